Background: an optimization exercise with open tools, aiming at small area and a short achievable clock period. Do not read the settings as production practice. Function was checked by simulation only, so behaviour that the tests miss may differ from the original. Order is by start time. A run may have started before the one above it ended, and the first run may already hold edits. Not every run is shown, and edits may drop behaviour that the tests do not exercise. No activity file was given, so power comes from the tool's default toggle rates.

File: flow/design.v
module viking_core (
    input  wire        clk,
    input  wire        rst,           
    input  wire [31:0] budget,        
    output wire        mem_req,
    output wire        mem_we,
    output wire [14:0] mem_addr,
    output wire [23:0] mem_wdata,
    input  wire [23:0] mem_rdata,
    input  wire        mem_ready,
    output wire        done,
    output wire [23:0] reg_a,
    output wire [23:0] reg_b,
    output wire [14:0] reg_x1,
    output wire [14:0] reg_x2,
    output wire [14:0] reg_x3,
    output wire [14:0] reg_pc,
    output wire        flag_overflow,
    output wire        flag_halted,
    output wire [63:0] cost_cycles,
    output reg         diag_valid,
    output reg  [5:0]  diag_op,
    output reg  [14:0] diag_fa
);
    localparam [5:0] OP_HLT = 6'o00, OP_XEC = 6'o02, OP_STB = 6'o03, OP_STA = 6'o05,
                     OP_ADD = 6'o10, OP_SUB = 6'o11, OP_SKG = 6'o12, OP_SKN = 6'o13,
                     OP_ANA = 6'o15, OP_ORA = 6'o16, OP_ERA = 6'o17,
                     OP_LDB = 6'o23, OP_LDA = 6'o24, OP_JSL = 6'o27,
                     OP_MPY = 6'o34, OP_DIV = 6'o35, OP_ARS = 6'o40, OP_ALS = 6'o41,
                     OP_TAB = 6'o55, OP_LDX = 6'o56, OP_IAB = 6'o57, OP_SIX = 6'o66,
                     OP_JPL = 6'o70, OP_JZE = 6'o71, OP_JMI = 6'o72, OP_JNZ = 6'o73,
                     OP_JMP = 6'o74, OP_NOP = 6'o77;
    localparam [3:0] XEC_DEPTH_LIMIT = 4'd8;    
    localparam [63:0] COST_UNIMPL    = 64'd5;
    localparam [2:0] S_FETCH = 3'd0, S_IND = 3'd1, S_EXEC = 3'd2,
                     S_MUL = 3'd3, S_DIV = 3'd4;
    reg [23:0] A, B;
    reg [14:0] X1, X2, X3, PC;
    reg        overflow, halted;
    reg [63:0] cycles;
    reg [2:0]  state;
    reg [5:0]  ir_op;      
    reg [1:0]  ir_x;       
    reg [14:0] fa;
    reg [14:0] ea;
    reg [3:0]  depth;
    reg [4:0]  md_cnt;
    reg [22:0] md_x;       
    reg [22:0] md_hi;      
    reg [22:0] md_lo;      
    reg        md_sign;
    wire [5:0]  op   = ir_op;
    wire [1:0]  xsel = ir_x;
    wire [14:0] x_exec  = (xsel == 2'd1) ? X1 :
                          (xsel == 2'd2) ? X2 :
                          (xsel == 2'd3) ? X3 : 15'd0;
    wire [14:0] x_fetch = (mem_rdata[16:15] == 2'd1) ? X1 :
                          (mem_rdata[16:15] == 2'd2) ? X2 :
                          (mem_rdata[16:15] == 2'd3) ? X3 : 15'd0;
    wire op_impl  = (op == OP_HLT) || (op == OP_XEC) || (op == OP_STB) || (op == OP_STA) ||
                    (op == OP_ADD) || (op == OP_SUB) || (op == OP_SKG) || (op == OP_SKN) ||
                    (op == OP_ANA) || (op == OP_ORA) || (op == OP_ERA) || (op == OP_LDB) ||
                    (op == OP_LDA) || (op == OP_JSL) || (op == OP_MPY) || (op == OP_DIV) ||
                    (op == OP_ARS) || (op == OP_ALS) || (op == OP_TAB) || (op == OP_LDX) ||
                    (op == OP_IAB) || (op == OP_SIX) || (op == OP_JPL) || (op == OP_JZE) ||
                    (op == OP_JMI) || (op == OP_JNZ) || (op == OP_JMP) || (op == OP_NOP);
    wire op_read  = (op == OP_LDA) || (op == OP_LDB) || (op == OP_ADD) || (op == OP_SUB) ||
                    (op == OP_ANA) || (op == OP_ORA) || (op == OP_ERA) || (op == OP_MPY) ||
                    (op == OP_DIV) || (op == OP_SKG) || (op == OP_SKN) ||
                    ((op == OP_LDX) && (xsel != 2'd0));
    wire op_write = (op == OP_STA) || (op == OP_STB) || (op == OP_JSL) || (op == OP_SIX);
    wire budget_hit = (budget != 32'd0) && (cycles >= {32'd0, budget});
    wire stopped    = halted || budget_hit;
    assign done     = (state == S_FETCH) && (depth == 4'd0) && stopped;
    reg        bus_req, bus_we;
    reg [14:0] bus_addr;
    reg [23:0] bus_wdata;
    always @(*) begin
        bus_req   = 1'b0;
        bus_we    = 1'b0;
        bus_addr  = PC;
        bus_wdata = 24'd0;
        case (state)
            S_FETCH: begin
                bus_req  = !((depth == 4'd0) && stopped);
                bus_addr = PC;
            end
            S_IND: begin
                bus_req  = 1'b1;
                bus_addr = ea;
            end
            S_EXEC: begin
                bus_addr = ea;
                if (op_read) begin
                    bus_req = 1'b1;
                end else if (op_write) begin
                    bus_req = 1'b1;
                    bus_we  = 1'b1;
                    case (op)
                        OP_STA:  bus_wdata = A;
                        OP_STB:  bus_wdata = B;
                        OP_JSL:  bus_wdata = {9'd0, PC};
                        default: bus_wdata = {9'd0, x_exec};
                    endcase
                end
            end
            default: ;
        endcase
    end
    assign mem_req   = bus_req;
    assign mem_we    = bus_we;
    assign mem_addr  = bus_addr;
    assign mem_wdata = bus_wdata;
    wire [23:0] m        = mem_rdata;
    wire        m_sgn    = (op == OP_SUB) ? ~m[23] : m[23];
    wire [23:0] sum_same = {1'b0, A[22:0]} + {1'b0, m[22:0]};
    wire        a_ge_m   = A[22:0] >= m[22:0];
    wire [22:0] diff_mag = a_ge_m ? (A[22:0] - m[22:0]) : (m[22:0] - A[22:0]);
    reg  [23:0] add_res;
    reg         add_ovf;
    always @(*) begin
        if (A[23] == m_sgn) begin
            add_ovf = sum_same[23];
            add_res = {(A[23] && (sum_same != 24'd0)), sum_same[22:0]};
        end else begin
            add_ovf = 1'b0;
            if (diff_mag == 23'd0)
                add_res = 24'd0;
            else
                add_res = {(a_ge_m ? A[23] : m_sgn), diff_mag};
        end
    end
    wire a_zero = (A[22:0] == 23'd0);
    wire m_zero = (m[22:0] == 23'd0);
    wire a_neg  = A[23] && !a_zero;
    wire m_neg  = m[23] && !m_zero;
    reg  skg_gt;
    always @(*) begin
        if (!a_neg && m_neg)       skg_gt = 1'b1;
        else if (a_neg && !m_neg)  skg_gt = 1'b0;
        else if (!a_neg)           skg_gt = A[22:0] > m[22:0];
        else                       skg_gt = A[22:0] < m[22:0];
    end
    wire [4:0]  sh_n   = ea[4:0];
    wire [22:0] ars_m  = A[22:0] >> sh_n;
    wire [22:0] als_m  = A[22:0] << sh_n;
    wire [23:0] mul_sum = {1'b0, md_hi} + (md_lo[0] ? {1'b0, md_x} : 24'd0);
    wire [23:0] div_rem = {md_hi, md_lo[22]};
    wire        div_ge  = div_rem >= {1'b0, md_x};
    wire [23:0] div_sub = div_rem - {1'b0, md_x};
    wire [14:0] pc_inc  = PC + 15'd1;
    wire [14:0] ea_idx  = mem_rdata[14:0] + x_fetch;
    always @(posedge clk) begin
        diag_valid <= 1'b0;
        if (rst) begin
            A        <= 24'd0;
            B        <= 24'd0;
            X1       <= 15'd0;
            X2       <= 15'd0;
            X3       <= 15'd0;
            PC       <= 15'd0;
            overflow <= 1'b0;
            halted   <= 1'b0;
            cycles   <= 64'd0;
            state    <= S_FETCH;
            depth    <= 4'd0;
            diag_op  <= 6'd0;
            diag_fa  <= 15'd0;
        end else begin
            case (state)
                S_FETCH: begin
                    if (bus_req && mem_ready) begin
                        ir_op <= mem_rdata[23:18];
                        ir_x  <= mem_rdata[16:15];
                        fa    <= PC;
                        PC    <= pc_inc;
                        ea    <= ea_idx;
                        state <= mem_rdata[17] ? S_IND : S_EXEC;
                    end
                end
                S_IND: begin
                    if (mem_ready) begin
                        ea    <= mem_rdata[14:0];
                        state <= S_EXEC;
                    end
                end
                S_EXEC: begin
                    if (!op_impl) begin
                        halted     <= 1'b1;
                        diag_valid <= 1'b1;
                        diag_op    <= op;
                        diag_fa    <= fa;
                        cycles     <= cycles + COST_UNIMPL;
                        depth      <= 4'd0;
                        state      <= S_FETCH;
                    end else if ((op_read || op_write) && !mem_ready) begin
                    end else begin
                        depth <= 4'd0;
                        state <= S_FETCH;
                        case (op)
                            OP_HLT: begin
                                halted <= 1'b1;
                                PC     <= PC - 15'd1;
                                cycles <= cycles + 64'd5;
                            end
                            OP_NOP: cycles <= cycles + 64'd5;
                            OP_XEC: begin
                                if (depth + 4'd1 > XEC_DEPTH_LIMIT) begin
                                    halted     <= 1'b1;
                                    diag_valid <= 1'b1;
                                    diag_op    <= op;
                                    diag_fa    <= fa;
                                    cycles     <= cycles + COST_UNIMPL;
                                end else begin
                                    PC     <= ea;
                                    depth  <= depth + 4'd1;
                                    cycles <= cycles + 64'd5;
                                end
                            end
                            OP_LDA: begin A <= m; cycles <= cycles + 64'd10; end
                            OP_LDB: begin B <= m; cycles <= cycles + 64'd10; end
                            OP_STA, OP_STB, OP_JSL, OP_SIX: begin
                                cycles <= cycles + 64'd10;
                                if (op == OP_JSL) PC <= ea + 15'd1;
                            end
                            OP_ADD, OP_SUB: begin
                                A <= add_res;
                                if (add_ovf) overflow <= 1'b1;
                                cycles <= cycles + 64'd10;
                            end
                            OP_ANA: begin A <= A & m; cycles <= cycles + 64'd10; end
                            OP_ORA: begin A <= A | m; cycles <= cycles + 64'd10; end
                            OP_ERA: begin A <= A ^ m; cycles <= cycles + 64'd10; end
                            OP_SKG: begin
                                if (skg_gt) PC <= pc_inc;
                                cycles <= cycles + 64'd10;
                            end
                            OP_SKN: begin
                                if (A != m) PC <= pc_inc;
                                cycles <= cycles + 64'd10;
                            end
                            OP_MPY: begin
                                md_x    <= B[22:0];
                                md_hi   <= 23'd0;
                                md_lo   <= m[22:0];
                                md_sign <= B[23] ^ m[23];
                                md_cnt  <= 5'd0;
                                state   <= S_MUL;
                            end
                            OP_DIV: begin
                                if (A[22:0] >= m[22:0]) begin
                                    overflow <= 1'b1;
                                    cycles   <= cycles + 64'd44;
                                end else begin
                                    md_x    <= m[22:0];
                                    md_hi   <= A[22:0];
                                    md_lo   <= B[22:0];
                                    md_sign <= A[23] ^ m[23];
                                    md_cnt  <= 5'd0;
                                    state   <= S_DIV;
                                end
                            end
                            OP_ARS: begin
                                A      <= {A[23], ars_m};
                                cycles <= cycles + 64'd5 + {59'd0, sh_n};
                            end
                            OP_ALS: begin
                                A      <= {A[23], als_m};
                                cycles <= cycles + 64'd5 + {59'd0, sh_n};
                            end
                            OP_TAB: begin B <= A; cycles <= cycles + 64'd5; end
                            OP_IAB: begin A <= B; B <= A; cycles <= cycles + 64'd10; end
                            OP_LDX: begin
                                case (xsel)
                                    2'd1: X1 <= m[14:0];
                                    2'd2: X2 <= m[14:0];
                                    2'd3: X3 <= m[14:0];
                                    default: ;
                                endcase
                                cycles <= cycles + 64'd5;
                            end
                            OP_JMP: begin PC <= ea; cycles <= cycles + 64'd5; end
                            OP_JPL: begin
                                if (!A[23] && !a_zero) PC <= ea;
                                cycles <= cycles + 64'd6;
                            end
                            OP_JZE: begin
                                if (a_zero) PC <= ea;
                                cycles <= cycles + 64'd6;
                            end
                            OP_JMI: begin
                                if (A[23]) PC <= ea;
                                cycles <= cycles + 64'd6;
                            end
                            OP_JNZ: begin
                                if (!a_zero) PC <= ea;
                                cycles <= cycles + 64'd6;
                            end
                            default: ;
                        endcase
                    end
                end
                S_MUL: begin
                    md_hi  <= mul_sum[23:1];
                    md_lo  <= {mul_sum[0], md_lo[22:1]};
                    md_cnt <= md_cnt + 5'd1;
                    if (md_cnt == 5'd22) begin
                        if (md_sign && ({mul_sum[23:1], mul_sum[0], md_lo[22:1]} != 46'd0)) begin
                            A <= {1'b1, mul_sum[23:1]};
                            B <= {1'b1, mul_sum[0], md_lo[22:1]};
                        end else begin
                            A <= {1'b0, mul_sum[23:1]};
                            B <= {1'b0, mul_sum[0], md_lo[22:1]};
                        end
                        cycles <= cycles + 64'd28;
                        depth  <= 4'd0;
                        state  <= S_FETCH;
                    end
                end
                S_DIV: begin
                    md_hi  <= div_ge ? div_sub[22:0] : div_rem[22:0];
                    md_lo  <= {md_lo[21:0], div_ge};
                    md_cnt <= md_cnt + 5'd1;
                    if (md_cnt == 5'd22) begin
                        B <= {md_sign && ({md_lo[21:0], div_ge} != 23'd0), md_lo[21:0], div_ge};
                        A <= {A[23] && ((div_ge ? div_sub[22:0] : div_rem[22:0]) != 23'd0),
                              (div_ge ? div_sub[22:0] : div_rem[22:0])};
                        cycles <= cycles + 64'd44;
                        depth  <= 4'd0;
                        state  <= S_FETCH;
                    end
                end
                default: state <= S_FETCH;
            endcase
        end
    end
    assign reg_a         = A;
    assign reg_b         = B;
    assign reg_x1        = X1;
    assign reg_x2        = X2;
    assign reg_x3        = X3;
    assign reg_pc        = PC;
    assign flag_overflow = overflow;
    assign flag_halted   = halted;
    assign cost_cycles   = cycles;
endmodule
File: flow/run.sh
#!/bin/bash
# synth_recipe.tcl (not shown) runs the flow's synth.tcl, then flattens the netlist and writes it again
# the make line also repeats each setting of config.mk as NAME=value (left out here)
make -C /OpenROAD-flow-scripts/flow DESIGN_CONFIG=/design/flow/config.mk WORK_HOME=/design/flow/orfs CLKGATE_MAP_FILE= SYNTH_SCRIPT=/design/flow/synth_recipe.tcl finish
File: flow/config.mk
export PLATFORM = sky130hd
export DESIGN_NAME = viking_core
export DESIGN_NICKNAME = viking_core
export VERILOG_FILES = /design/flow/design.v
export SDC_FILE = /design/flow/constraint.sdc
export NUM_CORES = 4
export LEC_CHECK = 0
export CAP_MARGIN = 20
export CORE_MARGIN = 2
export CORE_UTILIZATION = 40
export PLACE_DENSITY = 0.6
export SLEW_MARGIN = 20
File: flow/constraint.sdc
create_clock -name core_clock -period 12.0 [get_ports {clk}]
set_input_delay 2.4000 -clock core_clock [delete_from_list [all_inputs] [get_ports {clk}]]
set_output_delay 2.4000 -clock core_clock [all_outputs]
set_load 0.01 [all_outputs]
==> results of run 1 <==
## how the worst min path moves through the flow
| stage | start | endpoint | slack [ns] | depth (start not counted) |
|---|---|---|---|---|
| floorplan | fa[0] | diag_fa[0] | 0.47 | 2 |
| global placement | diag_fa[6] | diag_fa[6] | 0.44 | 2 |
| detailed placement | diag_op[4] | diag_op[4] | 0.45 | 2 |
| CTS | diag_op[4] | diag_op[4] | 0.46 | 2 |
| global route | diag_fa[13] | diag_fa[13] | 0.47 | 2 |
| finish | diag_op[4] | diag_op[4] | 0.45 | 2 |
## routing by layer
metal,global-route usage [%],up-vias,wire [um]
li1,-,19284,-
met1,51.9,21023,78100
met2,61.5,2969,85300
met3,9.55,666,22400
met4,25.2,6,14600
met5,0,-,38
## flip-flops by register name, indices dropped and copies added (netlist names)
| signal | cells |
|---|---|
| A | 24 |
| B | 24 |
| PC | 15 |
| X1 | 15 |
| X2 | 15 |
| X3 | 15 |
| cycles | 64 |
| depth | 4 |
| diag_fa | 15 |
| diag_op | 6 |
| diag_valid | 1 |
| ea | 15 |
| fa | 15 |
| halted | 1 |
| ir_op | 6 |
| ir_x | 2 |
| md_cnt | 5 |
| md_hi | 23 |
| md_lo | 23 |
| md_sign | 1 |
| md_x | 23 |
| overflow | 1 |
| state | 3 |
## area by class of cell
cell class,count,area share (%)
antenna,6,0.0353
clock buffer,52,2.63
clock inverter,22,0.615
inverter,192,1.69
multi-input combinational,4251,64.8
sequential,316,17.5
tap,1186,3.49
timing repair buffer,420,9.18
## logic make-up (layout without fill, tap and decap cells)
family,Yosys count,count (layout),synth area share (%)
flops,316,316,20.1
other cells,0,6,0
xor+xnor,279,279,6.60
buf+inv,593,686,6.10
simple gates,1850,1850,24.1
mux,203,203,6.14
fa+ha+maj,211,211,7.29
compound gates,1708,1708,29.6
## critical path, delay by kind of cell
kind            cells  cell delay [ns]
buf+inv             3             1.59
fa+ha+maj           1             0.18
simple gates        2             1.00
compound gates      8             1.33
## power groups by stage
stage / Clock, mW / Sequential, mW / Combinational (mW)
3_3_place_gp: 0 / 1.68 / 4.10
5_1_grt: 1.37 / 1.69 / 4.49
3_5_place_dp: 0 / 1.68 / 4.09
2_1_floorplan: 0 / 1.49 / 2.59
6_report: 1.33 / 1.68 / 4.27
4_1_cts: 1.32 / 1.66 / 4.11
## stage by stage
step / power (mW) / hold slack, ns
2_1_floorplan: 4.08 / 0.471
3_3_place_gp: 5.78 / 0.445
3_5_place_dp: 5.77 / 0.447
4_1_cts: 7.09 / 0.456
5_1_grt: 7.54 / 0.472
6_report: 7.28 / 0.452
## cells in the final DEF, fill, tap and decap left out, types with 31 or more instances in the layout
cell / Yosys / final
nor2_1: 591 / 581
nand2_1: 476 / 474
o21ai_0: 451 / 451
a21oi_1: 435 / 434
clkdlybuf4s50_1: 0 / 295
dfxtp_1: 203 / 203
ha_1: 203 / 203
inv_1: 185 / 185
xnor2_1: 180 / 180
mux2i_1: 154 / 154
nor3_1: 154 / 149
buf_4: 2 / 122
nand3_1: 119 / 118
edfxtp_1: 113 / 113
xor2_1: 99 / 98
a22oi_1: 93 / 93
o22ai_1: 79 / 79
nand4_1: 74 / 74
o211ai_1: 71 / 71
nor4_1: 79 / 69
a221oi_1: 68 / 68
a21o_1: 58 / 58
and2_1: 56 / 56
o221ai_1: 56 / 56
a211oi_1: 53 / 51
a31oi_1: 44 / 43
clkbuf_16: 0 / 41
and3_1: 37 / 37
nand2b_1: 33 / 33
mux2_2: 33 / 33
nor2b_1: 33 / 32
or4_1: 31 / 31
==> results.tsv, run 1 <==
stage	metric	value	unit
timing	final_hold_viol_count	0	
cts	cts.reportedPaths.clkPinSlew	0.06	ns
layout	drive_above_1_share	6.57	%
drt	drt-total-wl	200	mm
critical_path	setup.worst_path.start_class	input port	
cts	clock_path_buffers	3	
placement	dp_slack	2.84	ns
power_and_ir_drop	switching_power	3.76	mW
floorplanning	design.die.area	0.0950	mm^2
yosys	synth_top_area_share	11.0	%
placement	dpl_cell_area	0.0411	mm^2
timing	worst_pin_slew	1.14	ns
cts	numCtsBuffers	41	
global_routing	grt_pass1_vias	40439	
critical_path	cp_max_fo	5	
floorplanning	die_x	308	um
yosys	syn_area	0.0370	mm^2
drt	post_drt_wl_per_cell	31.1	um
timing	max_freq	112	MHz
timing	finClkSkew	0.0722	ns
power_and_ir_drop	p_comb_share	58.7	%
yosys	synth-warning-count	1	
critical_path	r2r_slack	5.33	ns
run_status	status	complete, no violations	
yosys	synthTopCellsByArea	dfxtp_1 (11%), edfxtp_1 (9.2%), ha_1 (6.9%)	
drt	detail-route-antenna-nets	0	
global_routing	grt-ovfl-total	0	
layout	final_util	46.4	%
drt	vias	43948	
placement	gp_congestion	1.07	
critical_path	endpoint	done	
layout	multi_input_area	0.0276	mm^2
critical_path	required	9.60	ns
critical_path	r2r-end	cycles[55]	
timing	slew_violations	0	
floorplanning	start_util	40.4	%
critical_path	crit_slowest_cell	or4_1	
yosys	async_flop_share	0	%
drt	first_pass_iters	9	
cts	ctsHoldBuffers	0	
yosys	yosysTopAreaCell	dfxtp_1	
yosys	ys_top_cells_by_count	nor2_1 (591), nand2_1 (476), o21ai_0 (451), a21oi_1 (435), clkbuf_1 (350)	
timing	finalCriticalPeriod	8.91	ns
placement	io_buffer_count	296	
critical_path	critPathCaptureType	output pin	
layout	fillers	9360	
placement	place_inst	6364	
power_and_ir_drop	vdd_drop_max	114	uV
cts	clock-sinks	316	
yosys	synthCells	5160	
global_routing	grt_first_pass_wirelength	287	mm
yosys	synth.most_common_cell	nor2_1	
critical_path	r2r.worst_path.cells	14	
power_and_ir_drop	power_leakage	14.7	nW
hold_path	min_path_type	reg2reg	
timing	finalSetupViolations	0	
global_routing	antenna_found_initial	7	
critical_path	critPathMostFrequentCell	a21o_1	
critical_path	crit_chain	clkdlybuf4s50_1 -> inv_1 -> ha_1 -> a21o_1 -> a21o_1 -> a21o_1 -> a21o_1 -> a21oi_1 -> o21ai_0 -> a21oi_1 -> or4_1 -> a2111o_1 -> nand2_1 -> clkdlybuf4s50_1	
yosys	avgSynthCellArea	7.18	um^2
timing	relSlewSlack	23.4	%
floorplanning	coreArea	0.0917	mm^2
run	drv_cap	0	
critical_path	slowest_delay	0.80	ns
cts	cts_resized	0	
global_routing	track_usage	40.6	%
drt	drc	0	
layout	stdcell_count	6445	
yosys	synth_nets	5430	
placement	detailed_place_hpwl	147	mm
layout	final_nets	5492	
timing	timing.final.ws_setup	3.09	ns
timing	tns	0	ns
cts	root_buffer	clkbuf_16	
cts	htree_levels	2	
drt	drt_iter0_markers	6172	
global_routing	grt_max_degree	78	
critical_path	timing.rr.start	A[10]	
yosys	yosysUniqueCellTypes	98	
timing	post-route-period-util	74.2	%
critical_path	critPathLaunch	budget[8]	
timing	rsz0062_at_grt	false	
power_and_ir_drop	swShare	51.6	%
critical_path	path_class	in2out	
yosys	ys_seq_elements	316	
power_and_ir_drop	p_seq_share	23.1	%
drt	via_per_inst	6.82	
layout	seq_area	0.00746	mm^2
layout	area_delta_synth_final	14.9	%
power_and_ir_drop	p_per_area	171	mW/mm^2
cts	cts_setup_buffers	0	
critical_path	critPathArrivalTime	6.51	ns
yosys	synth_seq_area_share	20.1	%
floorplanning	die_y	308	um
cts	worst_skew_pair.late_latency	0.69	ns
yosys	synth-edff-count	113	
power_and_ir_drop	p_clk_share	18.2	%
layout	final_area	0.0425	mm^2
yosys	synth_top_flop_cell	dfxtp_1	
floorplanning	top_level_ports	297	
cts	cts_tree	done	
floorplanning	rows	111	
power_and_ir_drop	p_int	3.52	mW
Testbench counts, summed over its fixed seeds: clk cycles 437,233.
==> run 2, diff against run 1 <==
==> flow/design.v (replaced) <==
module viking_core (
    input  wire        clk,
    input  wire        rst,           
    input  wire [31:0] budget,        
    output wire        mem_req,
    output wire        mem_we,
    output wire [14:0] mem_addr,
    output wire [23:0] mem_wdata,
    input  wire [23:0] mem_rdata,
    input  wire        mem_ready,
    output wire        done,
    output wire [23:0] reg_a,
    output wire [23:0] reg_b,
    output wire [14:0] reg_x1,
    output wire [14:0] reg_x2,
    output wire [14:0] reg_x3,
    output wire [14:0] reg_pc,
    output wire        flag_overflow,
    output wire        flag_halted,
    output wire [63:0] cost_cycles,
    output wire        diag_valid,
    output wire [5:0]  diag_op,
    output wire [14:0] diag_fa
);
    localparam [5:0] OP_HLT = 6'o00, OP_XEC = 6'o02, OP_STB = 6'o03, OP_STA = 6'o05,
                     OP_ADD = 6'o10, OP_SUB = 6'o11, OP_SKG = 6'o12, OP_SKN = 6'o13,
                     OP_ANA = 6'o15, OP_ORA = 6'o16, OP_ERA = 6'o17,
                     OP_LDB = 6'o23, OP_LDA = 6'o24, OP_JSL = 6'o27,
                     OP_MPY = 6'o34, OP_DIV = 6'o35, OP_ARS = 6'o40, OP_ALS = 6'o41,
                     OP_TAB = 6'o55, OP_LDX = 6'o56, OP_IAB = 6'o57, OP_SIX = 6'o66,
                     OP_JPL = 6'o70, OP_JZE = 6'o71, OP_JMI = 6'o72, OP_JNZ = 6'o73,
                     OP_JMP = 6'o74, OP_NOP = 6'o77;
    localparam [1:0] S_F = 2'd0, S_I = 2'd1, S_E = 2'd2;
    reg [23:0] A, B;
    reg [14:0] X1, X2, X3, P;
    reg        overflow, halted;
    reg [63:0] cycles;
    reg [1:0]  st;
    reg        fresh;      
    reg [5:0]  op;
    reg [1:0]  xsel;
    reg [14:0] ea;
    reg [3:0]  depth;
    reg        bstop;      
    reg [23:0] M;          
    reg        wp;         
    reg        md_busy, md_div, md_fix;
    reg [3:0]  md_cnt;
    wire stopped  = halted | bstop;
    wire boundary = (st == S_F) | fresh;
    assign done   = boundary & stopped & ~md_busy & ~wp;
    wire d_hlt = (op == OP_HLT), d_xec = (op == OP_XEC), d_stb = (op == OP_STB),
         d_sta = (op == OP_STA), d_add = (op == OP_ADD), d_sub = (op == OP_SUB),
         d_skg = (op == OP_SKG), d_skn = (op == OP_SKN), d_ana = (op == OP_ANA),
         d_ora = (op == OP_ORA), d_era = (op == OP_ERA), d_ldb = (op == OP_LDB),
         d_lda = (op == OP_LDA), d_jsl = (op == OP_JSL), d_mpy = (op == OP_MPY),
         d_div = (op == OP_DIV), d_ars = (op == OP_ARS), d_als = (op == OP_ALS),
         d_tab = (op == OP_TAB), d_ldx = (op == OP_LDX), d_iab = (op == OP_IAB),
         d_six = (op == OP_SIX), d_jpl = (op == OP_JPL), d_jze = (op == OP_JZE),
         d_jmi = (op == OP_JMI), d_jnz = (op == OP_JNZ), d_jmp = (op == OP_JMP),
         d_nop = (op == OP_NOP);
    wire impl = d_hlt | d_xec | d_stb | d_sta | d_add | d_sub | d_skg | d_skn | d_ana |
                d_ora | d_era | d_ldb | d_lda | d_jsl | d_mpy | d_div | d_ars | d_als |
                d_tab | d_ldx | d_iab | d_six | d_jpl | d_jze | d_jmi | d_jnz | d_jmp | d_nop;
    wire op_rd  = d_lda | d_ldb | d_add | d_sub | d_ana | d_ora | d_era | d_mpy | d_div |
                  d_skg | d_skn | (d_ldx & (xsel != 2'd0));
    wire op_wr  = d_sta | d_stb | d_jsl | d_six;
    wire op_mem = op_rd | op_wr;
    wire op_w   = d_add | d_sub | d_ana | d_ora | d_era | d_mpy | d_div;
    wire xec_lim = d_xec & (depth == 4'd8);
    wire op_halt = d_hlt | ~impl | xec_lim;
    wire a_zero = (A[22:0] == 23'd0);
    wire taken  = d_jmp | d_xec | (d_jpl & ~A[23] & ~a_zero) | (d_jze & a_zero) |
                  (d_jmi & A[23]) | (d_jnz & ~a_zero);
    wire [14:0] x_exec = (xsel == 2'd1) ? X1 : (xsel == 2'd2) ? X2 :
                         (xsel == 2'd3) ? X3 : 15'd0;
    wire [14:0] x_fetch = (mem_rdata[16:15] == 2'd1) ? X1 :
                          (mem_rdata[16:15] == 2'd2) ? X2 :
                          (mem_rdata[16:15] == 2'd3) ? X3 : 15'd0;
    wire [14:0] pinc = P + 15'd1;
    wire e_hold = (fresh & stopped) | md_busy;
    wire e_bus  = ~op_halt;                  
    wire e_go   = (st == S_E) & ~e_hold & (mem_ready | ~e_bus);
    wire e_fetch = ~op_mem & ~op_halt;       
    reg        bus_req, bus_we;
    reg [14:0] bus_addr;
    reg [23:0] bus_wdata;
    always @(*) begin
        bus_req   = 1'b0;
        bus_we    = 1'b0;
        bus_addr  = P;
        bus_wdata = {9'd0, x_exec};
        if (d_sta) bus_wdata = A;
        else if (d_stb) bus_wdata = B;
        else if (d_jsl) bus_wdata = {9'd0, pinc};
        case (st)
            S_F: begin
                bus_req  = ~stopped;
                bus_addr = P;
            end
            S_I: begin
                bus_req  = ~(fresh & stopped);
                bus_addr = ea;
            end
            default: begin
                bus_req  = ~e_hold & e_bus;
                bus_we   = op_wr;
                bus_addr = (op_mem | taken) ? ea : pinc;
            end
        endcase
    end
    assign mem_req   = bus_req;
    assign mem_we    = bus_we;
    assign mem_addr  = bus_addr;
    assign mem_wdata = bus_wdata;
    wire f_go = ((st == S_F) & ~stopped & mem_ready) | (e_go & e_fetch);
    reg [5:0] cost;
    always @(*) begin
        if (op_halt | d_nop | d_xec | d_tab | d_ldx | d_jmp) cost = 6'd5;
        else if (d_jpl | d_jze | d_jmi | d_jnz) cost = 6'd6;
        else if (d_mpy) cost = 6'd28;
        else if (d_div) cost = 6'd44;
        else if (d_ars | d_als) cost = 6'd5 + {1'b0, ea[4:0]};
        else cost = 6'd10;
    end
    wire [63:0] cycles_nx = cycles + (e_go ? {58'd0, cost} : 64'd0);
    wire        halted_nx = halted | (e_go & op_halt & ~d_hlt) | (e_go & d_hlt);
    wire [23:0] rd = mem_rdata;
    wire rd_zero = (rd[22:0] == 23'd0);
    wire a_neg   = A[23] & ~a_zero;
    wire r_neg   = rd[23] & ~rd_zero;
    reg  skg_gt;
    always @(*) begin
        if (!a_neg && r_neg)      skg_gt = 1'b1;
        else if (a_neg && !r_neg) skg_gt = 1'b0;
        else if (!a_neg)          skg_gt = A[22:0] > rd[22:0];
        else                      skg_gt = A[22:0] < rd[22:0];
    end
    wire skip = (d_skg & skg_gt) | (d_skn & (A != rd));
    wire [22:0] mA = A[22:0], mM = M[22:0];
    wire        m_sgn    = d_sub ? ~M[23] : M[23];
    wire        eff_sub  = (A[23] != m_sgn) | d_div;
    wire [23:0] s1       = {1'b0, mA} + {1'b0, mM ^ {23{eff_sub}}} + {23'd0, eff_sub};
    wire [22:0] s2       = mM - mA;
    wire        a_ge_m   = s1[23];             
    reg  [23:0] add_res;
    reg         add_ovf;
    always @(*) begin
        add_ovf = 1'b0;
        if (!eff_sub) begin
            add_ovf = s1[23];
            add_res = {(A[23] && (s1 != 24'd0)), s1[22:0]};
        end else if (a_ge_m) begin
            add_res = (s1[22:0] == 23'd0) ? 24'd0 : {A[23], s1[22:0]};
        end else begin
            add_res = {m_sgn, s2};
        end
    end
    wire        w_md  = wp & (d_mpy | (d_div & ~a_ge_m));    
    wire        mdiv  = wp ? d_div : md_div;
    wire [22:0] hi0   = (wp & d_mpy) ? 23'd0 : A[22:0];
    wire [23:0] a1    = mdiv ? {hi0, B[22]} : {1'b0, hi0};
    wire [23:0] b1    = mdiv ? {1'b1, ~mM} : {1'b0, mM & {23{B[0]}}};
    wire [24:0] t1    = {1'b0, a1} + {1'b0, b1} + {24'd0, mdiv};
    wire        q1    = t1[24];
    wire [22:0] hi1   = mdiv ? (q1 ? t1[22:0] : a1[22:0]) : t1[23:1];
    wire [23:0] a2    = mdiv ? {hi1, B[21]} : {1'b0, hi1};
    wire [23:0] b2    = mdiv ? {1'b1, ~mM} : {1'b0, mM & {23{B[1]}}};
    wire [24:0] t2    = {1'b0, a2} + {1'b0, b2} + {24'd0, mdiv};
    wire        q2    = t2[24];
    wire [22:0] hi2   = mdiv ? (q2 ? t2[22:0] : a2[22:0]) : t2[23:1];
    wire [22:0] lo1   = mdiv ? {B[21:0], q1} : {t1[0], B[22:1]};
    wire [22:0] lo2   = mdiv ? {B[20:0], q1, q2} : {t2[0], t1[0], B[22:2]};
    wire [22:0] ars_m = A[22:0] >> ea[4:0];
    wire [22:0] als_m = A[22:0] << ea[4:0];
    wire [14:0] ea_f = mem_rdata[14:0] + x_fetch;
    always @(posedge clk) begin
        if (rst) begin
            A        <= 24'd0;
            B        <= 24'd0;
            X1       <= 15'd0;
            X2       <= 15'd0;
            X3       <= 15'd0;
            P        <= 15'd0;
            overflow <= 1'b0;
            halted   <= 1'b0;
            cycles   <= 64'd0;
            st       <= S_F;
            fresh    <= 1'b0;
            depth    <= 4'd0;
            bstop    <= 1'b0;
            wp       <= 1'b0;
            md_busy  <= 1'b0;
            md_fix   <= 1'b0;
        end else begin
            cycles <= cycles_nx;
            halted <= halted_nx;
            bstop  <= (budget != 32'd0) && (cycles_nx >= {32'd0, budget});
            wp     <= 1'b0;
            if (wp) begin
                if (d_add | d_sub) begin
                    A <= add_res;
                    if (add_ovf) overflow <= 1'b1;
                end
                if (d_ana) A <= A & M;
                if (d_ora) A <= A | M;
                if (d_era) A <= A ^ M;
                if (d_div & a_ge_m) overflow <= 1'b1;
                if (w_md) begin
                    A[22:0] <= hi1;
                    B[22:0] <= lo1;
                    md_busy <= 1'b1;
                    md_div  <= d_div;
                    md_fix  <= 1'b0;
                    md_cnt  <= 4'd0;
                    if (d_mpy) begin
                        A[23] <= (B[23] ^ M[23]) & (B[22:0] != 23'd0) & (mM != 23'd0);
                        B[23] <= (B[23] ^ M[23]) & (B[22:0] != 23'd0) & (mM != 23'd0);
                    end else begin
                        B[23] <= A[23] ^ M[23];
                    end
                end
            end
            if (md_busy) begin
                if (md_fix) begin
                    A[23]   <= A[23] & (A[22:0] != 23'd0);
                    B[23]   <= B[23] & (B[22:0] != 23'd0);
                    md_busy <= 1'b0;
                end else begin
                    A[22:0] <= hi2;
                    B[22:0] <= lo2;
                    md_cnt  <= md_cnt + 4'd1;
                    if (md_cnt == 4'd10) begin
                        if (md_div) md_fix <= 1'b1;
                        else        md_busy <= 1'b0;
                    end
                end
            end
            if (f_go) begin
                op    <= mem_rdata[23:18];
                xsel  <= mem_rdata[16:15];
                ea    <= ea_f;
                P     <= mem_addr;
                st    <= mem_rdata[17] ? S_I : S_E;
            end
            case (st)
                S_F: if (f_go) fresh <= 1'b0;
                S_I: if (mem_ready && !(fresh && stopped)) begin
                    ea <= mem_rdata[14:0];
                    st <= S_E;
                end
                default: if (e_go) begin
                    depth <= d_xec & ~xec_lim ? depth + 4'd1 : 4'd0;
                    if (op_halt) begin
                        st <= S_F;
                        fresh <= 1'b0;
                        if (!d_hlt) P <= pinc;
                    end else if (op_mem) begin
                        st    <= S_F;
                        fresh <= 1'b0;
                        P     <= d_jsl ? ea + 15'd1 : (skip ? P + 15'd2 : pinc);
                        wp    <= op_w;
                        M     <= mem_rdata;
                        if (d_lda) A <= mem_rdata;
                        if (d_ldb) B <= mem_rdata;
                        if (d_ldx) begin
                            case (xsel)
                                2'd1: X1 <= mem_rdata[14:0];
                                2'd2: X2 <= mem_rdata[14:0];
                                2'd3: X3 <= mem_rdata[14:0];
                                default: ;
                            endcase
                        end
                    end else begin
                        fresh <= ~d_xec;
                        if (d_ars) A <= {A[23], ars_m};
                        if (d_als) A <= {A[23], als_m};
                        if (d_tab) B <= A;
                        if (d_iab) begin A <= B; B <= A; end
                    end
                end
            endcase
        end
    end
    assign diag_valid    = e_go & (~impl | xec_lim);
    assign diag_op       = op;
    assign diag_fa       = P;
    assign reg_a         = A;
    assign reg_b         = B;
    assign reg_x1        = X1;
    assign reg_x2        = X2;
    assign reg_x3        = X3;
    assign reg_pc        = P;
    assign flag_overflow = overflow;
    assign flag_halted   = halted;
    assign cost_cycles   = cycles;
endmodule
==> results.tsv, run 2 <==
stage	metric	value	unit
run_status	status	complete, no violations	
floorplanning	design.die.area	0.0749	mm^2
critical_path	r2r.worst_path.cells	30	
timing	finClkSkew	0.0351	ns
global_routing	grt-ovfl-total	0	
drt	post_drt_wl_per_cell	29.5	um
critical_path	r2r_slack	1.80	ns
cts	cts_tree	done	
yosys	ys_top_cells_by_count	nand2_1 (539), nor2_1 (392), a21oi_1 (372), o21ai_0 (282), clkbuf_1 (235)	
timing	final_hold_viol_count	0	
layout	final_common_cell	nand2_1	
yosys	synth_mux_area_share	5.72	%
cts	htree_levels	2	
timing	worst_pin_slew	1.23	ns
cts	worst_skew_pair.late_latency	0.58	ns
global_routing	antenna_found_initial	8	
drt	detail-route-antenna-nets	0	
timing	slew_violations	0	
timing	timing.final.ws_setup	1.80	ns
timing	post-route-period-util	85.0	%
yosys	yosys.area_share.xor_xnor	6.33	%
yosys	synthTopCellsByArea	dfxtp_1 (13%), ha_1 (9.5%), nand2_1 (7.0%)	
power_and_ir_drop	vdd_drop_max	75.5	uV
drt	drc	0	
cts	numCtsBuffers	35	
power_and_ir_drop	p_per_area	90.0	mW/mm^2
cts	cts_setup_buffers	0	
yosys	ys_seq_elements	237	
timing	relSlewSlack	17.1	%
yosys	synth-warning-count	1	
timing	finalSetupViolations	0	
global_routing	grt_first_pass_wirelength	222	mm
layout	final_nets	4542	
critical_path	setup.worst_path.start_class	flip-flop	
drt	via_per_inst	6.59	
placement	place_inst	5167	
critical_path	crit_slowest_cell	edfxtp_1	
layout	stdcell_count	5237	
cts	root_buffer	clkbuf_16	
critical_path	critPathCaptureType	flip-flop	
critical_path	cp_max_fo	41	
layout	largest-register	cycles	
placement	dp_slack	2.10	ns
drt	drt_iter0_markers	5175	
layout	drive_above_1_share	7.06	%
cts	cts.reportedPaths.clkPinSlew	0.06	ns
placement	gp_congestion	1.04	
placement	detailed_place_hpwl	112	mm
yosys	async_flop_share	0	%
global_routing	grt_pass1_vias	31941	
hold_path	whs_path_depth	2	
layout	final_cell_mix	nand2_1 (538), nor2_1 (386), a21oi_1 (370)	
yosys	synth-adder-area-share	10.0	%
global_routing	track_usage	39.7	%
yosys	yosysUniqueCellTypes	95	
cts	cts_resized	0	
timing	tns	0	ns
floorplanning	rows	98	
yosys	synth_nets	4401	
critical_path	r2r-end	A[9]	
drt	first_pass_iters	8	
timing	max_freq	98.1	MHz
critical_path	path_class	reg2reg	
yosys	synth_top_flop_cell	dfxtp_1	
yosys	synthCells	4114	
timing	rsz0062_at_grt	false	
critical_path	required	12.40	ns
timing	fin_hold_ws	0.487	ns
floorplanning	die_y	274	um
cts	clock-sinks	237	
power_and_ir_drop	power_leakage	12.9	nW
layout	final_util	47.7	%
yosys	synthSimpleGateAreaFrac	23.3	%
yosys	synth-edff-count	52	
floorplanning	die_x	274	um
floorplanning	coreArea	0.0717	mm^2
hold_path	min_from	X3[14]	
yosys	syn_area	0.0291	mm^2
run	drv_cap	0	
layout	area_delta_synth_final	17.6	%
drt	drt-total-wl	155	mm
layout	largest_reg_flops	64	
yosys	avgSynthCellArea	7.07	um^2
yosys	synth_comb_area_leader	compound AO/OA/AOI/OAI gates	
hold_path	min_path_type	reg2reg	
hold_path	min_to	X3[14]	
cts	clock_path_buffers	3	
yosys	synth_seq_area_share	18.1	%
global_routing	grt_max_degree	94	
drt	vias	34534	
critical_path	timing.rr.start	op[4]	
yosys	synth_compound_area_share	29.6	%
yosys	synth.most_common_cell	nand2_1	
floorplanning	start_util	40.5	%
timing	finalCriticalPeriod	10.20	ns
critical_path	slowest_delay	0.83	ns
critical_path	critPathArrivalTime	10.59	ns
yosys	synth_top_area_share	12.7	%
floorplanning	top_level_ports	297	
yosys	yosysTopAreaCell	dfxtp_1	
placement	io_buffer_count	296	
cts	ctsHoldBuffers	0	
## run 2: worst max-delay path by stage
stage / from / end / slack [ns] / cells after the start
after floorplan: op[5] / A[7] / 3.42 / 39
after global placement: op[4] / A[9] / 2.18 / 30
after detailed placement: op[4] / A[9] / 2.10 / 30
after CTS: op[4] / A[9] / 2.07 / 30
after global routing: op[4] / A[9] / 1.27 / 30
final: op[4] / A[9] / 1.80 / 30
## run 2: logic make-up after synthesis
| group | count (synthesis) |
|---|---|
| and+or+nand+nor | 1478 |
| AOI/OAI and AO/OA | 1329 |
| buffers and inverters | 502 |
| DFF | 237 |
| adders and majority gates | 228 |
| xor gates and xnor gates | 207 |
| muxes | 133 |
## run 2: critical path, delay by kind of cell, from the launching register on
family,cells,cell delay (ns)
AOI/OAI and AO/OA,15,4.29
and+or+nand+nor,7,2.38
adders and majority gates,3,1.04
buffers and inverters,3,0.83
DFF,1,0.83
muxes,2,0.62
## run 2: area by class of cell
| class | instances | area (um^2) |
|---|---|---|
| clock buffer | 57 | 1120 |
| tap | 950 | 1190 |
| fill | 7334 | 37500 |
| antenna | 7 | 17.5 |
| sequential | 237 | 5270 |
| multi-input combinational | 3375 | 21900 |
| clock inverter | 5 | 68.8 |
| timing repair buffer | 422 | 3920 |
| inverter | 184 | 692 |
## run 2: through the flow
step / cell area, um^2 / power (mW)
floorplan: 29100 / 1.55
global placement: 32900 / 1.94
detailed placement: 33000 / 1.94
CTS: 34200 / 3.04
global route: 34200 / 3.17
finish: 34200 / 3.08
## run 2: power by group
part,total (mW),switching [mW],internal [mW]
Clock,1.11,0.442,0.663
Sequential,0.930,0.0726,0.858
Combinational,1.04,0.658,0.386
## run 2: layer usage
layer / wire [um] / track usage (%) / share of wire, % / vias to the layer above
met1: 59000 / 50.7 / 38 / 16150
met5: 85 / 0 / 0.055 / -
met3: 21400 / 13.6 / 14 / 590
met2: 63000 / 57.2 / 41 / 2457
met4: 11100 / 24.1 / 7.2 / 12
li1: - / - / - / 15325
Testbench counts for the RTL of run 2, summed over its fixed seeds: clk cycles 299,903.
==> run 3, diff against run 2 <==
==> flow/design.v (replaced) <==
module viking_core (
    input  wire        clk,
    input  wire        rst,           
    input  wire [31:0] budget,        
    output wire        mem_req,
    output wire        mem_we,
    output wire [14:0] mem_addr,
    output wire [23:0] mem_wdata,
    input  wire [23:0] mem_rdata,
    input  wire        mem_ready,
    output wire        done,
    output wire [23:0] reg_a,
    output wire [23:0] reg_b,
    output wire [14:0] reg_x1,
    output wire [14:0] reg_x2,
    output wire [14:0] reg_x3,
    output wire [14:0] reg_pc,
    output wire        flag_overflow,
    output wire        flag_halted,
    output wire [63:0] cost_cycles,
    output wire        diag_valid,
    output wire [5:0]  diag_op,
    output wire [14:0] diag_fa
);
    localparam [5:0] OP_HLT = 6'o00, OP_XEC = 6'o02, OP_STB = 6'o03, OP_STA = 6'o05,
                     OP_ADD = 6'o10, OP_SUB = 6'o11, OP_SKG = 6'o12, OP_SKN = 6'o13,
                     OP_ANA = 6'o15, OP_ORA = 6'o16, OP_ERA = 6'o17,
                     OP_LDB = 6'o23, OP_LDA = 6'o24, OP_JSL = 6'o27,
                     OP_MPY = 6'o34, OP_DIV = 6'o35, OP_ARS = 6'o40, OP_ALS = 6'o41,
                     OP_TAB = 6'o55, OP_LDX = 6'o56, OP_IAB = 6'o57, OP_SIX = 6'o66,
                     OP_JPL = 6'o70, OP_JZE = 6'o71, OP_JMI = 6'o72, OP_JNZ = 6'o73,
                     OP_JMP = 6'o74, OP_NOP = 6'o77;
    localparam [1:0] S_F = 2'd0, S_I = 2'd1, S_E = 2'd2;
    reg [23:0] A, B;
    reg [14:0] X1, X2, X3, P;
    reg        overflow, halted;
    reg [63:0] cycles;
    reg [1:0]  st;
    reg        fresh;      
    reg [5:0]  op;
    reg [1:0]  xsel;
    reg [14:0] ea;
    reg [14:0] N;          
    reg [3:0]  depth;
    reg        bstop;      
    reg        az;         
    reg [23:0] M;          
    reg        k_mem, k_wr, k_bad, k_hlt, k_xec, k_jmp, k_jpl, k_jze, k_jmi, k_jnz;
    reg        k_sh, k_lda, k_ldb, k_ldx, k_tab, k_iab, k_als, k_w;
    reg        k_sta, k_stb, k_jsl, k_skg, k_skn, k_add, k_sub, k_ana, k_ora, k_era;
    reg        k_mpy, k_div;
    reg [5:0]  k_cost;
    reg        w_add, w_dif, w_swap, w_sgn, w_and, w_or, w_xor, w_mpy, w_div, w_dovf;
    reg        wp;
    reg        md_busy, md_div, md_fin, md_sgn, md_cin;
    reg [4:0]  md_cnt;
    reg [23:0] Cr;         
    wire stopped  = halted | bstop;
    wire boundary = (st == S_F) | fresh;
    assign done   = boundary & stopped & ~md_busy & ~wp;
    wire xec_lim = k_xec & (depth == 4'd8);
    wire op_halt = k_hlt | k_bad | xec_lim;
    wire taken   = k_jmp | k_xec | (k_jpl & ~A[23] & ~az) | (k_jze & az) |
                   (k_jmi & A[23]) | (k_jnz & ~az);
    wire [14:0] x_exec = (xsel == 2'd1) ? X1 : (xsel == 2'd2) ? X2 :
                         (xsel == 2'd3) ? X3 : 15'd0;
    wire e_hold  = (fresh & stopped) | md_busy;
    wire e_act   = (st == S_E) & ~e_hold;
    wire e_go    = e_act & (mem_ready | op_halt);
    wire e_fetch = ~k_mem & ~op_halt;       
    wire sel_ea = (st == S_I) | ((st == S_E) & (k_mem | taken));
    assign mem_addr  = sel_ea ? ea : N;
    assign mem_req   = (st == S_F) ? ~stopped :
                       (st == S_I) ? ~(fresh & stopped) : (e_act & ~op_halt);
    assign mem_we    = e_act & k_wr;
    assign mem_wdata = k_sta ? A : k_stb ? B : k_jsl ? {9'd0, N} : {9'd0, x_exec};
    wire [14:0] addr_inc = mem_addr + 15'd1;
    wire f_go = ((st == S_F) & ~stopped & mem_ready) | (e_go & e_fetch);
    wire [23:0] rd = mem_rdata;
    wire [5:0]  ro = rd[23:18];
    wire r_hlt = (ro == OP_HLT), r_xec = (ro == OP_XEC), r_stb = (ro == OP_STB),
         r_sta = (ro == OP_STA), r_add = (ro == OP_ADD), r_sub = (ro == OP_SUB),
         r_skg = (ro == OP_SKG), r_skn = (ro == OP_SKN), r_ana = (ro == OP_ANA),
         r_ora = (ro == OP_ORA), r_era = (ro == OP_ERA), r_ldb = (ro == OP_LDB),
         r_lda = (ro == OP_LDA), r_jsl = (ro == OP_JSL), r_mpy = (ro == OP_MPY),
         r_div = (ro == OP_DIV), r_ars = (ro == OP_ARS), r_als = (ro == OP_ALS),
         r_tab = (ro == OP_TAB), r_ldx = (ro == OP_LDX), r_iab = (ro == OP_IAB),
         r_six = (ro == OP_SIX), r_jpl = (ro == OP_JPL), r_jze = (ro == OP_JZE),
         r_jmi = (ro == OP_JMI), r_jnz = (ro == OP_JNZ), r_jmp = (ro == OP_JMP),
         r_nop = (ro == OP_NOP);
    wire r_impl = r_hlt | r_xec | r_stb | r_sta | r_add | r_sub | r_skg | r_skn | r_ana |
                  r_ora | r_era | r_ldb | r_lda | r_jsl | r_mpy | r_div | r_ars | r_als |
                  r_tab | r_ldx | r_iab | r_six | r_jpl | r_jze | r_jmi | r_jnz | r_jmp | r_nop;
    wire r_wr  = r_sta | r_stb | r_jsl | r_six;
    wire r_w   = r_add | r_sub | r_ana | r_ora | r_era | r_mpy | r_div;
    wire r_mem = r_wr | r_w | r_lda | r_ldb | r_skg | r_skn | (r_ldx & (rd[16:15] != 2'd0));
    reg [5:0] r_cost;
    always @(*) begin
        if (r_jpl | r_jze | r_jmi | r_jnz) r_cost = 6'd6;
        else if (r_mpy) r_cost = 6'd28;
        else if (r_div) r_cost = 6'd44;
        else if (r_ldx) r_cost = 6'd5;
        else if (r_mem | r_iab) r_cost = 6'd10;
        else r_cost = 6'd5;
    end
    wire [14:0] x_fetch = (rd[16:15] == 2'd1) ? X1 : (rd[16:15] == 2'd2) ? X2 :
                          (rd[16:15] == 2'd3) ? X3 : 15'd0;
    wire [14:0] ea_f = rd[14:0] + x_fetch;
    wire [5:0]  cost   = k_cost + (k_sh ? {1'b0, ea[4:0]} : 6'd0);
    wire [6:0]  c_lo   = {1'b0, cycles[5:0]} + {1'b0, (e_go ? cost : 6'd0)};
    wire [57:0] c_hi   = cycles[63:6] + {57'd0, c_lo[6]};
    wire [63:0] cycles_nx = {c_hi, c_lo[5:0]};
    wire        bstop_nx  = (budget != 32'd0) &&
                            ((cycles_nx[63:32] != 32'd0) || (cycles_nx[31:0] >= budget));
    wire        rd_zero = (rd[22:0] == 23'd0);
    wire        gt      = A[22:0] > rd[22:0];
    wire        eqm     = A[22:0] == rd[22:0];
    wire        a_neg   = A[23] & ~az;
    wire        r_neg   = rd[23] & ~rd_zero;
    wire        skg_gt  = (~a_neg & r_neg) | (~a_neg & ~r_neg & gt) |
                          (a_neg & r_neg & ~gt & ~eqm);
    wire        skip    = (k_skg & skg_gt) | (k_skn & ~(eqm & (A[23] == rd[23])));
    wire        m_sgn   = k_sub ? ~rd[23] : rd[23];
    wire        eff_sub = A[23] ^ m_sgn;
    wire [22:0] mA = A[22:0], mM = M[22:0];
    wire        div_step = w_div | (md_busy & md_div);
    wire        mpy_fin  = md_busy & md_fin;
    reg  [23:0] a1, b1;
    reg         c1;
    always @(*) begin
        if (div_step) begin
            a1 = {mA, B[22]};  b1 = {1'b1, ~mM}; c1 = 1'b1;
        end else if (mpy_fin) begin
            a1 = A;            b1 = Cr;          c1 = md_cin;
        end else if (w_swap) begin
            a1 = {1'b0, mM};   b1 = {1'b1, ~mA}; c1 = 1'b1;
        end else if (w_dif) begin
            a1 = {1'b0, mA};   b1 = {1'b1, ~mM}; c1 = 1'b1;
        end else begin
            a1 = {1'b0, mA};   b1 = {1'b0, mM};  c1 = 1'b0;
        end
    end
    wire [24:0] t1 = {1'b0, a1} + {1'b0, b1} + {24'd0, c1};
    wire        dq      = t1[24];
    wire [22:0] drem    = dq ? t1[22:0] : a1[22:0];
    wire        d_last  = md_busy & md_div & (md_cnt == 5'd0);
    wire        drem_nz = dq ? (a1 != {1'b0, mM}) : (a1 != 24'd0);
    wire        dq_nz   = dq | (B[21:0] != 22'd0);
    wire        mfirst = w_mpy;
    wire [27:0] cs_s   = mfirst ? 28'd0 : {4'd0, A};
    wire [27:0] cs_c   = mfirst ? 28'd0 : {4'd0, Cr};
    wire [27:0] pp0    = {5'd0, mM & {23{B[0]}}};
    wire [27:0] pp1    = {4'd0, mM & {23{B[1]}}, 1'b0};
    wire [27:0] pp2    = {3'd0, mM & {23{B[2]}}, 2'b0};
    wire [27:0] pp3    = {2'd0, mM & {23{B[3]}}, 3'b0};
    wire [27:0] l1s    = cs_s ^ cs_c ^ pp0;
    wire [27:0] l1c    = {((cs_s & cs_c) | (cs_s & pp0) | (cs_c & pp0)), 1'b0};
    wire [27:0] l2s    = pp1 ^ pp2 ^ pp3;
    wire [27:0] l2c    = {((pp1 & pp2) | (pp1 & pp3) | (pp2 & pp3)), 1'b0};
    wire [27:0] l3s    = l1s ^ l1c ^ l2s;
    wire [27:0] l3c    = {((l1s & l1c) | (l1s & l2s) | (l1c & l2s)), 1'b0};
    wire [27:0] l4s    = l3s ^ l3c ^ l2c;
    wire [27:0] l4c    = {((l3s & l3c) | (l3s & l2c) | (l3c & l2c)), 1'b0};
    wire [4:0]  mlow   = {1'b0, l4s[3:0]} + {1'b0, l4c[3:0]} + {4'd0, (mfirst ? 1'b0 : md_cin)};
    wire [23:0] mlo_in = mfirst ? {1'b0, B[22:0]} : B;
    function [22:0] rev23(input [22:0] v);
        integer i;
        begin
            for (i = 0; i < 23; i = i + 1) rev23[i] = v[22 - i];
        end
    endfunction
    wire [22:0] sh_in  = k_als ? rev23(A[22:0]) : A[22:0];
    wire [22:0] sh_r   = sh_in >> ea[4:0];
    wire [22:0] sh_out = k_als ? rev23(sh_r) : sh_r;
    reg [23:0] A_nx, B_nx;
    always @(*) begin
        A_nx = A;
        B_nx = B;
        if (e_go) begin
            if (k_lda) A_nx = rd;
            if (k_ldb) B_nx = rd;
            if (k_sh)  A_nx = {A[23], sh_out};
            if (k_tab) B_nx = A;
            if (k_iab) begin A_nx = B; B_nx = A; end
        end
        if (w_add | w_dif) A_nx = {w_sgn, t1[22:0]};
        if (w_and) A_nx = A & M;
        if (w_or)  A_nx = A | M;
        if (w_xor) A_nx = A ^ M;
        if (w_mpy | (md_busy & ~md_div & ~md_fin)) begin
            A_nx = l4s[27:4];
            B_nx = {mlow[3:0], mlo_in[23:4]};
        end
        if (mpy_fin) begin
            A_nx = {md_sgn, t1[21:0], B[23]};
            B_nx = {md_sgn, B[22:0]};
        end
        if (w_div) begin
            A_nx = {A[23], drem};
            B_nx = {A[23] ^ M[23], B[21:0], dq};
        end
        if (md_busy & md_div) begin
            A_nx = {A[23] & (~d_last | drem_nz), drem};
            B_nx = {B[23] & (~d_last | dq_nz), B[21:0], dq};
        end
    end
    always @(posedge clk) begin
        if (rst) begin
            A        <= 24'd0;
            B        <= 24'd0;
            az       <= 1'b1;
            X1       <= 15'd0;
            X2       <= 15'd0;
            X3       <= 15'd0;
            P        <= 15'd0;
            N        <= 15'd0;
            overflow <= 1'b0;
            halted   <= 1'b0;
            cycles   <= 64'd0;
            st       <= S_F;
            fresh    <= 1'b0;
            depth    <= 4'd0;
            bstop    <= 1'b0;
            wp       <= 1'b0;
            w_add    <= 1'b0;
            w_dif    <= 1'b0;
            w_swap   <= 1'b0;
            w_and    <= 1'b0;
            w_or     <= 1'b0;
            w_xor    <= 1'b0;
            w_mpy    <= 1'b0;
            w_div    <= 1'b0;
            w_dovf   <= 1'b0;
            md_busy  <= 1'b0;
        end else begin
            A      <= A_nx;
            B      <= B_nx;
            az     <= (A_nx[22:0] == 23'd0);
            cycles <= cycles_nx;
            bstop  <= bstop_nx;
            if (e_go & op_halt) halted <= 1'b1;
            wp     <= 1'b0;
            w_add  <= 1'b0;
            w_dif  <= 1'b0;
            w_swap <= 1'b0;
            w_and  <= 1'b0;
            w_or   <= 1'b0;
            w_xor  <= 1'b0;
            w_mpy  <= 1'b0;
            w_div  <= 1'b0;
            w_dovf <= 1'b0;
            if ((w_add & t1[23]) | w_dovf) overflow <= 1'b1;
            if (w_mpy | w_div) begin
                md_busy <= 1'b1;
                md_div  <= w_div;
                md_fin  <= 1'b0;
                md_cnt  <= w_div ? 5'd21 : 5'd4;
                md_cin  <= mlow[4];
                Cr      <= l4c[27:4];
            end
            if (md_busy) begin
                md_cnt <= md_cnt - 5'd1;
                if (md_fin) begin
                    md_busy <= 1'b0;
                end else if (!md_div) begin
                    md_cin <= mlow[4];
                    Cr     <= l4c[27:4];
                    if (md_cnt == 5'd0) md_fin <= 1'b1;
                end else if (md_cnt == 5'd0) begin
                    md_busy <= 1'b0;
                end
            end
            if (f_go) begin
                op     <= ro;
                xsel   <= rd[16:15];
                ea     <= ea_f;
                P      <= mem_addr;
                N      <= addr_inc;
                st     <= rd[17] ? S_I : S_E;
                k_mem  <= r_mem;
                k_wr   <= r_wr;
                k_bad  <= ~r_impl;
                k_hlt  <= r_hlt;
                k_xec  <= r_xec;
                k_jmp  <= r_jmp;
                k_jpl  <= r_jpl;
                k_jze  <= r_jze;
                k_jmi  <= r_jmi;
                k_jnz  <= r_jnz;
                k_sh   <= r_ars | r_als;
                k_als  <= r_als;
                k_lda  <= r_lda;
                k_ldb  <= r_ldb;
                k_ldx  <= r_ldx & (rd[16:15] != 2'd0);
                k_tab  <= r_tab;
                k_iab  <= r_iab;
                k_w    <= r_w;
                k_sta  <= r_sta;
                k_stb  <= r_stb;
                k_jsl  <= r_jsl;
                k_skg  <= r_skg;
                k_skn  <= r_skn;
                k_add  <= r_add;
                k_sub  <= r_sub;
                k_ana  <= r_ana;
                k_ora  <= r_ora;
                k_era  <= r_era;
                k_mpy  <= r_mpy;
                k_div  <= r_div;
                k_cost <= r_cost;
            end
            case (st)
                S_F: if (f_go) fresh <= 1'b0;
                S_I: if (mem_ready && !(fresh && stopped)) begin
                    ea <= rd[14:0];
                    st <= S_E;
                end
                default: if (e_go) begin
                    depth <= (k_xec & ~xec_lim) ? depth + 4'd1 : 4'd0;
                    if (op_halt) begin
                        st    <= S_F;
                        fresh <= 1'b0;
                        if (!k_hlt) begin P <= N; end
                        else        begin N <= P; end
                    end else if (k_mem) begin
                        st    <= S_F;
                        fresh <= 1'b0;
                        if (k_jsl) begin
                            P <= addr_inc;
                            N <= addr_inc;
                        end else if (skip) begin
                            P <= N + 15'd1;
                            N <= N + 15'd1;
                        end else begin
                            P <= N;
                        end
                        M      <= rd;
                        wp     <= k_w;
                        w_add  <= (k_add | k_sub) & ~eff_sub;
                        w_dif  <= (k_add | k_sub) & eff_sub;
                        w_swap <= (k_add | k_sub) & eff_sub & ~gt & ~eqm;
                        w_sgn  <= eff_sub ? (~eqm & (gt ? A[23] : m_sgn))
                                          : (A[23] & ~(az & rd_zero));
                        w_and  <= k_ana;
                        w_or   <= k_ora;
                        w_xor  <= k_era;
                        w_mpy  <= k_mpy;
                        w_div  <= k_div & ~(gt | eqm);
                        w_dovf <= k_div & (gt | eqm);
                        md_sgn <= (B[23] ^ rd[23]) & (B[22:0] != 23'd0) & ~rd_zero;
                        if (k_ldx) begin
                            case (xsel)
                                2'd1: X1 <= rd[14:0];
                                2'd2: X2 <= rd[14:0];
                                2'd3: X3 <= rd[14:0];
                                default: ;
                            endcase
                        end
                    end else begin
                        fresh <= ~k_xec;
                    end
                end
            endcase
        end
    end
    assign diag_valid    = e_act & (k_bad | xec_lim);
    assign diag_op       = op;
    assign diag_fa       = P;
    assign reg_a         = A;
    assign reg_b         = B;
    assign reg_x1        = X1;
    assign reg_x2        = X2;
    assign reg_x3        = X3;
    assign reg_pc        = P;
    assign flag_overflow = overflow;
    assign flag_halted   = halted;
    assign cost_cycles   = cycles;
endmodule
==> results.tsv, run 3 <==
stage	metric	value	unit
cts	ctsHoldBuffers	0	
timing	tns	0	ns
yosys	yosysTopAreaCell	dfxtp_1	
cts	clock_path_buffers	3	
cts	cts_resized	0	
critical_path	critPathArrivalTime	8.78	ns
timing	rsz0062_at_grt	false	
yosys	yosysUniqueCellTypes	94	
yosys	ys_seq_elements	326	
yosys	synth.most_common_cell	nor2_1	
yosys	synth-warning-count	1	
cts	worst_skew_pair.late_latency	0.61	ns
yosys	synthCells	3990	
yosys	avgSynthCellArea	7.87	um^2
layout	area_delta_synth_final	16.8	%
placement	detailed_place_hpwl	99.9	mm
cts	clock-sinks	326	
placement	gp_congestion	1.02	
global_routing	antenna_found_initial	7	
layout	largest_reg_flops	64	
global_routing	grt_pass1_vias	31015	
yosys	synthTopCellsByArea	dfxtp_1 (13%), edfxtp_1 (11%), ha_1 (6.7%)	
power_and_ir_drop	finalPower	4.11	mW
timing	finClkSkew	0.0378	ns
cts	root_buffer	clkbuf_16	
yosys	synth_top_flop_cell	dfxtp_1	
timing	finalCriticalPeriod	8.30	ns
power_and_ir_drop	p_per_area	112	mW/mm^2
timing	relSlewSlack	20.3	%
power_and_ir_drop	power_leakage	14.6	nW
layout	final_area	0.0367	mm^2
timing	post-route-period-util	69.2	%
yosys	synth_nets	4311	
timing	slew_violations	0	
placement	io_buffer_count	296	
yosys	ys_top_cells_by_count	nor2_1 (426), nand2_1 (369), inv_1 (277), a21oi_1 (253), clkbuf_1 (253)	
run_status	status	complete, no violations	
critical_path	cp_max_fo	6	
timing	worst_pin_slew	1.17	ns
critical_path	setup.worst_path.start_class	input port	
layout	final_common_cell	nor2_1	
floorplanning	die_y	284	um
yosys	async_flop_share	0	%
run	drv_cap	0	
yosys	synth-edff-count	117	
layout	final_nets	4438	
placement	dpl_cell_area	0.0352	mm^2
timing	max_freq	120	MHz
global_routing	grt-ovfl-total	0	
drt	drt-total-wl	139	mm
floorplanning	coreArea	0.0776	mm^2
layout	fillers	7870	
yosys	synth_seq_area_share	24.5	%
critical_path	slowest_delay	0.57	ns
floorplanning	design.die.area	0.0807	mm^2
floorplanning	die_x	284	um
layout	drive_above_1_share	7.49	%
critical_path	crit_slowest_cell	clkdlybuf4s50_1	
global_routing	grt_max_degree	98	
timing	finalSetupViolations	0	
cts	htree_levels	2	
floorplanning	rows	102	
hold_path	min_path_type	reg2reg	
drt	drt_iter0_markers	3997	
cts	cts_tree	done	
power_and_ir_drop	vdd_drop_max	89.1	uV
global_routing	track_usage	33.5	%
floorplanning	start_util	40.4	%
cts	cts.reportedPaths.clkPinSlew	0.06	ns
global_routing	grt_first_pass_wirelength	207	mm
cts	cts_setup_buffers	0	
drt	post_drt_wl_per_cell	26.8	um
cts	numCtsBuffers	44	
layout	stdcell_count	5197	
critical_path	critPathCaptureType	flip-flop	
critical_path	path_class	in2reg	
drt	via_per_inst	6.24	
critical_path	required	12.47	ns
layout	largest-register	cycles	
floorplanning	top_level_ports	297	
timing	fin_hold_ws	0.431	ns
layout	final_cell_mix	nor2_1 (420), nand2_1 (367), clkdlybuf4s50_1 (295)	
placement	place_inst	5110	
yosys	syn_area	0.0314	mm^2
drt	drc	0	
drt	vias	32448	
drt	detail-route-antenna-nets	0	
timing	final_hold_viol_count	0	
drt	first_pass_iters	8	
yosys	synth_top_area_share	13.3	%
-- run 3: power breakdown --
group | switching (mW) | internal, mW | leakage, nW
logic | 0.910 | 0.530 | 11.1
clock network | 0.573 | 0.776 | 0.702
registers | 0.102 | 1.21 | 2.79
total | 1.58 | 2.52 | 14.6
-- run 3: path summary, 6_finish.rpt --
check        startpoint     to  slack (ns)  depth (start not counted)
min               k_era  w_xor        0.43                          1
max           mem_ready  bstop        3.70                         31
max reg2reg      md_fin     az        4.84                         18
min reg2reg       k_era  w_xor        0.43                          1
-- run 3: area by class of cell --
| class | instances | area [um^2] | share of cell area (%) |
|---|---|---|---|
| clock inverter | 24 | 228 | 0.621 |
| antenna | 6 | 15.0 | 0.0409 |
| sequential | 326 | 7700 | 21.0 |
| clock buffer | 56 | 1200 | 3.27 |
| inverter | 282 | 1060 | 2.89 |
| multi-input combinational | 3064 | 21400 | 58.4 |
| timing repair buffer | 399 | 3760 | 10.2 |
| tap | 1040 | 1300 | 3.55 |
-- run 3: routing by layer --
layer	global-route usage [%]	wire length, um	vias up
met1	43.4	54900	15500
met2	52.1	61500	2005
met3	7.42	14600	495
met4	18.0	8550	0
li1	-	-	14448
met5	0	0	-
-- run 3: kinds of logic (layout without fill, tap and decap cells) --
| group | after synthesis | count (layout) | synth area share (%) |
|---|---|---|---|
| XOR/XNOR | 178 | 178 | 4.97 |
| other | 0 | 6 | 0 |
| flip-flops | 326 | 326 | 24.5 |
| buffers and inverters | 600 | 761 | 7.54 |
| AND/OR/NAND/NOR | 1391 | 1391 | 20.9 |
| adder cells (fa/ha/maj) | 262 | 262 | 12.7 |
| multiplexers | 216 | 216 | 8.03 |
| AO/OA/AOI/OAI | 1017 | 1017 | 21.3 |
-- run 3: worst max-delay path: cells and delay by family --
family	cells	cell delay (ns)
compound gates	11	2.04
xor+xnor	1	0.15
fa+ha+maj	4	0.91
buf+inv	4	0.77
simple gates	11	2.49
-- run 3: through the flow --
step                utilization (%)  worst slack [ns]
detailed placement             45.4              3.10
finish                         47.3              3.70
global route                   47.2              3.32
floorplan                         -              2.86
global placement               45.4              3.13
CTS                            47.2              3.70
Testbench counts for the RTL of run 3, summed over its fixed seeds: clk cycles 292,368.
==> run 4, diff against run 3 <==
--- a/flow/design.v
+++ b/flow/design.v
@@ -41,6 +41,8 @@
     reg [1:0]  xsel;
     reg [14:0] ea;
     reg [14:0] N;          
+    reg [14:0] N2;         
+    reg        skipf;      
     reg [3:0]  depth;
     reg        bstop;      
     reg        az;         
@@ -69,12 +71,13 @@
     wire e_go    = e_act & (mem_ready | op_halt);
     wire e_fetch = ~k_mem & ~op_halt;       
     wire sel_ea = (st == S_I) | ((st == S_E) & (k_mem | taken));
-    assign mem_addr  = sel_ea ? ea : N;
+    assign mem_addr  = sel_ea ? ea : (skipf ? N2 : N);
     assign mem_req   = (st == S_F) ? ~stopped :
                        (st == S_I) ? ~(fresh & stopped) : (e_act & ~op_halt);
     assign mem_we    = e_act & k_wr;
     assign mem_wdata = k_sta ? A : k_stb ? B : k_jsl ? {9'd0, N} : {9'd0, x_exec};
     wire [14:0] addr_inc = mem_addr + 15'd1;
+    wire [14:0] addr_in2 = {mem_addr[14:1] + 14'd1, mem_addr[0]};
     wire f_go = ((st == S_F) & ~stopped & mem_ready) | (e_go & e_fetch);
     wire [23:0] rd = mem_rdata;
     wire [5:0]  ro = rd[23:18];
@@ -107,11 +110,18 @@
                           (rd[16:15] == 2'd3) ? X3 : 15'd0;
     wire [14:0] ea_f = rd[14:0] + x_fetch;
     wire [5:0]  cost   = k_cost + (k_sh ? {1'b0, ea[4:0]} : 6'd0);
-    wire [6:0]  c_lo   = {1'b0, cycles[5:0]} + {1'b0, (e_go ? cost : 6'd0)};
-    wire [57:0] c_hi   = cycles[63:6] + {57'd0, c_lo[6]};
-    wire [63:0] cycles_nx = {c_hi, c_lo[5:0]};
-    wire        bstop_nx  = (budget != 32'd0) &&
-                            ((cycles_nx[63:32] != 32'd0) || (cycles_nx[31:0] >= budget));
+    wire [63:0] cycles_sum = cycles + {58'd0, cost};
+    wire [33:0] bo1 = {2'b00, cycles[31:0]};
+    wire [33:0] bo2 = {2'b00, ~budget};
+    wire [33:0] bo3 = {28'd0, k_cost};
+    wire [33:0] bo4 = {29'd0, (k_sh ? ea[4:0] : 5'd0)};
+    wire [33:0] bs1 = bo1 ^ bo2 ^ bo3;
+    wire [33:0] bc1 = {((bo1 & bo2) | (bo1 & bo3) | (bo2 & bo3)), 1'b0};
+    wire [33:0] bs2 = bs1 ^ bc1 ^ bo4;
+    wire [33:0] bc2 = {((bs1 & bc1) | (bs1 & bo4) | (bc1 & bo4)), 1'b0};
+    wire [33:0] bsum = bs2 + bc2 + 34'd1;
+    wire        bstop_sum = (budget != 32'd0) &&
+                            ((cycles[63:32] != 32'd0) || (bsum[33:32] != 2'd0));
     wire        rd_zero = (rd[22:0] == 23'd0);
     wire        gt      = A[22:0] > rd[22:0];
     wire        eqm     = A[22:0] == rd[22:0];
@@ -123,14 +133,11 @@
     wire        m_sgn   = k_sub ? ~rd[23] : rd[23];
     wire        eff_sub = A[23] ^ m_sgn;
     wire [22:0] mA = A[22:0], mM = M[22:0];
-    wire        div_step = w_div | (md_busy & md_div);
     wire        mpy_fin  = md_busy & md_fin;
     reg  [23:0] a1, b1;
     reg         c1;
     always @(*) begin
-        if (div_step) begin
-            a1 = {mA, B[22]};  b1 = {1'b1, ~mM}; c1 = 1'b1;
-        end else if (mpy_fin) begin
+        if (mpy_fin) begin
             a1 = A;            b1 = Cr;          c1 = md_cin;
         end else if (w_swap) begin
             a1 = {1'b0, mM};   b1 = {1'b1, ~mA}; c1 = 1'b1;
@@ -141,11 +148,23 @@
         end
     end
     wire [24:0] t1 = {1'b0, a1} + {1'b0, b1} + {24'd0, c1};
-    wire        dq      = t1[24];
-    wire [22:0] drem    = dq ? t1[22:0] : a1[22:0];
+    wire [23:0] da      = {mA, B[22]};
+    wire [24:0] td      = {1'b0, da} + {1'b0, 1'b1, ~mM} + 25'd1;
+    wire        dq      = td[24];
+    wire [22:0] drem    = dq ? td[22:0] : da[22:0];
+    wire [23:0] a2s     = {td[22:0], B[21]};            
+    wire [23:0] a2r     = {mA[21:0], B[22], B[21]};     
+    wire [24:0] t2s     = {1'b0, a2s} + {1'b0, 1'b1, ~mM} + 25'd1;
+    wire [24:0] t2r     = {1'b0, a2r} + {1'b0, 1'b1, ~mM} + 25'd1;
+    wire [23:0] a2      = dq ? a2s : a2r;
+    wire        dq2     = dq ? t2s[24] : t2r[24];
+    wire [22:0] drem2   = dq ? (t2s[24] ? t2s[22:0] : a2s[22:0])
+                             : (t2r[24] ? t2r[22:0] : a2r[22:0]);
     wire        d_last  = md_busy & md_div & (md_cnt == 5'd0);
-    wire        drem_nz = dq ? (a1 != {1'b0, mM}) : (a1 != 24'd0);
-    wire        dq_nz   = dq | (B[21:0] != 22'd0);
+    wire        nz_s    = t2s[24] ? (a2s != {1'b0, mM}) : (a2s != 24'd0);
+    wire        nz_r    = t2r[24] ? (a2r != {1'b0, mM}) : (a2r != 24'd0);
+    wire        drem_nz = dq ? nz_s : nz_r;
+    wire        dq_nz   = dq | dq2 | (B[20:0] != 21'd0);
     wire        mfirst = w_mpy;
     wire [27:0] cs_s   = mfirst ? 28'd0 : {4'd0, A};
     wire [27:0] cs_c   = mfirst ? 28'd0 : {4'd0, Cr};
@@ -199,9 +218,15 @@
             A_nx = {A[23], drem};
             B_nx = {A[23] ^ M[23], B[21:0], dq};
         end
+    end
+    wire az_nx = (md_busy & md_div) ? ~drem_nz : (A_nx[22:0] == 23'd0);
+    reg [23:0] A_d, B_d;
+    always @(*) begin
+        A_d = A_nx;
+        B_d = B_nx;
         if (md_busy & md_div) begin
-            A_nx = {A[23] & (~d_last | drem_nz), drem};
-            B_nx = {B[23] & (~d_last | dq_nz), B[21:0], dq};
+            A_d = {A[23] & (~d_last | drem_nz), drem2};
+            B_d = {B[23] & (~d_last | dq_nz), B[20:0], dq, dq2};
         end
     end
     always @(posedge clk) begin
@@ -214,6 +239,8 @@
             X3       <= 15'd0;
             P        <= 15'd0;
             N        <= 15'd0;
+            N2       <= 15'd1;
+            skipf    <= 1'b0;
             overflow <= 1'b0;
             halted   <= 1'b0;
             cycles   <= 64'd0;
@@ -233,11 +260,11 @@
             w_dovf   <= 1'b0;
             md_busy  <= 1'b0;
         end else begin
-            A      <= A_nx;
-            B      <= B_nx;
-            az     <= (A_nx[22:0] == 23'd0);
-            cycles <= cycles_nx;
-            bstop  <= bstop_nx;
+            A      <= A_d;
+            B      <= B_d;
+            az     <= az_nx;
+            if (e_go) cycles <= cycles_sum;
+            if (e_go) bstop  <= bstop_sum;
             if (e_go & op_halt) halted <= 1'b1;
             wp     <= 1'b0;
             w_add  <= 1'b0;
@@ -254,7 +281,7 @@
                 md_busy <= 1'b1;
                 md_div  <= w_div;
                 md_fin  <= 1'b0;
-                md_cnt  <= w_div ? 5'd21 : 5'd4;
+                md_cnt  <= w_div ? 5'd10 : 5'd4;
                 md_cin  <= mlow[4];
                 Cr      <= l4c[27:4];
             end
@@ -276,6 +303,8 @@
                 ea     <= ea_f;
                 P      <= mem_addr;
                 N      <= addr_inc;
+                N2     <= addr_in2;
+                skipf  <= 1'b0;
                 st     <= rd[17] ? S_I : S_E;
                 k_mem  <= r_mem;
                 k_wr   <= r_wr;
@@ -326,13 +355,12 @@
                         st    <= S_F;
                         fresh <= 1'b0;
                         if (k_jsl) begin
-                            P <= addr_inc;
-                            N <= addr_inc;
-                        end else if (skip) begin
-                            P <= N + 15'd1;
-                            N <= N + 15'd1;
+                            P  <= addr_inc;
+                            N  <= addr_inc;
+                            N2 <= addr_in2;
                         end else begin
-                            P <= N;
+                            P     <= N;
+                            skipf <= skip;
                         end
                         M      <= rd;
                         wp     <= k_w;
@@ -371,7 +399,7 @@
     assign reg_x1        = X1;
     assign reg_x2        = X2;
     assign reg_x3        = X3;
-    assign reg_pc        = P;
+    assign reg_pc        = skipf ? N2 : P;
     assign flag_overflow = overflow;
     assign flag_halted   = halted;
     assign cost_cycles   = cycles;
==> flow/flow/run.sh (new file) <==
#!/bin/bash
set -uo pipefail
bash standard.sh SETUP_SLACK_MARGIN=7 finish > standard_make.log 2>&1
status=$?
exit $status
==> flow/standard.sh (new file) <==
#!/bin/bash
# synth_recipe.tcl (not shown) runs the flow's synth.tcl, then flattens the netlist and writes it again
# the make line also repeats each setting of config.mk as NAME=value (left out here)
make -C /OpenROAD-flow-scripts/flow DESIGN_CONFIG=/design/flow/config.mk WORK_HOME=/design/flow/orfs CLKGATE_MAP_FILE= SYNTH_SCRIPT=/design/flow/synth_recipe.tcl "${@:-finish}"
removed: flow/run.sh
==> results.tsv, run 4 <==
stage	metric	value	unit
global_routing	grt_pass1_vias	36103	
critical_path	critPathCaptureType	flip-flop	
timing	max_freq	191	MHz
critical_path	cp_max_fo	16	
placement	gp_congestion	1.07	
critical_path	required	12.51	ns
yosys	synth.most_common_cell	nand2_1	
global_routing	track_usage	35.6	%
floorplanning	start_util	40.5	%
critical_path	setup.worst_path.start_class	flip-flop	
hold_path	whs_path_depth	1	
drt	detail-route-antenna-nets	0	
power_and_ir_drop	vdd_drop_max	97.4	uV
cts	clock-sinks	342	
cts	worst_skew_pair.late_latency	0.61	ns
power_and_ir_drop	p_per_area	137	mW/mm^2
critical_path	critPathArrivalTime	5.73	ns
cts	clock_path_buffers	3	
yosys	ys_top_cells_by_count	nand2_1 (563), nor2_1 (441), a21oi_1 (370), inv_1 (331), o21ai_0 (320)	
critical_path	r2r_slack	6.78	ns
floorplanning	coreArea	0.0888	mm^2
critical_path	timing.rr.start	A[8]	
timing	finClkSkew	0.0306	ns
drt	first_pass_iters	6	
yosys	yosysTopAreaCell	dfxtp_1	
hold_path	min_path_type	reg2reg	
timing	rsz0062_at_grt	true	
cts	cts_tree	done	
yosys	ys_seq_elements	342	
global_routing	antenna_found_initial	8	
timing	finalSetupViolations	0	
layout	final_util	49.1	%
critical_path	r2r-end	az	
cts	htree_levels	2	
placement	detailed_place_hpwl	123	mm
global_routing	grt_first_pass_wirelength	246	mm
yosys	synth_nets	5144	
layout	fillers	8793	
power_and_ir_drop	switching_power	2.65	mW
hold_path	min_from	k_era	
global_routing	grt-ovfl-total	0	
yosys	synth-edff-count	117	
floorplanning	design.die.area	0.0923	mm^2
layout	drive_above_1_share	11.5	%
yosys	synthTopCellsByArea	dfxtp_1 (13%), ha_1 (9.9%), edfxtp_1 (9.8%)	
timing	relSlewSlack	13.0	%
drt	drt_iter0_markers	4442	
power_and_ir_drop	p_clk_share	24.8	%
critical_path	path_class	reg2reg	
power_and_ir_drop	p_seq_share	23.9	%
placement	dp_slack	5.68	ns
run_status	status	complete, no violations	
timing	post-route-period-util	43.5	%
yosys	async_flop_share	0	%
placement	io_buffer_count	296	
floorplanning	top_level_ports	297	
power_and_ir_drop	p_int	3.33	mW
cts	numCtsBuffers	44	
power_and_ir_drop	p_comb_share	51.2	%
yosys	avgSynthCellArea	7.67	um^2
drt	post_drt_wl_per_cell	28.0	um
power_and_ir_drop	finalPower	5.98	mW
floorplanning	die_x	304	um
global_routing	grt_max_degree	82	
layout	largest-register	cycles	
hold_path	min_to	w_xor	
yosys	syn_area	0.0360	mm^2
drt	vias	38524	
layout	final_cell_mix	nand2_1 (560), nor2_1 (426), a21oi_1 (344)	
timing	worst_pin_slew	1.30	ns
yosys	synth_top_area_share	12.5	%
power_and_ir_drop	power_leakage	18.2	nW
run	drv_cap	0	
timing	tns	0	ns
critical_path	r2r.worst_path.cells	14	
yosys	synth_seq_area_share	22.3	%
floorplanning	rows	109	
yosys	synth-warning-count	1	
cts	root_buffer	clkbuf_16	
drt	via_per_inst	6.27	
cts	cts.reportedPaths.clkPinSlew	0.06	ns
power_and_ir_drop	swShare	44.4	%
yosys	yosysUniqueCellTypes	93	
layout	area_delta_synth_final	21.3	%
drt	drt-total-wl	172	mm
timing	fin_hold_ws	0.476	ns
cts	ctsHoldBuffers	0	
timing	slew_violations	0	
yosys	synthCells	4690	
floorplanning	die_y	304	um
layout	final_nets	5401	
timing	finalCriticalPeriod	5.22	ns
layout	largest_reg_flops	64	
yosys	synth_top_flop_cell	dfxtp_1	
timing	final_hold_viol_count	0	
timing	timing.final.ws_setup	6.78	ns
layout	final_common_cell	nand2_1	
drt	drc	0	
run 4: cell types whose count changed after synthesis, moves of 27 or more:
cell	previous run	this run
nand2_1	369	563
ha_1	167	286
a21oi_1	253	370
o21ai_0	234	320
inv_1	277	331
and2_1	162	121
a21o_1	32	69
a211oi_1	138	103
o21a_1	12	39
run 4: logic make-up (layout without fill, tap and decap cells):
group | Yosys count | after routing | synth area share, %
other cells | 0 | 2 | 0
compound gates | 1292 | 1292 | 23.0
simple gates | 1639 | 1642 | 21.1
flops | 342 | 342 | 22.3
buf+inv | 636 | 925 | 6.71
xor+xnor | 204 | 204 | 4.97
mux | 182 | 182 | 5.89
fa+ha+maj | 395 | 395 | 16.0
run 4: timing repair:
item / 4_1_cts / 5_1_grt
endpoints found under the setup margin: 94 / 80
gates resized for setup: 163 / 163
setup buffers: 51 / 41
gates cloned: 5 / 0
pin swaps: 19 / 50
run 4: area by class of cell:
cell class | instances | area, um^2 | area share [%]
Clock inverter | 23 | 298 | 0.683
Timing Repair Buffer | 506 | 4710 | 10.8
Sequential cell | 342 | 8030 | 18.4
Clock buffer | 58 | 1290 | 2.95
Multi-Input combinational cell | 3715 | 26500 | 60.8
Tap cell | 1165 | 1460 | 3.34
Antenna cell | 2 | 5.00 | 0.0115
Inverter | 338 | 1290 | 2.97
run 4: how the worst max path moves through the flow:
stage                             start           end  slack (ns)  depth (start not counted)
after floorplan           mem_rdata[16]        ea[14]        6.67                         16
after global placement    mem_rdata[15]        ea[14]        5.71                         16
after detailed placement  mem_rdata[15]        ea[14]        5.68                         16
after CTS                       xsel[1]  mem_wdata[6]        6.79                          9
after global routing            md_busy            az        6.76                         21
final                              A[8]            az        6.78                         14
run 4: per-stage QoR:
| step | area [um^2] | std cells |
|---|---|---|
| 3_5_place_dp | 40200 | 5969 |
| 4_1_cts | 42800 | 6106 |
| 2_1_floorplan | 36100 | 4690 |
| 3_3_place_gp | 40200 | 5969 |
| 5_1_grt | 43600 | 6148 |
| 6_report | 43600 | 6149 |
run 4: power groups by stage:
stage / Clock (mW) / Combinational (mW) / Sequential [mW]
2_1_floorplan: 0 / 1.69 / 1.43
3_3_place_gp: 0 / 2.72 / 1.45
3_5_place_dp: 0 / 2.73 / 1.45
4_1_cts: 1.49 / 2.88 / 1.43
5_1_grt: 1.53 / 3.25 / 1.44
6_report: 1.48 / 3.06 / 1.43
run 4: layer usage:
layer | part of all wire [%] | GRT usage (%) | vias up
li1 | - | - | 17239
met1 | 38 | 44.5 | 18398
met2 | 45 | 56.3 | 2311
met3 | 11 | 8.82 | 566
met4 | 6.2 | 19.3 | 10
met5 | 0.044 | 0 | -
run 4: critical path: stages (launching register included):
cell and delay (ns):
dfxtp_1 0.31, buf_4 0.27, inv_1 0.54, nor2_1 0.15, fa_1 0.56, inv_1 0.05
fa_1 0.53, inv_1 0.06, fa_1 0.58, a2111oi_0 0.78, a31oi_1 0.23, a221o_1 0.34
nor4_4 0.40, nand4_1 0.15, o221ai_1 0.18
Testbench counts for the RTL of run 4, summed over its fixed seeds: clk cycles 269,191.
==> run 5, diff against run 4 <==
--- a/flow/design.v
+++ b/flow/design.v
@@ -48,10 +48,8 @@
     reg        az;         
     reg [23:0] M;          
     reg        k_mem, k_wr, k_bad, k_hlt, k_xec, k_jmp, k_jpl, k_jze, k_jmi, k_jnz;
-    reg        k_sh, k_lda, k_ldb, k_ldx, k_tab, k_iab, k_als, k_w;
-    reg        k_sta, k_stb, k_jsl, k_skg, k_skn, k_add, k_sub, k_ana, k_ora, k_era;
-    reg        k_mpy, k_div;
-    reg [5:0]  k_cost;
+    reg        k_sta, k_stb, k_jsl;
+    reg        k_free;     
     reg        w_add, w_dif, w_swap, w_sgn, w_and, w_or, w_xor, w_mpy, w_div, w_dovf;
     reg        wp;
     reg        md_busy, md_div, md_fin, md_sgn, md_cin;
@@ -60,13 +58,29 @@
     wire stopped  = halted | bstop;
     wire boundary = (st == S_F) | fresh;
     assign done   = boundary & stopped & ~md_busy & ~wp;
+    wire k_sh  = (op == OP_ARS) | (op == OP_ALS), k_als = (op == OP_ALS);
+    wire k_lda = (op == OP_LDA), k_ldb = (op == OP_LDB), k_tab = (op == OP_TAB);
+    wire k_iab = (op == OP_IAB), k_ldx = (op == OP_LDX);
+    wire k_skg = (op == OP_SKG), k_skn = (op == OP_SKN), k_add = (op == OP_ADD);
+    wire k_sub = (op == OP_SUB), k_ana = (op == OP_ANA), k_ora = (op == OP_ORA);
+    wire k_era = (op == OP_ERA), k_mpy = (op == OP_MPY), k_div = (op == OP_DIV);
+    wire k_w   = k_add | k_sub | k_ana | k_ora | k_era | k_mpy | k_div;
+    reg [5:0] k_cost;
+    always @(*) begin
+        if ((op == OP_JPL) | (op == OP_JZE) | (op == OP_JMI) | (op == OP_JNZ)) k_cost = 6'd6;
+        else if (k_mpy) k_cost = 6'd28;
+        else if (k_div) k_cost = 6'd44;
+        else if (k_ldx) k_cost = 6'd5;
+        else if (k_mem | k_iab) k_cost = 6'd10;
+        else k_cost = 6'd5;
+    end
     wire xec_lim = k_xec & (depth == 4'd8);
     wire op_halt = k_hlt | k_bad | xec_lim;
     wire taken   = k_jmp | k_xec | (k_jpl & ~A[23] & ~az) | (k_jze & az) |
                    (k_jmi & A[23]) | (k_jnz & ~az);
     wire [14:0] x_exec = (xsel == 2'd1) ? X1 : (xsel == 2'd2) ? X2 :
                          (xsel == 2'd3) ? X3 : 15'd0;
-    wire e_hold  = (fresh & stopped) | md_busy;
+    wire e_hold  = (fresh & stopped) | (md_busy & ~k_free);
     wire e_act   = (st == S_E) & ~e_hold;
     wire e_go    = e_act & (mem_ready | op_halt);
     wire e_fetch = ~k_mem & ~op_halt;       
@@ -97,15 +111,6 @@
     wire r_wr  = r_sta | r_stb | r_jsl | r_six;
     wire r_w   = r_add | r_sub | r_ana | r_ora | r_era | r_mpy | r_div;
     wire r_mem = r_wr | r_w | r_lda | r_ldb | r_skg | r_skn | (r_ldx & (rd[16:15] != 2'd0));
-    reg [5:0] r_cost;
-    always @(*) begin
-        if (r_jpl | r_jze | r_jmi | r_jnz) r_cost = 6'd6;
-        else if (r_mpy) r_cost = 6'd28;
-        else if (r_div) r_cost = 6'd44;
-        else if (r_ldx) r_cost = 6'd5;
-        else if (r_mem | r_iab) r_cost = 6'd10;
-        else r_cost = 6'd5;
-    end
     wire [14:0] x_fetch = (rd[16:15] == 2'd1) ? X1 : (rd[16:15] == 2'd2) ? X2 :
                           (rd[16:15] == 2'd3) ? X3 : 15'd0;
     wire [14:0] ea_f = rd[14:0] + x_fetch;
@@ -316,27 +321,10 @@
                 k_jze  <= r_jze;
                 k_jmi  <= r_jmi;
                 k_jnz  <= r_jnz;
-                k_sh   <= r_ars | r_als;
-                k_als  <= r_als;
-                k_lda  <= r_lda;
-                k_ldb  <= r_ldb;
-                k_ldx  <= r_ldx & (rd[16:15] != 2'd0);
-                k_tab  <= r_tab;
-                k_iab  <= r_iab;
-                k_w    <= r_w;
                 k_sta  <= r_sta;
+                k_free <= r_xec | r_jmp | r_jsl | r_hlt | ~r_impl | r_ldx | r_nop | r_six;
                 k_stb  <= r_stb;
                 k_jsl  <= r_jsl;
-                k_skg  <= r_skg;
-                k_skn  <= r_skn;
-                k_add  <= r_add;
-                k_sub  <= r_sub;
-                k_ana  <= r_ana;
-                k_ora  <= r_ora;
-                k_era  <= r_era;
-                k_mpy  <= r_mpy;
-                k_div  <= r_div;
-                k_cost <= r_cost;
             end
             case (st)
                 S_F: if (f_go) fresh <= 1'b0;
@@ -362,7 +350,7 @@
                             P     <= N;
                             skipf <= skip;
                         end
-                        M      <= rd;
+                        if (k_w) M <= rd;
                         wp     <= k_w;
                         w_add  <= (k_add | k_sub) & ~eff_sub;
                         w_dif  <= (k_add | k_sub) & eff_sub;
@@ -375,7 +363,7 @@
                         w_mpy  <= k_mpy;
                         w_div  <= k_div & ~(gt | eqm);
                         w_dovf <= k_div & (gt | eqm);
-                        md_sgn <= (B[23] ^ rd[23]) & (B[22:0] != 23'd0) & ~rd_zero;
+                        if (k_mpy) md_sgn <= (B[23] ^ rd[23]) & (B[22:0] != 23'd0) & ~rd_zero;
                         if (k_ldx) begin
                             case (xsel)
                                 2'd1: X1 <= rd[14:0];
==> results.tsv, run 5 <==
stage	metric	value	unit
yosys	synth-adder-area-share	16.7	%
timing	rsz0062_at_grt	true	
critical_path	critPathArrivalTime	3.05	ns
hold_path	min_path_type	reg2reg	
drt	drt-total-wl	170	mm
cts	cts.reportedPaths.clkPinSlew	0.06	ns
yosys	synth-edff-count	95	
timing	tns	0	ns
yosys	synth_seq_area_share	21.4	%
cts	numCtsBuffers	43	
floorplanning	die_y	297	um
run_status	status	complete, no violations	
floorplanning	rows	107	
yosys	synth_compound_area_share	23.7	%
yosys	synth_top_area_share	13.1	%
layout	stdcell_count	6018	
yosys	ys_top_cells_by_count	nor2_1 (478), nand2_1 (469), a21oi_1 (368), inv_1 (316), o21ai_0 (304)	
cts	clock-sinks	320	
global_routing	grt-ovfl-total	0	
yosys	yosys.area_share.xor_xnor	5.07	%
timing	finalCriticalPeriod	5.45	ns
floorplanning	top_level_ports	297	
critical_path	path_class	reg2out	
critical_path	r2r_slack	6.98	ns
cts	htree_levels	2	
yosys	syn_area	0.0343	mm^2
cts	root_buffer	clkbuf_16	
critical_path	required	9.60	ns
timing	fin_hold_ws	0.463	ns
yosys	yosysTopAreaCell	dfxtp_1	
layout	final_cell_mix	nor2_1 (469), nand2_1 (459), a21oi_1 (332)	
yosys	synthCells	4474	
yosys	avgSynthCellArea	7.68	um^2
yosys	synthSimpleGateAreaFrac	21.0	%
drt	post_drt_wl_per_cell	28.3	um
yosys	synth-warning-count	1	
drt	drc	0	
drt	via_per_inst	6.30	
yosys	synth_nets	4927	
global_routing	grt_pass1_vias	35780	
placement	io_buffer_count	296	
placement	detailed_place_hpwl	120	mm
global_routing	grt_first_pass_wirelength	246	mm
power_and_ir_drop	finalPower	4.52	mW
timing	finalSetupViolations	0	
yosys	synthTopCellsByArea	dfxtp_1 (13%), ha_1 (10%), edfxtp_1 (8.3%)	
floorplanning	design.die.area	0.0882	mm^2
global_routing	antenna_found_initial	9	
timing	finClkSkew	0.0408	ns
floorplanning	start_util	40.3	%
cts	clock_path_buffers	3	
cts	cts_tree	done	
drt	first_pass_iters	9	
timing	max_freq	184	MHz
drt	vias	37931	
layout	largest-register	cycles	
yosys	synth.most_common_cell	nor2_1	
drt	drt_iter0_markers	4968	
floorplanning	die_x	297	um
layout	drive_above_1_share	16.1	%
global_routing	track_usage	36.9	%
power_and_ir_drop	p_per_area	104	mW/mm^2
yosys	synth_top_flop_cell	dfxtp_1	
timing	post-route-period-util	45.4	%
layout	final_common_cell	nor2_1	
timing	slew_violations	0	
yosys	synth_mux_area_share	5.31	%
critical_path	cp_max_fo	12	
layout	area_delta_synth_final	26.9	%
run	drv_cap	0	
layout	largest_reg_flops	64	
power_and_ir_drop	vdd_drop_max	112	uV
global_routing	grt_max_degree	160	
yosys	yosysUniqueCellTypes	104	
critical_path	setup.worst_path.start_class	flip-flop	
layout	fillers	8243	
floorplanning	coreArea	0.0851	mm^2
timing	relSlewSlack	21.5	%
critical_path	critPathCaptureType	output pin	
layout	final_nets	5287	
cts	worst_skew_pair.late_latency	0.63	ns
power_and_ir_drop	power_leakage	17.8	nW
layout	final_util	51.2	%
timing	final_hold_viol_count	0	
yosys	ys_seq_elements	320	
yosys	synth_comb_area_leader	compound AO/OA/AOI/OAI gates	
placement	place_inst	5736	
placement	gp_congestion	1.07	
timing	worst_pin_slew	1.16	ns
drt	detail-route-antenna-nets	0	
yosys	async_flop_share	0	%
run 5: changes by cell type after synthesis, sizes merged, moves of 15 or more:
cell / before / now
a31oi: 27 / 45
inv: 332 / 317
nor2: 441 / 481
mux2i: 115 / 86
clkbuf: 254 / 238
edfxtp: 117 / 95
nand2: 564 / 470
nor3: 104 / 89
run 5: area by class of cell:
cell class / count / area [um^2] / share of cell area, %
antenna: 6 / 15.0 / 0.0345
clock buffer: 66 / 1310 / 3.01
clock inverter: 13 / 159 / 0.365
inverter: 322 / 1280 / 2.93
multi-input combinational: 3547 / 26500 / 60.8
sequential: 320 / 7370 / 16.9
tap: 1144 / 1430 / 3.29
timing repair buffer: 600 / 5510 / 12.6
run 5: kinds of logic (layout without fill, tap and decap cells):
family | after synthesis | after routing
AO/OA/AOI/OAI | 1263 | 1263
adder cells (fa/ha/maj) | 394 | 394
flip-flops | 320 | 320
other | 0 | 6
XOR/XNOR | 199 | 199
multiplexers | 150 | 150
AND/OR/NAND/NOR | 1539 | 1541
buffers and inverters | 609 | 1001
run 5: layer usage:
metal | track usage, % | vias to the layer above | part of all wire, %
met5 | 0 | - | 0.041
met4 | 24.0 | 10 | 7.6
met3 | 11.1 | 659 | 12
met2 | 54.7 | 2579 | 42
met1 | 46.6 | 17978 | 38
li1 | - | 16705 | -
run 5: worst max-delay path: stages (launching register included):
cell	delay, ns
edfxtp_1	0.38
buf_4	0.13
nor2b_4	0.16
buf_12	0.19
a221oi_2	0.11
a211oi_2	0.46
a211oi_1	0.11
a21oi_2	0.28
clkdlybuf4s50_1	0.60
run 5: worst paths after layout:
kind	start	end	depth (start not counted)
worst min-delay path	N2[2]	N2[2]	2
worst min register to register	N2[2]	N2[2]	2
worst max-delay path	xsel[1]	mem_wdata[5]	8
worst max register to register	A[13]	az	14
run 5: report_power, final:
part           switching, mW  leakage, nW  internal, mW  total [mW]
clock network          0.593        0.718         0.804        1.40
registers             0.0734         2.72          1.18        1.26
logic                   1.15         14.3         0.717        1.86
total                   1.81         17.8          2.70        4.52
run 5: metrics by stage:
stage | instance area (um^2) | setup slack (ns)
finish | 43600 | 6.55
global route | 43600 | 6.56
CTS | 42300 | 6.53
detailed placement | 38600 | 5.27
global placement | 38600 | 5.36
floorplan | 34500 | 6.26
run 5: repair_timing:
| action | CTS | global route |
|---|---|---|
| hold buffers | 0 | 0 |
| setup buffers | 135 | 57 |
| setup endpoints to repair | 179 | 90 |
| gates resized for setup | 326 | 226 |
| pin swaps | 77 | 118 |
| gates cloned | 3 | 2 |
| endpoints found under the hold margin | 0 | 0 |
Testbench counts for the RTL of run 5, summed over its fixed seeds: clk cycles 266,924.
==> run 6, diff against run 5 <==
--- a/flow/design.v
+++ b/flow/design.v
@@ -48,7 +48,7 @@
     reg        az;         
     reg [23:0] M;          
     reg        k_mem, k_wr, k_bad, k_hlt, k_xec, k_jmp, k_jpl, k_jze, k_jmi, k_jnz;
-    reg        k_sta, k_stb, k_jsl;
+    reg        k_sta, k_stb, k_jsl, k_six1, k_six2, k_six3;
     reg        k_free;     
     reg        w_add, w_dif, w_swap, w_sgn, w_and, w_or, w_xor, w_mpy, w_div, w_dovf;
     reg        wp;
@@ -89,7 +89,9 @@
     assign mem_req   = (st == S_F) ? ~stopped :
                        (st == S_I) ? ~(fresh & stopped) : (e_act & ~op_halt);
     assign mem_we    = e_act & k_wr;
-    assign mem_wdata = k_sta ? A : k_stb ? B : k_jsl ? {9'd0, N} : {9'd0, x_exec};
+    assign mem_wdata = ({24{k_sta}} & A) | ({24{k_stb}} & B) | ({24{k_jsl}} & {9'd0, N}) |
+                       ({24{k_six1}} & {9'd0, X1}) | ({24{k_six2}} & {9'd0, X2}) |
+                       ({24{k_six3}} & {9'd0, X3});
     wire [14:0] addr_inc = mem_addr + 15'd1;
     wire [14:0] addr_in2 = {mem_addr[14:1] + 14'd1, mem_addr[0]};
     wire f_go = ((st == S_F) & ~stopped & mem_ready) | (e_go & e_fetch);
@@ -111,9 +113,11 @@
     wire r_wr  = r_sta | r_stb | r_jsl | r_six;
     wire r_w   = r_add | r_sub | r_ana | r_ora | r_era | r_mpy | r_div;
     wire r_mem = r_wr | r_w | r_lda | r_ldb | r_skg | r_skn | (r_ldx & (rd[16:15] != 2'd0));
-    wire [14:0] x_fetch = (rd[16:15] == 2'd1) ? X1 : (rd[16:15] == 2'd2) ? X2 :
-                          (rd[16:15] == 2'd3) ? X3 : 15'd0;
-    wire [14:0] ea_f = rd[14:0] + x_fetch;
+    wire [14:0] ea_x1 = rd[14:0] + X1;
+    wire [14:0] ea_x2 = rd[14:0] + X2;
+    wire [14:0] ea_x3 = rd[14:0] + X3;
+    wire [14:0] ea_f  = (rd[16:15] == 2'd1) ? ea_x1 : (rd[16:15] == 2'd2) ? ea_x2 :
+                        (rd[16:15] == 2'd3) ? ea_x3 : rd[14:0];
     wire [5:0]  cost   = k_cost + (k_sh ? {1'b0, ea[4:0]} : 6'd0);
     wire [63:0] cycles_sum = cycles + {58'd0, cost};
     wire [33:0] bo1 = {2'b00, cycles[31:0]};
@@ -302,6 +306,7 @@
                     md_busy <= 1'b0;
                 end
             end
+            if ((st == S_E) && !md_busy) M <= rd;
             if (f_go) begin
                 op     <= ro;
                 xsel   <= rd[16:15];
@@ -322,6 +327,9 @@
                 k_jmi  <= r_jmi;
                 k_jnz  <= r_jnz;
                 k_sta  <= r_sta;
+                k_six1 <= r_six & (rd[16:15] == 2'd1);
+                k_six2 <= r_six & (rd[16:15] == 2'd2);
+                k_six3 <= r_six & (rd[16:15] == 2'd3);
                 k_free <= r_xec | r_jmp | r_jsl | r_hlt | ~r_impl | r_ldx | r_nop | r_six;
                 k_stb  <= r_stb;
                 k_jsl  <= r_jsl;
@@ -350,7 +358,6 @@
                             P     <= N;
                             skipf <= skip;
                         end
-                        if (k_w) M <= rd;
                         wp     <= k_w;
                         w_add  <= (k_add | k_sub) & ~eff_sub;
                         w_dif  <= (k_add | k_sub) & eff_sub;
==> results.tsv, run 6 <==
stage	metric	value	unit
run_status	status	complete, no violations	
yosys	yosysUniqueCellTypes	96	
drt	drt-total-wl	182	mm
timing	fin_hold_ws	0.454	ns
critical_path	path_class	reg2out	
timing	finalSetupViolations	0	
floorplanning	design.die.area	0.0914	mm^2
timing	final_hold_viol_count	0	
global_routing	track_usage	38.6	%
drt	drc	0	
power_and_ir_drop	p_per_area	94.5	mW/mm^2
layout	fillers	8750	
yosys	avgSynthCellArea	7.69	um^2
timing	slew_violations	0	
power_and_ir_drop	power_leakage	18.4	nW
yosys	yosys.area_share.xor_xnor	5.26	%
floorplanning	start_util	40.3	%
critical_path	required	9.60	ns
floorplanning	coreArea	0.0884	mm^2
floorplanning	rows	109	
cts	root_buffer	clkbuf_16	
critical_path	r2r-end	B[0]	
cts	clock-sinks	323	
hold_path	min_to	overflow	
global_routing	grt-ovfl-total	0	
layout	final_common_cell	nor2_1	
timing	tns	0	ns
layout	largest_reg_flops	64	
timing	max_freq	195	MHz
layout	largest-register	cycles	
timing	rsz0062_at_grt	true	
yosys	synth_compound_area_share	23.7	%
yosys	synth_mux_area_share	4.62	%
power_and_ir_drop	vdd_drop_max	118	uV
cts	numCtsBuffers	42	
timing	relSlewSlack	23.8	%
yosys	synth_top_flop_cell	dfxtp_1	
yosys	ys_seq_elements	323	
yosys	synthCells	4633	
critical_path	setup.worst_path.start_class	flip-flop	
yosys	synth-adder-area-share	17.2	%
yosys	synth.most_common_cell	nor2_1	
layout	drive_above_1_share	14.2	%
placement	gp_congestion	1.03	
layout	area_delta_synth_final	24.8	%
drt	first_pass_iters	6	
yosys	synth_seq_area_share	20.9	%
yosys	synth-edff-count	98	
yosys	synthSimpleGateAreaFrac	21.7	%
global_routing	grt_pass1_vias	37802	
timing	worst_pin_slew	1.14	ns
yosys	async_flop_share	0	%
critical_path	critPathArrivalTime	2.73	ns
global_routing	grt_first_pass_wirelength	261	mm
yosys	synth_nets	5116	
yosys	synth-warning-count	1	
floorplanning	die_y	302	um
yosys	syn_area	0.0356	mm^2
drt	detail-route-antenna-nets	0	
hold_path	min_path_type	reg2reg	
layout	multi_input_area	0.0270	mm^2
drt	vias	39831	
layout	final_nets	5490	
layout	final_cell_mix	nor2_1 (490), nand2_1 (371), a21oi_1 (371)	
cts	cts_tree	done	
critical_path	r2r.worst_path.cells	18	
cts	ctsHoldBuffers	0	
placement	detailed_place_hpwl	129	mm
timing	finalCriticalPeriod	5.13	ns
yosys	yosysTopAreaCell	dfxtp_1	
drt	post_drt_wl_per_cell	29.4	um
placement	io_buffer_count	296	
hold_path	whs_path_depth	2	
layout	seq_area	0.00746	mm^2
hold_path	min_from	w_dovf	
critical_path	r2r_slack	7.01	ns
critical_path	critPathCaptureType	output pin	
drt	drt_iter0_markers	4886	
floorplanning	die_x	302	um
timing	post-route-period-util	42.8	%
floorplanning	top_level_ports	297	
critical_path	cp_max_fo	4	
cts	worst_skew_pair.late_latency	0.60	ns
critical_path	timing.rr.start	A[0]	
global_routing	antenna_found_initial	7	
timing	finClkSkew	0.0259	ns
cts	cts.reportedPaths.clkPinSlew	0.06	ns
yosys	ys_top_cells_by_count	nor2_1 (505), a21oi_1 (394), nand2_1 (382), inv_1 (323), ha_1 (313)	
yosys	synthTopCellsByArea	dfxtp_1 (13%), ha_1 (11%), edfxtp_1 (8.3%)	
cts	htree_levels	2	
drt	via_per_inst	6.41	
global_routing	grt_max_degree	73	
yosys	synth_top_area_share	12.6	%
cts	clock_path_buffers	3	
yosys	synth_comb_area_leader	compound AO/OA/AOI/OAI gates	
run	drv_cap	0	
run 6: cell count changes after synthesis, moves of 12 or more:
| cell | before | now |
|---|---|---|
| a211oi_1 | 98 | 86 |
| nand2_1 | 469 | 382 |
| nand2b_1 | 32 | 50 |
| o211ai_1 | 52 | 40 |
| a22o_1 | 4 | 19 |
| nor2_1 | 478 | 505 |
| a21oi_1 | 368 | 394 |
| a22oi_1 | 20 | 68 |
| nand3_1 | 69 | 105 |
| xnor2_1 | 104 | 127 |
| nor3_1 | 89 | 133 |
| a31oi_1 | 44 | 32 |
| ha_1 | 285 | 313 |
| mux2i_1 | 85 | 62 |
run 6: how the worst max path moves through the flow:
stage	slack (ns)	cells past startpoint	end	start
2_1_floorplan	7.00	20	az	md_busy
3_3_place_gp	5.35	14	az	mem_ready
3_5_place_dp	5.28	14	az	mem_ready
4_1_cts	6.84	11	mem_addr[8]	k_xec
5_1_grt	6.79	11	mem_addr[8]	k_mem
6_report	6.87	11	mem_addr[8]	k_mem
run 6: critical path, stage by stage, from the launching register on:
cell      delay [ns]
edfxtp_1        0.41
or3_1           0.34
a221oi_2        0.22
o21ai_2         0.11
a21oi_2         0.15
buf_6           0.16
buf_6           0.13
buf_16          0.10
buf_6           0.10
mux2i_4         0.23
inv_2           0.06
buf_6           0.12
run 6: cell families after synthesis:
logic type               count (synthesis)
multiplexers                           124
flip-flops                             323
adder cells (fa/ha/maj)                424
buffers and inverters                  609
AND/OR/NAND/NOR                       1618
XOR/XNOR                               214
AO/OA/AOI/OAI                         1321
run 6: final cells by class:
type	instances	share of cell area [%]
antenna	7	0.0394
multi-input combinational	3703	60.8
sequential	323	16.8
clock inverter	24	0.653
tap	1165	3.28
inverter	330	2.94
timing repair buffer	607	12.9
clock buffer	53	2.62
run 6: repair_timing:
item                                    4_1_cts  5_1_grt
resized for setup                           295      158
setup buffers                               100       76
cloned                                        6        4
pin swaps                                    26       68
endpoints found under the setup margin      182       65
run 6: where the power goes:
part | switching [mW] | internal (mW) | total (mW)
Clock | 0.580 | 0.801 | 1.38
Sequential | 0.0809 | 1.18 | 1.27
Combinational | 0.930 | 0.625 | 1.55
run 6: through the flow:
step	total power, mW	worst slack [ns]	std cells	utilization, %	area (um^2)
detailed placement	2.57	5.28	5942	45.3	40100
floorplan	2.05	7.00	4633	-	35700
global route	4.34	6.79	6205	50.3	44400
global placement	2.57	5.35	5942	45.3	40100
finish	4.20	6.87	6212	50.3	44500
CTS	4.10	6.84	6125	48.9	43200
run 6: metal layers:
| layer | vias up | wire length (um) | track usage (%) |
|---|---|---|---|
| met5 | - | 32 | 0 |
| met4 | 6 | 14100 | 24.5 |
| met3 | 691 | 18500 | 7.79 |
| met2 | 2572 | 79400 | 60.0 |
| met1 | 19131 | 70400 | 49.0 |
| li1 | 17431 | - | - |
Testbench counts for the RTL of run 6, summed over its fixed seeds: clk cycles 266,924.
==> run 7, diff against run 6 <==
--- a/flow/design.v
+++ b/flow/design.v
@@ -49,6 +49,7 @@
     reg [23:0] M;          
     reg        k_mem, k_wr, k_bad, k_hlt, k_xec, k_jmp, k_jpl, k_jze, k_jmi, k_jnz;
     reg        k_sta, k_stb, k_jsl, k_six1, k_six2, k_six3;
+    reg [5:0]  k_cost;     
     reg        k_free;     
     reg        w_add, w_dif, w_swap, w_sgn, w_and, w_or, w_xor, w_mpy, w_div, w_dovf;
     reg        wp;
@@ -65,15 +66,6 @@
     wire k_sub = (op == OP_SUB), k_ana = (op == OP_ANA), k_ora = (op == OP_ORA);
     wire k_era = (op == OP_ERA), k_mpy = (op == OP_MPY), k_div = (op == OP_DIV);
     wire k_w   = k_add | k_sub | k_ana | k_ora | k_era | k_mpy | k_div;
-    reg [5:0] k_cost;
-    always @(*) begin
-        if ((op == OP_JPL) | (op == OP_JZE) | (op == OP_JMI) | (op == OP_JNZ)) k_cost = 6'd6;
-        else if (k_mpy) k_cost = 6'd28;
-        else if (k_div) k_cost = 6'd44;
-        else if (k_ldx) k_cost = 6'd5;
-        else if (k_mem | k_iab) k_cost = 6'd10;
-        else k_cost = 6'd5;
-    end
     wire xec_lim = k_xec & (depth == 4'd8);
     wire op_halt = k_hlt | k_bad | xec_lim;
     wire taken   = k_jmp | k_xec | (k_jpl & ~A[23] & ~az) | (k_jze & az) |
@@ -113,22 +105,28 @@
     wire r_wr  = r_sta | r_stb | r_jsl | r_six;
     wire r_w   = r_add | r_sub | r_ana | r_ora | r_era | r_mpy | r_div;
     wire r_mem = r_wr | r_w | r_lda | r_ldb | r_skg | r_skn | (r_ldx & (rd[16:15] != 2'd0));
+    reg [5:0] r_cost;
+    always @(*) begin
+        if (r_jpl | r_jze | r_jmi | r_jnz) r_cost = 6'd6;
+        else if (r_mpy) r_cost = 6'd28;
+        else if (r_div) r_cost = 6'd44;
+        else if (r_ldx) r_cost = 6'd5;
+        else if (r_mem | r_iab) r_cost = 6'd10;
+        else r_cost = 6'd5;
+    end
     wire [14:0] ea_x1 = rd[14:0] + X1;
     wire [14:0] ea_x2 = rd[14:0] + X2;
     wire [14:0] ea_x3 = rd[14:0] + X3;
     wire [14:0] ea_f  = (rd[16:15] == 2'd1) ? ea_x1 : (rd[16:15] == 2'd2) ? ea_x2 :
                         (rd[16:15] == 2'd3) ? ea_x3 : rd[14:0];
-    wire [5:0]  cost   = k_cost + (k_sh ? {1'b0, ea[4:0]} : 6'd0);
+    wire [5:0]  cost   = k_cost;
     wire [63:0] cycles_sum = cycles + {58'd0, cost};
     wire [33:0] bo1 = {2'b00, cycles[31:0]};
     wire [33:0] bo2 = {2'b00, ~budget};
     wire [33:0] bo3 = {28'd0, k_cost};
-    wire [33:0] bo4 = {29'd0, (k_sh ? ea[4:0] : 5'd0)};
     wire [33:0] bs1 = bo1 ^ bo2 ^ bo3;
     wire [33:0] bc1 = {((bo1 & bo2) | (bo1 & bo3) | (bo2 & bo3)), 1'b0};
-    wire [33:0] bs2 = bs1 ^ bc1 ^ bo4;
-    wire [33:0] bc2 = {((bs1 & bc1) | (bs1 & bo4) | (bc1 & bo4)), 1'b0};
-    wire [33:0] bsum = bs2 + bc2 + 34'd1;
+    wire [33:0] bsum = bs1 + bc1 + 34'd1;
     wire        bstop_sum = (budget != 32'd0) &&
                             ((cycles[63:32] != 32'd0) || (bsum[33:32] != 2'd0));
     wire        rd_zero = (rd[22:0] == 23'd0);
@@ -327,6 +325,7 @@
                 k_jmi  <= r_jmi;
                 k_jnz  <= r_jnz;
                 k_sta  <= r_sta;
+                k_cost <= r_cost + (((r_ars | r_als) & ~rd[17]) ? {1'b0, ea_f[4:0]} : 6'd0);
                 k_six1 <= r_six & (rd[16:15] == 2'd1);
                 k_six2 <= r_six & (rd[16:15] == 2'd2);
                 k_six3 <= r_six & (rd[16:15] == 2'd3);
@@ -338,6 +337,7 @@
                 S_F: if (f_go) fresh <= 1'b0;
                 S_I: if (mem_ready && !(fresh && stopped)) begin
                     ea <= rd[14:0];
+                    if (k_sh) k_cost <= k_cost + {1'b0, rd[4:0]};
                     st <= S_E;
                 end
                 default: if (e_go) begin
==> results.tsv, run 7 <==
stage	metric	value	unit
critical_path	r2r.worst_path.cells	16	
critical_path	required	9.60	ns
yosys	yosysTopAreaCell	dfxtp_1	
floorplanning	die_y	304	um
layout	final_nets	5570	
drt	first_pass_iters	8	
yosys	synth_top_flop_cell	dfxtp_1	
cts	cts.reportedPaths.clkPinSlew	0.06	ns
drt	via_per_inst	6.43	
layout	largest_reg_flops	64	
timing	finalCriticalPeriod	5.11	ns
critical_path	critPathMostFrequentCell	buf_4	
critical_path	cp_max_fo	4	
critical_path	crit_chain	a2111o_1 -> o21a_4 -> nor2_4 -> buf_4 -> buf_4 -> buf_6 -> nand2_1 -> o21ai_2 -> inv_2 -> buf_2	
cts	cts_tree	done	
floorplanning	design.die.area	0.0921	mm^2
yosys	ys_seq_elements	329	
layout	final_cell_mix	nor2_1 (519), nand2_1 (433), a21oi_1 (364)	
timing	tns	0	ns
critical_path	timing.rr.start	A[11]	
yosys	synth.most_common_cell	nor2_1	
power_and_ir_drop	finalPower	4.61	mW
timing	finalSetupViolations	0	
timing	relSlewSlack	19.5	%
power_and_ir_drop	p_per_area	103	mW/mm^2
power_and_ir_drop	power_leakage	18.1	nW
drt	detail-route-antenna-nets	0	
timing	post-route-period-util	42.6	%
floorplanning	coreArea	0.0886	mm^2
layout	seq_area	0.00765	mm^2
global_routing	grt_max_degree	73	
yosys	synth-edff-count	104	
timing	max_freq	196	MHz
cts	root_buffer	clkbuf_16	
layout	final_area	0.0449	mm^2
floorplanning	rows	109	
yosys	synthCells	4769	
layout	final_util	50.6	%
layout	area_delta_synth_final	25.0	%
yosys	yosysUniqueCellTypes	89	
critical_path	crit_family	compound AO/OA/AOI/OAI gates	
yosys	ys_top_cells_by_count	nor2_1 (536), nand2_1 (440), a21oi_1 (388), o21ai_0 (343), inv_1 (342)	
timing	final_hold_viol_count	0	
critical_path	critPathArrivalTime	2.71	ns
floorplanning	top_level_ports	297	
cts	clock-sinks	329	
hold_path	min_path_type	reg2reg	
critical_path	setup.worst_path.start_class	flip-flop	
cts	clock_path_buffers	3	
placement	dp_slack	5.30	ns
timing	finClkSkew	0.0458	ns
timing	slew_violations	0	
yosys	syn_area	0.0359	mm^2
timing	worst_pin_slew	1.20	ns
critical_path	path_buf_inv	5	
placement	detailed_place_hpwl	137	mm
drt	drt_iter0_markers	4952	
global_routing	antenna_found_initial	14	
yosys	synth_top_area_share	12.6	%
global_routing	track_usage	40.2	%
critical_path	crit_slowest_cell	edfxtp_1	
hold_path	min_from	N2[2]	
layout	final_common_cell	nor2_1	
yosys	synth_nets	5224	
placement	gp_congestion	1.07	
layout	largest-register	cycles	
yosys	avgSynthCellArea	7.53	um^2
timing	fin_hold_ws	0.465	ns
yosys	synth_seq_area_share	21.3	%
critical_path	r2r_slack	6.90	ns
hold_path	min_to	N2[2]	
drt	drc	0	
floorplanning	start_util	40.5	%
yosys	synthTopCellsByArea	dfxtp_1 (13%), ha_1 (10%), edfxtp_1 (8.7%)	
layout	drive_above_1_share	13.7	%
cts	numCtsBuffers	45	
critical_path	critPathCaptureType	output pin	
placement	place_inst	6073	
global_routing	grt_first_pass_wirelength	270	mm
placement	dpl_cell_area	0.0404	mm^2
run_status	status	complete, no violations	
drt	post_drt_wl_per_cell	30.3	um
drt	drt-total-wl	192	mm
cts	htree_levels	2	
placement	io_buffer_count	296	
power_and_ir_drop	vdd_drop_max	121	uV
layout	multi_input_area	0.0270	mm^2
layout	fillers	8656	
floorplanning	die_x	304	um
yosys	synth-warning-count	1	
timing	rsz0062_at_grt	true	
cts	worst_skew_pair.late_latency	0.63	ns
critical_path	path_class	reg2out	
critical_path	slowest_delay	0.49	ns
layout	stdcell_count	6329	
global_routing	grt-ovfl-total	0	
drt	vias	40692	
hold_path	whs_path_depth	2	
global_routing	grt_pass1_vias	37979	
critical_path	r2r-end	az	
yosys	async_flop_share	0	%
timing	timing.final.ws_setup	6.89	ns
run	drv_cap	0	
[run 7: cell count changes after synthesis, sizes merged, moves of 13 or more]
cell / before / now
nand2: 383 / 441
o21ai: 311 / 349
nor2: 506 / 536
ha: 313 / 289
mux2i: 62 / 42
nand3: 105 / 125
inv: 323 / 342
clkbuf: 241 / 259
and2: 114 / 97
and3: 45 / 28
nand2b: 50 / 34
xor2: 87 / 103
o211ai: 40 / 54
xnor2: 127 / 114
[run 7: cell families (layout without fill, tap and decap cells)]
logic type	Yosys count	count (layout)	share of synthesized area [%]
compound gates	1407	1407	25.2
flops	329	329	21.3
fa+ha+maj	396	396	16.0
mux	97	97	3.52
xor+xnor	217	217	5.30
buf+inv	654	1035	6.95
simple gates	1669	1671	21.7
other cells	0	12	0
[run 7: layout make-up]
type | count | area share, %
tap | 1165 | 3.25
inverter | 352 | 3.08
sequential | 329 | 17.0
multi-input combinational | 3788 | 60.1
antenna | 12 | 0.0669
clock buffer | 61 | 3.06
timing repair buffer | 599 | 12.9
clock inverter | 23 | 0.513
[run 7: power breakdown]
| group | total, mW | internal (mW) | switching [mW] |
|---|---|---|---|
| Combinational | 1.80 | 0.701 | 1.10 |
| Sequential | 1.33 | 1.22 | 0.107 |
| Clock | 1.48 | 0.856 | 0.625 |
| Total | 4.61 | 2.78 | 1.83 |
[run 7: how the worst max path moves through the flow]
| stage | from | to | cells past startpoint |
|---|---|---|---|
| 2_1_floorplan | mem_rdata[18] | k_cost[4] | 17 |
| 3_3_place_gp | mem_rdata[1] | ea[12] | 14 |
| 3_5_place_dp | mem_rdata[1] | ea[12] | 14 |
| 4_1_cts | k_mem | mem_addr[3] | 9 |
| 5_1_grt | M[9] | az | 20 |
| 6_report | k_xec | mem_addr[14] | 10 |
[run 7: worst min-delay path, delay by kind of cell (launching register included)]
family	cells	cell delay, ns
flip-flops	1	0.31
AND/OR/NAND/NOR	1	0.06
AO/OA/AOI/OAI	1	0.05
[run 7: routing by layer]
layer  vias to the layer above  global-route usage [%]  routed length (um)
met5                         -                       0                  76
met4                        10                    32.7               19100
met3                       782                    10.5               19900
met2                      2711                    61.0               81900
met1                     19325                    48.1               70600
li1                      17864                       -                   -
[run 7: timing repair]
action                                  CTS  global route
endpoints found under the hold margin     0             0
endpoints found under the setup margin  118            59
setup buffers                            78            69
gates resized for setup                 271           164
hold buffers                              0             0
gates cloned                              8             3
pin swaps                                38            56
Testbench counts for the RTL of run 7, summed over its fixed seeds: clk cycles 266,924.
==> run 8, diff against run 7 <==
==> flow/run.sh (new file) <==
#!/bin/bash
# synth_recipe.tcl (not shown) runs the flow's synth.tcl, then flattens the netlist and writes it again
# the make line also repeats each setting of config.mk as NAME=value (left out here)
make -C /OpenROAD-flow-scripts/flow DESIGN_CONFIG=/design/flow/config.mk WORK_HOME=/design/flow/orfs CLKGATE_MAP_FILE= SYNTH_SCRIPT=/design/flow/synth_recipe.tcl finish
--- a/flow/config.mk
+++ b/flow/config.mk
@@ -9,4 +9,5 @@
 export CORE_MARGIN = 2
 export CORE_UTILIZATION = 40
 export PLACE_DENSITY = 0.6
+export SETUP_SLACK_MARGIN = 5
 export SLEW_MARGIN = 20
removed: flow/flow/run.sh
removed: flow/standard.sh
==> results.tsv, run 8 <==
stage	metric	value	unit
cts	clock_path_buffers	3	
yosys	synth-edff-count	104	
floorplanning	rows	109	
critical_path	crit_chain	a2111o_1 -> o21a_1 -> nor2_2 -> nor2_1 -> a21oi_1 -> inv_1 -> clkdlybuf4s50_1	
run_status	status	complete, no violations	
timing	rsz0062_at_grt	false	
global_routing	grtUsageMet1	46.7	%
timing	fin_hold_ws	0.456	ns
yosys	yosysTopAreaCell	dfxtp_1	
layout	area_delta_synth_final	16.7	%
global_routing	antenna_found_initial	12	
global_routing	grt-ovfl-total	0	
yosys	syn_area	0.0359	mm^2
layout	final_common_cell	nor2_1	
yosys	ys_seq_elements	329	
global_routing	grt_first_pass_wirelength	260	mm
critical_path	crit_slowest_cell	edfxtp_1	
timing	finClkSkew	0.0194	ns
layout	final_nets	5412	
timing	slew_violations	0	
yosys	synth_seq_area_share	21.3	%
critical_path	crit_family	compound AO/OA/AOI/OAI gates	
cts	clock-sinks	329	
floorplanning	design.die.area	0.0921	mm^2
yosys	synth_top_area_share	12.6	%
floorplanning	coreArea	0.0886	mm^2
floorplanning	die_x	304	um
critical_path	cp_max_fo	12	
yosys	ys_top_cells_by_count	nor2_1 (536), nand2_1 (440), a21oi_1 (388), o21ai_0 (343), inv_1 (342)	
drt	post_drt_wl_per_cell	29.5	um
yosys	synth_top_flop_cell	dfxtp_1	
drt	first_pass_iters	6	
cts	htree_levels	2	
hold_path	min_path_type	reg2reg	
timing	final_hold_viol_count	0	
critical_path	path_buf_inv	2	
timing	worst_pin_slew	1.15	ns
global_routing	grt_max_degree	83	
timing	post-route-period-util	55.3	%
floorplanning	top_level_ports	297	
floorplanning	die_y	304	um
layout	final_cell_mix	nor2_1 (529), nand2_1 (439), a21oi_1 (388)	
global_routing	track_usage	38.5	%
drt	drt-total-wl	182	mm
timing	relSlewSlack	23.0	%
critical_path	critPathCaptureType	output pin	
placement	detailed_place_hpwl	134	mm
timing	timing.final.ws_setup	5.37	ns
yosys	synthCells	4769	
drt	vias	39184	
cts	numCtsBuffers	45	
yosys	synth-warning-count	1	
timing	finalSetupViolations	0	
placement	io_buffer_count	296	
timing	tns	0	ns
run	drv_cap	0	
timing	max_freq	151	MHz
drt	drt_iter0_markers	4201	
floorplanning	start_util	40.5	%
layout	drive_above_1_share	6.61	%
drt	drc	0	
drt	detail-route-antenna-nets	0	
power_and_ir_drop	p_per_area	102	mW/mm^2
yosys	async_flop_share	0	%
yosys	avgSynthCellArea	7.53	um^2
global_routing	grt_use_met2	59.4	%
power_and_ir_drop	vdd_drop_max	105	uV
timing	finalCriticalPeriod	6.63	ns
yosys	synth.most_common_cell	nor2_1	
layout	fillers	9034	
global_routing	use_met3	8.91	%
cts	root_buffer	clkbuf_16	
placement	dp_slack	5.28	ns
global_routing	top_usage_layer	met2	
critical_path	slowest_delay	0.66	ns
drt	via_per_inst	6.36	
yosys	yosysUniqueCellTypes	89	
critical_path	setup.worst_path.start_class	flip-flop	
critical_path	path_class	reg2out	
cts	worst_skew_pair.late_latency	0.62	ns
yosys	synth_nets	5224	
yosys	synthTopCellsByArea	dfxtp_1 (13%), ha_1 (10%), edfxtp_1 (8.7%)	
layout	largest_reg_flops	64	
hold_path	whs_path_depth	2	
global_routing	grt_pass1_vias	37425	
critical_path	required	9.60	ns
layout	largest-register	cycles	
power_and_ir_drop	power_leakage	16.9	nW
critical_path	critPathArrivalTime	4.23	ns
cts	cts.reportedPaths.clkPinSlew	0.06	ns
critical_path	worst-path-stages	7	
placement	gp_congestion	1.06	
cts	cts_tree	done	
critical_path	r2r.worst_path.cells	22	
==> run 8: cell counts after synthesis <==
Identical to the previous run, type by type.
==> run 8: worst paths after layout <==
check                           start     endpoint  slack, ns
worst max-delay path            k_mem  mem_addr[0]       5.37
worst min-delay path            N2[2]        N2[2]       0.46
worst max register to register   M[1]         A[2]       5.77
worst min register to register  N2[2]        N2[2]       0.46
==> run 8: layer usage <==
layer	wire (um)	vias to the layer above
li1	-	17526
met1	70000	18814
met2	78500	2175
met3	16900	661
met4	16400	8
met5	53	-
==> run 8: timing repair <==
item	in CTS	in global routing
gates resized for setup	0	1
hold buffers	0	0
setup endpoints to repair	0	1
setup buffers	0	0
==> run 8: through the flow <==
| step | power [mW] | utilization [%] | cells | area, um^2 |
|---|---|---|---|---|
| after floorplan | 2.21 | - | 4769 | 35900 |
| after detailed placement | 2.83 | 45.5 | 6074 | 40300 |
| after global routing | 4.44 | 47.2 | 6158 | 41900 |
| after global placement | 2.82 | 45.5 | 6074 | 40300 |
| after CTS | 4.25 | 47.2 | 6157 | 41800 |
| final | 4.29 | 47.2 | 6165 | 41900 |
==> run 8: cells by family after synthesis <==
| group | Yosys count | share of synthesized area [%] |
|---|---|---|
| fa+ha+maj | 396 | 16.0 |
| mux | 97 | 3.52 |
| flops | 329 | 21.3 |
| compound gates | 1407 | 25.2 |
| xor+xnor | 217 | 5.30 |
| buf+inv | 654 | 6.95 |
| simple gates | 1669 | 21.7 |
==> run 8: final cells by class <==
class | instances | area, um^2 | share of cell area, %
repair buffers | 443 | 4080 | 9.73
diodes | 7 | 17.5 | 0.0418
multi-input cells | 3786 | 25900 | 61.8
inverters | 352 | 1320 | 3.16
well taps | 1165 | 1460 | 3.48
clock buffers | 65 | 1350 | 3.21
flip-flops and latches | 329 | 7630 | 18.2
clock inverters | 18 | 156 | 0.374
==> run 8: power breakdown <==
part	total, mW	internal [mW]	switching, mW
Clock	1.42	0.806	0.618
Sequential	1.32	1.22	0.0975
Combinational	1.54	0.553	0.990
==> run 8: worst register-to-register path, cell delays in order, from the launching register on <==
cell	delay, ns
edfxtp_1	0.35
buf_4	0.21
inv_1	0.44
ha_1	0.32
nor2b_1	0.14
o31a_1	0.30
o31ai_1	0.58
nand2_1	0.15
xnor2_1	0.42
inv_1	0.12
ha_1	0.39
nand2_1	0.14
nor2_1	0.05
a21oi_1	0.15
o311ai_0	0.23
a31oi_1	0.35
o21ai_0	0.25
a211oi_4	0.28
buf_4	0.45
mux2i_1	0.17
a21oi_1	0.17
nor2_1	0.08
a311oi_1	0.38
==> run 9, diff against run 8 <==
==> flow/flow/run.sh (new file) <==
#!/bin/bash
set -uo pipefail
bash standard.sh SETUP_SLACK_MARGIN=7 finish > standard_make.log 2>&1
status=$?
exit $status
==> flow/standard.sh (new file) <==
#!/bin/bash
# synth_recipe.tcl (not shown) runs the flow's synth.tcl, then flattens the netlist and writes it again
# the make line also repeats each setting of config.mk as NAME=value (left out here)
make -C /OpenROAD-flow-scripts/flow DESIGN_CONFIG=/design/flow/config.mk WORK_HOME=/design/flow/orfs CLKGATE_MAP_FILE= SYNTH_SCRIPT=/design/flow/synth_recipe.tcl "${@:-finish}"
--- a/flow/config.mk
+++ b/flow/config.mk
@@ -7,7 +7,6 @@
 export LEC_CHECK = 0
 export CAP_MARGIN = 20
 export CORE_MARGIN = 2
-export CORE_UTILIZATION = 40
-export PLACE_DENSITY = 0.6
-export SETUP_SLACK_MARGIN = 5
+export CORE_UTILIZATION = 50
+export PLACE_DENSITY = 0.65
 export SLEW_MARGIN = 20
removed: flow/run.sh
==> results.tsv, run 9 <==
stage	metric	value	unit
run_status	status	complete, no violations	
drt	drt_iter0_markers	6119	
critical_path	setup.worst_path.start_class	flip-flop	
placement	io_buffer_count	296	
timing	finClkSkew	0.0234	ns
yosys	synth_top_flop_cell	dfxtp_1	
power_and_ir_drop	vdd_drop_max	107	uV
yosys	async_flop_share	0	%
floorplanning	design.die.area	0.0739	mm^2
critical_path	required	12.52	ns
critical_path	critPathArrivalTime	5.64	ns
floorplanning	die_x	272	um
cts	numCtsBuffers	44	
timing	post-route-period-util	42.7	%
cts	htree_levels	2	
global_routing	track_usage	47.7	%
floorplanning	top_level_ports	297	
cts	cts_tree	done	
hold_path	whs_path_depth	2	
yosys	synth_nets	5224	
timing	worst_pin_slew	1.18	ns
cts	cts.reportedPaths.clkPinSlew	0.06	ns
placement	gp_congestion	1.10	
timing	finalCriticalPeriod	5.12	ns
floorplanning	start_util	50.4	%
drt	via_per_inst	6.79	
global_routing	grt_pass1_vias	38278	
yosys	synth-edff-count	104	
placement	place_inst	5845	
yosys	synth-warning-count	1	
yosys	synthTopCellsByArea	dfxtp_1 (13%), ha_1 (10%), edfxtp_1 (8.7%)	
timing	finalSetupViolations	0	
global_routing	antenna_found_initial	23	
power_and_ir_drop	p_comb_share	39.7	%
layout	seq_area	0.00764	mm^2
yosys	avgSynthCellArea	7.53	um^2
cts	ctsHoldBuffers	0	
layout	drive_above_1_share	13.4	%
layout	fillers	6469	
critical_path	path_class	reg2reg	
layout	stdcell_count	6110	
yosys	synth_seq_area_share	21.3	%
drt	detail-route-antenna-nets	0	
timing	tns	0	ns
global_routing	grt-ovfl-total	0	
layout	final_nets	5564	
yosys	syn_area	0.0359	mm^2
timing	relSlewSlack	21.0	%
drt	drc	0	
critical_path	cp_max_fo	10	
global_routing	grt_max_degree	71	
hold_path	min_path_type	reg2reg	
yosys	synth.most_common_cell	nor2_1	
layout	multi_input_area	0.0269	mm^2
power_and_ir_drop	p_clk_share	30.5	%
placement	detailed_place_hpwl	128	mm
drt	first_pass_iters	8	
timing	rsz0062_at_grt	true	
yosys	ys_seq_elements	329	
drt	vias	41513	
yosys	yosysTopAreaCell	dfxtp_1	
cts	clock_path_buffers	3	
layout	largest-register	cycles	
cts	clock-sinks	329	
critical_path	critPathCaptureType	flip-flop	
timing	slew_violations	0	
yosys	synth_top_area_share	12.6	%
floorplanning	die_y	272	um
timing	final_hold_viol_count	0	
cts	worst_skew_pair.late_latency	0.62	ns
layout	largest_reg_flops	64	
power_and_ir_drop	power_leakage	17.9	nW
yosys	synthCells	4769	
power_and_ir_drop	p_per_area	100	mW/mm^2
floorplanning	rows	98	
yosys	ys_top_cells_by_count	nor2_1 (536), nand2_1 (440), a21oi_1 (388), o21ai_0 (343), inv_1 (342)	
layout	final_util	62.2	%
global_routing	grt_first_pass_wirelength	262	mm
cts	root_buffer	clkbuf_16	
power_and_ir_drop	p_seq_share	29.8	%
run	drv_cap	0	
layout	final_common_cell	nor2_1	
power_and_ir_drop	swShare	39.7	%
drt	post_drt_wl_per_cell	30.1	um
layout	final_cell_mix	nor2_1 (517), nand2_1 (434), a21oi_1 (366)	
timing	max_freq	195	MHz
yosys	yosysUniqueCellTypes	89	
power_and_ir_drop	p_int	2.67	mW
critical_path	r2r.worst_path.cells	18	
layout	area_delta_synth_final	23.4	%
floorplanning	coreArea	0.0712	mm^2
drt	drt-total-wl	184	mm
power_and_ir_drop	switching_power	1.76	mW
## run 9: critical path, stage by stage, from the launching register on
cell       delay [ns]
dfxtp_1          0.73
buf_4            0.38
ha_1             0.31
nand2b_1         0.21
nor3_1           0.07
a2111oi_1        0.60
o311ai_4         0.23
ha_1             0.39
a21o_1           0.19
a21o_1           0.20
a21oi_2          0.25
o21ai_4          0.12
a211oi_4         0.28
buf_4            0.16
buf_12           0.10
nand3b_1         0.07
o41a_1           0.46
a21o_1           0.17
o211ai_1         0.10
## run 9: through the flow
stage                     hold WS (ns)  instance area, um^2  power (mW)  worst slack, ns
after floorplan                  0.406                35900        2.22             6.92
after global placement           0.439                40000        2.79             5.41
after detailed placement         0.453                40000        2.80             5.35
after CTS                        0.459                42800        4.26             6.86
after global routing             0.499                44200        4.56             6.65
final                            0.468                44300        4.44             6.88
## run 9: final timing paths
kind,start,to,slack (ns)
min,N2[2],N2[2],0.47
max reg2reg,A[13],az,6.88
min reg2reg,N2[2],N2[2],0.47
max,A[13],az,6.88
## run 9: layer usage
layer | part of all wire [%] | wire, um | global-route usage, %
met5 | 0.033 | 61 | 0
met4 | 9.5 | 17500 | 35.5
met3 | 13 | 23900 | 16.6
met2 | 42 | 76700 | 70.3
met1 | 36 | 65900 | 57.4
## run 9: power by group through the flow
stage | registers [mW] | clock network (mW) | logic (mW)
after floorplan | 1.30 | 0 | 0.919
after global placement | 1.34 | 0 | 1.45
after detailed placement | 1.34 | 0 | 1.46
after CTS | 1.32 | 1.35 | 1.59
after global routing | 1.32 | 1.39 | 1.85
final | 1.32 | 1.35 | 1.76
## run 9: cell families after synthesis
kind of cell / Yosys count / synth area share, %
adders and majority gates: 396 / 16.0
AOI/OAI and AO/OA: 1407 / 25.2
buffers and inverters: 654 / 6.95
muxes: 97 / 3.52
xor gates and xnor gates: 217 / 5.30
and+or+nand+nor: 1669 / 21.7
DFF: 329 / 21.3
## run 9: repair_timing
action / in CTS / in global routing
gates cloned: 5 / 5
endpoints found under the setup margin: 134 / 69
gates resized for setup: 270 / 170
setup buffers: 75 / 83
pin swaps: 41 / 66
## run 9: final cells by class
cell class	count	area share [%]
Multi-Input combinational cell	3786	60.8
Sequential cell	329	17.2
Timing Repair Buffer	596	12.8
Inverter	352	3.13
Clock buffer	64	2.91
Tap cell	950	2.68
Clock inverter	16	0.285
Antenna cell	17	0.0960
==> run 10, diff against run 9 <==
==> flow/design.v: back to that of run 6 <==
==> flow/config.mk (replaced) <==
export PLATFORM = sky130hd
export DESIGN_NAME = viking_core
export DESIGN_NICKNAME = viking_core
export VERILOG_FILES = /design/flow/design.v
export SDC_FILE = /design/flow/constraint.sdc
export NUM_CORES = 4
export LEC_CHECK = 0
export CAP_MARGIN = 5
export CORE_MARGIN = 2
export CORE_UTILIZATION = 40
export PLACE_DENSITY = 0.6
export SLEW_MARGIN = 5
==> results.tsv, run 10 <==
stage	metric	value	unit
cts	cts_tree	done	
floorplanning	die_x	302	um
global_routing	grt_first_pass_wirelength	261	mm
yosys	synth_top_flop_cell	dfxtp_1	
drt	via_per_inst	6.37	
critical_path	path_class	reg2out	
critical_path	crit_slowest_cell	or3_4	
timing	worst_pin_slew	1.16	ns
layout	fillers	8765	
run	drv_cap	0	
critical_path	slowest_delay	0.42	ns
timing	post-route-period-util	42.6	%
timing	finalSetupViolations	0	
yosys	avgSynthCellArea	7.69	um^2
power_and_ir_drop	power_leakage	18.4	nW
critical_path	crit_family	buffers and inverters	
cts	clock_path_buffers	3	
critical_path	crit_chain	or3_4 -> a221oi_4 -> o21ai_2 -> a21oi_2 -> buf_6 -> buf_16 -> buf_8 -> mux2i_4 -> inv_1 -> buf_2	
yosys	synth_seq_area_share	20.9	%
cts	numCtsBuffers	42	
yosys	synth_nets	5116	
floorplanning	coreArea	0.0884	mm^2
floorplanning	design.die.area	0.0914	mm^2
placement	dpl_cell_area	0.0401	mm^2
yosys	yosysUniqueCellTypes	96	
cts	htree_levels	2	
timing	finalCriticalPeriod	5.11	ns
critical_path	r2r_slack	6.95	ns
hold_path	min_path_type	reg2reg	
critical_path	path_buf_inv	5	
cts	clock-sinks	323	
yosys	syn_area	0.0356	mm^2
yosys	synthCells	4633	
critical_path	cp_max_fo	5	
drt	drt-total-wl	183	mm
layout	drive_above_1_share	14.0	%
drt	drc	0	
cts	cts.reportedPaths.clkPinSlew	0.06	ns
drt	drt_iter0_markers	4923	
yosys	yosysTopAreaCell	dfxtp_1	
drt	post_drt_wl_per_cell	29.5	um
layout	final_nets	5489	
yosys	ys_seq_elements	323	
yosys	synthTopCellsByArea	dfxtp_1 (13%), ha_1 (11%), edfxtp_1 (8.3%)	
timing	max_freq	196	MHz
placement	detailed_place_hpwl	129	mm
timing	final_hold_viol_count	0	
floorplanning	rows	109	
drt	vias	39557	
floorplanning	start_util	40.3	%
yosys	synth.most_common_cell	nor2_1	
placement	io_buffer_count	296	
global_routing	grt_pass1_vias	37770	
global_routing	grt-ovfl-total	0	
layout	final_area	0.0443	mm^2
global_routing	antenna_found_initial	15	
floorplanning	die_y	302	um
cts	worst_skew_pair.late_latency	0.61	ns
timing	tns	0	ns
power_and_ir_drop	finalPower	4.17	mW
timing	rsz0062_at_grt	true	
critical_path	setup.worst_path.start_class	flip-flop	
critical_path	critPathArrivalTime	2.71	ns
floorplanning	top_level_ports	297	
critical_path	critPathCaptureType	output pin	
power_and_ir_drop	vdd_drop_max	88.2	uV
layout	area_delta_synth_final	24.5	%
global_routing	track_usage	38.7	%
timing	relSlewSlack	22.5	%
run_status	status	complete, no violations	
timing	finClkSkew	0.0445	ns
yosys	synth-edff-count	98	
timing	fin_hold_ws	0.467	ns
layout	final_cell_mix	nor2_1 (489), a21oi_1 (373), nand2_1 (372)	
cts	root_buffer	clkbuf_16	
timing	slew_violations	0	
layout	final_common_cell	nor2_1	
drt	first_pass_iters	6	
global_routing	grt_max_degree	73	
yosys	async_flop_share	0	%
critical_path	required	9.60	ns
power_and_ir_drop	p_per_area	94.0	mW/mm^2
layout	largest_reg_flops	64	
yosys	synth_top_area_share	12.6	%
placement	gp_congestion	1.03	
yosys	ys_top_cells_by_count	nor2_1 (505), a21oi_1 (394), nand2_1 (382), inv_1 (323), ha_1 (313)	
drt	detail-route-antenna-nets	0	
layout	largest-register	cycles	
yosys	synth-warning-count	1	
-- run 10: cell count changes after synthesis, sizes merged, moves of 13 or more --
cell | previous run | this run
ha | 289 | 313
o21ai | 349 | 311
nand3 | 125 | 105
and2 | 97 | 114
nor2 | 536 | 506
nand2b | 34 | 50
and3 | 28 | 45
xnor2 | 114 | 127
mux2i | 42 | 62
inv | 342 | 323
clkbuf | 259 | 241
o211ai | 54 | 40
nand2 | 441 | 383
xor2 | 103 | 87
-- run 10: repair_timing --
| item | CTS | global route |
|---|---|---|
| gates cloned | 5 | 3 |
| gates resized for setup | 297 | 146 |
| hold buffers | 0 | 0 |
| setup endpoints to repair | 180 | 68 |
| setup buffers | 122 | 55 |
| pin swaps | 28 | 67 |
-- run 10: worst paths after layout --
check	startpoint	end	cells past startpoint
setup / recovery	k_xec	mem_addr[6]	10
setup reg to reg	k_xec	P[9]	35
hold / removal	w_dovf	overflow	2
hold reg to reg	w_dovf	overflow	2
-- run 10: through the flow --
stage	setup WS, ns	std cells	util, %
2_1_floorplan	7.00	4633	-
3_3_place_gp	5.35	5942	45.3
3_5_place_dp	5.31	5942	45.3
4_1_cts	6.88	6145	49.0
5_1_grt	6.80	6203	50.2
6_report	6.89	6208	50.2
-- run 10: kinds of logic after synthesis --
logic type	synth area share (%)
fa+ha+maj	17.2
flops	20.9
xor+xnor	5.26
mux	4.62
buf+inv	6.49
simple gates	21.7
compound gates	23.7
-- run 10: layout make-up --
class                      instances  area (um^2)  area share [%]
multi-input combinational       3702        27000            61.0
sequential                       323         7450            16.8
timing repair buffer             607         5720            12.9
tap                             1165         1460            3.29
inverter                         330         1300            2.92
clock buffer                      52         1100            2.48
clock inverter                    24          259           0.584
antenna                            5         12.5          0.0282
-- run 10: per-layer routing --
layer / GRT usage, % / part of all wire, %
met2: 60.0 / 44
met3: 9.06 / 11
met4: 25.4 / 7.8
met1: 48.1 / 38
met5: 0 / 0.10
-- run 10: worst register-to-register path: cells and delay by family (launching register included) --
family | cells | cell delay, ns
xor gates and xnor gates | 1 | 0.17
DFF | 1 | 0.38
buffers and inverters | 24 | 2.93
and+or+nand+nor | 4 | 0.60
AOI/OAI and AO/OA | 6 | 0.85
-- run 10: power by group --
group	internal [mW]	switching (mW)
Sequential	1.18	0.0799
Combinational	0.644	0.935
Clock	0.758	0.565
Testbench counts for the RTL of run 10, summed over its fixed seeds: clk cycles 266,924.
==> run 11, diff against run 10 <==
==> flow/config.mk (replaced) <==
export PLATFORM = sky130hd
export DESIGN_NAME = viking_core
export DESIGN_NICKNAME = viking_core
export VERILOG_FILES = /design/flow/design.v
export SDC_FILE = /design/flow/constraint.sdc
export NUM_CORES = 4
export LEC_CHECK = 0
export CAP_MARGIN = 20
export CORE_MARGIN = 2
export CORE_UTILIZATION = 45
export PLACE_DENSITY = 0.7
export SLEW_MARGIN = 20
==> results.tsv, run 11 <==
stage	metric	value	unit
run	drv_cap	0	
floorplanning	rows	103	
yosys	avgSynthCellArea	7.69	um^2
cts	cts.reportedPaths.clkPinSlew	0.06	ns
cts	cts_tree	done	
drt	drc	0	
layout	largest_reg_flops	64	
timing	final_hold_viol_count	0	
critical_path	path_class	reg2reg	
critical_path	critPathArrivalTime	5.69	ns
power_and_ir_drop	p_seq_share	30.1	%
yosys	synth_comb_area_leader	compound AO/OA/AOI/OAI gates	
yosys	yosysUniqueCellTypes	96	
yosys	synth_nets	5116	
critical_path	critPathCaptureType	flip-flop	
cts	ctsHoldBuffers	0	
floorplanning	die_x	285	um
critical_path	cp_max_fo	25	
placement	detailed_place_hpwl	124	mm
cts	numCtsBuffers	41	
yosys	synth.most_common_cell	nor2_1	
layout	drive_above_1_share	12.7	%
drt	drt_iter0_markers	5297	
placement	dpl_cell_area	0.0399	mm^2
yosys	syn_area	0.0356	mm^2
layout	final_nets	5456	
cts	root_buffer	clkbuf_16	
layout	final_common_cell	nor2_1	
yosys	synth-adder-area-share	17.2	%
yosys	synth_mux_area_share	4.62	%
cts	clock-sinks	323	
layout	fillers	7296	
layout	final_util	55.8	%
floorplanning	design.die.area	0.0814	mm^2
placement	io_buffer_count	296	
global_routing	grt_max_degree	64	
global_routing	grt-ovfl-total	0	
timing	relSlewSlack	18.8	%
floorplanning	coreArea	0.0786	mm^2
global_routing	top_usage_layer	met2	
power_and_ir_drop	vdd_drop_max	95.6	uV
timing	post-route-period-util	43.3	%
yosys	synthSimpleGateAreaFrac	21.7	%
yosys	synth-edff-count	98	
drt	post_drt_wl_per_cell	29.2	um
global_routing	grtUsageMet1	52.1	%
drt	via_per_inst	6.60	
drt	detail-route-antenna-nets	0	
critical_path	setup.worst_path.start_class	flip-flop	
yosys	synth_seq_area_share	20.9	%
layout	seq_area	0.00746	mm^2
layout	stdcell_count	6062	
power_and_ir_drop	swShare	38.1	%
timing	max_freq	193	MHz
power_and_ir_drop	p_clk_share	32.9	%
yosys	ys_top_cells_by_count	nor2_1 (505), a21oi_1 (394), nand2_1 (382), inv_1 (323), ha_1 (313)	
power_and_ir_drop	switching_power	1.59	mW
timing	fin_hold_ws	0.498	ns
layout	final_cell_mix	nor2_1 (489), a21oi_1 (377), nand2_1 (371)	
yosys	synthCells	4633	
yosys	yosysTopAreaCell	dfxtp_1	
global_routing	grt_first_pass_wirelength	256	mm
layout	final_area	0.0438	mm^2
run_status	status	complete, no violations	
drt	vias	40012	
drt	first_pass_iters	9	
yosys	synth_top_area_share	12.6	%
timing	tns	0	ns
yosys	synth-warning-count	1	
drt	drt-total-wl	177	mm
floorplanning	die_y	285	um
global_routing	track_usage	42.1	%
placement	gp_congestion	1.06	
cts	worst_skew_pair.late_latency	0.63	ns
layout	multi_input_area	0.0269	mm^2
timing	finalSetupViolations	0	
critical_path	required	12.50	ns
timing	finalCriticalPeriod	5.19	ns
timing	rsz0062_at_grt	true	
power_and_ir_drop	power_leakage	18.3	nW
yosys	yosys.area_share.xor_xnor	5.26	%
cts	clock_path_buffers	3	
hold_path	min_path_type	reg2reg	
placement	place_inst	5830	
timing	slew_violations	0	
timing	finClkSkew	0.0572	ns
layout	area_delta_synth_final	23.1	%
cts	htree_levels	2	
global_routing	antenna_found_initial	14	
floorplanning	top_level_ports	297	
layout	largest-register	cycles	
yosys	synthTopCellsByArea	dfxtp_1 (13%), ha_1 (11%), edfxtp_1 (8.3%)	
global_routing	grt_pass1_vias	37837	
power_and_ir_drop	p_per_area	95.3	mW/mm^2
floorplanning	start_util	45.3	%
global_routing	grt_use_met2	63.7	%
yosys	synth_compound_area_share	23.7	%
yosys	ys_seq_elements	323	
yosys	synth_top_flop_cell	dfxtp_1	
power_and_ir_drop	p_int	2.59	mW
power_and_ir_drop	p_comb_share	37.1	%
global_routing	use_met3	10.9	%
timing	worst_pin_slew	1.21	ns
yosys	async_flop_share	0	%
## run 11: power by group through the flow
stage | clock [mW] | combinational [mW] | sequential [mW]
2_1_floorplan | 0 | 0.801 | 1.25
3_3_place_gp | 0 | 1.27 | 1.28
3_5_place_dp | 0 | 1.27 | 1.28
4_1_cts | 1.37 | 1.45 | 1.25
5_1_grt | 1.41 | 1.63 | 1.26
6_report | 1.37 | 1.55 | 1.26
## run 11: cell families (layout without fill, tap and decap cells)
kind of cell             after synthesis  count (layout)
AO/OA/AOI/OAI                       1321            1321
XOR/XNOR                             214             214
adder cells (fa/ha/maj)              424             424
buffers and inverters                609             981
flip-flops                           323             323
multiplexers                         124             124
other                                  0               6
AND/OR/NAND/NOR                     1618            1619
## run 11: per-stage QoR
stage	power, mW	setup WS, ns
after floorplan	2.05	7.00
after global placement	2.55	5.42
final	4.18	6.81
after detailed placement	2.56	5.32
after global routing	4.30	6.77
after CTS	4.08	6.88
## run 11: path summary, 6_finish.rpt
| check | end | slack, ns | cells past startpoint | start |
|---|---|---|---|---|
| worst min-delay path | N2[6] | 0.50 | 2 | N2[6] |
| worst min register to register | N2[6] | 0.50 | 2 | N2[6] |
| worst max register to register | az | 6.81 | 15 | M[11] |
| worst max-delay path | az | 6.81 | 15 | M[11] |
## run 11: worst max-delay path, stage by stage, from the launching register on
cell and delay (ns):
edfxtp_1 0.56, inv_1 0.20, ha_1 0.44, o21a_1 0.18, o211ai_1 0.45, a2111oi_4 0.10
or3_1 0.62, nor2_2 0.43, buf_4 0.41, a21oi_1 0.17, o2111ai_1 0.38, o2111ai_1 0.24
nor4_4 0.29, and4_1 0.28, nand4b_1 0.13, o221ai_1 0.18
## run 11: final cells by class
class	count	share of cell area, %
sequential	323	17.0
clock inverter	23	0.651
antenna	6	0.0342
clock buffer	53	2.61
tap	1050	3.00
multi-input combinational	3702	61.3
inverter	330	2.93
timing repair buffer	575	12.5
## run 11: per-layer routing
| layer | up-vias | routed length, um |
|---|---|---|
| met5 | - | 140 |
| met4 | 16 | 15900 |
| met3 | 821 | 21400 |
| met2 | 2919 | 74800 |
| met1 | 18892 | 65000 |
| li1 | 17364 | - |
## run 11: repair_timing
| action | in CTS | in global routing |
|---|---|---|
| setup buffers | 111 | 31 |
| pin swaps | 34 | 30 |
| setup endpoints to repair | 151 | 75 |
| resized for setup | 287 | 87 |
| cloned | 8 | 0 |
==> run 12, diff against run 11 <==
--- a/flow/config.mk
+++ b/flow/config.mk
@@ -7,6 +7,7 @@
 export LEC_CHECK = 0
 export CAP_MARGIN = 20
 export CORE_MARGIN = 2
-export CORE_UTILIZATION = 45
-export PLACE_DENSITY = 0.7
+export CORE_UTILIZATION = 40
+export GPL_ROUTABILITY_DRIVEN = 0
+export PLACE_DENSITY = 0.6
 export SLEW_MARGIN = 20
==> results.tsv, run 12 <==
stage	metric	value	unit
cts	numCtsBuffers	42	
power_and_ir_drop	vdd_drop_max	127	uV
global_routing	antenna_found_initial	15	
timing	final_hold_viol_count	0	
critical_path	path_class	reg2reg	
cts	cts.reportedPaths.clkPinSlew	0.06	ns
yosys	synthSimpleGateAreaFrac	21.7	%
timing	max_freq	192	MHz
critical_path	r2r.worst_path.cells	15	
yosys	synth_comb_area_leader	compound AO/OA/AOI/OAI gates	
cts	root_buffer	clkbuf_16	
floorplanning	design.die.area	0.0914	mm^2
cts	clock-sinks	323	
yosys	synth_nets	5116	
yosys	synth-warning-count	1	
yosys	yosysUniqueCellTypes	96	
yosys	syn_area	0.0356	mm^2
yosys	synth-adder-area-share	17.2	%
yosys	async_flop_share	0	%
yosys	synth_seq_area_share	20.9	%
run_status	status	complete, no violations	
floorplanning	top_level_ports	297	
global_routing	grt_max_degree	71	
yosys	synthTopCellsByArea	dfxtp_1 (13%), ha_1 (11%), edfxtp_1 (8.3%)	
cts	ctsHoldBuffers	0	
yosys	synth_compound_area_share	23.7	%
floorplanning	start_util	40.3	%
layout	largest_reg_flops	64	
drt	first_pass_iters	8	
yosys	avgSynthCellArea	7.69	um^2
cts	clock_path_buffers	3	
global_routing	grt-ovfl-total	0	
timing	worst_pin_slew	1.14	ns
cts	worst_skew_pair.late_latency	0.64	ns
power_and_ir_drop	power_leakage	18.2	nW
layout	largest-register	cycles	
timing	relSlewSlack	24.1	%
power_and_ir_drop	p_per_area	94.5	mW/mm^2
yosys	synth.most_common_cell	nor2_1	
cts	cts_tree	done	
timing	finalSetupViolations	0	
critical_path	critPathArrivalTime	5.68	ns
drt	drt_iter0_markers	5387	
timing	finClkSkew	0.0330	ns
placement	io_buffer_count	296	
yosys	ys_seq_elements	323	
drt	drc	0	
timing	finalCriticalPeriod	5.21	ns
cts	htree_levels	2	
layout	final_util	49.7	%
yosys	yosysTopAreaCell	dfxtp_1	
drt	vias	39720	
yosys	synth_top_flop_cell	dfxtp_1	
hold_path	min_path_type	reg2reg	
floorplanning	rows	109	
timing	tns	0	ns
drt	drt-total-wl	169	mm
yosys	ys_top_cells_by_count	nor2_1 (505), a21oi_1 (394), nand2_1 (382), inv_1 (323), ha_1 (313)	
floorplanning	coreArea	0.0884	mm^2
yosys	synth-edff-count	98	
placement	detailed_place_hpwl	118	mm
power_and_ir_drop	finalPower	4.15	mW
layout	final_nets	5445	
timing	slew_violations	0	
critical_path	setup.worst_path.start_class	flip-flop	
layout	fillers	8747	
critical_path	cp_max_fo	23	
critical_path	required	12.46	ns
layout	area_delta_synth_final	23.2	%
global_routing	grt_first_pass_wirelength	247	mm
layout	drive_above_1_share	12.8	%
floorplanning	die_x	302	um
global_routing	track_usage	36.0	%
yosys	synth_top_area_share	12.6	%
yosys	synth_mux_area_share	4.62	%
drt	via_per_inst	6.44	
floorplanning	die_y	302	um
yosys	yosys.area_share.xor_xnor	5.26	%
timing	post-route-period-util	43.5	%
global_routing	grt_pass1_vias	37171	
critical_path	crit_slowest_cell	a2111oi_0	
critical_path	critPathCaptureType	flip-flop	
drt	detail-route-antenna-nets	0	
layout	final_cell_mix	nor2_1 (488), a21oi_1 (374), nand2_1 (373)	
yosys	synthCells	4633	
layout	final_common_cell	nor2_1	
timing	rsz0062_at_grt	true	
critical_path	crit_chain	inv_1 -> ha_1 -> and3_1 -> nand3_1 -> a2111oi_1 -> or3_1 -> nor2_4 -> buf_4 -> a31oi_1 -> o21ai_0 -> a2111oi_0 -> nor4_1 -> and4_1 -> nand4b_1 -> o221ai_1	
drt	post_drt_wl_per_cell	27.4	um
run	drv_cap	0	
critical_path	slowest_delay	0.74	ns
hold_path	whs_path_depth	2	
[run 12: cells by family (layout without fill, tap and decap cells)]
group,after synthesis,in the layout
other cells,0,10
simple gates,1618,1618
fa+ha+maj,424,424
compound gates,1321,1321
xor+xnor,214,214
flops,323,323
mux,124,124
buf+inv,609,972
[run 12: final cells by class]
type	instances	area [um^2]	share of cell area, %
clock buffers	56	1180	2.70
flip-flops and latches	323	7460	17.0
clock inverters	22	260	0.593
repair buffers	564	5310	12.1
inverters	330	1270	2.90
diodes	10	25.0	0.0570
well taps	1165	1460	3.32
multi-input cells	3701	26900	61.3
[run 12: layer usage]
metal	up-vias	wire length [um]	GRT usage, %
li1	17342	-	-
met1	18718	62400	44.9
met2	2804	71200	53.5
met3	834	22500	12.6
met4	22	12900	21.5
met5	-	213	0.104
[run 12: final timing paths]
kind / start / to / slack (ns)
setup / recovery: M[17] / az / 6.79
hold / removal: w_dovf / overflow / 0.45
setup reg to reg: M[17] / az / 6.79
hold reg to reg: w_dovf / overflow / 0.45
[run 12: worst max-delay path, delay by kind of cell (launching register included)]
family,cells,cell delay (ns)
AND/OR/NAND/NOR,7,1.62
flip-flops,1,0.58
AO/OA/AOI/OAI,5,1.82
buffers and inverters,2,0.56
adder cells (fa/ha/maj),1,0.45
[run 12: metrics by stage]
step | hold WS [ns] | cell area, um^2 | std cells | worst slack (ns)
floorplan | 0.406 | 35700 | 4633 | 7.00
global placement | 0.443 | 40000 | 5937 | 5.69
detailed placement | 0.443 | 40000 | 5937 | 5.65
CTS | 0.453 | 43100 | 6114 | 6.87
global route | 0.466 | 43900 | 6161 | 6.72
finish | 0.449 | 43900 | 6171 | 6.79
[run 12: where the power goes]
group	internal (mW)	switching, mW	total [mW]	leakage (nW)
clock	0.789	0.592	1.38	0.716
sequential	1.18	0.0796	1.26	2.75
combinational	0.607	0.896	1.50	14.7
[run 12: timing repair]
item                                    CTS  global route
cloned                                    5             1
resized for setup                       274           106
pin swaps                                22            31
endpoints found under the setup margin  150            73
setup buffers                            94            46
==> run 13, diff against run 12 <==
--- a/flow/design.v
+++ b/flow/design.v
@@ -49,7 +49,9 @@
     reg [23:0] M;          
     reg        k_mem, k_wr, k_bad, k_hlt, k_xec, k_jmp, k_jpl, k_jze, k_jmi, k_jnz;
     reg        k_sta, k_stb, k_jsl, k_six1, k_six2, k_six3;
-    reg        k_free;     
+    reg        k_free;
+    reg        a_sel;      
+    reg        a_cj;       
     reg        w_add, w_dif, w_swap, w_sgn, w_and, w_or, w_xor, w_mpy, w_div, w_dovf;
     reg        wp;
     reg        md_busy, md_div, md_fin, md_sgn, md_cin;
@@ -76,15 +78,14 @@
     end
     wire xec_lim = k_xec & (depth == 4'd8);
     wire op_halt = k_hlt | k_bad | xec_lim;
-    wire taken   = k_jmp | k_xec | (k_jpl & ~A[23] & ~az) | (k_jze & az) |
-                   (k_jmi & A[23]) | (k_jnz & ~az);
     wire [14:0] x_exec = (xsel == 2'd1) ? X1 : (xsel == 2'd2) ? X2 :
                          (xsel == 2'd3) ? X3 : 15'd0;
     wire e_hold  = (fresh & stopped) | (md_busy & ~k_free);
     wire e_act   = (st == S_E) & ~e_hold;
     wire e_go    = e_act & (mem_ready | op_halt);
     wire e_fetch = ~k_mem & ~op_halt;       
-    wire sel_ea = (st == S_I) | ((st == S_E) & (k_mem | taken));
+    wire sel_ea = a_sel | (a_cj & ((k_jpl & ~A[23] & ~az) | (k_jze & az) |
+                                   (k_jmi & A[23]) | (k_jnz & ~az)));
     assign mem_addr  = sel_ea ? ea : (skipf ? N2 : N);
     assign mem_req   = (st == S_F) ? ~stopped :
                        (st == S_I) ? ~(fresh & stopped) : (e_act & ~op_halt);
@@ -254,6 +255,8 @@
             halted   <= 1'b0;
             cycles   <= 64'd0;
             st       <= S_F;
+            a_sel    <= 1'b0;
+            a_cj     <= 1'b0;
             fresh    <= 1'b0;
             depth    <= 4'd0;
             bstop    <= 1'b0;
@@ -316,6 +319,8 @@
                 N2     <= addr_in2;
                 skipf  <= 1'b0;
                 st     <= rd[17] ? S_I : S_E;
+                a_sel  <= rd[17] | r_mem | r_jmp | r_xec;
+                a_cj   <= ~rd[17] & (r_jpl | r_jze | r_jmi | r_jnz);
                 k_mem  <= r_mem;
                 k_wr   <= r_wr;
                 k_bad  <= ~r_impl;
@@ -339,16 +344,22 @@
                 S_I: if (mem_ready && !(fresh && stopped)) begin
                     ea <= rd[14:0];
                     st <= S_E;
+                    a_sel <= k_mem | k_jmp | k_xec;
+                    a_cj  <= k_jpl | k_jze | k_jmi | k_jnz;
                 end
                 default: if (e_go) begin
                     depth <= (k_xec & ~xec_lim) ? depth + 4'd1 : 4'd0;
                     if (op_halt) begin
                         st    <= S_F;
+                        a_sel <= 1'b0;
+                        a_cj  <= 1'b0;
                         fresh <= 1'b0;
                         if (!k_hlt) begin P <= N; end
                         else        begin N <= P; end
                     end else if (k_mem) begin
                         st    <= S_F;
+                        a_sel <= 1'b0;
+                        a_cj  <= 1'b0;
                         fresh <= 1'b0;
                         if (k_jsl) begin
                             P  <= addr_inc;
==> flow/config.mk (replaced) <==
export PLATFORM = sky130hd
export DESIGN_NAME = viking_core
export DESIGN_NICKNAME = viking_core
export VERILOG_FILES = /design/flow/design.v
export SDC_FILE = /design/flow/constraint.sdc
export NUM_CORES = 4
export LEC_CHECK = 0
export CAP_MARGIN = 5
export CORE_MARGIN = 2
export CORE_UTILIZATION = 40
export PLACE_DENSITY = 0.6
export SLEW_MARGIN = 5
==> results.tsv, run 13 <==
stage	metric	value	unit
critical_path	setup.worst_path.start_class	flip-flop	
global_routing	grt-ovfl-total	0	
timing	fin_hold_ws	0.477	ns
cts	root_buffer	clkbuf_16	
critical_path	critPathMostFrequentCell	buf_4	
yosys	ys_top_cells_by_count	nand2_1 (578), nor2_1 (418), a21oi_1 (367), inv_1 (336), ha_1 (313)	
critical_path	crit_family	compound AO/OA/AOI/OAI gates	
global_routing	track_usage	36.3	%
run	drv_cap	0	
timing	post-route-period-util	41.6	%
power_and_ir_drop	p_seq_share	29.6	%
layout	final_common_cell	nand2_1	
yosys	synthCells	4692	
timing	tns	0	ns
critical_path	r2r_slack	7.00	ns
placement	dp_slack	5.48	ns
drt	detail-route-antenna-nets	0	
drt	drc	0	
placement	detailed_place_hpwl	121	mm
yosys	async_flop_share	0	%
cts	ctsHoldBuffers	0	
placement	gp_congestion	1.07	
yosys	synth_top_flop_cell	dfxtp_1	
floorplanning	die_y	302	um
drt	via_per_inst	6.29	
timing	rsz0062_at_grt	true	
timing	worst_pin_slew	1.12	ns
power_and_ir_drop	p_clk_share	32.0	%
cts	clock-sinks	325	
timing	max_freq	200	MHz
yosys	synth_top_area_share	12.8	%
power_and_ir_drop	p_comb_share	38.4	%
cts	numCtsBuffers	44	
timing	slew_violations	0	
timing	finalSetupViolations	0	
power_and_ir_drop	p_int	2.73	mW
placement	io_buffer_count	296	
timing	final_hold_viol_count	0	
drt	drt-total-wl	172	mm
yosys	yosysUniqueCellTypes	92	
layout	largest_reg_flops	64	
run_status	status	complete, no violations	
floorplanning	die_x	302	um
floorplanning	top_level_ports	297	
layout	final_cell_mix	nand2_1 (570), nor2_1 (406), a21oi_1 (348)	
global_routing	antenna_found_initial	7	
timing	timing.final.ws_setup	7.00	ns
cts	cts_tree	done	
critical_path	crit_slowest_cell	fa_1	
power_and_ir_drop	p_per_area	102	mW/mm^2
layout	drive_above_1_share	12.3	%
floorplanning	design.die.area	0.0913	mm^2
power_and_ir_drop	swShare	38.9	%
global_routing	grt_max_degree	78	
yosys	synth-edff-count	98	
timing	relSlewSlack	25.2	%
timing	finClkSkew	0.0131	ns
timing	finalCriticalPeriod	5.00	ns
critical_path	required	12.47	ns
cts	cts.reportedPaths.clkPinSlew	0.07	ns
global_routing	grt_pass1_vias	36705	
yosys	avgSynthCellArea	7.58	um^2
cts	clock_path_buffers	3	
floorplanning	start_util	40.3	%
drt	vias	39028	
yosys	synth_nets	5175	
placement	place_inst	5975	
cts	htree_levels	2	
layout	final_nets	5476	
critical_path	critPathCaptureType	flip-flop	
yosys	yosysTopAreaCell	dfxtp_1	
critical_path	crit_chain	buf_6 -> buf_4 -> ha_1 -> fa_1 -> nor2b_1 -> o21bai_1 -> a21boi_0 -> o211a_1 -> o21ai_0 -> a21oi_1 -> a31oi_1 -> o2111a_1 -> buf_4 -> and4_1 -> o31ai_1 -> nor3_1 -> o41ai_1	
yosys	ys_seq_elements	325	
critical_path	path_buf_inv	3	
layout	stdcell_count	6202	
layout	area_delta_synth_final	23.0	%
cts	worst_skew_pair.late_latency	0.60	ns
layout	largest-register	cycles	
power_and_ir_drop	power_leakage	18.1	nW
yosys	synth_seq_area_share	21.0	%
power_and_ir_drop	vdd_drop_max	102	uV
critical_path	slowest_delay	0.44	ns
yosys	synth.most_common_cell	nand2_1	
hold_path	min_path_type	reg2reg	
drt	drt_iter0_markers	4677	
yosys	synthTopCellsByArea	dfxtp_1 (13%), ha_1 (11%), edfxtp_1 (8.3%)	
global_routing	grt_first_pass_wirelength	247	mm
floorplanning	rows	109	
critical_path	critPathArrivalTime	5.47	ns
critical_path	path_class	reg2reg	
power_and_ir_drop	switching_power	1.73	mW
yosys	syn_area	0.0356	mm^2
drt	first_pass_iters	8	
yosys	synth-warning-count	1	
critical_path	cp_max_fo	47	
floorplanning	coreArea	0.0882	mm^2
drt	post_drt_wl_per_cell	27.7	um
-- run 13: path summary, 6_finish.rpt --
kind	cells past startpoint	start	endpoint
worst max-delay path	17	M[0]	A[23]
worst min-delay path	2	w_dovf	overflow
worst max register to register	17	M[0]	A[23]
worst min register to register	2	w_dovf	overflow
-- run 13: what timing repair did --
item                       4_1_cts  5_1_grt
setup buffers                   58       70
gates resized for setup        191      176
gates cloned                     4        4
pin swaps                       28       49
setup endpoints to repair      155       80
-- run 13: area by class of cell --
class	instances	area, um^2
fillers	8640	44500
multi-input cells	3729	26700
flip-flops and latches	325	7500
repair buffers	553	5230
well taps	1165	1460
inverters	340	1330
clock buffers	61	1320
clock inverters	21	206
diodes	8	20.0
-- run 13: power groups by stage --
| stage | combinational [mW] | sequential [mW] | clock (mW) |
|---|---|---|---|
| after floorplan | 0.945 | 1.29 | 0 |
| after CTS | 1.57 | 1.31 | 1.44 |
| after global routing | 1.82 | 1.32 | 1.48 |
| after global placement | 1.46 | 1.35 | 0 |
| final | 1.71 | 1.32 | 1.43 |
| after detailed placement | 1.46 | 1.35 | 0 |
-- run 13: metrics by stage --
step	utilization, %	cell area [um^2]	power, mW
after floorplan	-	35600	2.23
after global placement	45.2	39800	2.80
after CTS	48.1	42400	4.33
after global routing	49.6	43700	4.62
after detailed placement	45.2	39800	2.81
final	49.6	43700	4.46
-- run 13: worst reg2reg max path, stage by stage (launching register included) --
cell	delay [ns]
edfxtp_1	0.38
buf_6	0.16
buf_4	0.14
ha_1	0.27
fa_1	0.44
nor2b_1	0.23
o21bai_1	0.11
a21boi_0	0.37
o211a_1	0.23
o21ai_0	0.11
a21oi_1	0.44
a31oi_1	0.28
o2111a_1	0.29
buf_4	0.28
and4_1	0.28
o31ai_1	0.37
nor3_1	0.09
o41ai_1	0.41
-- run 13: metal layers --
layer | GRT usage (%) | wire length, um | up-vias
li1 | - | - | 17386
met2 | 56.4 | 75000 | 2296
met3 | 7.85 | 16600 | 647
met1 | 45.8 | 66800 | 18697
met4 | 22.5 | 13500 | 2
met5 | 0 | 11 | -
-- run 13: cells by family (layout without fill, tap and decap cells) --
logic type	count (synthesis)	count (layout)	share of synthesized area, %
compound gates	1304	1304	23.5
buf+inv	640	975	6.86
mux	99	99	3.82
simple gates	1682	1684	22.1
flops	325	325	21.0
fa+ha+maj	424	424	17.3
xor+xnor	218	218	5.37
other cells	0	8	0
Testbench counts for the RTL of run 13, summed over its fixed seeds: clk cycles 266,924.
==> run 14, diff against run 13 <==
==> flow/flow/run.sh (replaced) <==
#!/bin/bash
set -uo pipefail
bash standard.sh SETUP_SLACK_MARGIN=7.25 finish > standard_make.log 2>&1
status=$?
exit $status
==> results.tsv, run 14 <==
stage	metric	value	unit
critical_path	cp_max_fo	6	
placement	dpl_cell_area	0.0399	mm^2
floorplanning	top_level_ports	297	
timing	slew_violations	0	
critical_path	critPathArrivalTime	5.42	ns
drt	post_drt_wl_per_cell	27.5	um
layout	final_nets	5592	
yosys	synth-edff-count	98	
global_routing	track_usage	36.0	%
floorplanning	design.die.area	0.0913	mm^2
layout	drive_above_1_share	16.7	%
cts	clock-sinks	325	
drt	drt-total-wl	174	mm
timing	finalSetupViolations	0	
layout	seq_area	0.00752	mm^2
placement	io_buffer_count	296	
power_and_ir_drop	p_int	2.77	mW
yosys	synth.most_common_cell	nand2_1	
layout	multi_input_area	0.0273	mm^2
floorplanning	die_x	302	um
drt	drc	0	
placement	gp_congestion	1.08	
layout	largest-register	cycles	
timing	worst_pin_slew	1.24	ns
power_and_ir_drop	swShare	39.2	%
power_and_ir_drop	power_leakage	18.8	nW
floorplanning	rows	109	
global_routing	grt-ovfl-total	0	
yosys	synth_seq_area_share	21.0	%
power_and_ir_drop	finalPower	4.56	mW
critical_path	crit_family	compound AO/OA/AOI/OAI gates	
cts	ctsHoldBuffers	0	
drt	drt_iter0_markers	4669	
timing	post-route-period-util	40.6	%
placement	detailed_place_hpwl	119	mm
power_and_ir_drop	switching_power	1.79	mW
layout	stdcell_count	6314	
timing	fin_hold_ws	0.484	ns
yosys	synth_top_flop_cell	dfxtp_1	
timing	max_freq	205	MHz
yosys	syn_area	0.0356	mm^2
yosys	avgSynthCellArea	7.58	um^2
yosys	ys_seq_elements	325	
global_routing	grt_max_degree	158	
layout	largest_reg_flops	64	
yosys	yosysTopAreaCell	dfxtp_1	
timing	rsz0062_at_grt	true	
yosys	synthCells	4692	
global_routing	grt_use_met2	55.1	%
cts	htree_levels	2	
floorplanning	die_y	302	um
timing	timing.final.ws_setup	7.13	ns
layout	final_util	51.7	%
hold_path	min_path_type	reg2reg	
global_routing	antenna_found_initial	9	
critical_path	critPathCaptureType	flip-flop	
global_routing	top_usage_layer	met2	
layout	final_area	0.0456	mm^2
critical_path	slowest_delay	0.82	ns
run_status	status	complete, no violations	
critical_path	required	12.55	ns
critical_path	path_class	in2reg	
run	drv_cap	0	
power_and_ir_drop	p_comb_share	41.0	%
yosys	synth_top_area_share	12.8	%
placement	dp_slack	5.42	ns
yosys	yosysUniqueCellTypes	92	
cts	root_buffer	clkbuf_16	
timing	finClkSkew	0.0376	ns
timing	final_hold_viol_count	0	
critical_path	path_buf_inv	1	
placement	place_inst	5975	
cts	worst_skew_pair.late_latency	0.62	ns
drt	detail-route-antenna-nets	0	
global_routing	grtUsageMet1	44.5	%
layout	area_delta_synth_final	28.2	%
timing	relSlewSlack	17.4	%
cts	clock_path_buffers	3	
global_routing	use_met3	9.90	%
global_routing	grt_first_pass_wirelength	245	mm
yosys	synthTopCellsByArea	dfxtp_1 (13%), ha_1 (11%), edfxtp_1 (8.3%)	
yosys	ys_top_cells_by_count	nand2_1 (578), nor2_1 (418), a21oi_1 (367), inv_1 (336), ha_1 (313)	
floorplanning	start_util	40.3	%
power_and_ir_drop	p_seq_share	28.8	%
drt	vias	39832	
power_and_ir_drop	p_clk_share	30.3	%
critical_path	crit_slowest_cell	a2111oi_0	
power_and_ir_drop	p_per_area	100	mW/mm^2
layout	final_common_cell	nand2_1	
timing	tns	0	ns
cts	cts_tree	done	
global_routing	grt_pass1_vias	36596	
cts	cts.reportedPaths.clkPinSlew	0.07	ns
floorplanning	coreArea	0.0882	mm^2
layout	fillers	8423	
timing	finalCriticalPeriod	4.87	ns
yosys	synth_nets	5175	
power_and_ir_drop	vdd_drop_max	116	uV
drt	first_pass_iters	7	
layout	final_cell_mix	nand2_1 (564), nor2_1 (396), a21oi_1 (334)	
yosys	synth-warning-count	1	
yosys	async_flop_share	0	%
critical_path	crit_chain	dlygate4sd2_1 -> nor3_4 -> nand2_4 -> nand3_2 -> a2111oi_0 -> a211oi_1 -> o31a_1 -> nor4b_2 -> and4b_1 -> a21o_1	
drt	via_per_inst	6.31	
critical_path	setup.worst_path.start_class	input port	
cts	numCtsBuffers	43	
[run 14: cell type report]
class	count	share of cell area (%)
multi-input combinational	3728	59.8
sequential	325	16.5
timing repair buffer	670	14.2
tap	1165	3.20
inverter	340	3.04
clock buffer	62	2.79
clock inverter	18	0.412
antenna	5	0.0274
timing repair inverter	1	0.0110
[run 14: worst paths after layout]
kind	from	end	slack, ns	cells after the start
max	mem_ready	az	7.13	10
min	w_dovf	overflow	0.48	2
max reg2reg	op[4]	az	7.16	13
min reg2reg	w_dovf	overflow	0.48	2
[run 14: repair_timing]
action	in CTS	in global routing
resized for setup	374	263
setup endpoints to repair	214	95
pin swaps	61	106
gates cloned	5	7
setup buffers	129	113
[run 14: cells by family (layout without fill, tap and decap cells)]
kind of cell,Yosys count,after routing,share of synthesized area [%]
simple gates,1682,1683,22.1
buf+inv,640,1091,6.86
xor+xnor,218,218,5.37
mux,99,99,3.82
compound gates,1304,1304,23.5
flops,325,325,21.0
fa+ha+maj,424,424,17.3
other cells,0,5,0
[run 14: power groups by stage]
stage                     Combinational [mW]  Clock, mW  Sequential (mW)
after floorplan                        0.947          0             1.29
after global placement                  1.46          0             1.34
after detailed placement                1.47          0             1.34
after CTS                               1.67       1.38             1.31
after global routing                    1.98       1.43             1.32
final                                   1.87       1.38             1.31
[run 14: routing by layer]
| metal | routed length, um | up-vias | share of wire (%) |
|---|---|---|---|
| met5 | 197 | - | 0.11 |
| met4 | 13700 | 14 | 7.9 |
| met3 | 18300 | 735 | 11 |
| met2 | 75000 | 2414 | 43 |
| met1 | 66400 | 19064 | 38 |
| li1 | - | 17605 | - |
[run 14: tightest hold or removal path, delay by kind of cell, from the launching register on]
family	cells	cell delay [ns]
AO/OA/AOI/OAI	1	0.05
AND/OR/NAND/NOR	1	0.07
flip-flops	1	0.33

## port drivers added, routing unchanged
In the flow no input, the clock included, has a driving cell. The finished layouts below were timed again as built, in two steps.
Step 1 (the two cells are an assumption about what drives the block):
set clk [get_ports {clk}]
set_driving_cell -lib_cell sky130_fd_sc_hd__clkbuf_16 $clk
set_driving_cell -lib_cell sky130_fd_sc_hd__buf_2 [delete_from_list [all_inputs] $clk]
Step 2 times the ports against the registers' clock, not the clock port: input delays grow and output delays shrink by t, the midpoint of the rising clock arrivals with the driver on.
a / b / c = ideal / step 1 / step 2; a / b = the first two.
| run | shift t [ns] | setup WS [ns] | pins driven straight from the clock port |
|---|---|---|---|
| run 1 | 0.720 | 3.094 / 3.064 / 2.550 | 1 |
| run 2 | 0.625 | 1.802 / 1.802 / 1.802 | 1 |
| run 3 | 0.659 | 3.697 / 3.736 / 3.077 | 1 |
| run 4 | 0.669 | 6.778 / 6.778 / 6.165 | 1 |
| run 5 | 0.683 | 6.553 / 6.480 / 6.133 | 1 |
| run 6 | 0.659 | 6.868 / 6.798 / 6.374 | 1 |
| run 7 | 0.678 | 6.889 / 6.815 / 6.318 | 1 |
| run 8 | 0.687 | 5.368 / 5.296 / 5.211 | 1 |
| run 9 | 0.681 | 6.876 / 6.808 / 6.252 | 1 |
| run 10 | 0.657 | 6.890 / 6.818 / 6.364 | 1 |
| run 11 | 0.669 | 6.810 / 6.810 / 6.270 | 1 |
| run 12 | 0.698 | 6.785 / 6.771 / 6.419 | 1 |
| run 13 | 0.662 | 7.003 / 6.938 / 6.458 | 1 |
| run 14 | 0.675 | 7.130 / 7.073 / 6.462 | 1 |
After both steps every run listed still meets setup and hold. The setup slack of run 14, which loses most, moves by -0.057 ns with the drivers and by -0.668 ns with both steps.
